Background: an optimization exercise with open tools, aiming at small area, a short achievable clock period and few clock cycles per item. Do not read the settings as production practice. RTL that was checked went through simulation tests only; none was proved equivalent to the original. Runs are listed by start time; runs that overlapped did not see each other's results, and the first one shown may already differ from the original design. The series may have gaps, and a smaller design here may also do less where the tests do not look. Function not checked in runs 3, 4 and 11: the RTL went through the layout flow alone.

<file path="design/flow/run.sh">
#!/bin/bash
# synth_recipe.tcl (not shown) runs the flow's synth.tcl, then flattens the netlist and writes it again
# the make line also repeats each setting of config.mk as NAME=value (left out here)
make -C /OpenROAD-flow-scripts/flow DESIGN_CONFIG=/design/flow/config.mk WORK_HOME=/design/flow/orfs CLKGATE_MAP_FILE= SYNTH_SCRIPT=/design/flow/synth_recipe.tcl finish
</file>
<file path="design/flow/config.mk">
export PLATFORM = sky130hd
export DESIGN_NAME = vrm_core
export DESIGN_NICKNAME = vrm_core
export VERILOG_FILES = /design/flow/design.v
export SDC_FILE = /design/flow/constraint.sdc
export NUM_CORES = 4
export LEC_CHECK = 0
export CAP_MARGIN = 20
export CORE_MARGIN = 2
export CORE_UTILIZATION = 40
export SLEW_MARGIN = 20
</file>
<file path="design/flow/constraint.sdc">
create_clock -name core_clock -period 12.0 [get_ports {clk}]
set_input_delay 2.4000 -clock core_clock [delete_from_list [all_inputs] [get_ports {clk}]]
set_output_delay 2.4000 -clock core_clock [all_outputs]
set_load 0.01 [all_outputs]
</file>
<file path="design/flow/design.v">
module vrm_alu (
    input  wire        clk,
    input  wire        rst,         
    input  wire        in_valid,
    output wire        in_ready,
    input  wire [2:0]  op,          
    input  wire [39:0] tmp,         
    input  wire [39:0] mem,         
    output reg         out_valid,
    output reg  [39:0] res,         
    output reg  [1:0]  status,      
    output reg  [1:0]  cmp          
);
    localparam OP_AD = 3'd0;
    localparam OP_SB = 3'd1;
    localparam OP_ML = 3'd2;
    localparam OP_MD = 3'd3;
    localparam OP_DV = 3'd4;
    localparam OP_CP = 3'd5;
    localparam ST_OK     = 2'd0;
    localparam ST_OVF    = 2'd1;
    localparam ST_NONNUM = 2'd2;
    localparam C_EQUAL = 2'd0;
    localparam C_LESS  = 2'd1;
    localparam C_MORE  = 2'd2;
    localparam S_IDLE  = 3'd0;
    localparam S_EXEC  = 3'd1;
    localparam S_DIV   = 3'd2;
    localparam S_CONV  = 3'd3;
    localparam S_DONE  = 3'd4;
    reg [2:0]  state;
    reg [2:0]  op_r;
    reg [39:0] a_str;
    reg [39:0] b_str;
    function is_digit(input [7:0] ch);
        is_digit = (ch >= 8'h30) && (ch <= 8'h39);
    endfunction
    function is_num(input [39:0] w);
        is_num = is_digit(w[39:32]) && is_digit(w[31:24]) && is_digit(w[23:16]) &&
                 is_digit(w[15:8])  && is_digit(w[7:0]);
    endfunction
    function [16:0] to_bin(input [39:0] w);
        to_bin = (w[35:32] * 17'd10000) + (w[27:24] * 17'd1000) +
                 (w[19:16] * 17'd100)   + (w[11:8]  * 17'd10)   + {13'd0, w[3:0]};
    endfunction
    wire        a_num = is_num(a_str);
    wire        b_num = is_num(b_str);
    wire [16:0] a_bin = to_bin(a_str);
    wire [16:0] b_bin = to_bin(b_str);
    wire        b_zero = (b_str == "00000");
    wire [1:0] cmp_w = (a_str == b_str) ? C_EQUAL :
                       (a_str <  b_str) ? C_LESS  : C_MORE;
    wire [17:0] sum  = {1'b0, a_bin} + {1'b0, b_bin};
    wire [17:0] diff = {1'b0, a_bin} - {1'b0, b_bin};    
    wire [33:0] prod = a_bin * b_bin;
    reg [16:0] quo;       
    reg [16:0] rem;
    reg [16:0] divisor;
    reg [4:0]  count;
    wire [17:0] rem_shift = {rem, quo[16]};
    wire [17:0] rem_try   = rem_shift - {1'b0, divisor};
    wire        rem_ge    = !rem_try[17];
    reg [16:0] bin;
    reg [19:0] bcd;
    function [3:0] dabble(input [3:0] d);
        dabble = (d >= 4'd5) ? d + 4'd3 : d;
    endfunction
    wire [19:0] bcd_adj = {dabble(bcd[19:16]), dabble(bcd[15:12]), dabble(bcd[11:8]),
                           dabble(bcd[7:4]),   dabble(bcd[3:0])};
    assign in_ready = (state == S_IDLE);
    always @(posedge clk) begin
        if (rst) begin
            state     <= S_IDLE;
            out_valid <= 1'b0;
            op_r      <= 3'd0;
            a_str     <= 40'd0;
            b_str     <= 40'd0;
            res       <= 40'd0;
            status    <= ST_OK;
            cmp       <= C_EQUAL;
            quo       <= 17'd0;
            rem       <= 17'd0;
            divisor   <= 17'd0;
            count     <= 5'd0;
            bin       <= 17'd0;
            bcd       <= 20'd0;
        end else begin
            out_valid <= 1'b0;
            case (state)
                S_IDLE: begin
                    if (in_valid) begin
                        op_r  <= op;
                        a_str <= tmp;
                        b_str <= mem;
                        state <= S_EXEC;
                    end
                end
                S_EXEC: begin
                    res    <= a_str;
                    status <= ST_OK;
                    cmp    <= cmp_w;
                    if (op_r == OP_CP) begin
                        state <= S_DONE;
                    end else if ((op_r == OP_DV || op_r == OP_MD) && b_zero) begin
                        status <= ST_OVF;
                        state  <= S_DONE;
                    end else if (!a_num || !b_num) begin
                        status <= ST_NONNUM;
                        state  <= S_DONE;
                    end else begin
                        case (op_r)
                            OP_AD: begin
                                if (sum > 18'd99999) begin
                                    status <= ST_OVF;
                                    state  <= S_DONE;
                                end else begin
                                    bin   <= sum[16:0];
                                    bcd   <= 20'd0;
                                    count <= 5'd0;
                                    state <= S_CONV;
                                end
                            end
                            OP_SB: begin
                                if (diff[17]) begin
                                    status <= ST_OVF;
                                    state  <= S_DONE;
                                end else begin
                                    bin   <= diff[16:0];
                                    bcd   <= 20'd0;
                                    count <= 5'd0;
                                    state <= S_CONV;
                                end
                            end
                            OP_ML: begin
                                if (prod > 34'd99999) begin
                                    status <= ST_OVF;
                                    state  <= S_DONE;
                                end else begin
                                    bin   <= prod[16:0];
                                    bcd   <= 20'd0;
                                    count <= 5'd0;
                                    state <= S_CONV;
                                end
                            end
                            default: begin   
                                quo     <= a_bin;
                                rem     <= 17'd0;
                                divisor <= b_bin;
                                count   <= 5'd0;
                                state   <= S_DIV;
                            end
                        endcase
                    end
                end
                S_DIV: begin
                    rem   <= rem_ge ? rem_try[16:0] : rem_shift[16:0];
                    quo   <= {quo[15:0], rem_ge};
                    count <= count + 5'd1;
                    if (count == 5'd16) begin
                        count <= 5'd0;
                        bcd   <= 20'd0;
                        state <= S_CONV;
                        if (op_r == OP_DV)
                            bin <= {quo[15:0], rem_ge};
                        else
                            bin <= rem_ge ? rem_try[16:0] : rem_shift[16:0];
                    end
                end
                S_CONV: begin
                    bcd   <= {bcd_adj[18:0], bin[16]};
                    bin   <= {bin[15:0], 1'b0};
                    count <= count + 5'd1;
                    if (count == 5'd16) begin
                        state <= S_DONE;
                    end
                end
                S_DONE: begin
                    if (status == ST_OK && op_r != OP_CP) begin
                        res <= {4'h3, bcd[19:16], 4'h3, bcd[15:12], 4'h3, bcd[11:8],
                                4'h3, bcd[7:4],   4'h3, bcd[3:0]};
                    end
                    out_valid <= 1'b1;
                    state     <= S_IDLE;
                end
                default: state <= S_IDLE;
            endcase
        end
    end
endmodule
module vrm_core (
    input  wire        clk,
    input  wire        rst,         
    output reg         mem_req,
    output reg         mem_we,
    output reg  [9:0]  mem_addr,
    output reg  [39:0] mem_wdata,
    input  wire        mem_gnt,
    input  wire [39:0] mem_rdata,
    output reg         halted,
    output reg         fatal,
    output reg  [2:0]  reason,      
    output reg  [9:0]  ic,
    output reg  [39:0] tmp,
    output reg  [1:0]  c            
);
    localparam RESET_IC = 10'd100;
    localparam MEM_SIZE = 10'd1000;
    localparam R_INV_ADDRESS = 3'd1;
    localparam R_INV_OP      = 3'd2;
    localparam R_OVERFLOW    = 3'd3;
    localparam R_NON_NUMERIC = 3'd4;
    localparam R_UNSUPPORTED = 3'd5;
    localparam C_EQUAL = 2'd0;
    localparam C_LESS  = 2'd1;
    localparam C_MORE  = 2'd2;
    localparam K_CR    = 4'd0;
    localparam K_CM    = 4'd1;
    localparam K_ALU   = 4'd2;
    localparam K_JP    = 4'd3;
    localparam K_JE    = 4'd4;
    localparam K_JL    = 4'd5;
    localparam K_JM    = 4'd6;
    localparam K_HALT  = 4'd7;
    localparam K_UNSUP = 4'd8;
    localparam K_BAD   = 4'd9;
    localparam S_FETCH = 3'd0;
    localparam S_FDATA = 3'd1;
    localparam S_DEC   = 3'd2;
    localparam S_OREQ  = 3'd3;
    localparam S_ODATA = 3'd4;
    localparam S_ALU   = 3'd5;
    localparam S_WREQ  = 3'd6;
    localparam S_STOP  = 3'd7;
    reg [2:0]  state;
    reg [39:0] ir;
    reg [39:0] opnd;
    reg        alu_start;
    function is_digit(input [7:0] ch);
        is_digit = (ch >= 8'h30) && (ch <= 8'h39);
    endfunction
    wire [7:0] c0 = ir[39:32];
    wire [7:0] c1 = ir[31:24];
    wire [7:0] c2 = ir[23:16];
    wire [7:0] c3 = ir[15:8];
    wire [7:0] c4 = ir[7:0];
    wire [15:0] mn2 = ir[39:24];
    wire [31:0] mn4 = ir[39:8];
    wire        args3_ok = is_digit(c2) && is_digit(c3) && is_digit(c4);
    wire        arg1_ok  = is_digit(c4);
    wire [9:0]  arg = c2[3:0] * 10'd100 + c3[3:0] * 10'd10 + {6'd0, c4[3:0]};
    reg [3:0] kind;
    reg [2:0] alu_op;
    always @(*) begin
        kind   = K_BAD;
        alu_op = 3'd0;
        case (mn2)
            "CR": kind = args3_ok ? K_CR : K_BAD;
            "CM": kind = args3_ok ? K_CM : K_BAD;
            "AD": begin kind = args3_ok ? K_ALU : K_BAD; alu_op = 3'd0; end
            "SB": begin kind = args3_ok ? K_ALU : K_BAD; alu_op = 3'd1; end
            "ML": begin kind = args3_ok ? K_ALU : K_BAD; alu_op = 3'd2; end
            "MD": begin kind = args3_ok ? K_ALU : K_BAD; alu_op = 3'd3; end
            "DV": begin kind = args3_ok ? K_ALU : K_BAD; alu_op = 3'd4; end
            "CP": begin kind = args3_ok ? K_ALU : K_BAD; alu_op = 3'd5; end
            "JP": kind = args3_ok ? K_JP : K_BAD;
            "JE": kind = args3_ok ? K_JE : K_BAD;
            "JL": kind = args3_ok ? K_JL : K_BAD;
            "JM": kind = args3_ok ? K_JM : K_BAD;
            "GD", "PD", "RD", "WD", "SD", "GT", "PT":
                  kind = args3_ok ? K_UNSUP : K_BAD;
            default: begin
                case (mn4)
                    "HALT":                 kind = arg1_ok ? K_HALT : K_BAD;
                    "STVM", "SVRG", "LDRG": kind = arg1_ok ? K_UNSUP : K_BAD;
                    default:                kind = K_BAD;
                endcase
            end
        endcase
    end
    reg  [2:0]  alu_op_r;
    wire        alu_ready;
    wire        alu_done;
    wire [39:0] alu_res;
    wire [1:0]  alu_status;
    wire [1:0]  alu_cmp;
    vrm_alu u_alu (
        .clk(clk), .rst(rst),
        .in_valid(alu_start), .in_ready(alu_ready),
        .op(alu_op_r), .tmp(tmp), .mem(opnd),
        .out_valid(alu_done), .res(alu_res), .status(alu_status), .cmp(alu_cmp)
    );
    always @(posedge clk) begin
        if (rst) begin
            state     <= S_FETCH;
            ic        <= RESET_IC;
            tmp       <= "00000";
            c         <= C_EQUAL;
            halted    <= 1'b0;
            fatal     <= 1'b0;
            reason    <= 3'd0;
            ir        <= 40'd0;
            opnd      <= 40'd0;
            alu_op_r  <= 3'd0;
            alu_start <= 1'b0;
            mem_req   <= 1'b0;
            mem_we    <= 1'b0;
            mem_addr  <= 10'd0;
            mem_wdata <= 40'd0;
        end else begin
            alu_start <= 1'b0;
            case (state)
                S_FETCH: begin
                    if (mem_req) begin
                        if (mem_gnt) begin
                            mem_req <= 1'b0;
                            state   <= S_FDATA;
                        end
                    end else if (ic >= MEM_SIZE) begin
                        fatal  <= 1'b1;
                        reason <= R_INV_ADDRESS;
                        state  <= S_STOP;
                    end else begin
                        mem_req  <= 1'b1;
                        mem_we   <= 1'b0;
                        mem_addr <= ic;
                    end
                end
                S_FDATA: begin
                    ir    <= mem_rdata;
                    state <= S_DEC;
                end
                S_DEC: begin
                    alu_op_r <= alu_op;
                    case (kind)
                        K_CR, K_ALU: begin
                            mem_req  <= 1'b1;
                            mem_we   <= 1'b0;
                            mem_addr <= arg;
                            state    <= S_OREQ;
                        end
                        K_CM: begin
                            mem_req   <= 1'b1;
                            mem_we    <= 1'b1;
                            mem_addr  <= arg;
                            mem_wdata <= tmp;
                            state     <= S_WREQ;
                        end
                        K_JP: begin
                            ic    <= arg;
                            state <= S_FETCH;
                        end
                        K_JE: begin
                            ic    <= (c == C_EQUAL) ? arg : ic + 10'd1;
                            state <= S_FETCH;
                        end
                        K_JL: begin
                            ic    <= (c == C_LESS) ? arg : ic + 10'd1;
                            state <= S_FETCH;
                        end
                        K_JM: begin
                            ic    <= (c == C_MORE) ? arg : ic + 10'd1;
                            state <= S_FETCH;
                        end
                        K_HALT: begin
                            halted <= 1'b1;
                            state  <= S_STOP;
                        end
                        K_UNSUP: begin
                            fatal  <= 1'b1;
                            reason <= R_UNSUPPORTED;
                            state  <= S_STOP;
                        end
                        default: begin
                            fatal  <= 1'b1;
                            reason <= R_INV_OP;
                            state  <= S_STOP;
                        end
                    endcase
                end
                S_OREQ: begin
                    if (mem_gnt) begin
                        mem_req <= 1'b0;
                        state   <= S_ODATA;
                    end
                end
                S_ODATA: begin
                    if (kind == K_CR) begin
                        tmp   <= mem_rdata;
                        ic    <= ic + 10'd1;
                        state <= S_FETCH;
                    end else begin
                        opnd      <= mem_rdata;
                        alu_start <= 1'b1;
                        state     <= S_ALU;
                    end
                end
                S_ALU: begin
                    if (alu_done) begin
                        case (alu_status)
                            2'd0: begin
                                if (alu_op_r == 3'd5)
                                    c <= alu_cmp;
                                else
                                    tmp <= alu_res;
                                ic    <= ic + 10'd1;
                                state <= S_FETCH;
                            end
                            2'd1: begin
                                fatal  <= 1'b1;
                                reason <= R_OVERFLOW;
                                state  <= S_STOP;
                            end
                            default: begin
                                fatal  <= 1'b1;
                                reason <= R_NON_NUMERIC;
                                state  <= S_STOP;
                            end
                        endcase
                    end
                end
                S_WREQ: begin
                    if (mem_gnt) begin
                        mem_req <= 1'b0;
                        mem_we  <= 1'b0;
                        ic      <= ic + 10'd1;
                        state   <= S_FETCH;
                    end
                end
                default: begin   
                    mem_req <= 1'b0;
                end
            endcase
        end
    end
endmodule
</file>
==> impl_metrics.yaml, run 1 <==
synthesis:
  yosysSeqAreaShare_pct: 22.30
  synth_flop_cell: "dfxtp_1"
  synth_cells: 4744
  syn_nets: 5474
  synth_seq_cells: 420
  syn_area_um2: 37700
  synth_edf_count: 0
  syn_area_per_cell_um2: 7.946
  ys_types: 96
  synthArstFlopShare_pct: 0
  synth_warnings: 2
die:
  die_x_um: 311.0
  core_um2: 93330
  rows: 112
  dieArea_um2: 96710
  ioPinCount: 152
  start_util_pct: 40.39
  die_h_um: 311.0
finish:
  syn_to_final_growth_pct: 13.08
  num-nets-final: 5549
  final_cell_area_um2: 42630
  final_common_cell: "nand2_1"
  final_core_util_pct: 45.68
  layout_common_cells: "nand2_1, inv_1, a21oi_1"
  drive_gt1_share_pct: 6.164
  n_antenna_cell: 0
detailed_routing:
  drtPass1Iterations: 5
  drt_wl_total_mm: 125.2
  drt-initial-drc-count: 3200
  vias_per_cell: 5.594
  ant_nets: 0
  drc_errors: 0
  vias: 34150
  routedWlPerCell_um: 20.50
min_path:
  hold_depth: 2
  hold_class: "reg -> reg"
critical_path:
  worstPathArrival_ns: 12.04
  end_kind: "register"
  cpLargestDelayFamily: "adder cells"
  critPathKind: "reg -> reg"
  cp-start-kind: "register"
  crit_buf_inv: 12
  required_ns: 12.50
  crit_top_cell: "fa_1"
  critical-path-max-stage-delay_ns: 0.55
  cp.depth: 46
  crit_fanout: 7
  crit_slowest_cell: "fa_1"
  rrSetupSlack_ns: 0.46
  ff2ff_path_depth: 46
run:
  drv_cap: 0
global_routing:
  grt_max_degree: 234
  grt.total_usage_pct: 25.21
  grt_pass1_vias: 32410
  grt_first_pass_wirelength_mm: 193.9
  overflow: 0
  antenna_found_initial: 3
cts:
  clkLatencyLatePin_ns: 0.61
  clk_pin_slew_ns: 0.06
  cts.sinks: 420
  cts-root-buf: "clkbuf_16"
  h-tree-depth: 2
  clockBufferDepth: 3
  cts_tree: "built"
  numCtsBuffers: 44
place:
  hpwl_mm: 94.18
  gp_congestion: 0.9286
  io_buffer_count: 151
  place_area_um2: 40910
timing:
  fin_crit_sh_pct: 96.19
  period_minus_slack_ns: 11.54
  finClkSkew_ns: 0.06339
  max_freq_ghz: 0.08664
  drv_slew: 0
  setup_violations: 0
  hold_viol_final: 0
  relSlewSlack_pct: 20.68
  setup-tns-final_ns: 0
  worst-slew-pin-transition_ns: 1.186
outcome:
  status: "timing/DRC/antenna clean"
[kinds of logic (layout without fill, tap and decap cells)]
family	Yosys count	count (layout)	share of synthesized area, %
AND/OR/NAND/NOR	1648	1648	19.50
flip-flops	420	420	22.30
XOR/XNOR	125	125	2.904
AO/OA/AOI/OAI	1040	1040	17.75
adder cells (fa/ha/maj)	687	687	28.50
multiplexers	38	38	1.082
buffers and inverters	786	893	7.959
[synthesized netlist by cell type (24+ instances only)]
library cell / instances / share of area [%]
xor2_1: 45 / 1.0
dfxtp_1: 420 / 22
a21o_1: 51 / 1.0
o31ai_1: 29 / 0.58
xnor2_1: 80 / 1.9
o211ai_1: 24 / 0.48
a211oi_1: 31 / 0.62
nor2b_1: 33 / 0.55
clkbuf_1: 225 / 2.2
o21ai_0: 129 / 1.7
mux2i_1: 34 / 0.90
a311oi_1: 64 / 1.5
fa_1: 286 / 15
nor3_1: 90 / 1.2
ha_1: 401 / 13
nand2_1: 884 / 8.8
nand4_1: 40 / 0.66
nand3_1: 57 / 0.76
nor2_1: 292 / 2.9
and2_1: 88 / 1.5
a21oi_1: 448 / 5.9
nand2b_1: 37 / 0.61
inv_1: 534 / 5.3
[timing repair]
| action | 4_1_cts | 5_1_grt |
|---|---|---|
| resized for setup | 3 | 54 |
| hold buffers | 0 | 0 |
| setup buffers | 0 | 2 |
| pin swaps | 1 | 14 |
| endpoints found under the setup margin | 39 | 46 |
[layout make-up]
cell class                      instances  area [um^2]
Fill cell                            9467        50700
Clock buffer                           63         1242
Tap cell                             1254         1569
Multi-Input combinational cell       3538        26670
Timing Repair Buffer                  277         2516
Clock inverter                         15        198.9
Inverter                              538         2019
Sequential cell                       420         8409
[per-stage QoR]
step	cells	setup WS, ns	hold slack [ns]
final	6105	0.4574	0.4065
after global routing	6105	-0.03706	0.4183
after CTS	6103	0.01103	0.4021
after detailed placement	6025	-0.03431	0.4436
after global placement	6025	0.06018	0.4369
after floorplan	4744	0.4341	0.4196
[path summary, 6_finish.rpt]
check | startpoint | to
setup / recovery | u_alu.b_str[25] | u_alu.bcd[1]
hold / removal | opnd[0] | u_alu.b_str[0]
setup reg to reg | u_alu.b_str[25] | u_alu.bcd[1]
hold reg to reg | opnd[0] | u_alu.b_str[0]
[metal layers]
metal / GRT usage, % / wire, um
met2: 39.97 / 56460
met3: 3.846 / 8804
met5: 0 / 31
met1: 35.62 / 56460
met4: 6.829 / 3403
[tightest hold or removal path: stages, from the launching register on]
cell,delay (ns)
dfxtp_1,0.31
nand2_1,0.05
a21oi_1,0.05
[flip-flops by register name, summed over array words and instances, names as in the netlist, 20 cells and up]
register	cells
mem_wdata	40
ir	40
u_alu.a_str	40
u_alu.res	40
u_alu.bcd	20
opnd	40
u_alu.b_str	40
tmp	40
Testbench counts, summed over its fixed seeds: cycles 396,279, instrs 28,647.
Power of run 1 is not shown: the default activity estimate is doubtful for this run.
==> run 2: changes to the inputs <==
==> design/flow/design.v (replaced) <==
module vrm_core (
    input  wire        clk,
    input  wire        rst,         
    output reg         mem_req,
    output reg         mem_we,
    output reg  [9:0]  mem_addr,
    output wire [39:0] mem_wdata,
    input  wire        mem_gnt,
    input  wire [39:0] mem_rdata,
    output reg         halted,
    output reg         fatal,
    output reg  [2:0]  reason,      
    output reg  [9:0]  ic,
    output reg  [39:0] tmp,
    output reg  [1:0]  c            
);
    localparam R_INV_ADDRESS = 3'd1;
    localparam R_INV_OP      = 3'd2;
    localparam R_OVERFLOW    = 3'd3;
    localparam R_NON_NUMERIC = 3'd4;
    localparam R_UNSUPPORTED = 3'd5;
    localparam K_CR    = 4'd0;
    localparam K_AD    = 4'd1;
    localparam K_SB    = 4'd2;
    localparam K_ML    = 4'd3;
    localparam K_MD    = 4'd4;
    localparam K_DV    = 4'd5;
    localparam K_CP    = 4'd6;
    localparam K_CM    = 4'd7;
    localparam K_JP    = 4'd8;
    localparam K_JE    = 4'd9;
    localparam K_JL    = 4'd10;
    localparam K_JM    = 4'd11;
    localparam K_HALT  = 4'd12;
    localparam K_UNSUP = 4'd13;
    localparam K_BAD   = 4'd14;
    localparam S_F    = 3'd0;
    localparam S_D    = 3'd1;
    localparam S_X    = 3'd2;
    localparam S_E    = 3'd3;
    localparam S_M    = 3'd4;
    localparam S_DB   = 3'd5;
    localparam S_STOP = 3'd6;
    reg [2:0]  state;
    reg        tnum;        
    reg        ai;          
    reg        bv;          
    reg [3:0]  bk;
    reg [9:0]  ba;
    reg [2:0]  xop;         
    assign mem_wdata = tmp;
    function is_d(input [7:0] ch);
        is_d = (ch[7:4] == 4'h3) && (ch[3:0] <= 4'd9);
    endfunction
    function is_num(input [39:0] w);
        is_num = is_d(w[39:32]) && is_d(w[31:24]) && is_d(w[23:16]) &&
                 is_d(w[15:8]) && is_d(w[7:0]);
    endfunction
    function [19:0] digits(input [39:0] w);
        digits = {w[35:32], w[27:24], w[19:16], w[11:8], w[3:0]};
    endfunction
    function [39:0] ascii(input [19:0] d);
        ascii = {4'h3, d[19:16], 4'h3, d[15:12], 4'h3, d[11:8], 4'h3, d[7:4], 4'h3, d[3:0]};
    endfunction
    function [4:0] dadd(input [3:0] a, input [3:0] b, input ci);
        reg [4:0] t;
        begin
            t = {1'b0, a} + {1'b0, b} + {4'd0, ci};
            dadd = (t >= 5'd10) ? {1'b1, t[3:0] + 4'd6} : {1'b0, t[3:0]};
        end
    endfunction
    function [3:0] nines(input [3:0] d);
        nines = 4'd9 - d;
    endfunction
    function [23:0] dbl(input [19:0] d, input ci);
        integer k;
        reg [3:0] x;
        reg       cin;
        begin
            cin = ci;
            for (k = 0; k < 5; k = k + 1) begin
                x = d[4*k +: 4];
                dbl[4*k +: 4] = ((x >= 4'd5) ? ({x[2:0], 1'b0} + 4'd6) : {x[2:0], 1'b0}) | {3'd0, cin};
                cin = (x >= 4'd5);
            end
            dbl[23:20] = {3'd0, cin};
        end
    endfunction
    wire [7:0] rc2 = mem_rdata[23:16];
    wire [7:0] rc3 = mem_rdata[15:8];
    wire [7:0] rc4 = mem_rdata[7:0];
    wire       args3 = is_d(rc2) && is_d(rc3) && is_d(rc4);
    wire       arg1  = is_d(rc4);
    wire [9:0] rarg  = {6'd0, rc2[3:0]} * 10'd100 + {6'd0, rc3[3:0]} * 10'd10 + {6'd0, rc4[3:0]};
    reg [3:0] rkind;
    always @(*) begin
        case (mem_rdata[39:24])
            "CR": rkind = args3 ? K_CR : K_BAD;
            "CM": rkind = args3 ? K_CM : K_BAD;
            "AD": rkind = args3 ? K_AD : K_BAD;
            "SB": rkind = args3 ? K_SB : K_BAD;
            "ML": rkind = args3 ? K_ML : K_BAD;
            "MD": rkind = args3 ? K_MD : K_BAD;
            "DV": rkind = args3 ? K_DV : K_BAD;
            "CP": rkind = args3 ? K_CP : K_BAD;
            "JP": rkind = args3 ? K_JP : K_BAD;
            "JE": rkind = args3 ? K_JE : K_BAD;
            "JL": rkind = args3 ? K_JL : K_BAD;
            "JM": rkind = args3 ? K_JM : K_BAD;
            "GD", "PD", "RD", "WD", "SD", "GT", "PT":
                  rkind = args3 ? K_UNSUP : K_BAD;
            default: begin
                case (mem_rdata[39:8])
                    "HALT":                 rkind = arg1 ? K_HALT : K_BAD;
                    "STVM", "SVRG", "LDRG": rkind = arg1 ? K_UNSUP : K_BAD;
                    default:                rkind = K_BAD;
                endcase
            end
        endcase
    end
    wire [19:0] td = digits(tmp);
    wire [19:0] md = digits(mem_rdata);
    wire        m_num  = is_num(mem_rdata);
    wire        m_zero = (mem_rdata == "00000");
    wire        both_num = tnum && m_num;
    wire        is_sub = (xop == K_SB);
    reg  [19:0] as_res;
    reg         as_co;
    integer     j;
    always @(*) begin : addsub
        reg [4:0] t;
        as_co = is_sub;
        for (j = 0; j < 5; j = j + 1) begin
            t = dadd(td[4*j +: 4], is_sub ? nines(md[4*j +: 4]) : md[4*j +: 4], as_co);
            as_res[4*j +: 4] = t[3:0];
            as_co = t[4];
        end
    end
    wire        as_ovf = is_sub ? !as_co : as_co;
    wire [1:0]  cmp_w = (tmp == mem_rdata) ? 2'd0 : (tmp < mem_rdata) ? 2'd1 : 2'd2;
    reg  [16:0] mb;         
    reg  [19:0] mr;         
    reg  [19:0] mdv;        
    reg  [4:0]  mcnt;       
    reg         mseen;      
    wire [16:0] tbin = td[19:16] * 17'd10000 + td[15:12] * 17'd1000 +
                       td[11:8] * 17'd100 + td[7:4] * 17'd10 + {13'd0, td[3:0]};
    wire        m_div  = (xop != K_ML);
    wire        m_bit  = mb[16];
    wire        m_skip = !mseen && (mb[16:13] == 4'd0) && (mcnt <= 5'd13);
    wire [23:0] m_r2   = dbl(mr, m_div & m_bit);
    wire [23:0] m_y    = m_div ? {4'd9, nines(mdv[19:16]), nines(mdv[15:12]), nines(mdv[11:8]),
                                  nines(mdv[7:4]), nines(mdv[3:0])}
                               : (m_bit ? {4'd0, mdv} : 24'd0);
    reg  [23:0] m_s;
    reg         m_co;
    always @(*) begin : mdadd
        reg [4:0] t;
        m_co = m_div;
        for (j = 0; j < 6; j = j + 1) begin
            t = dadd(m_r2[4*j +: 4], m_y[4*j +: 4], m_co);
            m_s[4*j +: 4] = t[3:0];
            m_co = t[4];
        end
    end
    wire        m_ge   = m_co;                        
    wire [19:0] m_rn   = (m_div && !m_ge) ? m_r2[19:0] : m_s[19:0];
    wire        m_ovf  = !m_div && (m_s[23:20] != 4'd0);
    wire [23:0] m_qd   = dbl(td, m_ge);
    wire [4:0]  m_cntn = mcnt + (m_skip ? 5'd4 : 5'd1);
    wire        m_last = (m_cntn == 5'd17);
    reg [2:0]  n_state;
    reg        n_req, n_we;
    reg [9:0]  n_addr;
    reg [9:0]  n_ic;
    reg        n_halted, n_fatal;
    reg [2:0]  n_reason;
    reg        n_bv;
    reg [2:0]  n_xop;
    wire [9:0] ic1 = ic + 10'd1;
    wire [9:0] ic2 = ic + 10'd2;
    wire [9:0] ic3 = ic + 10'd3;
    wire       pf  = mem_req && mem_gnt;    
    task fault(input [2:0] r);
        begin
            n_fatal  = 1'b1;
            n_reason = r;
            n_req    = 1'b0;
            n_we     = 1'b0;
            n_state  = S_STOP;
        end
    endtask
    task goto_f(input [9:0] a);
        begin
            n_ic = a;
            if (a >= 10'd1000) begin
                fault(R_INV_ADDRESS);
            end else begin
                n_req   = 1'b1;
                n_we    = 1'b0;
                n_addr  = a;
                n_state = S_F;
            end
        end
    endtask
    task dec(input [3:0] k, input [9:0] a, input [9:0] h, input [9:0] h1,
             input [9:0] h2, input [1:0] cc);
        reg jt;
        begin
            n_ic = h;
            if (k <= K_CM) begin
                n_req   = 1'b1;
                n_we    = (k == K_CM);
                n_addr  = a;
                n_xop   = k[2:0];
                n_state = S_X;
            end else if (k <= K_JM) begin
                jt = (k == K_JP) || (k == K_JE && cc == 2'd0) ||
                     (k == K_JL && cc == 2'd1) || (k == K_JM && cc == 2'd2);
                if (jt) begin
                    goto_f(a);
                end else if (pf) begin
                    n_ic    = h1;
                    n_req   = (h2 < 10'd1000);
                    n_we    = 1'b0;
                    n_addr  = h2;
                    n_state = S_D;
                end else begin
                    goto_f(h1);
                end
            end else if (k == K_HALT) begin
                n_halted = 1'b1;
                n_req    = 1'b0;
                n_we     = 1'b0;
                n_state  = S_STOP;
            end else if (k == K_UNSUP) begin
                fault(R_UNSUPPORTED);
            end else begin
                fault(R_INV_OP);
            end
        end
    endtask
    reg        e_ok;        
    reg        e_md;        
    reg [39:0] n_tmp;
    reg        n_tnum;
    reg [1:0]  n_c;
    always @(*) begin
        n_state  = state;
        n_req    = mem_req;
        n_we     = mem_we;
        n_addr   = mem_addr;
        n_ic     = ic;
        n_halted = halted;
        n_fatal  = fatal;
        n_reason = reason;
        n_bv     = bv;
        n_xop    = xop;
        n_tmp    = tmp;
        n_tnum   = tnum;
        n_c      = c;
        e_ok     = 1'b0;
        e_md     = 1'b0;
        case (state)
            S_F: begin
                if (mem_gnt) begin
                    n_req   = (ic1 < 10'd1000);
                    n_addr  = ic1;
                    n_state = S_D;
                end
            end
            S_D: begin
                n_bv = 1'b0;
                dec(rkind, rarg, ic, ic1, ic2, c);
            end
            S_DB: begin
                n_bv = 1'b0;
                dec(bk, ba, ic, ic1, ic2, c);
            end
            S_X: begin
                if (ai) n_bv = 1'b1;
                if (mem_gnt) begin
                    if (mem_we) begin
                        if (mem_addr == ic1) n_bv = 1'b0;
                        n_ic = ic1;
                        if (n_bv) begin
                            n_req   = (ic2 < 10'd1000);
                            n_we    = 1'b0;
                            n_addr  = ic2;
                            n_state = S_DB;
                        end else begin
                            goto_f(ic1);
                        end
                    end else begin
                        n_we    = 1'b0;
                        n_addr  = n_bv ? ic2 : ic1;
                        n_req   = (n_addr < 10'd1000);
                        n_state = S_E;
                    end
                end
            end
            S_E: begin
                case (xop)
                    K_CR[2:0]: begin
                        n_tmp  = mem_rdata;
                        n_tnum = m_num;
                        e_ok   = 1'b1;
                    end
                    K_AD[2:0], K_SB[2:0]: begin
                        if (!both_num) fault(R_NON_NUMERIC);
                        else if (as_ovf) fault(R_OVERFLOW);
                        else begin
                            n_tmp = ascii(as_res);
                            e_ok  = 1'b1;
                        end
                    end
                    K_CP[2:0]: begin
                        n_c  = cmp_w;
                        e_ok = 1'b1;
                    end
                    K_ML[2:0]: begin
                        if (!both_num) fault(R_NON_NUMERIC);
                        else e_md = 1'b1;
                    end
                    default: begin   
                        if (m_zero) fault(R_OVERFLOW);
                        else if (!both_num) fault(R_NON_NUMERIC);
                        else e_md = 1'b1;
                    end
                endcase
                if (e_md) begin
                    n_req   = 1'b0;
                    n_state = S_M;
                    if (xop == K_DV[2:0]) n_tmp = "00000";
                end
                if (e_ok) begin
                    n_ic = ic1;
                    if (bv) begin
                        n_bv = 1'b0;
                        dec(bk, ba, ic1, ic2, ic3, n_c);
                    end else if (pf) begin
                        n_req   = (ic2 < 10'd1000);
                        n_we    = 1'b0;
                        n_addr  = ic2;
                        n_state = S_D;
                    end else begin
                        goto_f(ic1);
                    end
                end
            end
            S_M: begin
                if (!m_skip) begin
                    if (m_ovf) fault(R_OVERFLOW);
                    else if (xop == K_DV[2:0]) n_tmp = ascii(m_qd[19:0]);
                end
                if (m_last && !(!m_skip && m_ovf)) begin
                    if (xop != K_DV[2:0]) n_tmp = ascii(m_skip ? mr : m_rn);
                    n_ic = ic1;
                    if (bv) begin
                        n_req   = (ic2 < 10'd1000);
                        n_we    = 1'b0;
                        n_addr  = ic2;
                        n_state = S_DB;
                    end else begin
                        goto_f(ic1);
                    end
                end
            end
            default: begin   
                n_req = 1'b0;
                n_we  = 1'b0;
            end
        endcase
    end
    always @(posedge clk) begin
        if (rst) begin
            state    <= S_F;
            mem_req  <= 1'b1;
            mem_we   <= 1'b0;
            mem_addr <= 10'd100;
            ic       <= 10'd100;
            tmp      <= "00000";
            tnum     <= 1'b1;
            c        <= 2'd0;
            halted   <= 1'b0;
            fatal    <= 1'b0;
            bv       <= 1'b0;
            ai       <= 1'b0;
        end else begin
            state    <= n_state;
            mem_req  <= n_req;
            mem_we   <= n_we;
            mem_addr <= n_addr;
            ic       <= n_ic;
            tmp      <= n_tmp;
            tnum     <= n_tnum;
            c        <= n_c;
            halted   <= n_halted;
            fatal    <= n_fatal;
            bv       <= n_bv;
            ai       <= pf;
        end
    end
    always @(posedge clk) begin
        reason <= n_reason;
        xop    <= n_xop;
        if (state == S_X && ai) begin
            bk <= rkind;
            ba <= rarg;
        end
        if (state == S_E) begin
            mb    <= tbin;
            mr    <= 20'd0;
            mdv   <= md;
            mcnt  <= 5'd0;
            mseen <= 1'b0;
        end else if (state == S_M) begin
            mcnt <= m_cntn;
            if (m_skip) begin
                mb <= {mb[12:0], 4'd0};
            end else begin
                mb    <= {mb[15:0], 1'b0};
                mr    <= m_rn;
                mseen <= mseen | m_bit;
            end
        end
    end
endmodule
==> run 2 against run 1 <==
Still clean on timing, DRC and antenna. Routed wire length fell by 32%. Fmax fell by 1.3%. Critical path depth rose by 1. Utilization rose by 1.6 points. Die area fell by 45%. Worst hold slack improved by 0.082 ns. Clock-buffer cell count fell by 43. First-iteration DRC count fell by 24%. Register-to-register slack improved by 0.04 ns. Non-clock buffer count rose by 3. Critical path type is now in -> reg. Highest routed layer unchanged.
==> impl_metrics.yaml, run 2 <==
outcome:
  status: "timing/DRC/antenna clean"
run:
  drv_cap: 0
global_routing:
  overflow: 0
  grt_first_pass_wirelength_mm: 126.8
  grt.total_usage_pct: 31.18
  grt_pass1_vias: 20650
  grt_max_degree: 54
  antenna_found_initial: 4
critical_path:
  end_kind: "register"
  critical-path-max-stage-delay_ns: 0.69
  crit_path_start: "mem_rdata[0]"
  crit_top_cell: "fa_2"
  worstPathArrival_ns: 12.07
  timing.rr.start: "xop[2]"
  crit_slowest_cell: "or4b_2"
  critPathKind: "in -> reg"
  ff2ff_path_depth: 55
  required_ns: 12.37
  cp-start-kind: "input pin"
  crit_fanout: 7
synthesis:
  syn_area_um2: 20410
  synthArstFlopShare_pct: 0
  synth_top_cell_by_area: "ha_1"
  ys_top_cells_by_count: "nand2_1, ha_1, nor2_1, inv_1, o21ai_0"
  syn_nets: 2972
  synth_cells: 2664
  yosysMostFrequentCell: "nand2_1"
  synth_flop_cell: "dfxtp_1"
  synth_warnings: 1
  ys_top_cells_by_area: "ha_1, dfxtp_1, edfxtp_1"
  yosysTopAreaCellShare_pct: 13.12
  yosysSeqAreaShare_pct: 18.00
  synth_edf_count: 57
  syn_area_per_cell_um2: 7.661
  ys_types: 107
  synth_seq_cells: 155
timing:
  max_freq_ghz: 0.08547
  relSlewSlack_pct: 23.97
  period_minus_slack_ns: 11.70
  worst-slew-pin-transition_ns: 1.139
  finClkSkew_ns: 0.01164
  setup_violations: 0
  fin_crit_sh_pct: 97.49
  drv_slew: 0
  hold_viol_final: 0
cts:
  holdBufCountCts: 0
  clockBufferDepth: 2
  cts_tree: "built"
  cts.sinks: 155
  cts-root-buf: "clkbuf_16"
  h-tree-depth: 4
  numCtsBuffers: 17
  clk_pin_slew_ns: 0.07
  clkLatencyLatePin_ns: 0.49
min_path:
  hp-start: "mcnt[0]"
  hold_depth: 1
  hold_class: "reg -> reg"
finish:
  final_common_cell: "nand2_1"
  drive_gt1_share_pct: 10.44
  top_register: "tmp"
  reg_top3: "tmp: 40 flops, mdv: 20 flops, mr: 20 flops"
  stdcell_count: 3470
  num-nets-final: 3092
  final_cell_area_um2: 23790
  register_area_um2: 3674
  multi_input_area_um2: 15400
  layout_common_cells: "nand2_1, ha_1, nor2_1"
  syn_to_final_growth_pct: 16.57
  fillers: 5097
  largest_reg_flops: 40
die:
  ioPinCount: 152
  rows: 82
  die_x_um: 229.9
  die_h_um: 229.9
  start_util_pct: 40.59
  dieArea_um2: 52840
  core_um2: 50270
place:
  hpwl_mm: 64.62
  place_area_um2: 22860
  io_buffer_count: 151
  gp_congestion: 0.9959
  dpl.cell_count: 3431
detailed_routing:
  wl_met2_mm: 36.35
  top_layer: "met5"
  ant_nets: 0
  vias: 21960
  routedWlPerCell_um: 24.56
  drt-initial-drc-count: 2441
  met1_length_mm: 36.24
  drc_errors: 0
  vias_per_cell: 6.327
  dr_wl_met3_mm: 9.149
  drt_wl_total_mm: 85.21
  drtPass1Iterations: 5
## run 2: worst max-delay path: cells and delay by family
family,cells,cell delay [ns]
compound gates,11,2.26
xor+xnor,4,0.66
fa+ha+maj,13,3.92
buf+inv,10,1.17
simple gates,9,1.64
## run 2: stage by stage
step	setup TNS [ns]	hold slack [ns]	util, %	worst slack (ns)
finish	0	0.4886	47.32	0.3006
CTS	0	0.4892	46.81	0.003337
global route	-1.659	0.5075	47.31	-0.09837
floorplan	0	0.4490	-	0.007993
global placement	-20.88	0.4667	45.45	-0.5872
detailed placement	-53.51	0.4683	45.47	-1.107
## run 2: repair_timing
action | 4_1_cts | 5_1_grt
pin swaps | 2 | 23
cloned | 0 | 1
gates resized for setup | 14 | 55
setup endpoints to repair | 68 | 92
setup buffers | 2 | 3
## run 2: cells by family (layout without fill, tap and decap cells)
| family | Yosys count | in the layout | synth area share, % |
|---|---|---|---|
| AO/OA/AOI/OAI | 811 | 811 | 26.55 |
| XOR/XNOR | 120 | 120 | 5.499 |
| adder cells (fa/ha/maj) | 265 | 265 | 18.12 |
| buffers and inverters | 388 | 520 | 8.056 |
| flip-flops | 155 | 155 | 18.00 |
| multiplexers | 65 | 65 | 3.304 |
| other | 0 | 1 | 0 |
| AND/OR/NAND/NOR | 860 | 861 | 20.46 |
## run 2: worst paths after layout
kind	endpoint	slack (ns)
min reg2reg	mcnt[0]	0.49
max reg2reg	mem_addr[6]	0.50
min	mcnt[0]	0.49
max	mem_addr[6]	0.30
## run 2: cell type report
| type | instances | area share, % |
|---|---|---|
| clock buffers | 20 | 1.962 |
| diodes | 1 | 0.01052 |
| repair buffers | 280 | 10.43 |
| well taps | 672 | 3.534 |
| flip-flops and latches | 155 | 15.44 |
| clock inverters | 12 | 0.5943 |
| inverters | 208 | 3.282 |
| multi-input cells | 2122 | 64.74 |
## run 2: metal layers
layer,up-vias,global-route usage [%]
li1,9937,-
met1,10510,42.77
met2,1300,47.12
met3,206,7.267
met4,4,12.32
met5,-,0
Testbench counts for the RTL of run 2, summed over its fixed seeds: cycles 112,247, instrs 28,647.
Power of run 2 is not shown: the default activity estimate is doubtful for this run.
==> run 3: changes to the inputs <==
--- a/design/flow/design.v
+++ b/design/flow/design.v
@@ -64,7 +64,13 @@
     endfunction
-    function [4:0] dadd(input [3:0] a, input [3:0] b, input ci);
-        reg [4:0] t;
+    function ge5(input [3:0] d);
+        ge5 = d[3] | (d[2] & (d[1] | d[0]));
+    endfunction
+    function [2:0] sub5(input [3:0] d);
+        sub5 = {d[3] & d[0], (d[2] & d[1] & d[0]) | (d[3] & !d[0]), !d[0]};
+    endfunction
+    function [4:0] dcor(input [4:0] t);
+        reg cy;
         begin
-            t = {1'b0, a} + {1'b0, b} + {4'd0, ci};
-            dadd = (t >= 5'd10) ? {1'b1, t[3:0] + 4'd6} : {1'b0, t[3:0]};
+            cy   = t[4] | (t[3] & (t[2] | t[1]));
+            dcor = {cy, cy ? {sub5(t[4:1]), t[0]} : t[3:0]};
         end
@@ -72,17 +78,17 @@
     function [3:0] nines(input [3:0] d);
-        nines = 4'd9 - d;
+        nines = {!(d[3] | d[2] | d[1]), d[2] ^ d[1], d[1], !d[0]};
+    endfunction
+    function [3:0] dbl1(input [3:0] d);
+        dbl1 = ge5(d) ? {sub5(d), 1'b0} : {d[2:0], 1'b0};
     endfunction
     function [23:0] dbl(input [19:0] d, input ci);
-        integer k;
-        reg [3:0] x;
-        reg       cin;
-        begin
-            cin = ci;
-            for (k = 0; k < 5; k = k + 1) begin
-                x = d[4*k +: 4];
-                dbl[4*k +: 4] = ((x >= 4'd5) ? ({x[2:0], 1'b0} + 4'd6) : {x[2:0], 1'b0}) | {3'd0, cin};
-                cin = (x >= 4'd5);
-            end
-            dbl[23:20] = {3'd0, cin};
-        end
+        dbl = {3'd0, ge5(d[19:16]),
+               dbl1(d[19:16]) | {3'd0, ge5(d[15:12])},
+               dbl1(d[15:12]) | {3'd0, ge5(d[11:8])},
+               dbl1(d[11:8])  | {3'd0, ge5(d[7:4])},
+               dbl1(d[7:4])   | {3'd0, ge5(d[3:0])},
+               dbl1(d[3:0])   | {3'd0, ci}};
+    endfunction
+    function [23:0] dbl6(input [23:0] d);
+        dbl6 = {dbl1(d[23:20]) | {3'd0, ge5(d[19:16])}, dbl(d[19:0], 1'b0)} ;
     endfunction
@@ -93,3 +99,5 @@
     wire       arg1  = is_d(rc4);
-    wire [9:0] rarg  = {6'd0, rc2[3:0]} * 10'd100 + {6'd0, rc3[3:0]} * 10'd10 + {6'd0, rc4[3:0]};
+    wire [9:0] r100  = {rc2[3:0], 6'd0} + {1'b0, rc2[3:0], 5'd0} + {4'd0, rc2[3:0], 2'd0};
+    wire [6:0] r10   = {rc3[3:0], 3'd0} + {2'd0, rc3[3:0], 1'b0};
+    wire [9:0] rarg  = r100 + {3'd0, r10} + {6'd0, rc4[3:0]};
     reg [3:0] rkind;
@@ -125,48 +133,65 @@
     wire        both_num = tnum && m_num;
-    wire        is_sub = (xop == K_SB);
-    reg  [19:0] as_res;
-    reg         as_co;
+    reg         cmp_lt, cmp_gt;
     integer     j;
-    always @(*) begin : addsub
-        reg [4:0] t;
-        as_co = is_sub;
-        for (j = 0; j < 5; j = j + 1) begin
-            t = dadd(td[4*j +: 4], is_sub ? nines(md[4*j +: 4]) : md[4*j +: 4], as_co);
-            as_res[4*j +: 4] = t[3:0];
-            as_co = t[4];
+    always @(*) begin
+        cmp_lt = 1'b0;
+        cmp_gt = 1'b0;
+        for (j = 0; j < 40; j = j + 1) begin
+            if (tmp[j] && !mem_rdata[j]) begin
+                cmp_gt = 1'b1;
+                cmp_lt = 1'b0;
+            end else if (!tmp[j] && mem_rdata[j]) begin
+                cmp_lt = 1'b1;
+                cmp_gt = 1'b0;
+            end
         end
     end
-    wire        as_ovf = is_sub ? !as_co : as_co;
-    wire [1:0]  cmp_w = (tmp == mem_rdata) ? 2'd0 : (tmp < mem_rdata) ? 2'd1 : 2'd2;
-    reg  [16:0] mb;         
-    reg  [19:0] mr;         
-    reg  [19:0] mdv;        
-    reg  [4:0]  mcnt;       
-    reg         mseen;      
-    wire [16:0] tbin = td[19:16] * 17'd10000 + td[15:12] * 17'd1000 +
-                       td[11:8] * 17'd100 + td[7:4] * 17'd10 + {13'd0, td[3:0]};
-    wire        m_div  = (xop != K_ML);
-    wire        m_bit  = mb[16];
-    wire        m_skip = !mseen && (mb[16:13] == 4'd0) && (mcnt <= 5'd13);
-    wire [23:0] m_r2   = dbl(mr, m_div & m_bit);
-    wire [23:0] m_y    = m_div ? {4'd9, nines(mdv[19:16]), nines(mdv[15:12]), nines(mdv[11:8]),
-                                  nines(mdv[7:4]), nines(mdv[3:0])}
-                               : (m_bit ? {4'd0, mdv} : 24'd0);
-    reg  [23:0] m_s;
-    reg         m_co;
-    always @(*) begin : mdadd
+    wire [1:0]  cmp_w = {cmp_gt, cmp_lt};
+    reg  [23:0] mr;         
+    reg  [19:0] mx;         
+    reg  [3:1]  mq;         
+    reg  [2:0]  mdig;       
+    reg  [1:0]  mbit;       
+    wire        in_m   = (state == S_M);
+    wire        m_ml   = (xop == K_ML);
+    wire [3:0]  m_x    = m_ml ? mx[19:16] : td[19:16];
+    wire [19:0] m_y1   = m_ml ? td : mx;
+    wire [23:0] m_y2   = dbl(m_y1, 1'b0);
+    wire [23:0] m_y4   = dbl6(m_y2);
+    wire [23:0] m_y8   = dbl6(m_y4);
+    wire [23:0] m_yb   = (mbit == 2'd3) ? m_y8 : (mbit == 2'd2) ? m_y4 :
+                         (mbit == 2'd1) ? m_y2 : {4'd0, m_y1};
+    wire        m_first = (mbit == 2'd3);
+    wire        m_skip  = m_first && (m_x == 4'd0) && (m_ml || mr == 24'd0);
+    wire [23:0] m_c     = m_first ? {mr[19:0], m_ml ? 4'd0 : m_x} : mr;
+    wire        m_xb    = m_x[mbit];
+    wire        a_sub  = in_m ? !m_ml : (xop == K_SB);
+    wire [23:0] a_x    = in_m ? m_c : {4'd0, td};
+    wire [23:0] a_yp   = in_m ? ((m_ml && !m_xb) ? 24'd0 : m_yb) : {4'd0, md};
+    wire [23:0] a_y    = a_sub ? {nines(a_yp[23:20]), nines(a_yp[19:16]), nines(a_yp[15:12]),
+                                  nines(a_yp[11:8]), nines(a_yp[7:4]), nines(a_yp[3:0])}
+                               : a_yp;
+    reg  [23:0] a_s;
+    reg  [6:0]  a_c;        
+    always @(*) begin : bcdadd
         reg [4:0] t;
-        m_co = m_div;
+        reg [4:0] r0, r1;
+        a_c[0] = a_sub;
         for (j = 0; j < 6; j = j + 1) begin
-            t = dadd(m_r2[4*j +: 4], m_y[4*j +: 4], m_co);
-            m_s[4*j +: 4] = t[3:0];
-            m_co = t[4];
+            t  = {1'b0, a_x[4*j +: 4]} + {1'b0, a_y[4*j +: 4]};
+            r0 = dcor(t);
+            r1 = dcor(t + 5'd1);
+            a_c[j+1] = r0[4] | (r1[4] & a_c[j]);
+            a_s[4*j +: 4] = a_c[j] ? r1[3:0] : r0[3:0];
         end
     end
-    wire        m_ge   = m_co;                        
-    wire [19:0] m_rn   = (m_div && !m_ge) ? m_r2[19:0] : m_s[19:0];
-    wire        m_ovf  = !m_div && (m_s[23:20] != 4'd0);
-    wire [23:0] m_qd   = dbl(td, m_ge);
-    wire [4:0]  m_cntn = mcnt + (m_skip ? 5'd4 : 5'd1);
-    wire        m_last = (m_cntn == 5'd17);
+    wire        as_ovf = (xop == K_SB) ? !a_c[5] : a_c[5];
+    wire        m_ge   = a_c[6];                      
+    wire [23:0] m_rn   = m_skip ? {mr[19:0], 4'd0} :
+                         (!m_ml && !m_ge) ? m_c : a_s;
+    wire        m_ovf  = m_ml && (m_skip ? (mr[19:16] != 4'd0)
+                                         : ((a_s[23:20] != 4'd0) || a_c[6]));
+    wire        m_dend = m_skip || (mbit == 2'd0);    
+    wire        m_last = m_dend && (mdig == 3'd4);
+    wire [3:0]  m_qd   = m_skip ? 4'd0 : {mq[3], mq[2], mq[1], m_ge};
     reg [2:0]  n_state;
@@ -295,5 +320,5 @@
                         n_we    = 1'b0;
+                        n_state = S_E;
                         n_addr  = n_bv ? ic2 : ic1;
                         n_req   = (n_addr < 10'd1000);
-                        n_state = S_E;
                     end
@@ -306,44 +331,48 @@
                         n_tnum = m_num;
-                        e_ok   = 1'b1;
                     end
+                    K_AD[2:0], K_SB[2:0]: n_tmp = ascii(a_s[19:0]);
+                    K_CP[2:0]: n_c = cmp_w;
+                    default: ;
+                endcase
+                n_ic = ic1;
+                if (bv) begin
+                    n_bv = 1'b0;
+                    dec(bk, ba, ic1, ic2, ic3, n_c);
+                end else if (pf) begin
+                    n_req   = (ic2 < 10'd1000);
+                    n_we    = 1'b0;
+                    n_addr  = ic2;
+                    n_state = S_D;
+                end else begin
+                    goto_f(ic1);
+                end
+                e_md = 1'b0;
+                e_ok = 1'b1;
+                case (xop)
                     K_AD[2:0], K_SB[2:0]: begin
-                        if (!both_num) fault(R_NON_NUMERIC);
-                        else if (as_ovf) fault(R_OVERFLOW);
-                        else begin
-                            n_tmp = ascii(as_res);
-                            e_ok  = 1'b1;
-                        end
-                    end
-                    K_CP[2:0]: begin
-                        n_c  = cmp_w;
-                        e_ok = 1'b1;
+                        if (!both_num) begin e_ok = 1'b0; n_reason = R_NON_NUMERIC; end
+                        else if (as_ovf) begin e_ok = 1'b0; n_reason = R_OVERFLOW; end
                     end
                     K_ML[2:0]: begin
-                        if (!both_num) fault(R_NON_NUMERIC);
+                        if (!both_num) begin e_ok = 1'b0; n_reason = R_NON_NUMERIC; end
                         else e_md = 1'b1;
                     end
-                    default: begin   
-                        if (m_zero) fault(R_OVERFLOW);
-                        else if (!both_num) fault(R_NON_NUMERIC);
+                    K_MD[2:0], K_DV[2:0]: begin
+                        if (m_zero) begin e_ok = 1'b0; n_reason = R_OVERFLOW; end
+                        else if (!both_num) begin e_ok = 1'b0; n_reason = R_NON_NUMERIC; end
                         else e_md = 1'b1;
                     end
+                    default: ;
                 endcase
-                if (e_md) begin
-                    n_req   = 1'b0;
-                    n_state = S_M;
-                    if (xop == K_DV[2:0]) n_tmp = "00000";
-                end
-                if (e_ok) begin
-                    n_ic = ic1;
-                    if (bv) begin
-                        n_bv = 1'b0;
-                        dec(bk, ba, ic1, ic2, ic3, n_c);
-                    end else if (pf) begin
-                        n_req   = (ic2 < 10'd1000);
-                        n_we    = 1'b0;
-                        n_addr  = ic2;
-                        n_state = S_D;
-                    end else begin
-                        goto_f(ic1);
-                    end
+                if (!e_ok || e_md) begin
+                    n_ic     = ic;
+                    n_tmp    = tmp;
+                    n_tnum   = tnum;
+                    n_bv     = bv;
+                    n_xop    = xop;
+                    n_halted = 1'b0;
+                    n_req    = 1'b0;
+                    n_we     = 1'b0;
+                    n_fatal  = !e_ok;
+                    n_state  = e_ok ? S_M : S_STOP;
                 end
@@ -351,8 +380,8 @@
             S_M: begin
-                if (!m_skip) begin
-                    if (m_ovf) fault(R_OVERFLOW);
-                    else if (xop == K_DV[2:0]) n_tmp = ascii(m_qd[19:0]);
+                if (m_dend) begin
+                    if (xop == K_DV[2:0])      n_tmp = ascii({td[15:0], m_qd});
+                    else if (xop == K_MD[2:0]) n_tmp = ascii({td[15:0], td[19:16]});
                 end
-                if (m_last && !(!m_skip && m_ovf)) begin
-                    if (xop != K_DV[2:0]) n_tmp = ascii(m_skip ? mr : m_rn);
+                if (m_last) begin
+                    if (xop != K_DV[2:0]) n_tmp = ascii(m_rn[19:0]);
                     n_ic = ic1;
@@ -367,2 +396,7 @@
                 end
+                if (m_ovf) begin
+                    n_tmp = tmp;
+                    n_ic  = ic;
+                    fault(R_OVERFLOW);
+                end
             end
@@ -411,16 +445,18 @@
         if (state == S_E) begin
-            mb    <= tbin;
-            mr    <= 20'd0;
-            mdv   <= md;
-            mcnt  <= 5'd0;
-            mseen <= 1'b0;
+            mx   <= md;
+            mr   <= 24'd0;
+            mdig <= 3'd0;
+            mbit <= 2'd3;
         end else if (state == S_M) begin
-            mcnt <= m_cntn;
+            mr <= m_rn;
             if (m_skip) begin
-                mb <= {mb[12:0], 4'd0};
+                mdig <= mdig + 3'd1;
             end else begin
-                mb    <= {mb[15:0], 1'b0};
-                mr    <= m_rn;
-                mseen <= mseen | m_bit;
+                if (mbit == 2'd3) mq[3] <= m_ge;
+                if (mbit == 2'd2) mq[2] <= m_ge;
+                if (mbit == 2'd1) mq[1] <= m_ge;
+                mbit <= mbit - 2'd1;
+                if (mbit == 2'd0) mdig <= mdig + 3'd1;
             end
+            if (m_dend && m_ml) mx <= {mx[15:0], 4'd0};
         end
==> run 3 against run 2 <==
Critical path type is now reg -> reg. Still clean on timing, DRC and antenna. Utilization fell by 2.1 points. Setup slack improved by 2.6 ns. Die area fell by 4.8%. Critical endpoint is now tmp[6]. Sequential share of layout area fell by 0.12 points. Critical path depth fell by 22. Register-to-register slack improved by 2.4 ns.
==> impl_metrics.yaml, run 3 <==
outcome:
  status: "timing/DRC/antenna clean"
finish:
  drive_gt1_share_pct: 5.782
  layout_common_cells: "nand2_1, a21oi_1, o21ai_0"
  reg_top3: "tmp: 40 flops, mr: 24 flops, mx: 20 flops"
  final_core_util_pct: 45.19
  top_register: "tmp"
  largest_reg_flops: 40
  final_common_cell: "nand2_1"
  syn_to_final_growth_pct: 11.44
  stdcell_count: 3365
  num-nets-final: 2852
  n_antenna_cell: 0
synthesis:
  ys_types: 113
  yosysTopAreaCellShare_pct: 10.42
  yosysMostFrequentCell: "nand2_1"
  syn_area_um2: 19400
  yosysSeqAreaShare_pct: 17.08
  synth_edf_count: 43
  synthArstFlopShare_pct: 0
  ys_top_cells_by_area: "dfxtp_1, a21oi_1, edfxtp_1"
  synth_cells: 2747
  syn_nets: 2861
  ys_top_cells_by_count: "nand2_1, a21oi_1, o21ai_0, nor2_1, clkbuf_1"
  synth_top_cell_by_area: "dfxtp_1"
  synth_seq_cells: 144
  syn_area_per_cell_um2: 7.063
  synth_warnings: 1
  synth_flop_cell: "dfxtp_1"
cts:
  cts.sinks: 144
  clkLatencyLatePin_ns: 0.47
  cts_setup_buffers: 0
  clockBufferDepth: 2
  cts_tree: "built"
  cts-root-buf: "clkbuf_16"
  holdBufCountCts: 0
  postCtsResizedCells: 0
  clk_pin_slew_ns: 0.07
  h-tree-depth: 4
  numCtsBuffers: 17
place:
  io_buffer_count: 151
  dpl.cell_count: 3334
  dpl_worst_slack_ns: 3.156
  hpwl_mm: 64.27
  gp_congestion: 0.9846
timing:
  finClkSkew_ns: 0.01485
  period_minus_slack_ns: 9.138
  grt_setup_unrepaired: "no"
  max_freq_ghz: 0.1094
  hold_viol_final: 0
  setup-tns-final_ns: 0
  setup_ws_ns: 2.862
  drv_slew: 0
  relSlewSlack_pct: 26.18
  setup_violations: 0
  fin_crit_sh_pct: 76.15
  worst-slew-pin-transition_ns: 1.103
critical_path:
  end_kind: "register"
  cp-start-kind: "register"
  rrSetupSlack_ns: 2.86
  crit_path_end: "tmp[6]"
  required_ns: 12.35
  timing.rr.start: "xop[0]"
  worstPathArrival_ns: 9.49
  crit_fanout: 58
  regToRegEndpoint: "tmp[6]"
  crit_path_start: "xop[0]"
  ff2ff_path_depth: 25
  critPathKind: "reg -> reg"
die:
  rows: 80
  die_h_um: 224.2
  start_util_pct: 40.55
  die_x_um: 224.2
  dieArea_um2: 50280
  ioPinCount: 152
  core_um2: 47850
global_routing:
  overflow: 0
  grt.total_usage_pct: 33.59
  grt_first_pass_wirelength_mm: 130.3
  antenna_found_initial: 0
  grt_max_degree: 63
  grt_pass1_vias: 20650
detailed_routing:
  drt_wl_total_mm: 87.38
  drc_errors: 0
  ant_nets: 0
  routedWlPerCell_um: 25.97
  vias_per_cell: 6.816
  drtPass1Iterations: 6
  drt-initial-drc-count: 3185
  vias: 22940
run:
  drv_cap: 0
min_path:
  hold_class: "reg -> reg"
## run 3: changes by cell type in the layout (fill, tap and decap cells not counted), sizes merged, moves of 17 or more
cell    previous run  this run
nor3              62        80
inv              212        97
a21oi            186       262
buf              130        47
ha               214        60
nor2             207       244
mux2i             46        82
o221ai             7        27
o21ai            198       250
o22ai             30        47
fa                51        11
## run 3: stage by stage
stage	hold WS (ns)	area [um^2]
finish	0.5024	21620
global route	0.5214	21620
CTS	0.4928	21620
detailed placement	0.4831	21020
global placement	0.4775	21020
floorplan	0.4558	19400
## run 3: cell type report
type                       count  area (um^2)
multi-input combinational   2279        14710
clock buffer                  24        555.5
timing repair buffer         198         1864
tap                          615        769.5
clock inverter                 7        41.29
fill                        4890        26230
inverter                      98        367.9
sequential                   144         3313
## run 3: logic make-up (layout without fill, tap and decap cells)
family	count (synthesis)	in the layout	synth area share, %
muxes	109	109	5.875
DFF	144	144	17.08
and+or+nand+nor	947	947	23.69
buffers and inverters	324	327	7.365
AOI/OAI and AO/OA	1036	1036	35.25
adders and majority gates	77	77	5.314
xor gates and xnor gates	110	110	5.430
## run 3: worst min path at each step
stage                 from     end  slack (ns)  cells after the start
finish              mr[21]  mr[21]        0.50                      2
CTS                 mr[21]  mr[21]        0.49                      2
global route        mr[17]  mr[17]        0.52                      2
global placement    mr[21]  mr[21]        0.48                      2
floorplan           mr[21]  mr[21]        0.46                      2
detailed placement  mr[21]  mr[21]        0.48                      2
## run 3: routing by layer
metal  track usage (%)  share of wire [%]
met5                 0                  0
met4             13.33                4.3
met3             6.662                 11
met2             50.08                 42
met1             47.40                 43
## run 3: critical path, cell delays in order, from the launching register on
cell and delay (ns):
edfxtp_1 0.58, nand3b_1 0.17, buf_4 0.59, mux2i_1 0.52
a21oi_1 0.22, nor2_2 0.39, xnor2_1 0.10, o21ai_0 0.57
a21oi_1 0.15, o21a_1 0.20, o21ai_0 0.70, nand2_1 0.15
xnor2_1 0.17, ha_1 0.39, a21oi_1 0.36, a21bo_2 0.24
nand2_1 0.21, o21ai_0 0.56, a31oi_1 0.34, and2_1 0.33
a311oi_4 0.56, nor2b_2 0.17, a31oi_2 0.70, nor4_2 0.10
buf_4 0.23, a22o_1 0.25
Power of run 3 is not shown: the default activity estimate is doubtful for this run.
==> run 4: changes to the inputs <==
--- a/design/flow/config.mk
+++ b/design/flow/config.mk
@@ -10,2 +10,3 @@
 export CORE_UTILIZATION = 40
+export SETUP_SLACK_MARGIN = 5
 export SLEW_MARGIN = 20
==> run 4 against run 3 <==
Still clean. Global-route usage increased by 0.45 points. Clock-buffer cell count unchanged. Register-to-register slack improved by 2.3 ns. Flip-flop and latch count unchanged. Synthesized cell count unchanged. Critical path depth decreased by 11.
==> impl_metrics.yaml, run 4 <==
die:
  die_h_um: 224.2
  dieArea_um2: 50280
  rows: 80
  ioPinCount: 152
  start_util_pct: 40.55
  core_um2: 47850
  die_x_um: 224.2
outcome:
  status: "timing/DRC/antenna clean"
synthesis:
  ys_types: 113
  ys_top_cells_by_count: "nand2_1, a21oi_1, o21ai_0, nor2_1, clkbuf_1"
  syn_area_per_cell_um2: 7.063
  ys_top_cells_by_area: "dfxtp_1, a21oi_1, edfxtp_1"
  synth_warnings: 1
  synth_top_cell_by_area: "dfxtp_1"
  yosysSeqAreaShare_pct: 17.08
  syn_nets: 2861
  synth_flop_cell: "dfxtp_1"
  yosysTopAreaCellShare_pct: 10.42
  synth_edf_count: 43
  yosysMostFrequentCell: "nand2_1"
  synth_seq_cells: 144
  synthArstFlopShare_pct: 0
  synth_cells: 2747
  syn_area_um2: 19400
timing:
  grt_setup_unrepaired: "yes"
  setup-tns-final_ns: 0
  finClkSkew_ns: 0.01691
  period_minus_slack_ns: 6.932
  relSlewSlack_pct: 23.66
  hold_viol_final: 0
  drv_slew: 0
  max_freq_ghz: 0.1443
  setup_violations: 0
  fin_crit_sh_pct: 57.76
  worst-slew-pin-transition_ns: 1.141
finish:
  syn_to_final_growth_pct: 19.07
  num-nets-final: 2902
  largest_reg_flops: 40
  layout_common_cells: "nand2_1, a21oi_1, nor2_1, o21ai_0, clkdlybuf4s50_1"
  reg_top3: "tmp: 40 flops, mr: 24 flops, mx: 20 flops"
  drive_gt1_share_pct: 11.82
  top_register: "tmp"
  final_common_cell: "nand2_1"
cts:
  cts_tree: "built"
  numCtsBuffers: 17
  clockBufferDepth: 2
  clk_pin_slew_ns: 0.07
  h-tree-depth: 4
  cts.sinks: 144
  cts-root-buf: "clkbuf_16"
  clkLatencyLatePin_ns: 0.48
  holdBufCountCts: 0
critical_path:
  ff2ff_path_depth: 30
  worstPathArrival_ns: 7.31
  regToRegEndpoint: "tmp[6]"
  end_kind: "register"
  critPathKind: "in -> reg"
  crit_fanout: 32
  rrSetupSlack_ns: 5.19
  timing.rr.start: "xop[2]"
  cp-start-kind: "input pin"
  required_ns: 12.38
min_path:
  whs_endpoint: "mr[21]"
  hp-start: "mr[21]"
  hold_class: "reg -> reg"
  hold_depth: 2
global_routing:
  overflow: 0
  grt.total_usage_pct: 34.04
  antenna_found_initial: 1
  grt_first_pass_wirelength_mm: 132.1
  grt_pass1_vias: 20990
  grt_max_degree: 63
detailed_routing:
  vias_per_cell: 6.898
  drt-initial-drc-count: 3384
  drt_wl_total_mm: 90.64
  routedWlPerCell_um: 26.53
  drc_errors: 0
  ant_nets: 0
  vias: 23560
  drtPass1Iterations: 8
place:
  hpwl_mm: 64.27
  gp_congestion: 0.9846
  io_buffer_count: 151
run:
  drv_cap: 0
==> run 4: timing repair <==
action                     4_1_cts  5_1_grt
gates resized for setup        106      116
pin swaps                        8       33
setup buffers                   13       31
gates cloned                     2        4
setup endpoints to repair      105       97
==> run 4: cell type report <==
class	instances	area (um^2)
clock inverters	7	41.29
repair buffers	246	2342
fillers	4737	24750
clock buffers	24	555.5
multi-input cells	2281	15700
flip-flops and latches	144	3313
well taps	615	769.5
inverters	98	376.6
diodes	1	2.502
==> run 4: worst max-delay path by stage <==
stage / startpoint / end / slack, ns
2_1_floorplan: xop[1] / reason[1] / 5.09
5_1_grt: xop[2] / reason[1] / 4.96
6_report: mem_rdata[17] / mem_addr[9] / 5.07
3_5_place_dp: xop[0] / tmp[6] / 3.16
3_3_place_gp: xop[0] / tmp[23] / 3.40
4_1_cts: mem_rdata[18] / ic[6] / 4.98
==> run 4: critical path, cell delays in order <==
cell and delay [ns]:
clkdlybuf4s50_1 0.67, nor2b_1 0.30, a2111oi_1 0.50, o221a_2 0.29, o211ai_1 0.13, o211ai_1 0.50, a21oi_1 0.21, o22ai_1 0.37
o32ai_4 0.13, buf_4 0.28, or4_1 0.64, nand2_4 0.28, mux2_2 0.37, a311oi_1 0.23
==> run 4: logic make-up (layout without fill, tap and decap cells) <==
family	count (synthesis)	after routing	share of synthesized area, %
flip-flops	144	144	17.08
multiplexers	109	109	5.875
AND/OR/NAND/NOR	947	949	23.69
AO/OA/AOI/OAI	1036	1036	35.25
XOR/XNOR	110	110	5.430
adder cells (fa/ha/maj)	77	77	5.314
buffers and inverters	324	375	7.365
other	0	1	0
==> run 4: per-layer routing <==
layer | share of wire, % | GRT usage, %
met2 | 42 | 50.80
met3 | 12 | 6.871
met1 | 42 | 47.75
met4 | 4.6 | 13.99
met5 | 0.020 | 0
==> run 4: metrics by stage <==
step / setup slack [ns] / util [%] / cell area, um^2 / instances / hold slack, ns
global route: 4.956 / 48.28 / 23100 / 3415 / 0.5241
global placement: 3.398 / 43.93 / 21020 / 3334 / 0.4775
floorplan: 5.094 / - / 19400 / 2747 / 0.4558
detailed placement: 3.156 / 43.93 / 21020 / 3334 / 0.4831
finish: 5.068 / 48.28 / 23100 / 3416 / 0.4972
CTS: 4.985 / 46.46 / 22230 / 3380 / 0.4928
Power of run 4 is not shown: the default activity estimate is doubtful for this run.
==> run 5: changes to the inputs <==
--- a/design/flow/design.v
+++ b/design/flow/design.v
@@ -92,3 +92,7 @@
     function [23:0] dbl6(input [23:0] d);
-        dbl6 = {dbl1(d[23:20]) | {3'd0, ge5(d[19:16])}, dbl(d[19:0], 1'b0)} ;
+        reg [23:0] lo;
+        begin
+            lo   = dbl(d[19:0], 1'b0);
+            dbl6 = {dbl1(d[23:20]) | lo[23:20], lo[19:0]};
+        end
     endfunction
@@ -153,3 +157,3 @@
     reg  [2:0]  mdig;       
-    reg  [1:0]  mbit;       
+    reg  [1:0]  mph;        
     wire        in_m   = (state == S_M);
@@ -161,11 +165,19 @@
     wire [23:0] m_y8   = dbl6(m_y4);
-    wire [23:0] m_yb   = (mbit == 2'd3) ? m_y8 : (mbit == 2'd2) ? m_y4 :
-                         (mbit == 2'd1) ? m_y2 : {4'd0, m_y1};
-    wire        m_first = (mbit == 2'd3);
-    wire        m_skip  = m_first && (m_x == 4'd0) && (m_ml || mr == 24'd0);
+    wire        m_first = (mph == 2'd0);
     wire [23:0] m_c     = m_first ? {mr[19:0], m_ml ? 4'd0 : m_x} : mr;
-    wire        m_xb    = m_x[mbit];
+    wire        m_c1 = m_ml ? m_x[0] : (m_c >= {4'd0, m_y1});
+    wire        m_c2 = m_ml ? m_x[1] : (m_c >= m_y2);
+    wire        m_c4 = m_ml ? (m_x[3] | m_x[2]) : (m_c >= m_y4);
+    wire        m_c8 = m_ml ? m_x[3] : (m_c >= m_y8);
+    wire        m_hi   = m_first && m_c4;
+    wire        m_two  = !m_hi && (mph != 2'd2) && m_c2;
+    wire        m_one  = !m_hi && !m_two && m_c1;
+    wire        m_dend = !m_hi && !m_two ? 1'b1 :
+                         m_ml ? (m_hi ? (m_x[1:0] == 2'd0) : !m_x[0]) : 1'b0;
+    wire [23:0] m_yb   = m_hi ? (m_c8 ? m_y8 : m_y4) : m_two ? m_y2 :
+                         m_one ? {4'd0, m_y1} : 24'd0;
+    wire        m_last = m_dend && (mdig == 3'd4);
     wire        a_sub  = in_m ? !m_ml : (xop == K_SB);
     wire [23:0] a_x    = in_m ? m_c : {4'd0, td};
-    wire [23:0] a_yp   = in_m ? ((m_ml && !m_xb) ? 24'd0 : m_yb) : {4'd0, md};
+    wire [23:0] a_yp   = in_m ? m_yb : {4'd0, md};
     wire [23:0] a_y    = a_sub ? {nines(a_yp[23:20]), nines(a_yp[19:16]), nines(a_yp[15:12]),
@@ -188,10 +200,5 @@
     wire        as_ovf = (xop == K_SB) ? !a_c[5] : a_c[5];
-    wire        m_ge   = a_c[6];                      
-    wire [23:0] m_rn   = m_skip ? {mr[19:0], 4'd0} :
-                         (!m_ml && !m_ge) ? m_c : a_s;
-    wire        m_ovf  = m_ml && (m_skip ? (mr[19:16] != 4'd0)
-                                         : ((a_s[23:20] != 4'd0) || a_c[6]));
-    wire        m_dend = m_skip || (mbit == 2'd0);    
-    wire        m_last = m_dend && (mdig == 3'd4);
-    wire [3:0]  m_qd   = m_skip ? 4'd0 : {mq[3], mq[2], mq[1], m_ge};
+    wire [23:0] m_rn   = a_s;
+    wire        m_ovf  = m_ml && ((a_s[23:20] != 4'd0) || a_c[6]);
+    wire [3:0]  m_qd   = {mq[3], mq[2], mq[1], m_one};
     reg [2:0]  n_state;
@@ -448,15 +455,19 @@
             mdig <= 3'd0;
-            mbit <= 2'd3;
+            mph  <= 2'd0;
+            mq   <= 3'd0;
         end else if (state == S_M) begin
             mr <= m_rn;
-            if (m_skip) begin
+            if (m_dend) begin
                 mdig <= mdig + 3'd1;
+                mph  <= 2'd0;
+                mq   <= 3'd0;
+                if (m_ml) mx <= {mx[15:0], 4'd0};
+            end else if (m_hi) begin
+                mph   <= 2'd1;
+                mq[3] <= m_c8;
+                mq[2] <= !m_c8;
             end else begin
-                if (mbit == 2'd3) mq[3] <= m_ge;
-                if (mbit == 2'd2) mq[2] <= m_ge;
-                if (mbit == 2'd1) mq[1] <= m_ge;
-                mbit <= mbit - 2'd1;
-                if (mbit == 2'd0) mdig <= mdig + 3'd1;
+                mph   <= 2'd2;
+                mq[1] <= 1'b1;
             end
-            if (m_dend && m_ml) mx <= {mx[15:0], 4'd0};
         end
==> run 5 against run 4 <==
Critical path depth grew 28. Setup slack lost 1.5 ns. Still clean. Largest cell class unchanged. Final cell count grew 14%. Cell area grew 18%. Non-clock buffer count grew 195. Register-to-register slack lost 1.6 ns. Routed wire length grew 16%.
==> impl_metrics.yaml, run 5 <==
global_routing:
  grt_use_met3_pct: 5.930
  overflow: 0
  use_met1_pct: 48.51
  grt.busiest_layer: "met2"
  grt_max_degree: 55
  grt_pass1_vias: 24870
  antenna_found_initial: 2
  grt_first_pass_wirelength_mm: 154.8
  grt.total_usage_pct: 37.95
  grt_use_met2_pct: 59.55
cts:
  clk_pin_slew_ns: 0.07
  numCtsBuffers: 17
  cts.sinks: 144
  clockBufferDepth: 2
  h-tree-depth: 4
  clkLatencyLatePin_ns: 0.48
  cts_tree: "built"
  cts-root-buf: "clkbuf_16"
place:
  gp_congestion: 1.015
  io_buffer_count: 151
  hpwl_mm: 74.18
synthesis:
  ys_types: 126
  yosysMostFrequentCell: "nand2_1"
  synth_top_cell_by_area: "dfxtp_1"
  synthArstFlopShare_pct: 0
  yosysSeqAreaShare_pct: 15.89
  ys_top_cells_by_count: "nand2_1, nor2_1, o21ai_0, a21oi_1, ha_1"
  syn_area_per_cell_um2: 7.017
  synth_cells: 2945
  synth_seq_cells: 144
  synth_flop_cell: "dfxtp_1"
  syn_nets: 3141
  yosysTopAreaCellShare_pct: 10.07
  syn_area_um2: 20670
  synth_edf_count: 40
  synth_warnings: 1
  ys_top_cells_by_area: "dfxtp_1, ha_1, nand2_1"
timing:
  finClkSkew_ns: 0.01395
  relSlewSlack_pct: 21.95
  setup-tns-final_ns: 0
  hold_viol_final: 0
  worst-slew-pin-transition_ns: 1.170
  fin_crit_sh_pct: 70.42
  period_minus_slack_ns: 8.451
  max_freq_ghz: 0.1183
  drv_slew: 0
  grt_setup_unrepaired: "yes"
  setup_violations: 0
critical_path:
  crit_slowest_cell: "a2111o_1"
  critical-path-max-stage-delay_ns: 0.41
  crit_fanout: 8
  required_ns: 12.38
  cp-start-kind: "register"
  crit_top_cell: "nor2_4"
  end_kind: "register"
  critPathKind: "reg -> reg"
  worstPathArrival_ns: 8.83
finish:
  layout_common_cells: "nand2_1, buf_4, nor2_1"
  reg_top3: "tmp: 40 flops, mr: 24 flops, mx: 20 flops"
  drive_gt1_share_pct: 22.34
  num-nets-final: 3388
  n_antenna_cell: 0
  fillers: 4929
  final_common_cell: "nand2_1"
  largest_reg_flops: 40
  top_register: "tmp"
  final_core_util_pct: 53.08
  syn_to_final_growth_pct: 31.49
die:
  die_h_um: 231.3
  ioPinCount: 152
  die_x_um: 231.3
  dieArea_um2: 53500
  rows: 83
  start_util_pct: 40.37
  core_um2: 51200
detailed_routing:
  drt-initial-drc-count: 3110
  routedWlPerCell_um: 27.08
  drtPass1Iterations: 7
  drt_wl_total_mm: 105.2
  drc_errors: 0
  vias: 25910
  ant_nets: 0
  vias_per_cell: 6.669
run:
  drv_cap: 0
min_path:
  hold_class: "reg -> reg"
outcome:
  status: "timing/DRC/antenna clean"
==> run 5: per-layer routing <==
layer,wire length [um],share of wire [%]
met3,9921,9.4
met4,7574,7.2
met5,0,0
met1,41240,39
met2,46470,44
==> run 5: cell type report <==
type | instances | area [um^2] | area share, %
Inverter | 140 | 580.6 | 2.136
Sequential cell | 144 | 3283 | 12.08
Multi-Input combinational cell | 2448 | 17920 | 65.95
Tap cell | 680 | 850.8 | 3.131
Clock buffer | 21 | 483.0 | 1.777
Clock inverter | 11 | 93.84 | 0.3453
Timing Repair Buffer | 441 | 3961 | 14.58
==> run 5: final timing paths <==
path / from / endpoint / slack [ns] / cells past startpoint
worst max register to register: xop[2] / tmp[4] / 3.55 / 42
worst max-delay path: xop[2] / tmp[4] / 3.55 / 42
worst min register to register: mr[20] / mr[20] / 0.47 / 2
worst min-delay path: mr[20] / mr[20] / 0.47 / 2
==> run 5: cell families (layout without fill, tap and decap cells) <==
kind of cell | after synthesis | in the layout | share of synthesized area, %
AND/OR/NAND/NOR | 1098 | 1099 | 25.20
flip-flops | 144 | 144 | 15.89
multiplexers | 66 | 66 | 3.390
adder cells (fa/ha/maj) | 159 | 159 | 9.990
XOR/XNOR | 102 | 102 | 4.620
AO/OA/AOI/OAI | 1021 | 1022 | 33.32
buffers and inverters | 355 | 613 | 7.592
==> run 5: worst max-delay path: cells and delay by family, from the launching register on <==
family | cells | cell delay, ns
simple gates | 18 | 2.47
mux | 2 | 0.57
flops | 1 | 0.40
buf+inv | 6 | 0.98
compound gates | 12 | 2.89
xor+xnor | 1 | 0.12
fa+ha+maj | 3 | 0.90
==> run 5: metrics by stage <==
stage                     worst slack (ns)  cell area (um^2)  instances  hold WS (ns)
after floorplan                      4.236             21050       2945        0.4249
after global placement               1.797             22850       3631        0.4400
after detailed placement             1.700             22860       3632        0.4465
after CTS                            3.756             26220       3831        0.4633
after global routing                 3.310             27170       3885        0.4941
final                                3.549             27170       3885        0.4664
==> run 5: timing repair <==
action	in CTS	in global routing
hold endpoints to repair	0	0
gates resized for setup	351	115
setup endpoints to repair	101	99
setup buffers	158	52
hold buffers	0	0
cloned	9	2
pin swaps	101	71
Testbench counts for the RTL of run 5, summed over its fixed seeds: cycles 85,121, instrs 28,647.
Power of run 5 is not shown: the default activity estimate is doubtful for this run.
==> run 6: changes to the inputs <==
--- a/design/flow/design.v
+++ b/design/flow/design.v
@@ -77,2 +77,5 @@
     endfunction
+    function [3:0] dinc(input [3:0] d);
+        dinc = {d[3] | (d[2] & d[1] & d[0]), d[2] ^ (d[1] & d[0]), d[1] ^ d[0], !d[0]};
+    endfunction
     function [3:0] nines(input [3:0] d);
@@ -91,2 +94,13 @@
     endfunction
+    function [4:0] lz(input [19:0] d);
+        reg n4, n3, n2, n1;
+        begin
+            n4 = (d[19:16] != 4'd0);
+            n3 = (d[15:12] != 4'd0);
+            n2 = (d[11:8]  != 4'd0);
+            n1 = (d[7:4]   != 4'd0);
+            lz = {n4, !n4 & n3, !n4 & !n3 & n2, !n4 & !n3 & !n2 & n1,
+                  !n4 & !n3 & !n2 & !n1};
+        end
+    endfunction
     function [23:0] dbl6(input [23:0] d);
@@ -156,3 +170,3 @@
     reg  [3:1]  mq;         
-    reg  [2:0]  mdig;       
+    reg  [4:0]  mdig;       
     reg  [1:0]  mph;        
@@ -160,3 +174,6 @@
     wire        m_ml   = (xop == K_ML);
-    wire [3:0]  m_x    = m_ml ? mx[19:16] : td[19:16];
+    wire [19:0] m_xw   = m_ml ? mx : td;
+    wire [3:0]  m_x    = ({4{mdig[4]}} & m_xw[19:16]) | ({4{mdig[3]}} & m_xw[15:12]) |
+                         ({4{mdig[2]}} & m_xw[11:8])  | ({4{mdig[1]}} & m_xw[7:4]) |
+                         ({4{mdig[0]}} & m_xw[3:0]);
     wire [19:0] m_y1   = m_ml ? td : mx;
@@ -178,3 +195,3 @@
                          m_one ? {4'd0, m_y1} : 24'd0;
-    wire        m_last = m_dend && (mdig == 3'd4);
+    wire        m_last = m_dend && mdig[0];
     wire        a_sub  = in_m ? !m_ml : (xop == K_SB);
@@ -189,3 +206,4 @@
         reg [4:0] t;
-        reg [4:0] r0, r1;
+        reg [4:0] r0;
+        reg       p9;
         a_c[0] = a_sub;
@@ -194,5 +212,5 @@
             r0 = dcor(t);
-            r1 = dcor(t + 5'd1);
-            a_c[j+1] = r0[4] | (r1[4] & a_c[j]);
-            a_s[4*j +: 4] = a_c[j] ? r1[3:0] : r0[3:0];
+            p9 = (t == 5'd9);
+            a_c[j+1] = r0[4] | (p9 & a_c[j]);
+            a_s[4*j +: 4] = !a_c[j] ? r0[3:0] : p9 ? 4'd0 : dinc(r0[3:0]);
         end
@@ -274,2 +292,26 @@
     endtask
+    task retire;
+        begin
+            n_ic = ic1;
+            if (bv) begin
+                n_bv = 1'b0;
+                d_go = 1'b1;
+            end else if (pf) begin
+                n_req   = (ic2 < 10'd1000);
+                n_we    = 1'b0;
+                n_addr  = ic2;
+                n_state = S_D;
+            end else begin
+                goto_f(ic1);
+            end
+        end
+    endtask
+    reg         d_go;
+    wire        d_mem = (state == S_D);
+    wire        d_nxt = (state == S_E) || (state == S_M);
+    wire [3:0]  d_k   = d_mem ? rkind : bk;
+    wire [9:0]  d_a   = d_mem ? rarg : ba;
+    wire [9:0]  d_h   = d_nxt ? ic1 : ic;
+    wire [9:0]  d_h1  = d_nxt ? ic2 : ic1;
+    wire [9:0]  d_h2  = d_nxt ? ic3 : ic2;
     reg        e_ok;        
@@ -295,2 +337,3 @@
         e_md     = 1'b0;
+        d_go     = 1'b0;
         case (state)
@@ -303,9 +346,5 @@
             end
-            S_D: begin
-                n_bv = 1'b0;
-                dec(rkind, rarg, ic, ic1, ic2, c);
-            end
-            S_DB: begin
+            S_D, S_DB: begin
                 n_bv = 1'b0;
-                dec(bk, ba, ic, ic1, ic2, c);
+                d_go = 1'b1;
             end
@@ -343,66 +382,14 @@
                 endcase
-                n_ic = ic1;
-                if (bv) begin
-                    n_bv = 1'b0;
-                    dec(bk, ba, ic1, ic2, ic3, n_c);
-                end else if (pf) begin
-                    n_req   = (ic2 < 10'd1000);
-                    n_we    = 1'b0;
-                    n_addr  = ic2;
-                    n_state = S_D;
-                end else begin
-                    goto_f(ic1);
-                end
-                e_md = 1'b0;
-                e_ok = 1'b1;
-                case (xop)
-                    K_AD[2:0], K_SB[2:0]: begin
-                        if (!both_num) begin e_ok = 1'b0; n_reason = R_NON_NUMERIC; end
-                        else if (as_ovf) begin e_ok = 1'b0; n_reason = R_OVERFLOW; end
-                    end
-                    K_ML[2:0]: begin
-                        if (!both_num) begin e_ok = 1'b0; n_reason = R_NON_NUMERIC; end
-                        else e_md = 1'b1;
-                    end
-                    K_MD[2:0], K_DV[2:0]: begin
-                        if (m_zero) begin e_ok = 1'b0; n_reason = R_OVERFLOW; end
-                        else if (!both_num) begin e_ok = 1'b0; n_reason = R_NON_NUMERIC; end
-                        else e_md = 1'b1;
-                    end
-                    default: ;
-                endcase
-                if (!e_ok || e_md) begin
-                    n_ic     = ic;
-                    n_tmp    = tmp;
-                    n_tnum   = tnum;
-                    n_bv     = bv;
-                    n_xop    = xop;
-                    n_halted = 1'b0;
-                    n_req    = 1'b0;
-                    n_we     = 1'b0;
-                    n_fatal  = !e_ok;
-                    n_state  = e_ok ? S_M : S_STOP;
-                end
+                retire;
             end
             S_M: begin
-                if (m_dend) begin
-                    if (xop == K_DV[2:0])      n_tmp = ascii({td[15:0], m_qd});
-                    else if (xop == K_MD[2:0]) n_tmp = ascii({td[15:0], td[19:16]});
-                end
+                if (m_dend && xop == K_DV[2:0])
+                    n_tmp = ascii({mdig[4] ? m_qd : td[19:16],
+                                   mdig[3] ? m_qd : td[15:12],
+                                   mdig[2] ? m_qd : td[11:8],
+                                   mdig[1] ? m_qd : td[7:4],
+                                   mdig[0] ? m_qd : td[3:0]});
                 if (m_last) begin
                     if (xop != K_DV[2:0]) n_tmp = ascii(m_rn[19:0]);
-                    n_ic = ic1;
-                    if (bv) begin
-                        n_req   = (ic2 < 10'd1000);
-                        n_we    = 1'b0;
-                        n_addr  = ic2;
-                        n_state = S_DB;
-                    end else begin
-                        goto_f(ic1);
-                    end
-                end
-                if (m_ovf) begin
-                    n_tmp = tmp;
-                    n_ic  = ic;
-                    fault(R_OVERFLOW);
+                    retire;
                 end
@@ -414,2 +401,42 @@
         endcase
+        if (d_go) dec(d_k, d_a, d_h, d_h1, d_h2, n_c);
+        if (state == S_E) begin
+        e_md = 1'b0;
+        e_ok = 1'b1;
+        case (xop)
+            K_AD[2:0], K_SB[2:0]: begin
+                if (!both_num) begin e_ok = 1'b0; n_reason = R_NON_NUMERIC; end
+                else if (as_ovf) begin e_ok = 1'b0; n_reason = R_OVERFLOW; end
+            end
+            K_ML[2:0]: begin
+                if (!both_num) begin e_ok = 1'b0; n_reason = R_NON_NUMERIC; end
+                else e_md = 1'b1;
+            end
+            K_MD[2:0], K_DV[2:0]: begin
+                if (m_zero) begin e_ok = 1'b0; n_reason = R_OVERFLOW; end
+                else if (!both_num) begin e_ok = 1'b0; n_reason = R_NON_NUMERIC; end
+                else e_md = 1'b1;
+            end
+            default: ;
+        endcase
+        if (!e_ok || e_md) begin
+            n_ic     = ic;
+            n_tmp    = tmp;
+            n_tnum   = tnum;
+            n_bv     = bv;
+            n_xop    = xop;
+            n_halted = 1'b0;
+            n_we     = 1'b0;
+            n_fatal  = !e_ok;
+            n_state  = e_ok ? S_M : S_STOP;
+            n_req    = e_ok && mem_req;
+            n_addr   = mem_addr;
+        end
+        end
+        if (state == S_M && m_ovf) begin
+            n_tmp    = tmp;
+            n_ic     = ic;
+            n_halted = 1'b0;
+            fault(R_OVERFLOW);
+        end
     end
@@ -453,4 +480,4 @@
             mx   <= md;
+            mdig <= lz(xop == K_ML ? md : td);
             mr   <= 24'd0;
-            mdig <= 3'd0;
             mph  <= 2'd0;
@@ -460,6 +487,5 @@
             if (m_dend) begin
-                mdig <= mdig + 3'd1;
+                mdig <= {1'b0, mdig[4:1]};
                 mph  <= 2'd0;
                 mq   <= 3'd0;
-                if (m_ml) mx <= {mx[15:0], 4'd0};
             end else if (m_hi) begin
==> run 6 against run 5 <==
Die area is 7.8% lower. Register-to-register slack got worse by 0.45 ns. Fmax down 5.1%. Non-clock buffer count fell by 17. Utilization increased by 1.5 points. Clock-buffer cell count decreased by 2. Still clean on timing, DRC and antenna. Clock skew is 0.0017 ns lower. Critical path depth is the same. Synthesized area shrank 8.0%. Critical endpoint is now tmp[5].
==> impl_metrics.yaml, run 6 <==
synthesis:
  synthArstFlopShare_pct: 0
  syn_nets: 2828
  synth_top_cell_by_area: "dfxtp_1"
  yosysTopAreaCellShare_pct: 10.95
  ys_top_cells_by_area: "dfxtp_1, ha_1, edfxtp_1"
  syn_area_um2: 19020
  synth_warnings: 1
  synth_seq_cells: 146
  synth_cells: 2634
  yosysMostFrequentCell: "nand2_1"
  yosysSeqAreaShare_pct: 17.58
  synth_edf_count: 42
  ys_types: 102
  syn_area_per_cell_um2: 7.220
  synth_flop_cell: "dfxtp_1"
  ys_top_cells_by_count: "nand2_1, nor2_1, a21oi_1, o21ai_0, ha_1"
cts:
  clockBufferDepth: 2
  holdBufCountCts: 0
  cts.sinks: 146
  cts_tree: "built"
  clkLatencyLatePin_ns: 0.47
  numCtsBuffers: 17
  cts-root-buf: "clkbuf_16"
  h-tree-depth: 4
  clk_pin_slew_ns: 0.07
detailed_routing:
  drt-initial-drc-count: 2903
  drtPass1Iterations: 8
  routedWlPerCell_um: 26.64
  drc_errors: 0
  drt_wl_total_mm: 93.60
  ant_nets: 0
  vias: 23380
  vias_per_cell: 6.656
die:
  start_util_pct: 40.68
  die_h_um: 222.1
  ioPinCount: 152
  dieArea_um2: 49310
  core_um2: 46750
  rows: 79
  die_x_um: 222.1
outcome:
  status: "timing/DRC/antenna clean"
global_routing:
  grt_max_degree: 56
  grt_first_pass_wirelength_mm: 136.0
  overflow: 0
  antenna_found_initial: 0
  grt.total_usage_pct: 35.62
  grt_pass1_vias: 21740
critical_path:
  crit_buf_inv: 8
  regToRegEndpoint: "tmp[5]"
  critPathKind: "reg -> reg"
  crit_top_cell: "buf_12"
  ff2ff_path_depth: 42
  timing.rr.start: "xop[2]"
  critical-path-max-stage-delay_ns: 0.41
  required_ns: 12.35
  rrSetupSlack_ns: 3.10
  crit_slowest_cell: "fa_2"
  end_kind: "register"
  cp-start-kind: "register"
  crit_fanout: 7
  cpLargestDelayFamily: "simple AND/OR/NAND/NOR gates"
  worstPathArrival_ns: 9.26
finish:
  final_common_cell: "nand2_1"
  syn_to_final_growth_pct: 34.20
  stdcell_count: 3513
  layout_common_cells: "nand2_1, buf_4, nor2_1"
  reg_top3: "tmp: 40 flops, mr: 24 flops, mx: 20 flops"
  num-nets-final: 3087
  n_antenna_cell: 0
  drive_gt1_share_pct: 23.26
  top_register: "tmp"
  largest_reg_flops: 40
timing:
  period_minus_slack_ns: 8.904
  fin_crit_sh_pct: 74.20
  worst-slew-pin-transition_ns: 1.174
  max_freq_ghz: 0.1123
  setup-tns-final_ns: 0
  setup_violations: 0
  relSlewSlack_pct: 20.90
  hold_viol_final: 0
  finClkSkew_ns: 0.01230
  setup_ws_ns: 3.096
  grt_setup_unrepaired: "yes"
  drv_slew: 0
min_path:
  whs_endpoint: "mr[20]"
  hp-start: "mr[20]"
  hold_depth: 2
  hold_class: "reg -> reg"
place:
  dpl_worst_slack_ns: 0.5454
  io_buffer_count: 151
  gp_congestion: 1.011
  dpl.cell_count: 3257
  hpwl_mm: 65.69
run:
  drv_cap: 0
## run 6: per-layer routing
| metal | GRT usage (%) | part of all wire (%) | vias up | wire, um |
|---|---|---|---|---|
| met3 | 7.660 | 11 | 361 | 10240 |
| met1 | 46.24 | 39 | 11130 | 36750 |
| met5 | 0 | 0 | - | 0 |
| met2 | 55.94 | 44 | 1618 | 41030 |
| li1 | - | - | 10270 | - |
| met4 | 17.39 | 6.0 | 0 | 5579 |
## run 6: what timing repair did
action | in CTS | in global routing
gates resized for setup | 281 | 156
pin swaps | 115 | 100
cloned | 8 | 2
endpoints found under the setup margin | 98 | 97
setup buffers | 150 | 64
## run 6: worst max-delay path by stage
stage | startpoint | endpoint | cells past startpoint
floorplan | xop[2] | tmp[14] | 40
global placement | xop[0] | ic[9] | 31
global route | xop[2] | tmp[31] | 41
CTS | xop[2] | ic[3] | 42
finish | xop[2] | tmp[5] | 42
detailed placement | xop[2] | ic[9] | 31
## run 6: per-stage QoR
step | instance area (um^2) | utilization [%] | hold WS, ns
4_1_cts | 24250 | 51.87 | 0.4778
3_3_place_gp | 21020 | 44.95 | 0.4477
6_report | 25520 | 54.59 | 0.4714
3_5_place_dp | 21030 | 44.98 | 0.4635
5_1_grt | 25520 | 54.59 | 0.5058
2_1_floorplan | 19330 | - | 0.4249
## run 6: cell families after synthesis
logic type      count (synthesis)  share of synthesized area (%)
compound gates                855                          29.93
xor+xnor                       80                          4.046
buf+inv                       317                          7.368
simple gates                  979                          24.85
fa+ha+maj                     157                          10.72
mux                           100                          5.507
flops                         146                          17.58
## run 6: final cells by class
| class | instances | area (um^2) |
|---|---|---|
| multi-input cells | 2172 | 16270 |
| well taps | 607 | 759.5 |
| inverters | 132 | 531.8 |
| flip-flops and latches | 146 | 3344 |
| clock inverters | 13 | 146.4 |
| clock buffers | 19 | 464.2 |
| repair buffers | 424 | 4008 |
| fillers | 4310 | 21230 |
## run 6: worst min-delay path, cell delays in order (launching register included)
cell	delay (ns)
dfxtp_1	0.32
nand2_1	0.05
o21ai_1	0.06
Testbench counts for the RTL of run 6, summed over its fixed seeds: cycles 73,702, instrs 28,647.
Power of run 6 is not shown: the default activity estimate is doubtful for this run.
==> run 7: changes to the inputs <==
--- a/design/flow/design.v
+++ b/design/flow/design.v
@@ -120,28 +120,25 @@
     wire [9:0] rarg  = r100 + {3'd0, r10} + {6'd0, rc4[3:0]};
-    reg [3:0] rkind;
-    always @(*) begin
-        case (mem_rdata[39:24])
-            "CR": rkind = args3 ? K_CR : K_BAD;
-            "CM": rkind = args3 ? K_CM : K_BAD;
-            "AD": rkind = args3 ? K_AD : K_BAD;
-            "SB": rkind = args3 ? K_SB : K_BAD;
-            "ML": rkind = args3 ? K_ML : K_BAD;
-            "MD": rkind = args3 ? K_MD : K_BAD;
-            "DV": rkind = args3 ? K_DV : K_BAD;
-            "CP": rkind = args3 ? K_CP : K_BAD;
-            "JP": rkind = args3 ? K_JP : K_BAD;
-            "JE": rkind = args3 ? K_JE : K_BAD;
-            "JL": rkind = args3 ? K_JL : K_BAD;
-            "JM": rkind = args3 ? K_JM : K_BAD;
-            "GD", "PD", "RD", "WD", "SD", "GT", "PT":
-                  rkind = args3 ? K_UNSUP : K_BAD;
-            default: begin
-                case (mem_rdata[39:8])
-                    "HALT":                 rkind = arg1 ? K_HALT : K_BAD;
-                    "STVM", "SVRG", "LDRG": rkind = arg1 ? K_UNSUP : K_BAD;
-                    default:                rkind = K_BAD;
-                endcase
-            end
-        endcase
-    end
+    wire [7:0] rc0 = mem_rdata[39:32];
+    wire [7:0] rc1 = mem_rdata[31:24];
+    wire a_C = (rc0 == "C"), a_A = (rc0 == "A"), a_S = (rc0 == "S"), a_M = (rc0 == "M"),
+         a_D = (rc0 == "D"), a_J = (rc0 == "J"), a_G = (rc0 == "G"), a_P = (rc0 == "P"),
+         a_R = (rc0 == "R"), a_W = (rc0 == "W"), a_H = (rc0 == "H"), a_L = (rc0 == "L");
+    wire b_R = (rc1 == "R"), b_M = (rc1 == "M"), b_D = (rc1 == "D"), b_B = (rc1 == "B"),
+         b_L = (rc1 == "L"), b_V = (rc1 == "V"), b_P = (rc1 == "P"), b_E = (rc1 == "E"),
+         b_T = (rc1 == "T"), b_A = (rc1 == "A");
+    wire i_CR = a_C & b_R, i_CM = a_C & b_M, i_AD = a_A & b_D, i_SB = a_S & b_B,
+         i_ML = a_M & b_L, i_MD = a_M & b_D, i_DV = a_D & b_V, i_CP = a_C & b_P,
+         i_JP = a_J & b_P, i_JE = a_J & b_E, i_JL = a_J & b_L, i_JM = a_J & b_M;
+    wire i_U2 = ((a_G | a_P | a_R | a_W | a_S) & b_D) | ((a_G | a_P) & b_T);
+    wire i_HALT = a_H & b_A & (rc2 == "L") & (rc3 == "T");
+    wire i_U4 = ((a_S & b_T & (rc2 == "V") & (rc3 == "M")) |
+                 (((a_S & b_V) | (a_L & b_D)) & (rc2 == "R") & (rc3 == "G")));
+    wire i_two = i_CR | i_CM | i_AD | i_SB | i_ML | i_MD | i_DV | i_CP |
+                 i_JP | i_JE | i_JL | i_JM | i_U2;
+    wire r_ok  = (i_two & args3) | ((i_HALT | i_U4) & arg1);
+    wire [3:0] rkind = !r_ok ? K_BAD :
+        ({4{i_AD}} & K_AD) | ({4{i_SB}} & K_SB) | ({4{i_ML}} & K_ML) | ({4{i_MD}} & K_MD) |
+        ({4{i_DV}} & K_DV) | ({4{i_CP}} & K_CP) | ({4{i_CM}} & K_CM) | ({4{i_JP}} & K_JP) |
+        ({4{i_JE}} & K_JE) | ({4{i_JL}} & K_JL) | ({4{i_JM}} & K_JM) |
+        ({4{i_HALT}} & K_HALT) | ({4{i_U2 | i_U4}} & K_UNSUP);
     wire [19:0] td = digits(tmp);
@@ -172,4 +169,6 @@
     reg  [1:0]  mph;        
+    reg         m_ml;       
+    reg  [23:0] m_y4;       
+    reg  [23:0] m_y8;
     wire        in_m   = (state == S_M);
-    wire        m_ml   = (xop == K_ML);
     wire [19:0] m_xw   = m_ml ? mx : td;
@@ -180,4 +179,4 @@
     wire [23:0] m_y2   = dbl(m_y1, 1'b0);
-    wire [23:0] m_y4   = dbl6(m_y2);
-    wire [23:0] m_y8   = dbl6(m_y4);
+    wire [19:0] m_ys   = (xop == K_ML) ? td : md;    
+    wire [23:0] m_ys4  = dbl6(dbl(m_ys, 1'b0));
     wire        m_first = (mph == 2'd0);
@@ -480,2 +479,5 @@
             mx   <= md;
+            m_ml <= (xop == K_ML);
+            m_y4 <= m_ys4;
+            m_y8 <= dbl6(m_ys4);
             mdig <= lz(xop == K_ML ? md : td);
==> run 7 against run 6 <==
Synthesized area grew 13%. Synthesized cell count rose by 9.6%. Fmax rose by 17%. Utilization shrank 4.7 points. Clock skew about the same. Clock-buffer cell count decreased by 1. Final cell count rose by 6.7%. Cell area rose by 4.7%. Routed wire length grew 8.1%. Highest routed layer is now met5.
==> impl_metrics.yaml, run 7 <==
outcome:
  status: "timing/DRC/antenna clean"
cts:
  clk_pin_slew_ns: 0.07
  cts-root-buf: "clkbuf_16"
  holdBufCountCts: 0
  cts_tree: "built"
  clkLatencyLatePin_ns: 0.48
  numCtsBuffers: 17
  h-tree-depth: 4
  cts.sinks: 187
  clockBufferDepth: 2
timing:
  drv_slew: 0
  setup-tns-final_ns: 0
  period_minus_slack_ns: 7.618
  worst-slew-pin-transition_ns: 1.116
  setup_violations: 0
  hold_viol_final: 0
  relSlewSlack_pct: 25.35
  grt_setup_unrepaired: "yes"
  max_freq_ghz: 0.1313
  finClkSkew_ns: 0.01243
  fin_crit_sh_pct: 63.48
place:
  gp_congestion: 1.022
  dpl.cell_count: 3569
  io_buffer_count: 151
  place_area_um2: 23590
  hpwl_mm: 71.52
finish:
  fillers: 5223
  final_cell_area_um2: 26720
  top_register: "tmp"
  final_core_util_pct: 49.85
  layout_common_cells: "nand2_1, nor2_1, o21ai_0"
  reg_top3: "tmp: 40 flops, mr: 24 flops, m_y8: 21 flops"
  stdcell_count: 3750
  num-nets-final: 3235
  syn_to_final_growth_pct: 23.92
  final_common_cell: "nand2_1"
  largest_reg_flops: 40
  n_antenna_cell: 0
  drive_gt1_share_pct: 17.42
global_routing:
  grt_first_pass_wirelength_mm: 149.6
  overflow: 0
  grt_max_degree: 67
  grt_pass1_vias: 24020
  grt.total_usage_pct: 35.02
  antenna_found_initial: 4
critical_path:
  crit_top_cell: "buf_6"
  worstPathArrival_ns: 7.98
  critical-path-max-stage-delay_ns: 0.53
  crit_slowest_cell: "or4_4"
  end_kind: "register"
  ff2ff_path_depth: 33
  critPathKind: "reg -> reg"
  crit_buf_inv: 7
  cp-start-kind: "register"
  required_ns: 12.36
  cpLargestDelayFamily: "compound AO/OA/AOI/OAI gates"
  cp.depth: 33
  crit_fanout: 8
min_path:
  hold_class: "reg -> reg"
  hold_depth: 2
synthesis:
  synth_edf_count: 83
  syn_nets: 3080
  synthArstFlopShare_pct: 0
  synth_warnings: 1
  ys_top_cells_by_area: "edfxtp_1, dfxtp_1, ha_1"
  yosysMostFrequentCell: "nand2_1"
  ys_top_cells_by_count: "nand2_1, nor2_1, o21ai_0, a21oi_1, ha_1"
  syn_area_per_cell_um2: 7.472
  syn_area_um2: 21560
  yosysSeqAreaShare_pct: 21.21
  yosysTopAreaCellShare_pct: 11.56
  ys_types: 106
  synth_seq_cells: 187
  synth_cells: 2886
  synth_top_cell_by_area: "edfxtp_1"
  synth_flop_cell: "dfxtp_1"
detailed_routing:
  vias: 24840
  drt-initial-drc-count: 2745
  drtPass1Iterations: 8
  vias_per_cell: 6.624
  drc_errors: 0
  routedWlPerCell_um: 26.97
  drt_wl_total_mm: 101.1
  ant_nets: 0
run:
  drv_cap: 0
die:
  die_x_um: 236.2
  die_h_um: 236.2
  start_util_pct: 40.23
  rows: 85
  dieArea_um2: 55780
  core_um2: 53600
  ioPinCount: 152
## run 7: cell types whose count changed after synthesis, sizes merged, moves of 23 or more
| cell | before | now |
|---|---|---|
| o21ai | 199 | 239 |
| nor2 | 244 | 221 |
| nor2b | 37 | 60 |
| clkbuf | 107 | 136 |
| o211ai | 18 | 42 |
| edfxtp | 42 | 83 |
## run 7: final timing paths
| kind | start | endpoint | slack (ns) |
|---|---|---|---|
| worst max-delay path | m_ml | tmp[15] | 4.38 |
| worst max register to register | m_ml | tmp[15] | 4.38 |
| worst min register to register | mr[21] | mr[21] | 0.47 |
| worst min-delay path | mr[21] | mr[21] | 0.47 |
## run 7: metrics by stage
stage | hold WS [ns] | setup WS [ns]
after floorplan | 0.4248 | 4.666
after global placement | 0.4439 | 2.218
after detailed placement | 0.4514 | 2.020
after CTS | 0.4685 | 4.568
after global routing | 0.5175 | 4.140
final | 0.4686 | 4.382
## run 7: cell type report
type / instances / area [um^2] / share of cell area, %
flip-flops and latches: 187 / 4589 / 17.17
well taps: 696 / 870.8 / 3.259
clock inverters: 14 / 112.6 / 0.4214
multi-input cells: 2354 / 16820 / 62.96
repair buffers: 353 / 3402 / 12.73
inverters: 128 / 494.2 / 1.850
clock buffers: 18 / 429.2 / 1.606
## run 7: timing repair
action	in CTS	in global routing
setup buffers	105	31
pin swaps	76	74
gates resized for setup	210	111
cloned	10	3
setup endpoints to repair	98	94
## run 7: tightest hold or removal path: cells and delay by family (launching register included)
| kind | cells | cell delay [ns] |
|---|---|---|
| simple gates | 1 | 0.05 |
| flops | 1 | 0.33 |
| compound gates | 1 | 0.06 |
## run 7: kinds of logic (layout without fill, tap and decap cells)
family / after synthesis / after routing / share of synthesized area (%)
fa+ha+maj: 154 / 154 / 9.318
compound gates: 932 / 935 / 28.96
flops: 187 / 187 / 21.21
mux: 112 / 112 / 5.367
xor+xnor: 83 / 83 / 3.632
simple gates: 1064 / 1070 / 24.40
buf+inv: 354 / 513 / 7.108
## run 7: layer usage
layer / vias to the layer above / GRT usage (%) / part of all wire, %
met5: - / 0 / 0.013
met4: 2 / 22.04 / 7.6
met3: 426 / 7.431 / 9.7
met2: 1495 / 56.37 / 45
met1: 11910 / 42.64 / 38
li1: 11010 / - / -
Testbench counts for the RTL of run 7, summed over its fixed seeds: cycles 73,702, instrs 28,647.
Power of run 7 is not shown: the default activity estimate is doubtful for this run.
==> run 8: changes to the inputs <==
--- a/design/flow/config.mk
+++ b/design/flow/config.mk
@@ -7,2 +7,3 @@
 export LEC_CHECK = 0
+export ABC_AREA = 1
 export CAP_MARGIN = 20
==> run 8 against run 7 <==
Routed wire length fell by 8.2%. Fmax shrank 13%. Synthesized area down 6.4%. Synthesized cell count increased by 7.0%.
==> impl_metrics.yaml, run 8 <==
timing:
  finClkSkew_ns: 0.01501
  grt_setup_unrepaired: "yes"
  max_freq_ghz: 0.1138
  relSlewSlack_pct: 20.27
  fin_crit_sh_pct: 73.23
  period_minus_slack_ns: 8.787
  hold_viol_final: 0
  worst-slew-pin-transition_ns: 1.195
  setup_ws_ns: 3.213
  setup_violations: 0
  setup-tns-final_ns: 0
  drv_slew: 0
finish:
  final_common_cell: "nand2_1"
  num-nets-final: 3488
  n_antenna_cell: 0
  top_register: "tmp"
  reg_top3: "tmp: 40 flops, mr: 24 flops, m_y8: 21 flops"
  drive_gt1_share_pct: 16.45
  stdcell_count: 3979
  syn_to_final_growth_pct: 27.74
  final_core_util_pct: 51.60
  largest_reg_flops: 40
  layout_common_cells: "nand2_1, inv_1, o21ai_0"
place:
  io_buffer_count: 151
  hpwl_mm: 67.43
  dpl.cell_count: 3803
  dpl_worst_slack_ns: 1.602
  gp_congestion: 0.9814
global_routing:
  grt_max_degree: 73
  grt.total_usage_pct: 33.64
  grt_pass1_vias: 22400
  overflow: 0
  grt_first_pass_wirelength_mm: 134.9
  antenna_found_initial: 1
synthesis:
  synth_flop_cell: "dfxtp_1"
  syn_area_um2: 20180
  ys_top_cells_by_area: "edfxtp_1, nand2_1, dfxtp_1"
  syn_area_per_cell_um2: 6.536
  ys_top_cells_by_count: "nand2_1, inv_1, o21ai_0, nor2_1, a21oi_1"
  synth_edf_count: 83
  syn_nets: 3282
  synth_top_cell_by_area: "edfxtp_1"
  synth_cells: 3088
  synthArstFlopShare_pct: 0
  yosysSeqAreaShare_pct: 22.67
  yosysMostFrequentCell: "nand2_1"
  yosysTopAreaCellShare_pct: 12.35
  ys_types: 77
  synth_seq_cells: 187
  synth_warnings: 1
detailed_routing:
  drtPass1Iterations: 8
  ant_nets: 0
  vias: 24110
  drc_errors: 0
  routedWlPerCell_um: 23.33
  drt_wl_total_mm: 92.84
  drt-initial-drc-count: 2819
  vias_per_cell: 6.060
cts:
  holdBufCountCts: 0
  cts-root-buf: "clkbuf_16"
  cts_tree: "built"
  h-tree-depth: 4
  clockBufferDepth: 2
  cts.sinks: 187
  clk_pin_slew_ns: 0.08
  clkLatencyLatePin_ns: 0.51
  numCtsBuffers: 17
critical_path:
  worstPathArrival_ns: 9.25
  critPathKind: "reg -> reg"
  required_ns: 12.46
  crit_fanout: 8
  end_kind: "register"
  crit_slowest_cell: "edfxtp_1"
  cp-start-kind: "register"
  crit_top_cell: "nor2_4"
  critical-path-max-stage-delay_ns: 0.43
die:
  dieArea_um2: 52270
  rows: 82
  start_util_pct: 40.39
  die_h_um: 228.6
  ioPinCount: 152
  core_um2: 49970
  die_x_um: 228.6
run:
  drv_cap: 0
min_path:
  hold_class: "reg -> reg"
outcome:
  status: "timing/DRC/antenna clean"
run 8: worst max-delay path, delay by kind of cell, from the launching register on:
kind,cells,cell delay (ns)
flip-flops,1,0.43
AND/OR/NAND/NOR,22,2.49
adder cells (fa/ha/maj),2,0.43
buffers and inverters,11,1.73
XOR/XNOR,2,0.43
AO/OA/AOI/OAI,22,3.18
run 8: cell families (layout without fill, tap and decap cells):
kind of cell,Yosys count,count (layout),synth area share (%)
AO/OA/AOI/OAI,885,885,26.75
adder cells (fa/ha/maj),151,151,9.808
buffers and inverters,640,854,13.00
flip-flops,187,187,22.67
XOR/XNOR,69,69,3.032
AND/OR/NAND/NOR,1153,1158,24.59
multiplexers,3,3,0.1488
run 8: cell type report:
cell class | count | area (um^2)
clock buffer | 23 | 516.7
clock inverter | 9 | 75.07
fill | 4945 | 24190
inverter | 492 | 1934
multi-input combinational | 2266 | 14550
sequential | 187 | 4576
tap | 672 | 840.8
timing repair buffer | 326 | 3258
timing repair inverter | 4 | 32.53
run 8: path summary, 6_finish.rpt:
path	slack, ns	to	depth (start not counted)	from
setup / recovery	3.21	tmp[5]	59	m_ml
setup reg to reg	3.21	tmp[5]	59	m_ml
hold reg to reg	0.47	mr[23]	2	mr[23]
hold / removal	0.47	mr[23]	2	mr[23]
run 8: per-stage QoR:
| stage | hold WS, ns | instance area (um^2) |
|---|---|---|
| finish | 0.4690 | 25780 |
| global route | 0.5120 | 25780 |
| CTS | 0.4843 | 24320 |
| detailed placement | 0.4648 | 22220 |
| global placement | 0.4579 | 22220 |
| floorplan | 0.4231 | 20390 |
run 8: timing repair:
| item | 4_1_cts | 5_1_grt |
|---|---|---|
| cloned | 13 | 0 |
| setup buffers | 74 | 56 |
| setup endpoints to repair | 98 | 98 |
| pin swaps | 66 | 109 |
| resized for setup | 199 | 239 |
run 8: metal layers:
metal / share of wire, % / global-route usage [%] / up-vias
li1: - / - / 10960
met1: 41 / 44.71 / 11410
met2: 43 / 51.99 / 1430
met3: 10 / 6.712 / 306
met4: 5.6 / 16.52 / 2
met5: 0.011 / 0 / -
Power of run 8 is not shown: the default activity estimate is doubtful for this run.
==> run 9: changes to the inputs <==
--- a/design/flow/design.v
+++ b/design/flow/design.v
@@ -170,3 +170,5 @@
     reg         m_ml;       
-    reg  [23:0] m_y4;       
+    reg  [19:0] m_y1;       
+    reg  [23:0] m_y2;
+    reg  [23:0] m_y4;
     reg  [23:0] m_y8;
@@ -177,6 +179,5 @@
                          ({4{mdig[0]}} & m_xw[3:0]);
-    wire [19:0] m_y1   = m_ml ? td : mx;
-    wire [23:0] m_y2   = dbl(m_y1, 1'b0);
     wire [19:0] m_ys   = (xop == K_ML) ? td : md;    
-    wire [23:0] m_ys4  = dbl6(dbl(m_ys, 1'b0));
+    wire [23:0] m_ys2  = dbl(m_ys, 1'b0);
+    wire [23:0] m_ys4  = dbl6(m_ys2);
     wire        m_first = (mph == 2'd0);
@@ -296,3 +297,3 @@
                 n_bv = 1'b0;
-                d_go = 1'b1;
+                use_dv;
             end else if (pf) begin
@@ -307,3 +308,6 @@
     endtask
-    reg         d_go;
+    reg [2:0]   dv_state, dv_reason, dv_xop;
+    reg         dv_req, dv_we, dv_halted, dv_fatal;
+    reg [9:0]   dv_addr, dv_ic;
+    wire [1:0]  d_cc  = (state == S_E && xop == K_CP[2:0]) ? cmp_w : c;
     wire        d_mem = (state == S_D);
@@ -315,2 +319,28 @@
     wire [9:0]  d_h2  = d_nxt ? ic3 : ic2;
+    task set_defaults;
+        begin
+            n_state  = state;
+            n_req    = mem_req;
+            n_we     = mem_we;
+            n_addr   = mem_addr;
+            n_ic     = ic;
+            n_halted = halted;
+            n_fatal  = fatal;
+            n_reason = reason;
+            n_xop    = xop;
+        end
+    endtask
+    task use_dv;
+        begin
+            n_state  = dv_state;
+            n_req    = dv_req;
+            n_we     = dv_we;
+            n_addr   = dv_addr;
+            n_ic     = dv_ic;
+            n_halted = dv_halted;
+            n_fatal  = dv_fatal;
+            n_reason = dv_reason;
+            n_xop    = dv_xop;
+        end
+    endtask
     reg        e_ok;        
@@ -321,12 +351,15 @@
     always @(*) begin
-        n_state  = state;
-        n_req    = mem_req;
-        n_we     = mem_we;
-        n_addr   = mem_addr;
-        n_ic     = ic;
-        n_halted = halted;
-        n_fatal  = fatal;
-        n_reason = reason;
+        set_defaults;
+        dec(d_k, d_a, d_h, d_h1, d_h2, d_cc);
+        dv_state  = n_state;
+        dv_req    = n_req;
+        dv_we     = n_we;
+        dv_addr   = n_addr;
+        dv_ic     = n_ic;
+        dv_halted = n_halted;
+        dv_fatal  = n_fatal;
+        dv_reason = n_reason;
+        dv_xop    = n_xop;
+        set_defaults;
         n_bv     = bv;
-        n_xop    = xop;
         n_tmp    = tmp;
@@ -336,3 +369,2 @@
         e_md     = 1'b0;
-        d_go     = 1'b0;
         case (state)
@@ -347,3 +379,3 @@
                 n_bv = 1'b0;
-                d_go = 1'b1;
+                use_dv;
             end
@@ -384,3 +416,3 @@
             S_M: begin
-                if (m_dend && xop == K_DV[2:0])
+                if (xop == K_DV[2:0])
                     n_tmp = ascii({mdig[4] ? m_qd : td[19:16],
@@ -400,3 +432,2 @@
         endcase
-        if (d_go) dec(d_k, d_a, d_h, d_h1, d_h2, n_c);
         if (state == S_E) begin
@@ -480,2 +511,4 @@
             m_ml <= (xop == K_ML);
+            m_y1 <= m_ys;
+            m_y2 <= m_ys2;
             m_y4 <= m_ys4;
--- a/design/flow/config.mk
+++ b/design/flow/config.mk
@@ -7,3 +7,2 @@
 export LEC_CHECK = 0
-export ABC_AREA = 1
 export CAP_MARGIN = 20
==> run 9 against run 8 <==
Still clean. Sequential share of layout area grew 3.5 points. Non-clock buffer count shrank 5. First-iteration DRC count grew 7.4%. Setup slack gained 1.3 ns. Flip-flop and latch count grew 39. Worst hold slack lost 0.012 ns. Highest routed layer is now met4. Utilization shrank 2.2 points. Routed wire length grew 4.5%. Clock-buffer cell count grew 12.
==> impl_metrics.yaml, run 9 <==
outcome:
  status: "timing/DRC/antenna clean"
finish:
  final_cell_area_um2: 27090
  fillers: 5256
  drive_gt1_share_pct: 13.65
  num-nets-final: 3235
  largest_reg_flops: 40
  register_area_um2: 5753
  multi_input_area_um2: 15750
  reg_top3: "tmp: 40 flops, mr: 24 flops, m_y8: 21 flops"
  top_register: "tmp"
  syn_to_final_growth_pct: 22.50
  final_common_cell: "nand2_1"
  layout_common_cells: "nand2_1, nor2_1, o21ai_0"
die:
  die_x_um: 239.1
  die_h_um: 239.1
  core_um2: 54880
  rows: 86
  start_util_pct: 40.29
  ioPinCount: 152
  dieArea_um2: 57180
timing:
  max_freq_ghz: 0.1330
  grt_setup_unrepaired: "yes"
  relSlewSlack_pct: 26.63
  setup_ws_ns: 4.484
  period_minus_slack_ns: 7.516
  setup-tns-final_ns: 0
  setup_violations: 0
  fin_crit_sh_pct: 62.64
  finClkSkew_ns: 0.02268
  hold_viol_final: 0
  worst-slew-pin-transition_ns: 1.101
  drv_slew: 0
detailed_routing:
  vias: 24630
  top_layer: "met4"
  drt_wl_total_mm: 96.98
  drt-initial-drc-count: 3028
  drc_errors: 0
  dr_wl_met3_mm: 11.23
  wl_met2_mm: 41.63
  routedWlPerCell_um: 25.74
  met1_length_mm: 39.41
  vias_per_cell: 6.537
  drtPass1Iterations: 6
  ant_nets: 0
synthesis:
  synth_flop_cell: "edfxtp_1"
  synth_top_cell_by_area: "edfxtp_1"
  synth_warnings: 1
  synth_cells: 2887
  syn_area_um2: 22110
  yosysSeqAreaShare_pct: 25.98
  yosysTopAreaCellShare_pct: 16.57
  ys_top_cells_by_count: "nand2_1, nor2_1, o21ai_0, a21oi_1, inv_1"
  synthArstFlopShare_pct: 0
  ys_types: 97
  synth_edf_count: 122
  syn_area_per_cell_um2: 7.659
  syn_nets: 3081
  ys_top_cells_by_area: "edfxtp_1, dfxtp_1, ha_1"
  synth_seq_cells: 226
  yosysMostFrequentCell: "nand2_1"
cts:
  cts.sinks: 226
  clk_pin_slew_ns: 0.06
  numCtsBuffers: 28
  cts_tree: "built"
  cts-root-buf: "clkbuf_16"
  clkLatencyLatePin_ns: 0.59
  h-tree-depth: 1
  clockBufferDepth: 3
critical_path:
  critPathKind: "in -> reg"
  cpLargestDelayFamily: "compound AO/OA/AOI/OAI gates"
  required_ns: 12.47
  cp.depth: 21
  path_cells: "clkdlybuf4s50_1 > inv_1 > nor2_1 > a21oi_1 > xnor2_1 > ha_2 > fa_2 > a21o_1 > a2111oi_4 > nor4bb_4 > o211ai_4 > a21oi_4 > buf_6 > o21ai_2 > a2111o_1 > o31a_1 > nor3_4 > buf_12 > buf_8 > a21oi_4 > a22o_1"
  rrSetupSlack_ns: 4.50
  crit_path_start: "mem_rdata[16]"
  critical-path-max-stage-delay_ns: 0.84
  timing.rr.start: "mdig[2]"
  crit_buf_inv: 5
  end_kind: "register"
  regToRegEndpoint: "tmp[31]"
  crit_top_cell: "a21oi_4"
  worstPathArrival_ns: 7.99
  ff2ff_path_depth: 32
  crit_path_end: "tmp[31]"
  crit_fanout: 8
  cp-start-kind: "input pin"
  crit_slowest_cell: "clkdlybuf4s50_1"
place:
  hpwl_mm: 68.28
  gp_congestion: 1.004
  dpl_worst_slack_ns: 2.881
  io_buffer_count: 151
  place_area_um2: 24150
global_routing:
  grt_pass1_vias: 23260
  grt_max_degree: 73
  overflow: 0
  antenna_found_initial: 1
  grt_first_pass_wirelength_mm: 144.0
  grt.total_usage_pct: 32.75
run:
  drv_cap: 0
min_path:
  hold_class: "reg -> reg"
## run 9: changes by cell type in the layout (fill, tap and decap cells not counted), sizes merged, moves of 48 or more
| cell | change |
|---|---|
| inv | -304 |
| nand2 | -276 |
| o21ai | -172 |
| mux2i | +63 |
| nor2b | +52 |
| o22ai | -48 |
## run 9: per-stage QoR
stage,cells,hold WS (ns),utilization [%]
3_5_place_dp,3597,0.4452,44.01
3_3_place_gp,3597,0.4546,44.01
2_1_floorplan,2887,0.4196,-
6_report,3768,0.4569,49.36
5_1_grt,3767,0.5065,49.35
4_1_cts,3728,0.4590,48.11
## run 9: worst min path at each step
stage / endpoint / from / cells past startpoint / slack, ns
2_1_floorplan: mr[21] / mr[21] / 2 / 0.42
3_3_place_gp: mr[21] / mr[21] / 2 / 0.45
3_5_place_dp: mr[21] / mr[21] / 2 / 0.45
4_1_cts: mr[21] / mr[21] / 2 / 0.46
5_1_grt: mr[20] / mr[20] / 2 / 0.51
6_report: mr[21] / mr[21] / 2 / 0.46
## run 9: layer usage
| metal | global-route usage (%) | vias to the layer above |
|---|---|---|
| met5 | 0 | - |
| met3 | 6.316 | 300 |
| met4 | 14.70 | 0 |
| met1 | 44.42 | 11740 |
| li1 | - | 10960 |
| met2 | 50.37 | 1631 |
## run 9: timing repair
item,4_1_cts,5_1_grt
pin swaps,62,72
hold buffers,0,0
cloned,11,3
gates resized for setup,138,80
setup endpoints to repair,94,82
setup buffers,68,36
endpoints found under the hold margin,0,0
## run 9: cell type report
| class | instances | share of cell area (%) |
|---|---|---|
| Tap cell | 704 | 3.252 |
| Timing Repair Buffer | 321 | 11.25 |
| Multi-Input combinational cell | 2279 | 58.15 |
| Antenna cell | 1 | 0.009238 |
| Sequential cell | 226 | 21.24 |
| Clock buffer | 35 | 2.762 |
| Clock inverter | 17 | 0.7714 |
| Inverter | 185 | 2.573 |
## run 9: cells by family after synthesis
logic type               synth area share [%]
flip-flops                              25.98
adder cells (fa/ha/maj)                 9.314
multiplexers                            4.023
buffers and inverters                   7.486
AO/OA/AOI/OAI                           26.15
AND/OR/NAND/NOR                         23.44
XOR/XNOR                                3.610
## run 9: worst min-delay path, stage by stage (launching register included)
cell and delay [ns]:
dfxtp_1 0.33, nand2_1 0.04, o21ai_0 0.05
Testbench counts for the RTL of run 9, summed over its fixed seeds: cycles 73,702, instrs 28,647.
Power of run 9 is not shown: the default activity estimate is doubtful for this run.
==> run 10: changes to the inputs <==
--- a/design/flow/design.v
+++ b/design/flow/design.v
@@ -47,2 +47,3 @@
     reg        bv;          
+    reg        pj;          
     reg [3:0]  bk;
@@ -256,3 +257,3 @@
     task dec(input [3:0] k, input [9:0] a, input [9:0] h, input [9:0] h1,
-             input [9:0] h2, input [1:0] cc);
+             input [9:0] h2, input [1:0] cc, input tp, input [9:0] a1);
         reg jt;
@@ -269,5 +270,11 @@
                      (k == K_JL && cc == 2'd1) || (k == K_JM && cc == 2'd2);
-                if (jt) begin
+                if (jt && tp) begin
+                    n_ic    = a;
+                    n_req   = (a1 < 10'd1000);
+                    n_we    = 1'b0;
+                    n_addr  = a1;
+                    n_state = S_D;
+                end else if (jt) begin
                     goto_f(a);
-                end else if (pf) begin
+                end else if (pf && !pj) begin
                     n_ic    = h1;
@@ -345,2 +352,5 @@
     endtask
+    reg        n_pj;
+    wire [3:0] x_bk  = ai ? rkind : bk;
+    wire       x_jmp = (x_bk >= K_JP) && (x_bk <= K_JM);
     reg        e_ok;        
@@ -352,3 +362,3 @@
         set_defaults;
-        dec(d_k, d_a, d_h, d_h1, d_h2, d_cc);
+        dec(d_k, d_a, d_h, d_h1, d_h2, d_cc, pj && pf, ba + 10'd1);
         dv_state  = n_state;
@@ -363,2 +373,3 @@
         set_defaults;
+        n_pj     = 1'b0;
         n_bv     = bv;
@@ -401,2 +412,7 @@
                     end
+                    if (n_bv && x_jmp) begin
+                        n_req  = 1'b1;
+                        n_addr = ai ? rarg : ba;
+                        n_pj   = 1'b1;
+                    end
                 end
@@ -425,2 +441,4 @@
                     retire;
+                end else begin
+                    n_pj = pj;
                 end
@@ -462,2 +480,3 @@
             n_req    = e_ok && mem_req;
+            n_pj     = e_ok && pj;
             n_addr   = mem_addr;
@@ -485,2 +504,3 @@
             bv       <= 1'b0;
+            pj       <= 1'b0;
             ai       <= 1'b0;
@@ -498,2 +518,3 @@
             bv       <= n_bv;
+            pj       <= n_pj;
             ai       <= pf;
==> run 10 against run 9 <==
Clock skew is 0.0017 ns lower. Critical path type is now reg -> reg. Register-to-register slack worse by 0.08 ns. Critical endpoint is now tmp[33]. Utilization is 0.12 points higher. Still clean on timing, DRC and antenna. Sequential share of layout area hardly changed. Synthesized cell count is 0.45% higher.
==> impl_metrics.yaml, run 10 <==
synthesis:
  synth_comb_area_leader: "compound AO/OA/AOI/OAI gates"
  synth_cells: 2900
  syn_area_um2: 22280
  ys_types: 101
  synthMuxAreaShare_pct: 4.398
  yosysTopAreaCellShare_pct: 16.45
  yosysMostFrequentCell: "nand2_1"
  ys_top_cells_by_area: "edfxtp_1, dfxtp_1, ha_1"
  syn_area_per_cell_um2: 7.681
  ys_top_cells_by_count: "nand2_1, o21ai_0, nor2_1, a21oi_1, inv_1"
  synth_flop_cell: "edfxtp_1"
  synth_seq_cells: 227
  synthArstFlopShare_pct: 0
  synth_xor_area_share_pct: 4.095
  yosys.area_share.simple_pct: 22.55
  synth-compound-area-share_pct: 26.36
  synth_edf_count: 122
  syn_nets: 3095
  synth_fa_ha_area_share_pct: 9.257
  synth_warnings: 1
  synth_top_cell_by_area: "edfxtp_1"
  yosysSeqAreaShare_pct: 25.88
finish:
  syn_to_final_growth_pct: 22.38
  layout_common_cells: "nand2_1, o21ai_0, nor2_1"
  fillers: 5387
  drive_gt1_share_pct: 13.26
  largest_reg_flops: 40
  top_register: "tmp"
  num-nets-final: 3247
  final_common_cell: "nand2_1"
  reg_top3: "tmp: 40 flops, mr: 24 flops"
cts:
  cts-root-buf: "clkbuf_16"
  h-tree-depth: 1
  clkLatencyLatePin_ns: 0.61
  cts.sinks: 227
  clockBufferDepth: 3
  holdBufCountCts: 0
  clk_pin_slew_ns: 0.07
  cts_tree: "built"
  numCtsBuffers: 30
die:
  die_h_um: 240.0
  ioPinCount: 152
  dieArea_um2: 57590
  core_um2: 55090
  rows: 86
  start_util_pct: 40.43
  die_x_um: 240.0
timing:
  max_freq_ghz: 0.1319
  hold_viol_final: 0
  relSlewSlack_pct: 20.27
  fin_crit_sh_pct: 63.16
  grt_setup_unrepaired: "yes"
  setup-tns-final_ns: 0
  drv_slew: 0
  worst-slew-pin-transition_ns: 1.193
  period_minus_slack_ns: 7.579
  finClkSkew_ns: 0.02094
  setup_violations: 0
global_routing:
  grt_first_pass_wirelength_mm: 142.8
  antenna_found_initial: 1
  grt_pass1_vias: 23070
  overflow: 0
  grt.total_usage_pct: 32.35
  grt_max_degree: 70
critical_path:
  critPathKind: "reg -> reg"
  cp-start-kind: "register"
  critical-path-max-stage-delay_ns: 0.55
  required_ns: 12.51
  worstPathArrival_ns: 8.09
  crit_fanout: 7
  end_kind: "register"
  crit_slowest_cell: "edfxtp_1"
detailed_routing:
  drtPass1Iterations: 7
  ant_nets: 0
  drt_wl_total_mm: 96.72
  drt-initial-drc-count: 2854
  vias: 24480
  vias_per_cell: 6.399
  routedWlPerCell_um: 25.28
  drc_errors: 0
min_path:
  hold_class: "reg -> reg"
outcome:
  status: "timing/DRC/antenna clean"
place:
  hpwl_mm: 69.05
  gp_congestion: 0.9800
  io_buffer_count: 151
run:
  drv_cap: 0
==> run 10: cell types whose count changed after synthesis, moves of 11 or more <==
cell,change
o22ai_1,-17
a22oi_1,+18
o21ai_0,+28
a211oi_1,-21
inv_1,+15
a21oi_1,+18
nor2_1,-32
nand3_1,+15
nand2b_1,+13
mux2i_1,+16
a311oi_1,+11
a31oi_1,-17
==> run 10: metrics by stage <==
| stage | hold slack (ns) | setup WS [ns] | area (um^2) | utilization [%] | instances |
|---|---|---|---|---|---|
| after floorplan | 0.4248 | 5.007 | 22360 | - | 2900 |
| after global placement | 0.4547 | 3.187 | 24240 | 43.99 | 3648 |
| after detailed placement | 0.4583 | 2.896 | 24240 | 43.99 | 3648 |
| after CTS | 0.4717 | 4.550 | 26690 | 48.44 | 3788 |
| after global routing | 0.4957 | 4.165 | 27250 | 49.47 | 3824 |
| final | 0.4709 | 4.421 | 27260 | 49.48 | 3826 |
==> run 10: layout make-up <==
| type | instances | area (um^2) | share of cell area (%) |
|---|---|---|---|
| Tap cell | 748 | 935.9 | 3.433 |
| Clock inverter | 21 | 175.2 | 0.6426 |
| Timing Repair Buffer | 317 | 3082 | 11.30 |
| Inverter | 195 | 738.2 | 2.708 |
| Sequential cell | 227 | 5777 | 21.19 |
| Clock buffer | 35 | 810.8 | 2.974 |
| Antenna cell | 2 | 5.005 | 0.01836 |
| Multi-Input combinational cell | 2281 | 15740 | 57.73 |
==> run 10: logic make-up after synthesis <==
family | after synthesis
DFF | 227
buffers and inverters | 396
muxes | 95
AOI/OAI and AO/OA | 893
adders and majority gates | 159
xor gates and xnor gates | 96
and+or+nand+nor | 1034
==> run 10: repair_timing <==
item	in CTS	in global routing
gates resized for setup	169	58
setup buffers	72	35
pin swaps	68	85
setup endpoints to repair	94	81
gates cloned	12	1
==> run 10: critical path: cells and delay by family (launching register included) <==
family,cells,cell delay (ns)
fa+ha+maj,3,0.94
simple gates,10,1.66
flops,1,0.55
compound gates,13,3.06
buf+inv,7,1.10
xor+xnor,1,0.15
==> run 10: final timing paths <==
path	start	endpoint	slack [ns]	depth (start not counted)
max reg2reg	mdig[3]	tmp[33]	4.42	34
max	mdig[3]	tmp[33]	4.42	34
min	mr[21]	mr[21]	0.47	2
min reg2reg	mr[21]	mr[21]	0.47	2
==> run 10: layer usage <==
layer / vias to the layer above / routed length, um / track usage [%]
li1: 10970 / - / -
met1: 11750 / 40440 / 43.77
met2: 1447 / 42210 / 50.58
met3: 320 / 9181 / 5.304
met4: 0 / 4894 / 14.55
met5: - / 0 / 0
Testbench counts for the RTL of run 10, summed over its fixed seeds: cycles 72,153, instrs 28,647.
Power of run 10 is not shown: the default activity estimate is doubtful for this run.
==> run 11: changes to the inputs <==
--- a/design/flow/design.v
+++ b/design/flow/design.v
@@ -166,3 +166,3 @@
     reg  [23:0] mr;         
-    reg  [19:0] mx;         
+    reg  [19:0] mm;         
     reg  [3:1]  mq;         
@@ -171,4 +171,3 @@
     reg         m_ml;       
-    reg  [19:0] m_y1;       
-    reg  [23:0] m_y2;
+    reg  [23:0] m_y2;       
     reg  [23:0] m_y4;
@@ -176,3 +175,4 @@
     wire        in_m   = (state == S_M);
-    wire [19:0] m_xw   = m_ml ? mx : td;
+    wire [19:0] m_xw   = m_ml ? mm : td;
+    wire [19:0] m_y1   = m_ml ? td : mm;
     wire [3:0]  m_x    = ({4{mdig[4]}} & m_xw[19:16]) | ({4{mdig[3]}} & m_xw[15:12]) |
@@ -530,5 +530,4 @@
         if (state == S_E) begin
-            mx   <= md;
+            mm   <= md;
             m_ml <= (xop == K_ML);
-            m_y1 <= m_ys;
             m_y2 <= m_ys2;
--- a/design/flow/config.mk
+++ b/design/flow/config.mk
@@ -12 +12,2 @@
 export SLEW_MARGIN = 20
+export TNS_END_PERCENT = 10
==> run 11 against run 10 <==
Still clean on timing, DRC and antenna. Worst hold slack better by 0.0052 ns. Setup slack improved by 0.050 ns. Die area fell by 1.6%. Via count up 2.7%. Sequential share of layout area decreased by 2.1 points. Register-to-register slack gained 0.05 ns. Critical path depth is 1 lower. Global-route usage up 3.4 points. Clock skew is 0.0081 ns higher. Flip-flop and latch count down 20. First-iteration DRC count is 18% higher. Critical path type unchanged. Critical endpoint is now ic[5]. Largest cell class unchanged. Highest routed layer is now met5.
==> impl_metrics.yaml, run 11 <==
outcome:
  status: "timing/DRC/antenna clean"
global_routing:
  grt_first_pass_wirelength_mm: 153.2
  grt_max_degree: 72
  antenna_found_initial: 5
  grt_pass1_vias: 23050
  overflow: 0
  grt.total_usage_pct: 35.73
critical_path:
  crit_slowest_cell: "edfxtp_1"
  regToRegEndpoint: "ic[5]"
  critical-path-max-stage-delay_ns: 0.50
  cpLargestDelayFamily: "compound AO/OA/AOI/OAI gates"
  required_ns: 12.48
  critPathKind: "reg -> reg"
  ff2ff_path_depth: 33
  crit_path_start: "mdig[2]"
  crit_fanout: 10
  crit_path_end: "ic[5]"
  rrSetupSlack_ns: 4.47
  end_kind: "register"
  worstPathArrival_ns: 8.01
  cp-start-kind: "register"
  crit_buf_inv: 4
  timing.rr.start: "mdig[2]"
  cp.depth: 33
die:
  die_x_um: 238.0
  dieArea_um2: 56660
  start_util_pct: 40.55
  die_h_um: 238.0
  core_um2: 54030
  rows: 85
  ioPinCount: 152
timing:
  finClkSkew_ns: 0.02903
  hold_viol_final: 0
  fin_crit_sh_pct: 62.74
  relSlewSlack_pct: 27.36
  setup-tns-final_ns: 0
  max_freq_ghz: 0.1328
  period_minus_slack_ns: 7.528
  worst-slew-pin-transition_ns: 1.075
  grt_setup_unrepaired: "yes"
  drv_slew: 0
  setup_violations: 0
finish:
  final_common_cell: "nand2_1"
  fillers: 5232
  syn_to_final_growth_pct: 23.42
  largest_reg_flops: 40
  drive_gt1_share_pct: 14.91
  top_register: "tmp"
  final_core_util_pct: 50.04
  layout_common_cells: "nand2_1, nor2_1, o21ai_0"
  num-nets-final: 3240
  reg_top3: "tmp: 40 flops, mr: 24 flops"
detailed_routing:
  vias: 25140
  routedWlPerCell_um: 28.13
  drt-initial-drc-count: 3364
  drc_errors: 0
  drtPass1Iterations: 6
  drt_wl_total_mm: 105.8
  ant_nets: 0
  vias_per_cell: 6.681
synthesis:
  yosys.area_share.simple_pct: 22.54
  ys_top_cells_by_count: "nand2_1, nor2_1, o21ai_0, a21oi_1, inv_1"
  yosysMostFrequentCell: "nand2_1"
  synth_cells: 2880
  yosysSeqAreaShare_pct: 23.58
  synth_xor_area_share_pct: 4.512
  synthMuxAreaShare_pct: 4.678
  synthArstFlopShare_pct: 0
  synth_warnings: 1
  syn_nets: 3075
  synth_comb_area_leader: "compound AO/OA/AOI/OAI gates"
  synth-compound-area-share_pct: 27.83
  synth_flop_cell: "dfxtp_1"
  yosysTopAreaCellShare_pct: 13.98
  syn_area_um2: 21910
  syn_area_per_cell_um2: 7.607
  synth_top_cell_by_area: "edfxtp_1"
  ys_top_cells_by_area: "edfxtp_1, dfxtp_1, ha_1"
  synth_edf_count: 102
  synth_fa_ha_area_share_pct: 9.367
  ys_types: 111
  synth_seq_cells: 207
cts:
  cts_tree: "built"
  h-tree-depth: 1
  clk_pin_slew_ns: 0.07
  numCtsBuffers: 27
  cts.sinks: 207
  clkLatencyLatePin_ns: 0.61
  cts-root-buf: "clkbuf_16"
  clockBufferDepth: 3
run:
  drv_cap: 0
place:
  gp_congestion: 0.9998
  hpwl_mm: 75.82
  io_buffer_count: 151
min_path:
  hold_class: "reg -> reg"
## run 11: worst min path at each step
| stage | from | cells after the start | end |
|---|---|---|---|
| after detailed placement | tnum | 1 | tnum |
| after global routing | tnum | 1 | tnum |
| after global placement | tnum | 1 | tnum |
| final | tnum | 1 | tnum |
| after floorplan | mr[20] | 2 | mr[20] |
| after CTS | tnum | 1 | tnum |
## run 11: per-stage QoR
stage / area, um^2 / setup slack [ns] / cells / hold slack [ns]
final: 27040 / 4.472 / 3763 / 0.4761
after global routing: 27030 / 4.400 / 3762 / 0.4861
after CTS: 26360 / 4.795 / 3731 / 0.4697
after detailed placement: 23950 / 2.406 / 3591 / 0.4547
after global placement: 23950 / 2.629 / 3591 / 0.4422
after floorplan: 21980 / 5.005 / 2880 / 0.4248
## run 11: final cells by class
type	instances	area, um^2	share of cell area, %
diodes	1	2.502	0.009255
clock buffers	36	749.5	2.772
clock inverters	14	171.4	0.6340
inverters	174	660.6	2.443
multi-input cells	2291	16140	59.69
flip-flops and latches	207	5166	19.11
well taps	696	870.8	3.221
repair buffers	344	3278	12.12
## run 11: timing repair
| action | 4_1_cts | 5_1_grt |
|---|---|---|
| cloned | 3 | 5 |
| setup endpoints to repair | 98 | 81 |
| endpoints found under the hold margin | 0 | 0 |
| hold buffers | 0 | 0 |
| setup buffers | 87 | 26 |
| gates resized for setup | 163 | 66 |
| pin swaps | 70 | 72 |
## run 11: routing by layer
layer | share of wire (%) | vias to the layer above | GRT usage (%)
met3 | 12 | 340 | 9.671
met1 | 42 | 12230 | 49.73
li1 | - | 10990 | -
met5 | 0.026 | - | 0
met2 | 41 | 1576 | 52.45
met4 | 4.6 | 4 | 13.67
## run 11: cell families after synthesis
kind of cell	Yosys count
and+or+nand+nor	1018
AOI/OAI and AO/OA	913
buffers and inverters	384
DFF	207
adders and majority gates	158
xor gates and xnor gates	100
muxes	100
Power of run 11 is not shown: the default activity estimate is doubtful for this run.
==> run 12: changes to the inputs <==
--- a/design/flow/design.v
+++ b/design/flow/design.v
@@ -357,5 +357,18 @@
     reg        e_md;        
-    reg [39:0] n_tmp;
-    reg        n_tnum;
-    reg [1:0]  n_c;
+    wire       t_cr = (state == S_E) && (xop == K_CR[2:0]);
+    wire       t_as = (state == S_E) && (xop == K_AD[2:0] || xop == K_SB[2:0]) &&
+                      both_num && !as_ovf;
+    wire       t_dv = (state == S_M) && (xop == K_DV[2:0]);
+    wire       t_mr = (state == S_M) && (xop != K_DV[2:0]) && m_last && !m_ovf;
+    wire [19:0] t_q = {mdig[4] ? m_qd : td[19:16], mdig[3] ? m_qd : td[15:12],
+                       mdig[2] ? m_qd : td[11:8],  mdig[1] ? m_qd : td[7:4],
+                       mdig[0] ? m_qd : td[3:0]};
+    wire [19:0] n_tlo = t_cr ? md : t_as ? a_s[19:0] : t_mr ? m_rn[19:0] : t_dv ? t_q : td;
+    wire [39:0] n_tmp = {t_cr ? mem_rdata[39:36] : tmp[39:36], n_tlo[19:16],
+                         t_cr ? mem_rdata[31:28] : tmp[31:28], n_tlo[15:12],
+                         t_cr ? mem_rdata[23:20] : tmp[23:20], n_tlo[11:8],
+                         t_cr ? mem_rdata[15:12] : tmp[15:12], n_tlo[7:4],
+                         t_cr ? mem_rdata[7:4]   : tmp[7:4],   n_tlo[3:0]};
+    wire       n_tnum = t_cr ? m_num : tnum;
+    wire [1:0] n_c    = (state == S_E && xop == K_CP[2:0]) ? cmp_w : c;
     always @(*) begin
@@ -375,5 +388,2 @@
         n_bv     = bv;
-        n_tmp    = tmp;
-        n_tnum   = tnum;
-        n_c      = c;
         e_ok     = 1'b0;
@@ -420,11 +430,2 @@
             S_E: begin
-                case (xop)
-                    K_CR[2:0]: begin
-                        n_tmp  = mem_rdata;
-                        n_tnum = m_num;
-                    end
-                    K_AD[2:0], K_SB[2:0]: n_tmp = ascii(a_s[19:0]);
-                    K_CP[2:0]: n_c = cmp_w;
-                    default: ;
-                endcase
                 retire;
@@ -432,10 +433,3 @@
             S_M: begin
-                if (xop == K_DV[2:0])
-                    n_tmp = ascii({mdig[4] ? m_qd : td[19:16],
-                                   mdig[3] ? m_qd : td[15:12],
-                                   mdig[2] ? m_qd : td[11:8],
-                                   mdig[1] ? m_qd : td[7:4],
-                                   mdig[0] ? m_qd : td[3:0]});
                 if (m_last) begin
-                    if (xop != K_DV[2:0]) n_tmp = ascii(m_rn[19:0]);
                     retire;
@@ -471,4 +465,2 @@
             n_ic     = ic;
-            n_tmp    = tmp;
-            n_tnum   = tnum;
             n_bv     = bv;
@@ -485,3 +477,2 @@
         if (state == S_M && m_ovf) begin
-            n_tmp    = tmp;
             n_ic     = ic;
--- a/design/flow/config.mk
+++ b/design/flow/config.mk
@@ -12,2 +12 @@
 export SLEW_MARGIN = 20
-export TNS_END_PERCENT = 10
==> run 12 against run 11 <==
Still clean on timing, DRC and antenna. Utilization rose by 0.37 points. Critical path depth fell by 1. Register-to-register slack improved by 0.08 ns. Clock skew up 0.0051 ns. Worst hold slack improved by 0.012 ns. Synthesized area about the same. Clock-buffer cell count down 1. Non-clock buffer count shrank 5. Sequential share of layout area decreased by 0.061 points. Flip-flop and latch count unchanged. Routed wire length increased by 0.91%. Highest routed layer unchanged.
==> impl_metrics.yaml, run 12 <==
die:
  core_um2: 53920
  ioPinCount: 152
  dieArea_um2: 56620
  rows: 85
  start_util_pct: 40.60
  die_x_um: 238.0
  die_h_um: 238.0
synthesis:
  syn_area_per_cell_um2: 7.618
  synthArstFlopShare_pct: 0
  synth_top_cell_by_area: "edfxtp_1"
  synth_cells: 2874
  synth_warnings: 1
  synth_edf_count: 102
  syn_area_um2: 21890
  synth_seq_cells: 207
  synth_flop_cell: "dfxtp_1"
  yosysMostFrequentCell: "nand2_1"
  syn_nets: 3069
  ys_top_cells_by_area: "edfxtp_1, dfxtp_1, ha_1"
  ys_types: 111
  ys_top_cells_by_count: "nand2_1, nor2_1, o21ai_0, a21oi_1, inv_1"
  yosysTopAreaCellShare_pct: 13.99
  yosysSeqAreaShare_pct: 23.59
global_routing:
  grt_pass1_vias: 23000
  overflow: 0
  grt.total_usage_pct: 36.22
  grt_first_pass_wirelength_mm: 153.9
  antenna_found_initial: 6
  grt_max_degree: 79
timing:
  period_minus_slack_ns: 7.450
  fin_crit_sh_pct: 62.08
  hold_viol_final: 0
  worst-slew-pin-transition_ns: 1.054
  finClkSkew_ns: 0.03415
  max_freq_ghz: 0.1342
  setup_violations: 0
  drv_slew: 0
  setup-tns-final_ns: 0
  grt_setup_unrepaired: "yes"
  relSlewSlack_pct: 29.71
cts:
  numCtsBuffers: 28
  cts_tree: "built"
  cts-root-buf: "clkbuf_16"
  h-tree-depth: 1
  cts.sinks: 207
  clkLatencyLatePin_ns: 0.61
  clk_pin_slew_ns: 0.07
  clockBufferDepth: 3
place:
  io_buffer_count: 151
  gp_congestion: 0.9927
  hpwl_mm: 77.83
  place_area_um2: 23970
finish:
  final_common_cell: "nand2_1"
  largest_reg_flops: 40
  drive_gt1_share_pct: 16.31
  final_cell_area_um2: 27180
  reg_top3: "tmp: 40 flops, mr: 24 flops, m_y8: 21 flops"
  num-nets-final: 3232
  top_register: "tmp"
  syn_to_final_growth_pct: 24.16
  layout_common_cells: "nand2_1, nor2_1, o21ai_0"
detailed_routing:
  ant_nets: 0
  routedWlPerCell_um: 28.43
  vias: 24970
  drtPass1Iterations: 9
  drc_errors: 0
  vias_per_cell: 6.645
  drt-initial-drc-count: 3342
  drt_wl_total_mm: 106.8
critical_path:
  crit_top_cell: "buf_4"
  crit_path_end: "tmp[2]"
  ff2ff_path_depth: 32
  cp-start-kind: "register"
  crit_fanout: 7
  rrSetupSlack_ns: 4.55
  required_ns: 12.56
  critical-path-max-stage-delay_ns: 0.48
  regToRegEndpoint: "tmp[2]"
  critPathKind: "reg -> reg"
  worstPathArrival_ns: 8.00
  end_kind: "register"
  timing.rr.start: "mdig[2]"
  crit_slowest_cell: "or3b_4"
  crit_path_start: "mdig[2]"
run:
  drv_cap: 0
outcome:
  status: "timing/DRC/antenna clean"
min_path:
  hold_class: "reg -> reg"
## run 12: per-layer routing
layer,part of all wire [%],wire [um],GRT usage (%)
met2,41,44180,53.47
met1,44,46630,52.88
met4,4.2,4471,12.60
met3,11,11500,6.120
met5,0.026,28,0
## run 12: layout make-up
type,instances,area (um^2)
tap,696,870.8
timing repair buffer,339,3191
inverter,167,641.9
clock inverter,17,210.2
antenna,2,5.005
multi-input combinational,2294,16320
clock buffer,35,767.0
sequential,207,5177
fill,5188,26740
## run 12: how the worst min path moves through the flow
stage,cells after the start,startpoint,slack [ns],end
floorplan,2,mr[20],0.42,mr[20]
detailed placement,2,tmp[31],0.48,tmp[31]
finish,2,tmp[31],0.49,tmp[31]
CTS,2,mr[13],0.49,mr[13]
global placement,2,mr[8],0.47,mr[8]
global route,2,mr[8],0.52,mr[8]
## run 12: through the flow
stage	cells	hold WS [ns]	worst slack (ns)	utilization (%)
global route	3756	0.5184	4.414	50.41
finish	3757	0.4883	4.550	50.41
CTS	3714	0.4910	4.764	48.92
detailed placement	3571	0.4816	3.198	44.45
global placement	3570	0.4679	3.430	44.40
floorplan	2874	0.4196	5.002	-
## run 12: kinds of logic (layout without fill, tap and decap cells)
family	Yosys count	after routing	share of synthesized area, %
AND/OR/NAND/NOR	1051	1052	23.75
AO/OA/AOI/OAI	891	894	27.48
buffers and inverters	377	558	7.355
flip-flops	207	207	23.59
adder cells (fa/ha/maj)	157	157	9.327
multiplexers	99	99	4.629
XOR/XNOR	92	92	3.869
other	0	2	0
## run 12: critical path: cells and delay by family (launching register included)
kind | cells | cell delay, ns
AO/OA/AOI/OAI | 18 | 4.19
flip-flops | 1 | 0.46
adder cells (fa/ha/maj) | 2 | 0.56
AND/OR/NAND/NOR | 5 | 1.12
buffers and inverters | 7 | 1.07
## run 12: timing repair
action / 4_1_cts / 5_1_grt
setup buffers: 86 / 40
endpoints found under the setup margin: 72 / 62
gates resized for setup: 169 / 106
pin swaps: 88 / 61
hold buffers: 0 / 0
gates cloned: 5 / 1
Testbench counts for the RTL of run 12, summed over its fixed seeds: cycles 72,153, instrs 28,647.
Power of run 12 is not shown: the default activity estimate is doubtful for this run.
==> run 13: changes to the inputs <==
--- a/design/flow/design.v
+++ b/design/flow/design.v
@@ -177,5 +177,10 @@
     wire [19:0] m_y1   = m_ml ? td : mm;
-    wire [3:0]  m_x    = ({4{mdig[4]}} & m_xw[19:16]) | ({4{mdig[3]}} & m_xw[15:12]) |
-                         ({4{mdig[2]}} & m_xw[11:8])  | ({4{mdig[1]}} & m_xw[7:4]) |
-                         ({4{mdig[0]}} & m_xw[3:0]);
+    reg  [3:0]  m_x;        
+    wire [3:0]  m_xn   = ({4{mdig[4]}} & m_xw[15:12]) | ({4{mdig[3]}} & m_xw[11:8]) |
+                         ({4{mdig[2]}} & m_xw[7:4])  | ({4{mdig[1]}} & m_xw[3:0]);
+    wire [19:0] m_xs   = (xop == K_ML) ? md : td;
+    wire [4:0]  m_d0   = lz(m_xs);
+    wire [3:0]  m_x0   = ({4{m_d0[4]}} & m_xs[19:16]) | ({4{m_d0[3]}} & m_xs[15:12]) |
+                         ({4{m_d0[2]}} & m_xs[11:8])  | ({4{m_d0[1]}} & m_xs[7:4]) |
+                         ({4{m_d0[0]}} & m_xs[3:0]);
     wire [19:0] m_ys   = (xop == K_ML) ? td : md;    
@@ -526,3 +531,4 @@
             m_y8 <= dbl6(m_ys4);
-            mdig <= lz(xop == K_ML ? md : td);
+            mdig <= m_d0;
+            m_x  <= m_x0;
             mr   <= 24'd0;
@@ -534,2 +540,3 @@
                 mdig <= {1'b0, mdig[4:1]};
+                m_x  <= m_xn;
                 mph  <= 2'd0;
==> run 13 against run 12 <==
Routed wire length is 0.15% lower. Flip-flop and latch count is 4 higher. Final cell count is 0.83% higher. Setup slack worse by 0.15 ns. Die area is 0.50% higher. Fmax is 2.0% lower. Critical path depth stayed put. Worst hold slack better by 0.011 ns. Global-route usage is 0.12 points lower. Non-clock buffer count is 27 higher. Critical endpoint is now ic[4].
==> impl_metrics.yaml, run 13 <==
min_path:
  hold_class: "reg -> reg"
  whs_endpoint: "tnum"
  hp-start: "tnum"
  hold_depth: 2
finish:
  syn_to_final_growth_pct: 25.13
  num-nets-final: 3264
  final_core_util_pct: 50.86
  drive_gt1_share_pct: 16.47
  final_common_cell: "nand2_1"
  largest_reg_flops: 40
  fillers: 5195
  top_register: "tmp"
  reg_top3: "tmp: 40 flops, mr: 24 flops, m_y8: 21 flops"
  layout_common_cells: "nand2_1, nor2_1, a21oi_1"
synthesis:
  synth_seq_cells: 211
  synth_warnings: 1
  synth_top_cell_by_area: "edfxtp_1"
  syn_area_per_cell_um2: 7.659
  synth_edf_count: 106
  syn_area_um2: 22000
  yosysSeqAreaShare_pct: 24.02
  synth_cells: 2873
  synth_flop_cell: "edfxtp_1"
  ys_top_cells_by_count: "nand2_1, nor2_1, o21ai_0, a21oi_1, inv_1"
  ys_types: 109
  syn_nets: 3068
  yosysTopAreaCellShare_pct: 14.47
  synthArstFlopShare_pct: 0
  ys_top_cells_by_area: "edfxtp_1, dfxtp_1, ha_1"
  yosysMostFrequentCell: "nand2_1"
global_routing:
  antenna_found_initial: 3
  grt_pass1_vias: 22640
  grt.total_usage_pct: 36.10
  overflow: 0
  grt_max_degree: 71
  grt_first_pass_wirelength_mm: 154.0
cts:
  numCtsBuffers: 28
  cts.sinks: 211
  clockBufferDepth: 3
  cts_tree: "built"
  cts-root-buf: "clkbuf_16"
  clkLatencyLatePin_ns: 0.61
  h-tree-depth: 1
  holdBufCountCts: 0
  clk_pin_slew_ns: 0.07
die:
  dieArea_um2: 56900
  ioPinCount: 152
  rows: 85
  core_um2: 54130
  die_x_um: 238.5
  die_h_um: 238.5
  start_util_pct: 40.65
critical_path:
  crit_fanout: 7
  critical-path-max-stage-delay_ns: 0.66
  crit_buf_inv: 5
  worstPathArrival_ns: 8.13
  cpLargestDelayFamily: "compound AO/OA/AOI/OAI gates"
  required_ns: 12.53
  rrSetupSlack_ns: 4.40
  end_kind: "register"
  critPathKind: "reg -> reg"
  crit_slowest_cell: "or4_4"
  regToRegEndpoint: "ic[4]"
  cp-start-kind: "register"
  crit_top_cell: "buf_6"
  timing.rr.start: "mph[1]"
  ff2ff_path_depth: 32
timing:
  max_freq_ghz: 0.1315
  period_minus_slack_ns: 7.603
  drv_slew: 0
  hold_viol_final: 0
  setup-tns-final_ns: 0
  relSlewSlack_pct: 19.66
  worst-slew-pin-transition_ns: 1.193
  finClkSkew_ns: 0.01546
  grt_setup_unrepaired: "yes"
  fin_crit_sh_pct: 63.36
  setup_violations: 0
place:
  hpwl_mm: 78.19
  io_buffer_count: 151
  gp_congestion: 1.021
detailed_routing:
  routedWlPerCell_um: 28.15
  ant_nets: 0
  vias_per_cell: 6.546
  drtPass1Iterations: 7
  vias: 24800
  drt_wl_total_mm: 106.6
  drc_errors: 0
  drt-initial-drc-count: 3396
run:
  drv_cap: 0
outcome:
  status: "timing/DRC/antenna clean"
-- run 13: changes by cell type after synthesis, sizes merged, moves of 10 or more --
cell     change
nand4       -10
nand2       +37
clkbuf      -20
a2111oi     -10
nor4        -16
nor2b       +17
nand3       -11
mux2i       +22
buf         +14
-- run 13: metal layers --
| metal | up-vias | GRT usage [%] | wire (um) |
|---|---|---|---|
| li1 | 10960 | - | - |
| met1 | 11990 | 51.97 | 46330 |
| met2 | 1576 | 52.42 | 43750 |
| met3 | 272 | 9.111 | 12540 |
| met4 | 2 | 11.53 | 4012 |
| met5 | - | 0 | 11 |
-- run 13: area by class of cell --
class                   count  area (um^2)  area share, %
diodes                      1        2.502       0.009088
clock buffers              37        808.3          2.936
clock inverters            15        180.2         0.6544
inverters                 165        630.6          2.290
multi-input cells        2297        16320          59.29
flip-flops and latches    211         5293          19.22
well taps                 696        870.8          3.163
repair buffers            366         3425          12.44
-- run 13: kinds of logic after synthesis --
| group | share of synthesized area, % |
|---|---|
| AOI/OAI and AO/OA | 26.68 |
| xor gates and xnor gates | 3.656 |
| adders and majority gates | 9.462 |
| buffers and inverters | 7.375 |
| DFF | 24.02 |
| muxes | 5.590 |
| and+or+nand+nor | 23.22 |
-- run 13: how the worst max path moves through the flow --
stage,from,endpoint,slack [ns],cells past startpoint
floorplan,mph[1],mem_addr[8],4.97,36
global placement,mph[0],tmp[16],2.13,29
detailed placement,mph[0],tmp[16],1.93,29
CTS,mph[0],tmp[16],4.67,34
global route,mph[0],tmp[11],4.20,45
finish,mph[1],ic[4],4.40,32
-- run 13: timing repair --
action / 4_1_cts / 5_1_grt
cloned: 8 / 0
endpoints found under the setup margin: 77 / 69
pin swaps: 68 / 60
resized for setup: 210 / 125
setup buffers: 101 / 43
-- run 13: per-stage QoR --
stage                     hold WS [ns]  instances  area (um^2)  worst slack (ns)
after detailed placement        0.4771       3583        23930             1.926
after floorplan                 0.4196       2873        22040             4.965
after global routing            0.5385       3787        27530             4.199
final                           0.4998       3788        27530             4.397
after global placement          0.4686       3583        23930             2.132
after CTS                       0.4985       3744        26710             4.667
-- run 13: worst register-to-register path, delay by kind of cell (launching register included) --
kind | cells | cell delay (ns)
AO/OA/AOI/OAI | 13 | 2.86
XOR/XNOR | 1 | 0.14
adder cells (fa/ha/maj) | 2 | 0.62
buffers and inverters | 5 | 0.94
flip-flops | 1 | 0.38
AND/OR/NAND/NOR | 11 | 2.60
Testbench counts for the RTL of run 13, summed over its fixed seeds: cycles 72,153, instrs 28,647.
Power of run 13 is not shown: the default activity estimate is doubtful for this run.
==> run 14: changes to the inputs <==
--- a/design/flow/config.mk
+++ b/design/flow/config.mk
@@ -10,3 +10,3 @@
 export CORE_UTILIZATION = 40
-export SETUP_SLACK_MARGIN = 5
+export SETUP_SLACK_MARGIN = 4
 export SLEW_MARGIN = 20
==> run 14 against run 13 <==
Cell area is 8.2% lower. Flip-flop and latch count stayed put. Setup slack worse by 0.21 ns. Register-to-register slack worse by 0.21 ns. Fmax is 2.7% lower. Non-clock buffer count is 135 lower. Die area stayed put. Global-route usage is 1.4 points lower. Sequential share of layout area is 1.7 points higher. Synthesized area stayed put. Via count is 2.9% lower. Critical path type unchanged. Critical endpoint is now ic[0].
==> impl_metrics.yaml, run 14 <==
outcome:
  status: "timing/DRC/antenna clean"
cts:
  cts.sinks: 211
  h-tree-depth: 1
  clockBufferDepth: 3
  holdBufCountCts: 0
  cts-root-buf: "clkbuf_16"
  clkLatencyLatePin_ns: 0.58
  clk_pin_slew_ns: 0.06
  cts_tree: "built"
  numCtsBuffers: 27
die:
  core_um2: 54130
  rows: 85
  die_x_um: 238.5
  die_h_um: 238.5
  start_util_pct: 40.65
  dieArea_um2: 56900
  ioPinCount: 152
detailed_routing:
  drc_errors: 0
  vias: 24080
  routedWlPerCell_um: 27.98
  vias_per_cell: 6.596
  drtPass1Iterations: 8
  drt_wl_total_mm: 102.2
  ant_nets: 0
  drt-initial-drc-count: 3228
timing:
  finClkSkew_ns: 0.01619
  setup_violations: 0
  drv_slew: 0
  fin_crit_sh_pct: 65.11
  worst-slew-pin-transition_ns: 1.143
  hold_viol_final: 0
  relSlewSlack_pct: 23.64
  max_freq_ghz: 0.1280
  grt_setup_unrepaired: "no"
  setup-tns-final_ns: 0
  period_minus_slack_ns: 7.814
min_path:
  hold_class: "reg -> reg"
  hp-start: "mr[21]"
  hold_depth: 2
  whs_endpoint: "mr[21]"
synthesis:
  ys_types: 109
  synth_edf_count: 106
  ys_top_cells_by_area: "edfxtp_1, dfxtp_1, ha_1"
  synth_cells: 2873
  yosysMostFrequentCell: "nand2_1"
  yosysSeqAreaShare_pct: 24.02
  yosysTopAreaCellShare_pct: 14.47
  ys_top_cells_by_count: "nand2_1, nor2_1, o21ai_0, a21oi_1, inv_1"
  synthArstFlopShare_pct: 0
  synth_warnings: 1
  synth_seq_cells: 211
  synth_top_cell_by_area: "edfxtp_1"
  syn_area_um2: 22000
  syn_area_per_cell_um2: 7.659
  syn_nets: 3068
  synth_flop_cell: "edfxtp_1"
critical_path:
  cp-start-kind: "register"
  critical-path-max-stage-delay_ns: 0.55
  crit_top_cell: "a21oi_1"
  crit_slowest_cell: "or4_4"
  rrSetupSlack_ns: 4.19
  worstPathArrival_ns: 8.32
  cpLargestDelayFamily: "compound AO/OA/AOI/OAI gates"
  crit_fanout: 22
  timing.rr.start: "mph[0]"
  ff2ff_path_depth: 31
  cp.depth: 31
  required_ns: 12.50
  end_kind: "register"
  crit_buf_inv: 2
  critPathKind: "reg -> reg"
  regToRegEndpoint: "ic[0]"
finish:
  drive_gt1_share_pct: 7.893
  reg_top3: "tmp: 40 flops, mr: 24 flops, m_y8: 21 flops"
  num-nets-final: 3127
  largest_reg_flops: 40
  top_register: "tmp"
  final_common_cell: "nand2_1"
  final_core_util_pct: 46.70
  layout_common_cells: "nand2_1, nor2_1, o21ai_0"
  syn_to_final_growth_pct: 14.89
global_routing:
  grt_first_pass_wirelength_mm: 147.3
  overflow: 0
  grt_pass1_vias: 21790
  grt_max_degree: 82
  antenna_found_initial: 4
  grt.total_usage_pct: 34.69
run:
  drv_cap: 0
place:
  io_buffer_count: 151
  gp_congestion: 1.018
  hpwl_mm: 76.63
-- run 14: kinds of logic after synthesis --
kind of cell / after synthesis / synth area share [%]
mux: 121 / 5.590
xor+xnor: 87 / 3.656
compound gates: 881 / 26.68
simple gates: 1043 / 23.22
fa+ha+maj: 161 / 9.462
flops: 211 / 24.02
buf+inv: 369 / 7.375
-- run 14: cell type report --
type / count / area [um^2]
clock buffer: 34 / 711.9
fill: 5302 / 28850
clock inverter: 15 / 256.5
antenna: 3 / 7.507
multi-input combinational: 2296 / 15350
timing repair buffer: 231 / 2172
inverter: 165 / 623.1
sequential: 211 / 5288
tap: 696 / 870.8
-- run 14: worst max path at each step --
stage	start	to	slack [ns]
after global placement	mph[0]	tmp[16]	2.97
after global routing	mph[0]	ic[0]	3.98
final	mph[0]	ic[0]	4.19
after detailed placement	m_ml	mem_addr[8]	2.77
after CTS	mph[0]	ic[0]	4.02
after floorplan	m_ml	mem_addr[8]	4.39
-- run 14: timing repair --
item | in CTS | in global routing
cloned | 3 | 1
endpoints found under the setup margin | 64 | 44
gates resized for setup | 28 | 24
pin swaps | 5 | 7
setup buffers | 9 | 9
-- run 14: worst min-delay path, delay by kind of cell, from the launching register on --
| kind | cells | cell delay (ns) |
|---|---|---|
| simple gates | 1 | 0.05 |
| compound gates | 1 | 0.06 |
| flops | 1 | 0.33 |
-- run 14: through the flow --
step | instances | cell area, um^2 | hold slack [ns] | setup WS (ns)
final | 3651 | 25280 | 0.4695 | 4.186
after global routing | 3648 | 25270 | 0.5240 | 3.978
after CTS | 3636 | 25050 | 0.4825 | 4.017
after detailed placement | 3575 | 23850 | 0.4632 | 2.771
after global placement | 3575 | 23850 | 0.4612 | 2.966
after floorplan | 2873 | 22000 | 0.4196 | 4.385
-- run 14: per-layer routing --
metal	vias up	global-route usage (%)	part of all wire [%]
li1	10700	-	-
met5	-	0	0
met1	11550	50.89	44
met2	1590	50.11	41
met4	0	11.29	3.6
met3	242	7.448	12
Power of run 14 is not shown: the default activity estimate is doubtful for this run.
==> run 15: changes to the inputs <==
--- a/design/flow/design.v
+++ b/design/flow/design.v
@@ -177,10 +177,5 @@
     wire [19:0] m_y1   = m_ml ? td : mm;
-    reg  [3:0]  m_x;        
-    wire [3:0]  m_xn   = ({4{mdig[4]}} & m_xw[15:12]) | ({4{mdig[3]}} & m_xw[11:8]) |
-                         ({4{mdig[2]}} & m_xw[7:4])  | ({4{mdig[1]}} & m_xw[3:0]);
-    wire [19:0] m_xs   = (xop == K_ML) ? md : td;
-    wire [4:0]  m_d0   = lz(m_xs);
-    wire [3:0]  m_x0   = ({4{m_d0[4]}} & m_xs[19:16]) | ({4{m_d0[3]}} & m_xs[15:12]) |
-                         ({4{m_d0[2]}} & m_xs[11:8])  | ({4{m_d0[1]}} & m_xs[7:4]) |
-                         ({4{m_d0[0]}} & m_xs[3:0]);
+    wire [3:0]  m_x    = ({4{mdig[4]}} & m_xw[19:16]) | ({4{mdig[3]}} & m_xw[15:12]) |
+                         ({4{mdig[2]}} & m_xw[11:8])  | ({4{mdig[1]}} & m_xw[7:4]) |
+                         ({4{mdig[0]}} & m_xw[3:0]);
     wire [19:0] m_ys   = (xop == K_ML) ? td : md;    
@@ -531,4 +526,3 @@
             m_y8 <= dbl6(m_ys4);
-            mdig <= m_d0;
-            m_x  <= m_x0;
+            mdig <= lz(xop == K_ML ? md : td);
             mr   <= 24'd0;
@@ -540,3 +534,2 @@
                 mdig <= {1'b0, mdig[4:1]};
-                m_x  <= m_xn;
                 mph  <= 2'd0;
==> design/flow/flow/run.sh (new file) <==
#!/bin/bash
# The standard layout (standard.sh, unchanged synthesis and steps),
# except that the ports are buffered with buf_2 cells instead of the
# platform's default delay buffer, which is larger and slower.
cp standard.sh standard_sh.txt
export BUFFER_PORTS_ARGS="-buffer_cell sky130_fd_sc_hd__buf_2"
bash standard.sh > standard.log 2>&1
==> design/flow/standard.sh (new file) <==
#!/bin/bash
# synth_recipe.tcl (not shown) runs the flow's synth.tcl, then flattens the netlist and writes it again
# the make line also repeats each setting of config.mk as NAME=value (left out here)
make -C /OpenROAD-flow-scripts/flow DESIGN_CONFIG=/design/flow/config.mk WORK_HOME=/design/flow/orfs CLKGATE_MAP_FILE= SYNTH_SCRIPT=/design/flow/synth_recipe.tcl "${@:-finish}"
--- a/design/flow/config.mk
+++ b/design/flow/config.mk
@@ -10,3 +10,3 @@
 export CORE_UTILIZATION = 40
-export SETUP_SLACK_MARGIN = 4
+export SETUP_SLACK_MARGIN = 5
 export SLEW_MARGIN = 20
removed: design/flow/run.sh
==> run 15 against run 14 <==
Worst hold slack better by 0.014 ns. Clock-buffer cell count down 5. Critical endpoint is now reason[2]. Final cell count up 2.5%. Sequential share of layout area down 1.2 points. Still clean. Routed wire length up 0.73%. Flip-flop and latch count down 4. Utilization up 2.0 points.
==> impl_metrics.yaml, run 15 <==
outcome:
  status: "timing/DRC/antenna clean"
die:
  start_util_pct: 40.60
  ioPinCount: 152
  core_um2: 53920
  die_x_um: 238.0
  dieArea_um2: 56620
  die_h_um: 238.0
  rows: 85
cts:
  holdBufCountCts: 0
  numCtsBuffers: 27
  clockBufferDepth: 3
  cts.sinks: 207
  clkLatencyLatePin_ns: 0.59
  cts-root-buf: "clkbuf_16"
  h-tree-depth: 1
  cts_tree: "built"
  clk_pin_slew_ns: 0.07
detailed_routing:
  ant_nets: 0
  drc_errors: 0
  vias: 24660
  drt-initial-drc-count: 3560
  routedWlPerCell_um: 27.50
  drtPass1Iterations: 6
  vias_per_cell: 6.589
  drt_wl_total_mm: 102.9
timing:
  worst-slew-pin-transition_ns: 1.104
  setup_violations: 0
  fin_crit_sh_pct: 61.43
  finClkSkew_ns: 0.02830
  whs_ns: 0.4832
  hold_viol_final: 0
  max_freq_ghz: 0.1357
  relSlewSlack_pct: 25.74
  setup-tns-final_ns: 0
  grt_setup_unrepaired: "yes"
  period_minus_slack_ns: 7.372
  drv_slew: 0
global_routing:
  grt_pass1_vias: 23070
  antenna_found_initial: 8
  grt_first_pass_wirelength_mm: 149.3
  grt.total_usage_pct: 34.78
  grt_max_degree: 55
  overflow: 0
synthesis:
  yosysTopAreaCellShare_pct: 13.99
  synth_seq_cells: 207
  yosysSeqAreaShare_pct: 23.59
  ys_top_cells_by_count: "nand2_1, nor2_1, o21ai_0, a21oi_1, inv_1"
  yosysMostFrequentCell: "nand2_1"
  synth_cells: 2874
  synth_edf_count: 102
  syn_area_um2: 21890
  ys_types: 111
  synth_warnings: 1
  synth_flop_cell: "dfxtp_1"
  synth_top_cell_by_area: "edfxtp_1"
  syn_nets: 3069
  synthArstFlopShare_pct: 0
  ys_top_cells_by_area: "edfxtp_1, dfxtp_1, ha_1"
  syn_area_per_cell_um2: 7.618
critical_path:
  ff2ff_path_depth: 35
  worstPathArrival_ns: 7.88
  crit_path_end: "reason[2]"
  end_kind: "register"
  crit_top_cell: "buf_6"
  critical-path-max-stage-delay_ns: 0.48
  crit_slowest_cell: "edfxtp_1"
  crit_fanout: 6
  crit_path_start: "mdig[3]"
  required_ns: 12.51
  regToRegEndpoint: "reason[2]"
  timing.rr.start: "mdig[3]"
  rrSetupSlack_ns: 4.63
  critPathKind: "reg -> reg"
  cp-start-kind: "register"
finish:
  final_common_cell: "nand2_1"
  reg_top3: "tmp: 40 flops, mr: 24 flops, m_y8: 21 flops"
  num-nets-final: 3218
  largest_reg_flops: 40
  top_register: "tmp"
  layout_common_cells: "nand2_1, nor2_1, o21ai_0"
  final_core_util_pct: 48.67
  syn_to_final_growth_pct: 19.88
  drive_gt1_share_pct: 20.53
min_path:
  hold_class: "reg -> reg"
place:
  hpwl_mm: 74.08
  io_buffer_count: 151
  gp_congestion: 1.006
run:
  drv_cap: 0
-- run 15: worst min path at each step --
stage / start / endpoint / slack [ns] / cells after the start
after CTS: tmp[30] / tmp[30] / 0.48 / 2
after global routing: tmp[30] / tmp[30] / 0.50 / 2
after global placement: tmp[31] / tmp[31] / 0.47 / 2
after floorplan: mr[20] / mr[20] / 0.42 / 2
final: tmp[30] / tmp[30] / 0.48 / 2
after detailed placement: tmp[30] / tmp[30] / 0.48 / 2
-- run 15: metal layers --
metal | track usage (%) | vias up | wire [um]
met5 | 0 | - | 22
met4 | 14.08 | 4 | 4827
met3 | 7.612 | 281 | 12140
met2 | 52.42 | 1600 | 43100
met1 | 48.07 | 11800 | 42800
li1 | - | 10970 | -
-- run 15: cell families after synthesis --
logic type | Yosys count | share of synthesized area, %
XOR/XNOR | 92 | 3.869
flip-flops | 207 | 23.59
buffers and inverters | 377 | 7.355
AO/OA/AOI/OAI | 891 | 27.48
AND/OR/NAND/NOR | 1051 | 23.75
adder cells (fa/ha/maj) | 157 | 9.327
multiplexers | 99 | 4.629
-- run 15: timing repair --
item	4_1_cts	5_1_grt
gates cloned	7	2
gates resized for setup	166	101
pin swaps	96	68
setup buffers	93	23
hold endpoints to repair	0	0
endpoints found under the setup margin	72	59
-- run 15: metrics by stage --
| stage | setup slack, ns | instances | cell area, um^2 |
|---|---|---|---|
| after global placement | 3.182 | 3563 | 23140 |
| after floorplan | 5.002 | 2874 | 22130 |
| final | 4.628 | 3742 | 26250 |
| after CTS | 4.867 | 3714 | 25510 |
| after global routing | 4.446 | 3741 | 26240 |
| after detailed placement | 3.076 | 3564 | 23160 |
-- run 15: worst max-delay path: cells and delay by family (launching register included) --
family,cells,cell delay [ns]
AO/OA/AOI/OAI,19,3.78
XOR/XNOR,1,0.14
adder cells (fa/ha/maj),2,0.47
buffers and inverters,8,1.17
flip-flops,1,0.48
AND/OR/NAND/NOR,5,1.20
-- run 15: area by class of cell --
class	instances	area, um^2
fillers	5220	27680
multi-input cells	2295	16390
flip-flops and latches	207	5177
repair buffers	325	2317
well taps	696	870.8
clock buffers	29	683.2
inverters	167	630.6
clock inverters	21	167.7
diodes	2	5.005
Testbench counts for the RTL of run 15, summed over its fixed seeds: cycles 72,153, instrs 28,647.
Power of run 15 is not shown: the default activity estimate is doubtful for this run.
==> run 16: changes to the inputs <==
==> design/flow/run.sh (new file) <==
#!/bin/bash
# synth_recipe.tcl (not shown) runs the flow's synth.tcl, then flattens the netlist and writes it again
# the make line also repeats each setting of config.mk as NAME=value (left out here)
make -C /OpenROAD-flow-scripts/flow DESIGN_CONFIG=/design/flow/config.mk WORK_HOME=/design/flow/orfs CLKGATE_MAP_FILE= SYNTH_SCRIPT=/design/flow/synth_recipe.tcl finish
--- a/design/flow/config.mk
+++ b/design/flow/config.mk
@@ -10,3 +10,3 @@
 export CORE_UTILIZATION = 40
-export SETUP_SLACK_MARGIN = 5
+export SETUP_SLACK_MARGIN = 3
 export SLEW_MARGIN = 20
removed: design/flow/flow/run.sh
removed: design/flow/standard.sh
==> run 16 against run 15 <==
Synthesized cell count unchanged. Flip-flop and latch count unchanged. Still clean on timing, DRC and antenna. Fmax down 15%. Highest routed layer unchanged. Die area unchanged. Clock skew up 0.0094 ns. Non-clock buffer count down 104. Sequential share of layout area up 1.0 points. First-iteration DRC count down 14%. Final cell count down 2.9%.
==> impl_metrics.yaml, run 16 <==
outcome:
  status: "timing/DRC/antenna clean"
die:
  die_x_um: 238.0
  start_util_pct: 40.60
  core_um2: 53920
  die_h_um: 238.0
  dieArea_um2: 56620
  ioPinCount: 152
  rows: 85
timing:
  finClkSkew_ns: 0.03775
  whs_ns: 0.4925
  relSlewSlack_pct: 20.04
  period_minus_slack_ns: 8.720
  drv_slew: 0
  setup-tns-final_ns: 0
  setup_violations: 0
  max_freq_ghz: 0.1147
  fin_crit_sh_pct: 72.67
  hold_viol_final: 0
  worst-slew-pin-transition_ns: 1.198
  grt_setup_unrepaired: "no"
synthesis:
  ys_top_cells_by_area: "edfxtp_1, dfxtp_1, ha_1"
  yosys.area_share.simple_pct: 23.75
  syn_area_per_cell_um2: 7.618
  synth_flop_cell: "dfxtp_1"
  ys_top_cells_by_count: "nand2_1, nor2_1, o21ai_0, a21oi_1, inv_1"
  yosysSeqAreaShare_pct: 23.59
  synth_comb_area_leader: "compound AO/OA/AOI/OAI gates"
  synth_cells: 2874
  synthMuxAreaShare_pct: 4.629
  ys_types: 111
  synth_warnings: 1
  yosysTopAreaCellShare_pct: 13.99
  yosysMostFrequentCell: "nand2_1"
  synth-compound-area-share_pct: 27.48
  syn_nets: 3069
  synth_fa_ha_area_share_pct: 9.327
  syn_area_um2: 21890
  synth_edf_count: 102
  synth_xor_area_share_pct: 3.869
  synth_seq_cells: 207
  synthArstFlopShare_pct: 0
  synth_top_cell_by_area: "edfxtp_1"
global_routing:
  overflow: 0
  grt_first_pass_wirelength_mm: 145.1
  grt_max_degree: 60
  antenna_found_initial: 5
  grt_pass1_vias: 22110
  grt.total_usage_pct: 33.71
finish:
  final_common_cell: "nand2_1"
  largest_reg_flops: 40
  fillers: 5298
  layout_common_cells: "nand2_1, nor2_1, o21ai_0"
  drive_gt1_share_pct: 7.252
  n_antenna_cell: 0
  top_register: "tmp"
  reg_top3: "tmp: 40 flops, mr: 24 flops, m_y8: 21 flops"
  final_cell_area_um2: 24900
  num-nets-final: 3111
  syn_to_final_growth_pct: 13.75
place:
  io_buffer_count: 151
  gp_congestion: 0.9812
  hpwl_mm: 73.80
  place_area_um2: 23730
cts:
  clk_pin_slew_ns: 0.07
  cts.sinks: 207
  clkLatencyLatePin_ns: 0.60
  clockBufferDepth: 3
  holdBufCountCts: 0
  cts-root-buf: "clkbuf_16"
  cts_tree: "built"
  numCtsBuffers: 27
  h-tree-depth: 1
critical_path:
  crit_fanout: 16
  critical-path-max-stage-delay_ns: 0.69
  critPathKind: "reg -> reg"
  cp-start-kind: "register"
  rrSetupSlack_ns: 3.28
  worstPathArrival_ns: 9.14
  crit_top_cell: "a21oi_1"
  regToRegEndpoint: "ic[4]"
  ff2ff_path_depth: 30
  required_ns: 12.42
  crit_slowest_cell: "or3b_2"
  end_kind: "register"
  timing.rr.start: "tmp[19]"
detailed_routing:
  drt_wl_total_mm: 99.34
  ant_nets: 0
  drtPass1Iterations: 6
  vias: 24220
  vias_per_cell: 6.668
  routedWlPerCell_um: 27.34
  drt-initial-drc-count: 3072
  drc_errors: 0
min_path:
  hp-start: "mr[6]"
  hold_depth: 2
  whs_endpoint: "mr[6]"
  hold_class: "reg -> reg"
run:
  drv_cap: 0
[run 16: area by class of cell]
| cell class | instances | area (um^2) | area share, % |
|---|---|---|---|
| tap | 696 | 870.8 | 3.497 |
| inverter | 167 | 628.1 | 2.522 |
| clock buffer | 38 | 757.0 | 3.040 |
| multi-input combinational | 2292 | 15300 | 61.44 |
| timing repair buffer | 221 | 2057 | 8.260 |
| sequential | 207 | 5166 | 20.74 |
| clock inverter | 12 | 122.6 | 0.4924 |
[run 16: timing repair]
item | 4_1_cts | 5_1_grt
setup endpoints to repair | 35 | 52
cloned | 1 | 1
pin swaps | 2 | 7
setup buffers | 4 | 12
gates resized for setup | 8 | 18
[run 16: through the flow]
stage	setup WS, ns	utilization [%]	cells
6_report	3.280	46.19	3633
5_1_grt	2.971	46.19	3633
4_1_cts	3.019	45.81	3620
3_5_place_dp	2.487	44.02	3565
3_3_place_gp	2.635	44.02	3565
2_1_floorplan	3.724	-	2874
[run 16: kinds of logic after synthesis]
group                      Yosys count
AOI/OAI and AO/OA                  891
xor gates and xnor gates            92
adders and majority gates          157
buffers and inverters              377
DFF                                207
muxes                               99
and+or+nand+nor                   1051
[run 16: per-layer routing]
metal  wire [um]  part of all wire (%)  track usage, %  vias to the layer above
met5          23                 0.023               0                        -
met4        4336                   4.4           13.25                        4
met3       11200                    11           6.270                      223
met2       40890                    41           49.41                     1578
met1       42880                    43           48.55                    11680
li1            -                     -               -                    10740
[run 16: worst max path at each step]
stage          startpoint  endpoint  slack, ns  cells past startpoint
2_1_floorplan        m_ml     ic[9]       3.72                     33
3_5_place_dp         m_ml     ic[4]       2.49                     31
3_3_place_gp         m_ml     ic[4]       2.64                     31
4_1_cts            mph[0]     ic[4]       3.02                     30
6_report          tmp[19]     ic[4]       3.28                     30
5_1_grt           mdig[3]   tmp[25]       2.97                     31
[run 16: critical path, delay by kind of cell (launching register included)]
| kind | cells | cell delay (ns) |
|---|---|---|
| adder cells (fa/ha/maj) | 3 | 0.98 |
| buffers and inverters | 1 | 0.23 |
| AO/OA/AOI/OAI | 20 | 4.87 |
| flip-flops | 1 | 0.59 |
| XOR/XNOR | 1 | 0.15 |
| AND/OR/NAND/NOR | 5 | 1.69 |
Power of run 16 is not shown: the default activity estimate is doubtful for this run.
==> run 17: changes to the inputs <==
==> design/flow/flow/run.sh (new file) <==
#!/bin/bash
# The standard layout (standard.sh, unchanged synthesis and steps),
# except that the ports are buffered with buf_2 cells instead of the
# platform's default delay buffer, which is larger and slower.
cp standard.sh standard_sh.txt
export BUFFER_PORTS_ARGS="-buffer_cell sky130_fd_sc_hd__buf_2"
bash standard.sh > standard.log 2>&1
==> design/flow/standard.sh (new file) <==
#!/bin/bash
# synth_recipe.tcl (not shown) runs the flow's synth.tcl, then flattens the netlist and writes it again
# the make line also repeats each setting of config.mk as NAME=value (left out here)
make -C /OpenROAD-flow-scripts/flow DESIGN_CONFIG=/design/flow/config.mk WORK_HOME=/design/flow/orfs CLKGATE_MAP_FILE= SYNTH_SCRIPT=/design/flow/synth_recipe.tcl "${@:-finish}"
--- a/design/flow/config.mk
+++ b/design/flow/config.mk
@@ -10,3 +10,3 @@
 export CORE_UTILIZATION = 40
-export SETUP_SLACK_MARGIN = 3
+export SETUP_SLACK_MARGIN = 4
 export SLEW_MARGIN = 20
removed: design/flow/run.sh
==> run 17 against run 16 <==
Clock-buffer cell count down 7. Highest routed layer unchanged. Final cell count up 0.63%. Critical path type unchanged. Cell area down 0.59%. Utilization down 0.27 points. Global-route usage up 0.060 points. Critical path depth up 4. Critical endpoint is now tmp[24].
==> impl_metrics.yaml, run 17 <==
timing:
  whs_ns: 0.4823
  period_minus_slack_ns: 7.799
  drv_slew: 0
  worst-slew-pin-transition_ns: 0.9953
  setup_violations: 0
  setup_ws_ns: 4.201
  hold_viol_final: 0
  setup-tns-final_ns: 0
  finClkSkew_ns: 0.03854
  relSlewSlack_pct: 32.95
  grt_setup_unrepaired: "no"
  max_freq_ghz: 0.1282
  fin_crit_sh_pct: 64.99
critical_path:
  crit_top_cell: "a21oi_1"
  cp-start-kind: "register"
  timing.rr.start: "mph[0]"
  critPathKind: "reg -> reg"
  crit_path_start: "mph[0]"
  critical-path-max-stage-delay_ns: 0.51
  rrSetupSlack_ns: 4.20
  worstPathArrival_ns: 8.25
  crit_slowest_cell: "or3b_4"
  required_ns: 12.45
  crit_fanout: 10
  end_kind: "register"
place:
  io_buffer_count: 151
  dpl_worst_slack_ns: 2.840
  hpwl_mm: 74.73
  gp_congestion: 1.006
detailed_routing:
  drt_wl_total_mm: 100.2
  drtPass1Iterations: 6
  drt-initial-drc-count: 3324
  vias: 24270
  drc_errors: 0
  routedWlPerCell_um: 27.40
  vias_per_cell: 6.637
  ant_nets: 0
finish:
  num-nets-final: 3134
  n_antenna_cell: 0
  drive_gt1_share_pct: 14.32
  layout_common_cells: "nand2_1, nor2_1, o21ai_0"
  final_core_util_pct: 45.91
  reg_top3: "tmp: 40 flops, mr: 24 flops, m_y8: 21 flops"
  top_register: "tmp"
  largest_reg_flops: 40
  fillers: 5345
  final_common_cell: "nand2_1"
  syn_to_final_growth_pct: 13.08
cts:
  cts-root-buf: "clkbuf_16"
  holdBufCountCts: 0
  clk_pin_slew_ns: 0.07
  h-tree-depth: 1
  numCtsBuffers: 27
  cts_tree: "built"
  cts.sinks: 207
  clockBufferDepth: 3
  clkLatencyLatePin_ns: 0.60
synthesis:
  ys_top_cells_by_count: "nand2_1, nor2_1, o21ai_0, a21oi_1, inv_1"
  synth_cells: 2874
  ys_types: 111
  synth_edf_count: 102
  synth_warnings: 1
  ys_top_cells_by_area: "edfxtp_1, dfxtp_1, ha_1"
  yosysSeqAreaShare_pct: 23.59
  yosysMostFrequentCell: "nand2_1"
  syn_nets: 3069
  synth_flop_cell: "dfxtp_1"
  synth_top_cell_by_area: "edfxtp_1"
  synth_seq_cells: 207
  syn_area_per_cell_um2: 7.618
  syn_area_um2: 21890
  synthArstFlopShare_pct: 0
  yosysTopAreaCellShare_pct: 13.99
die:
  rows: 85
  die_x_um: 238.0
  dieArea_um2: 56620
  ioPinCount: 152
  core_um2: 53920
  start_util_pct: 40.60
  die_h_um: 238.0
min_path:
  hold_class: "reg -> reg"
  hp-start: "tmp[39]"
outcome:
  status: "timing/DRC/antenna clean"
global_routing:
  grt_use_met2_pct: 50.61
  antenna_found_initial: 3
  grt.busiest_layer: "met2"
  grt.total_usage_pct: 33.77
  grt_max_degree: 70
  overflow: 0
  grt_pass1_vias: 22040
  use_met1_pct: 48.05
  grt_first_pass_wirelength_mm: 145.0
  grt_use_met3_pct: 6.120
run:
  drv_cap: 0
[run 17: cell counts after synthesis]
Identical to the previous run, type by type.
[run 17: per-layer routing]
metal	share of wire (%)	wire length, um
met5	0.013	13
met3	11	11170
met1	43	43000
met4	4.1	4155
met2	42	41850
[run 17: cell families (layout without fill, tap and decap cells)]
kind of cell / Yosys count / after routing / share of synthesized area, %
fa+ha+maj: 157 / 157 / 9.327
buf+inv: 377 / 459 / 7.355
flops: 207 / 207 / 23.59
simple gates: 1051 / 1053 / 23.75
compound gates: 891 / 893 / 27.48
mux: 99 / 99 / 4.629
xor+xnor: 92 / 92 / 3.869
[run 17: final timing paths]
kind,to,cells past startpoint
worst max-delay path,tmp[24],34
worst min-delay path,tmp[39],2
worst max register to register,tmp[24],34
worst min register to register,tmp[39],2
[run 17: final cells by class]
| class | instances | area [um^2] | share of cell area (%) |
|---|---|---|---|
| Multi-Input combinational cell | 2294 | 15490 | 62.59 |
| Inverter | 167 | 628.1 | 2.537 |
| Tap cell | 696 | 870.8 | 3.518 |
| Clock buffer | 31 | 710.7 | 2.871 |
| Timing Repair Buffer | 242 | 1540 | 6.222 |
| Sequential cell | 207 | 5174 | 20.90 |
| Clock inverter | 19 | 337.8 | 1.365 |
[run 17: timing repair]
action                     4_1_cts  5_1_grt
setup endpoints to repair       54       54
setup buffers                   20       23
gates resized for setup         29       51
cloned                           2        5
hold endpoints to repair         0        0
pin swaps                        7       12
[run 17: critical path, delay by kind of cell, from the launching register on]
family,cells,cell delay (ns)
flops,1,0.38
simple gates,7,1.62
compound gates,16,3.17
fa+ha+maj,3,0.97
buf+inv,5,0.81
mux,1,0.31
xor+xnor,2,0.38
[run 17: stage by stage]
step / instances / area, um^2
after CTS: 3628 / 24300
final: 3656 / 24760
after detailed placement: 3556 / 22920
after global routing: 3656 / 24760
after global placement: 3556 / 22920
after floorplan: 2874 / 21900
Power of run 17 is not shown: the default activity estimate is doubtful for this run.
==> run 18: changes to the inputs <==
--- a/design/flow/config.mk
+++ b/design/flow/config.mk
@@ -10,3 +10,3 @@
 export CORE_UTILIZATION = 40
-export SETUP_SLACK_MARGIN = 4
+export SETUP_SLACK_MARGIN = 4.5
 export SLEW_MARGIN = 20
==> run 18 against run 17 <==
Largest cell class unchanged. Setup slack better by 0.30 ns. Critical path depth is 3 lower. Global-route usage is 0.24 points lower. Non-clock buffer count is 52 higher. Die area stayed put. Via count is 0.75% higher. Routed wire length is 0.51% higher. Synthesized area stayed put. Utilization is 1.5 points higher. Fmax is 4.0% higher.
==> impl_metrics.yaml, run 18 <==
die:
  core_um2: 53920
  dieArea_um2: 56620
  start_util_pct: 40.60
  die_x_um: 238.0
  rows: 85
  die_h_um: 238.0
  ioPinCount: 152
timing:
  setup-tns-final_ns: 0
  max_freq_ghz: 0.1334
  drv_slew: 0
  period_minus_slack_ns: 7.496
  finClkSkew_ns: 0.02883
  worst-slew-pin-transition_ns: 1.105
  relSlewSlack_pct: 26.34
  grt_setup_unrepaired: "yes"
  setup_violations: 0
  hold_viol_final: 0
  fin_crit_sh_pct: 62.46
synthesis:
  syn_area_um2: 21890
  synth_edf_count: 102
  synth_warnings: 1
  synth_cells: 2874
  syn_area_per_cell_um2: 7.618
  yosysMostFrequentCell: "nand2_1"
  yosysTopAreaCellShare_pct: 13.99
  synth_flop_cell: "dfxtp_1"
  yosysSeqAreaShare_pct: 23.59
  ys_types: 111
  syn_nets: 3069
  ys_top_cells_by_area: "edfxtp_1, dfxtp_1, ha_1"
  ys_top_cells_by_count: "nand2_1, nor2_1, o21ai_0, a21oi_1, inv_1"
  synthArstFlopShare_pct: 0
  synth_top_cell_by_area: "edfxtp_1"
  synth_seq_cells: 207
critical_path:
  end_kind: "register"
  cp-start-kind: "register"
  crit_fanout: 6
  required_ns: 12.48
  crit_top_cell: "buf_4"
  critical-path-max-stage-delay_ns: 0.77
  crit_slowest_cell: "a221oi_1"
  worstPathArrival_ns: 7.98
  critPathKind: "reg -> reg"
finish:
  final_common_cell: "nand2_1"
  largest_reg_flops: 40
  syn_to_final_growth_pct: 16.71
  drive_gt1_share_pct: 17.95
  layout_common_cells: "nand2_1, nor2_1, o21ai_0"
  num-nets-final: 3188
  top_register: "tmp"
  reg_top3: "tmp: 40 flops, mr: 24 flops, m_y8: 21 flops"
detailed_routing:
  vias: 24450
  drt-initial-drc-count: 3226
  ant_nets: 0
  drt_wl_total_mm: 100.7
  routedWlPerCell_um: 27.13
  vias_per_cell: 6.586
  drc_errors: 0
  drtPass1Iterations: 6
cts:
  clkLatencyLatePin_ns: 0.59
  cts-root-buf: "clkbuf_16"
  cts_tree: "built"
  clk_pin_slew_ns: 0.07
  numCtsBuffers: 27
  h-tree-depth: 1
  clockBufferDepth: 3
  holdBufCountCts: 0
  cts.sinks: 207
place:
  io_buffer_count: 151
  gp_congestion: 0.9906
  hpwl_mm: 73.63
global_routing:
  overflow: 0
  grt.total_usage_pct: 33.52
  antenna_found_initial: 4
  grt_max_degree: 74
  grt_pass1_vias: 22210
  grt_first_pass_wirelength_mm: 144.6
run:
  drv_cap: 0
min_path:
  hold_class: "reg -> reg"
outcome:
  status: "timing/DRC/antenna clean"
run 18: what timing repair did:
action / CTS / global route
pin swaps: 21 / 53
endpoints found under the hold margin: 0 / 0
setup buffers: 35 / 57
cloned: 4 / 4
setup endpoints to repair: 68 / 54
gates resized for setup: 77 / 115
run 18: cell families (layout without fill, tap and decap cells):
logic type | count (synthesis) | count (layout) | share of synthesized area, %
other | 0 | 2 | 0
and+or+nand+nor | 1051 | 1055 | 23.75
DFF | 207 | 207 | 23.59
muxes | 99 | 99 | 4.629
adders and majority gates | 157 | 157 | 9.327
buffers and inverters | 377 | 511 | 7.355
xor gates and xnor gates | 92 | 92 | 3.869
AOI/OAI and AO/OA | 891 | 893 | 27.48
run 18: worst paths after layout:
path | startpoint | slack [ns] | to | depth (start not counted)
worst max-delay path | mdig[2] | 4.50 | tmp[17] | 31
worst max register to register | mdig[2] | 4.50 | tmp[17] | 31
worst min-delay path | tmp[30] | 0.48 | tmp[30] | 2
worst min register to register | tmp[30] | 0.48 | tmp[30] | 2
run 18: per-layer routing:
metal / vias up / part of all wire (%) / track usage [%]
li1: 10900 / - / -
met1: 11720 / 43 / 47.65
met2: 1590 / 42 / 50.47
met3: 238 / 11 / 5.484
met4: 0 / 4.3 / 13.21
met5: - / 0 / 0
run 18: cell type report:
type | instances | area, um^2
flip-flops and latches | 207 | 5185
diodes | 2 | 5.005
clock buffers | 42 | 813.3
inverters | 167 | 633.1
fillers | 5350 | 28370
well taps | 696 | 870.8
repair buffers | 294 | 1912
multi-input cells | 2296 | 16010
clock inverters | 8 | 121.4
run 18: critical path, delay by kind of cell, from the launching register on:
kind / cells / cell delay [ns]
xor+xnor: 1 / 0.16
simple gates: 6 / 1.36
buf+inv: 7 / 1.02
flops: 1 / 0.47
compound gates: 15 / 3.72
fa+ha+maj: 2 / 0.66
run 18: stage by stage:
| step | cell area [um^2] | setup WS, ns | std cells | hold slack (ns) | utilization (%) |
|---|---|---|---|---|---|
| floorplan | 21930 | 4.529 | 2874 | 0.4196 | - |
| global placement | 22980 | 2.929 | 3560 | 0.4713 | 42.62 |
| detailed placement | 22980 | 2.719 | 3560 | 0.4726 | 42.62 |
| CTS | 24530 | 4.501 | 3649 | 0.4902 | 45.49 |
| global route | 25550 | 4.386 | 3710 | 0.5124 | 47.38 |
| finish | 25550 | 4.504 | 3712 | 0.4843 | 47.39 |
Power of run 18 is not shown: the default activity estimate is doubtful for this run.
==> run 19: changes to the inputs <==
--- a/design/flow/design.v
+++ b/design/flow/design.v
@@ -43,2 +43,3 @@
     localparam S_STOP = 3'd6;
+    localparam S_W    = 3'd7;
     reg [2:0]  state;
@@ -320,3 +321,3 @@
     wire        d_mem = (state == S_D);
-    wire        d_nxt = (state == S_E) || (state == S_M);
+    wire        d_nxt = (state == S_E) || (state == S_M) || (state == S_W);
     wire [3:0]  d_k   = d_mem ? rkind : bk;
@@ -361,3 +362,4 @@
     wire       t_dv = (state == S_M) && (xop == K_DV[2:0]);
-    wire       t_mr = (state == S_M) && (xop != K_DV[2:0]) && m_last && !m_ovf;
+    wire       t_mr = (state == S_M) && (xop == K_MD[2:0]) && m_last;
+    wire       t_w  = (state == S_W);
     wire [19:0] t_q = {mdig[4] ? m_qd : td[19:16], mdig[3] ? m_qd : td[15:12],
@@ -365,3 +367,4 @@
                        mdig[0] ? m_qd : td[3:0]};
-    wire [19:0] n_tlo = t_cr ? md : t_as ? a_s[19:0] : t_mr ? m_rn[19:0] : t_dv ? t_q : td;
+    wire [19:0] n_tlo = t_cr ? md : t_as ? a_s[19:0] : t_mr ? m_rn[19:0] : t_w ? mr[19:0] :
+                        t_dv ? t_q : td;
     wire [39:0] n_tmp = {t_cr ? mem_rdata[39:36] : tmp[39:36], n_tlo[19:16],
@@ -433,3 +436,3 @@
             S_M: begin
-                if (m_last) begin
+                if (m_last && !m_ml) begin
                     retire;
@@ -437,4 +440,8 @@
                     n_pj = pj;
+                    if (m_last) n_state = S_W;
                 end
             end
+            S_W: begin
+                retire;
+            end
             default: begin   
==> run 19 against run 18 <==
Flip-flop and latch count is the same. Via count shrank 5.0%. Worst hold slack lost 0.035 ns. Register-to-register slack is essentially flat. Highest routed layer is now met5. Non-clock buffer count shrank 11. Critical path depth shrank 1. Clock skew shrank 0.015 ns. Die area shrank 4.2%. Routed wire length shrank 4.3%. Still clean.
==> impl_metrics.yaml, run 19 <==
finish:
  layout_common_cells: "nand2_1, nor2_1, a21oi_1, o21ai_0, inv_1"
  fillers: 5137
  largest_reg_flops: 40
  num-nets-final: 3065
  final_common_cell: "nand2_1"
  syn_to_final_growth_pct: 16.80
  reg_top3: "tmp: 40 flops, mr: 24 flops, m_y8: 21 flops"
  drive_gt1_share_pct: 17.10
  top_register: "tmp"
critical_path:
  end_kind: "register"
  worstPathArrival_ns: 7.97
  required_ns: 12.48
  crit_buf_inv: 4
  critical-path-max-stage-delay_ns: 0.54
  crit_slowest_cell: "edfxtp_1"
  cp-start-kind: "register"
  critPathKind: "reg -> reg"
  cpLargestDelayFamily: "compound AO/OA/AOI/OAI gates"
  crit_fanout: 10
detailed_routing:
  drc_errors: 0
  routedWlPerCell_um: 26.97
  ant_nets: 0
  drt-initial-drc-count: 3288
  vias: 23230
  drt_wl_total_mm: 96.32
  drtPass1Iterations: 6
  vias_per_cell: 6.504
synthesis:
  synth_flop_cell: "dfxtp_1"
  syn_area_um2: 20950
  syn_nets: 2959
  yosysSeqAreaShare_pct: 24.65
  yosysTopAreaCellShare_pct: 14.62
  synth_cells: 2764
  synth_seq_cells: 207
  yosysMostFrequentCell: "nand2_1"
  ys_top_cells_by_count: "nand2_1, nor2_1, o21ai_0, a21oi_1, inv_1"
  synth_top_cell_by_area: "edfxtp_1"
  ys_top_cells_by_area: "edfxtp_1, dfxtp_1, ha_1"
  syn_area_per_cell_um2: 7.581
  synth_warnings: 1
  synth_edf_count: 102
  ys_types: 100
  synthArstFlopShare_pct: 0
place:
  hpwl_mm: 69.64
  gp_congestion: 0.9938
  io_buffer_count: 151
cts:
  h-tree-depth: 1
  cts_tree: "built"
  cts.sinks: 207
  holdBufCountCts: 0
  clk_pin_slew_ns: 0.06
  clockBufferDepth: 3
  numCtsBuffers: 27
  cts-root-buf: "clkbuf_16"
  clkLatencyLatePin_ns: 0.59
timing:
  relSlewSlack_pct: 22.39
  fin_crit_sh_pct: 62.43
  hold_viol_final: 0
  drv_slew: 0
  period_minus_slack_ns: 7.492
  setup_violations: 0
  grt_setup_unrepaired: "yes"
  max_freq_ghz: 0.1335
  setup-tns-final_ns: 0
  worst-slew-pin-transition_ns: 1.160
  finClkSkew_ns: 0.01392
run:
  drv_cap: 0
min_path:
  hold_class: "reg -> reg"
global_routing:
  grt_first_pass_wirelength_mm: 138.6
  overflow: 0
  grt.total_usage_pct: 34.10
  grt_pass1_vias: 21200
  antenna_found_initial: 6
  grt_max_degree: 82
die:
  die_h_um: 232.9
  start_util_pct: 40.68
  ioPinCount: 152
  rows: 83
  dieArea_um2: 54230
  die_x_um: 232.9
  core_um2: 51510
outcome:
  status: "timing/DRC/antenna clean"
==> run 19: worst paths after layout <==
path	from	endpoint	slack [ns]	cells after the start
hold reg to reg	mq[2]	mq[2]	0.45	2
hold / removal	mq[2]	mq[2]	0.45	2
setup / recovery	mdig[3]	tmp[8]	4.51	30
setup reg to reg	mdig[3]	tmp[8]	4.51	30
==> run 19: layout make-up <==
| type | count | area [um^2] | share of cell area (%) |
|---|---|---|---|
| antenna | 3 | 7.507 | 0.03068 |
| clock buffer | 37 | 755.7 | 3.088 |
| clock inverter | 11 | 231.5 | 0.9459 |
| inverter | 159 | 598.1 | 2.444 |
| multi-input combinational | 2192 | 14990 | 61.25 |
| sequential | 207 | 5170 | 21.13 |
| tap | 680 | 850.8 | 3.477 |
| timing repair buffer | 283 | 1871 | 7.644 |
==> run 19: timing repair <==
action,4_1_cts,5_1_grt
setup endpoints to repair,69,54
setup buffers,30,53
pin swaps,23,60
resized for setup,71,103
hold endpoints to repair,0,0
cloned,5,2
==> run 19: cell families after synthesis <==
kind of cell	synth area share, %
flops	24.65
buf+inv	7.482
mux	5.022
simple gates	22.97
compound gates	25.86
xor+xnor	4.371
fa+ha+maj	9.650
==> run 19: routing by layer <==
metal  wire length (um)  GRT usage [%]  up-vias  share of wire [%]
li1                   -              -    10260                  -
met1              39780          47.00    11160                 41
met2              40620          51.26     1492                 42
met3              10730          7.059      319                 11
met4               5178          14.83        2                5.4
met5                 17              0        -              0.018
==> run 19: tightest hold or removal path, cell delays in order (launching register included) <==
cell and delay (ns):
dfxtp_1 0.30, nand2_1 0.05, a21oi_1 0.05
==> run 19: metrics by stage <==
step	utilization (%)	setup slack [ns]	hold slack [ns]	instance area [um^2]	cells
5_1_grt	47.50	4.269	0.4651	24460	3569
4_1_cts	45.72	4.505	0.4503	23550	3514
2_1_floorplan	-	4.575	0.4249	20950	2764
3_5_place_dp	42.68	2.617	0.4422	21990	3431
6_report	47.51	4.508	0.4497	24470	3572
3_3_place_gp	42.68	2.640	0.4418	21990	3431
Testbench counts for the RTL of run 19, summed over its fixed seeds: cycles 72,933, instrs 28,647.
Power of run 19 is not shown: the default activity estimate is doubtful for this run.
==> run 20: changes to the inputs <==
--- a/design/flow/config.mk
+++ b/design/flow/config.mk
@@ -10,3 +10,3 @@
 export CORE_UTILIZATION = 40
-export SETUP_SLACK_MARGIN = 4.5
+export SETUP_SLACK_MARGIN = 4
 export SLEW_MARGIN = 20
==> run 20 against run 19 <==
Register-to-register slack lost 0.25 ns. Still clean on timing, DRC and antenna. Final cell count shrank 1.9%. Critical path type unchanged. Highest routed layer is now met4. Flip-flop and latch count is the same. Worst hold slack gained 0.0090 ns. Die area is the same. Non-clock buffer count shrank 68. Global-route usage shrank 1.1 points. First-iteration DRC count shrank 12%.
==> impl_metrics.yaml, run 20 <==
global_routing:
  grt.total_usage_pct: 32.97
  overflow: 0
  grt_pass1_vias: 20760
  grt_first_pass_wirelength_mm: 134.4
  antenna_found_initial: 5
  grt_max_degree: 78
finish:
  layout_common_cells: "nand2_1, nor2_1, o21ai_0"
  largest_reg_flops: 40
  syn_to_final_growth_pct: 11.38
  final_common_cell: "nand2_1"
  drive_gt1_share_pct: 13.00
  n_antenna_cell: 0
  num-nets-final: 2996
  top_register: "tmp"
  reg_top3: "tmp: 40 flops, mr: 24 flops, m_y8: 21 flops"
timing:
  period_minus_slack_ns: 7.740
  setup_violations: 0
  worst-slew-pin-transition_ns: 1.236
  grt_setup_unrepaired: "no"
  setup_ws_ns: 4.260
  drv_slew: 0
  setup-tns-final_ns: 0
  fin_crit_sh_pct: 64.50
  finClkSkew_ns: 0.02705
  relSlewSlack_pct: 17.57
  hold_viol_final: 0
  max_freq_ghz: 0.1292
die:
  die_h_um: 232.9
  core_um2: 51510
  ioPinCount: 152
  start_util_pct: 40.68
  rows: 83
  dieArea_um2: 54230
  die_x_um: 232.9
cts:
  clkLatencyLatePin_ns: 0.61
  h-tree-depth: 1
  clk_pin_slew_ns: 0.06
  cts.sinks: 207
  cts_tree: "built"
  clockBufferDepth: 3
  cts-root-buf: "clkbuf_16"
  numCtsBuffers: 29
place:
  io_buffer_count: 151
  dpl_worst_slack_ns: 2.666
  gp_congestion: 1.007
  hpwl_mm: 69.68
detailed_routing:
  drtPass1Iterations: 6
  drc_errors: 0
  vias: 22560
  routedWlPerCell_um: 26.45
  drt-initial-drc-count: 2886
  ant_nets: 0
  drt_wl_total_mm: 92.67
  vias_per_cell: 6.438
critical_path:
  ff2ff_path_depth: 28
  crit_fanout: 22
  critPathKind: "reg -> reg"
  rrSetupSlack_ns: 4.26
  required_ns: 12.42
  critical-path-max-stage-delay_ns: 0.52
  worstPathArrival_ns: 8.16
  end_kind: "register"
  cp-start-kind: "register"
  crit_slowest_cell: "or4_1"
synthesis:
  synthArstFlopShare_pct: 0
  synth_cells: 2764
  syn_nets: 2959
  yosysSeqAreaShare_pct: 24.65
  ys_top_cells_by_count: "nand2_1, nor2_1, o21ai_0, a21oi_1, inv_1"
  synth_seq_cells: 207
  synth_warnings: 1
  ys_top_cells_by_area: "edfxtp_1, dfxtp_1, ha_1"
  syn_area_um2: 20950
  yosysMostFrequentCell: "nand2_1"
  yosysTopAreaCellShare_pct: 14.62
  synth_edf_count: 102
  synth_flop_cell: "dfxtp_1"
  synth_top_cell_by_area: "edfxtp_1"
  syn_area_per_cell_um2: 7.581
  ys_types: 100
min_path:
  hold_class: "reg -> reg"
  hold_depth: 2
run:
  drv_cap: 0
outcome:
  status: "timing/DRC/antenna clean"
## run 20: cell count changes in the layout (fill, tap and decap cells not counted), sizes merged
cell,delta
bufbuf,-1
clkinv,+2
diode,-3
clkinvlp,+2
bufinv,-6
a31oi,-3
inv,+1
clkbuf,+6
buf,-66
## run 20: repair_timing
action,4_1_cts,5_1_grt
endpoints found under the setup margin,58,52
gates resized for setup,21,41
cloned,0,2
pin swaps,3,3
hold buffers,0,0
setup buffers,9,19
## run 20: critical path, delay by kind of cell, from the launching register on
kind | cells | cell delay (ns)
DFF | 1 | 0.49
buffers and inverters | 2 | 0.43
and+or+nand+nor | 7 | 1.59
AOI/OAI and AO/OA | 15 | 4.00
adders and majority gates | 3 | 0.86
xor gates and xnor gates | 1 | 0.16
## run 20: cells by family (layout without fill, tap and decap cells)
| family | count (synthesis) | in the layout | synth area share, % |
|---|---|---|---|
| AOI/OAI and AO/OA | 821 | 821 | 25.86 |
| DFF | 207 | 207 | 24.65 |
| and+or+nand+nor | 1015 | 1017 | 22.97 |
| adders and majority gates | 155 | 155 | 9.650 |
| xor gates and xnor gates | 95 | 95 | 4.371 |
| muxes | 101 | 101 | 5.022 |
| buffers and inverters | 370 | 428 | 7.482 |
## run 20: metrics by stage
stage / cell area [um^2] / hold WS [ns] / util (%) / cells
floorplan: 20950 / 0.4249 / - / 2764
global placement: 21900 / 0.4426 / 42.52 / 3420
detailed placement: 21900 / 0.4497 / 42.52 / 3420
CTS: 23010 / 0.4570 / 44.67 / 3483
global route: 23340 / 0.5006 / 45.31 / 3504
finish: 23340 / 0.4587 / 45.31 / 3504
## run 20: metal layers
layer	global-route usage (%)	share of wire, %
met5	0	0
met4	10.97	3.7
met3	7.475	11
met2	50.16	43
met1	45.83	43
## run 20: area by class of cell
cell class | instances | area [um^2]
well taps | 680 | 850.8
repair buffers | 215 | 1256
multi-input cells | 2189 | 14500
clock inverters | 10 | 91.34
inverters | 159 | 598.1
fillers | 5210 | 28170
clock buffers | 44 | 865.8
flip-flops and latches | 207 | 5175
## run 20: path summary, 6_finish.rpt
check,to,startpoint
hold reg to reg,mq[2],mq[2]
setup reg to reg,state[2],mdig[2]
hold / removal,mq[2],mq[2]
setup / recovery,state[2],mdig[2]
Power of run 20 is not shown: the default activity estimate is doubtful for this run.
==> run 21: changes to the inputs <==
--- a/design/flow/config.mk
+++ b/design/flow/config.mk
@@ -10,3 +10,3 @@
 export CORE_UTILIZATION = 40
-export SETUP_SLACK_MARGIN = 4
+export SETUP_SLACK_MARGIN = 4.75
 export SLEW_MARGIN = 20
==> run 21 against run 20 <==
Register-to-register slack improved by 0.32 ns. Fmax rose by 4.3%. Flip-flop and latch count did not move. Final cell count rose by 1.9%. Utilization rose by 2.2 points. Critical path depth rose by 3. Cell area rose by 4.9%. Setup slack improved by 0.32 ns.
==> impl_metrics.yaml, run 21 <==
timing:
  fin_crit_sh_pct: 61.83
  setup_violations: 0
  grt_setup_unrepaired: "yes"
  finClkSkew_ns: 0.03059
  whs_ns: 0.4731
  relSlewSlack_pct: 21.36
  worst-slew-pin-transition_ns: 1.177
  setup-tns-final_ns: 0
  hold_viol_final: 0
  max_freq_ghz: 0.1348
  drv_slew: 0
  period_minus_slack_ns: 7.419
die:
  ioPinCount: 152
  core_um2: 51510
  start_util_pct: 40.68
  die_h_um: 232.9
  die_x_um: 232.9
  dieArea_um2: 54230
  rows: 83
global_routing:
  grt_use_met3_pct: 5.784
  grt_pass1_vias: 21260
  grt_use_met2_pct: 50.89
  grt.total_usage_pct: 34.20
  grt_first_pass_wirelength_mm: 138.7
  antenna_found_initial: 5
  grt.busiest_layer: "met2"
  use_met1_pct: 48.44
  grt_max_degree: 78
  overflow: 0
detailed_routing:
  drt_wl_total_mm: 96.35
  drtPass1Iterations: 6
  vias: 23150
  ant_nets: 0
  routedWlPerCell_um: 27.00
  drc_errors: 0
  vias_per_cell: 6.486
  drt-initial-drc-count: 3051
cts:
  cts.sinks: 207
  numCtsBuffers: 27
  clkLatencyLatePin_ns: 0.59
  clockBufferDepth: 3
  holdBufCountCts: 0
  cts-root-buf: "clkbuf_16"
  h-tree-depth: 1
  clk_pin_slew_ns: 0.07
  cts_tree: "built"
outcome:
  status: "timing/DRC/antenna clean"
min_path:
  hold_depth: 1
  hp-start: "tnum"
  hold_class: "reg -> reg"
  whs_endpoint: "tnum"
finish:
  layout_common_cells: "nand2_1, nor2_1, o21ai_0"
  fillers: 5175
  final_common_cell: "nand2_1"
  top_register: "tmp"
  drive_gt1_share_pct: 17.71
  largest_reg_flops: 40
  reg_top3: "tmp: 40 flops, mr: 24 flops, m_y8: 21 flops"
  num-nets-final: 3060
  syn_to_final_growth_pct: 16.85
synthesis:
  yosysTopAreaCellShare_pct: 14.62
  ys_top_cells_by_area: "edfxtp_1, dfxtp_1, ha_1"
  synth_warnings: 1
  synth_seq_cells: 207
  syn_nets: 2959
  ys_top_cells_by_count: "nand2_1, nor2_1, o21ai_0, a21oi_1, inv_1"
  syn_area_um2: 20950
  syn_area_per_cell_um2: 7.581
  yosysMostFrequentCell: "nand2_1"
  synth_top_cell_by_area: "edfxtp_1"
  synth_edf_count: 102
  synthArstFlopShare_pct: 0
  synth_flop_cell: "dfxtp_1"
  synth_cells: 2764
  ys_types: 100
  yosysSeqAreaShare_pct: 24.65
run:
  drv_cap: 0
critical_path:
  regToRegEndpoint: "mem_addr[7]"
  end_kind: "register"
  cp-start-kind: "register"
  timing.rr.start: "mph[1]"
  ff2ff_path_depth: 31
  required_ns: 12.54
  worstPathArrival_ns: 7.96
  critPathKind: "reg -> reg"
  crit_slowest_cell: "fa_1"
  crit_fanout: 7
  critical-path-max-stage-delay_ns: 0.43
  rrSetupSlack_ns: 4.58
place:
  gp_congestion: 1.041
  hpwl_mm: 70.80
  io_buffer_count: 151
## run 21: worst max-delay path by stage
stage	from	endpoint	slack [ns]	cells past startpoint
after floorplan	mph[0]	mem_addr[7]	4.83	33
after global placement	m_ml	tmp[24]	2.76	31
after detailed placement	m_ml	tmp[8]	2.52	30
after CTS	mdig[3]	mem_addr[7]	4.75	29
after global routing	mdig[3]	tmp[34]	4.39	29
final	mph[1]	mem_addr[7]	4.58	31
## run 21: metal layers
| metal | up-vias | wire, um |
|---|---|---|
| met2 | 1483 | 40400 |
| met5 | - | 27 |
| li1 | 10260 | - |
| met1 | 11130 | 41010 |
| met4 | 4 | 4531 |
| met3 | 272 | 10380 |
## run 21: logic make-up (layout without fill, tap and decap cells)
| family | after synthesis | count (layout) | share of synthesized area (%) |
|---|---|---|---|
| other cells | 0 | 3 | 0 |
| mux | 101 | 101 | 5.022 |
| flops | 207 | 207 | 24.65 |
| xor+xnor | 95 | 95 | 4.371 |
| buf+inv | 370 | 486 | 7.482 |
| compound gates | 821 | 822 | 25.86 |
| fa+ha+maj | 155 | 155 | 9.650 |
| simple gates | 1015 | 1020 | 22.97 |
## run 21: area by class of cell
class | count | area (um^2) | share of cell area [%]
multi-input cells | 2193 | 15080 | 61.61
flip-flops and latches | 207 | 5170 | 21.12
repair buffers | 277 | 1911 | 7.804
well taps | 680 | 850.8 | 3.475
clock buffers | 34 | 711.9 | 2.908
inverters | 159 | 598.1 | 2.443
clock inverters | 16 | 150.1 | 0.6133
diodes | 3 | 7.507 | 0.03066
## run 21: timing repair
item	4_1_cts	5_1_grt
setup endpoints to repair	76	55
gates cloned	5	4
pin swaps	24	56
gates resized for setup	96	117
hold endpoints to repair	0	0
setup buffers	41	36
## run 21: through the flow
step | setup WS, ns | std cells | utilization, % | area [um^2]
2_1_floorplan | 4.828 | 2764 | - | 20960
3_3_place_gp | 2.760 | 3430 | 42.67 | 21980
3_5_place_dp | 2.522 | 3430 | 42.67 | 21980
4_1_cts | 4.753 | 3526 | 45.83 | 23610
5_1_grt | 4.393 | 3568 | 47.52 | 24480
6_report | 4.581 | 3569 | 47.53 | 24480
## run 21: critical path: cells and delay by family, from the launching register on
| family | cells | cell delay, ns |
|---|---|---|
| AND/OR/NAND/NOR | 10 | 2.16 |
| XOR/XNOR | 2 | 0.36 |
| flip-flops | 1 | 0.37 |
| AO/OA/AOI/OAI | 13 | 3.00 |
| adder cells (fa/ha/maj) | 3 | 0.95 |
| buffers and inverters | 3 | 0.50 |
Power of run 21 is not shown: the default activity estimate is doubtful for this run.
==> run 22: changes to the inputs <==
--- a/design/flow/config.mk
+++ b/design/flow/config.mk
@@ -10,3 +10,3 @@
 export CORE_UTILIZATION = 40
-export SETUP_SLACK_MARGIN = 4.75
+export SETUP_SLACK_MARGIN = 3.75
 export SLEW_MARGIN = 20
==> run 22 against run 21 <==
Clock-buffer cell count up 10. Register-to-register slack lost 0.57 ns. Highest routed layer is now met4. Setup slack lost 0.57 ns. Cell area fell by 5.1%. Sequential share of layout area is 1.2 points higher. First-iteration DRC count is 1.1% higher. Worst hold slack lost 0.013 ns. Fmax fell by 7.2%. Die area unchanged. Critical path depth fell by 3. Largest cell class unchanged.
==> impl_metrics.yaml, run 22 <==
place:
  io_buffer_count: 151
  hpwl_mm: 69.68
  gp_congestion: 1.007
synthesis:
  synth_comb_area_leader: "compound AO/OA/AOI/OAI gates"
  yosysSeqAreaShare_pct: 24.65
  yosysMostFrequentCell: "nand2_1"
  syn_area_per_cell_um2: 7.581
  synth_xor_area_share_pct: 4.371
  synthMuxAreaShare_pct: 5.022
  syn_nets: 2959
  synth_warnings: 1
  synth_flop_cell: "dfxtp_1"
  synth_cells: 2764
  yosys.area_share.simple_pct: 22.97
  synth_seq_cells: 207
  synth_top_cell_by_area: "edfxtp_1"
  synth_edf_count: 102
  synthArstFlopShare_pct: 0
  yosysTopAreaCellShare_pct: 14.62
  ys_top_cells_by_area: "edfxtp_1, dfxtp_1, ha_1"
  ys_types: 100
  synth-compound-area-share_pct: 25.86
  synth_fa_ha_area_share_pct: 9.650
  syn_area_um2: 20950
  ys_top_cells_by_count: "nand2_1, nor2_1, o21ai_0, a21oi_1, inv_1"
outcome:
  status: "timing/DRC/antenna clean"
critical_path:
  crit_fanout: 22
  required_ns: 12.50
  critical-path-max-stage-delay_ns: 0.64
  cp-start-kind: "register"
  crit_slowest_cell: "and3_1"
  end_kind: "register"
  cpLargestDelayFamily: "compound AO/OA/AOI/OAI gates"
  critPathKind: "reg -> reg"
  worstPathArrival_ns: 8.49
  crit_buf_inv: 2
cts:
  h-tree-depth: 1
  cts_tree: "built"
  numCtsBuffers: 29
  cts-root-buf: "clkbuf_16"
  clkLatencyLatePin_ns: 0.60
  clockBufferDepth: 3
  holdBufCountCts: 0
  clk_pin_slew_ns: 0.07
  cts.sinks: 207
timing:
  grt_setup_unrepaired: "no"
  fin_crit_sh_pct: 66.59
  worst-slew-pin-transition_ns: 1.172
  finClkSkew_ns: 0.02788
  hold_viol_final: 0
  period_minus_slack_ns: 7.991
  relSlewSlack_pct: 21.88
  max_freq_ghz: 0.1251
  setup-tns-final_ns: 0
  drv_slew: 0
  whs_ns: 0.4601
  setup_violations: 0
finish:
  largest_reg_flops: 40
  final_common_cell: "nand2_1"
  fillers: 5208
  multi_input_area_um2: 14420
  register_area_um2: 5175
  drive_gt1_share_pct: 12.56
  top_register: "tmp"
  num-nets-final: 2991
  reg_top3: "tmp: 40 flops, mr: 24 flops, m_y8: 21 flops"
  syn_to_final_growth_pct: 10.84
  layout_common_cells: "nand2_1, nor2_1, o21ai_0"
detailed_routing:
  ant_nets: 0
  drtPass1Iterations: 6
  routedWlPerCell_um: 26.37
  vias: 22550
  drt-initial-drc-count: 3085
  drt_wl_total_mm: 92.29
  drc_errors: 0
  vias_per_cell: 6.442
run:
  drv_cap: 0
die:
  die_h_um: 232.9
  ioPinCount: 152
  dieArea_um2: 54230
  start_util_pct: 40.68
  core_um2: 51510
  die_x_um: 232.9
  rows: 83
global_routing:
  overflow: 0
  use_met1_pct: 45.89
  grt.busiest_layer: "met2"
  grt_pass1_vias: 20760
  grt.total_usage_pct: 32.94
  grt_max_degree: 78
  grt_first_pass_wirelength_mm: 134.3
  grt_use_met3_pct: 7.304
  antenna_found_initial: 5
  grt_use_met2_pct: 49.92
min_path:
  hold_class: "reg -> reg"
[run 22: cell counts after synthesis]
Identical to the previous run, type by type.
[run 22: cell families after synthesis]
kind of cell / count (synthesis)
fa+ha+maj: 155
mux: 101
xor+xnor: 95
buf+inv: 370
flops: 207
simple gates: 1015
compound gates: 821
[run 22: path summary, 6_finish.rpt]
| kind | to | slack [ns] | depth (start not counted) | start |
|---|---|---|---|---|
| worst max register to register | mem_addr[7] | 4.01 | 28 | mdig[2] |
| worst min-delay path | mq[2] | 0.46 | 2 | mq[2] |
| worst max-delay path | mem_addr[7] | 4.01 | 28 | mdig[2] |
| worst min register to register | mq[2] | 0.46 | 2 | mq[2] |
[run 22: metrics by stage]
step	std cells	setup slack (ns)	cell area (um^2)	utilization, %
after CTS	3479	3.810	22970	44.59
after global placement	3420	2.913	21900	42.52
final	3500	4.009	23220	45.09
after detailed placement	3420	2.666	21900	42.52
after global routing	3499	3.745	23220	45.08
after floorplan	2764	4.428	20950	-
[run 22: routing by layer]
| layer | up-vias | share of wire, % |
|---|---|---|
| li1 | 10100 | - |
| met1 | 10850 | 43 |
| met2 | 1367 | 42 |
| met3 | 223 | 11 |
| met4 | 0 | 4.0 |
| met5 | - | 0 |
[run 22: cell type report]
class                   count  area share (%)
repair buffers            211           5.247
clock inverters            10          0.3933
multi-input cells        2188           62.10
inverters                 159           2.575
clock buffers              44           3.728
flip-flops and latches    207           22.28
well taps                 680           3.663
diodes                      1         0.01077
[run 22: worst register-to-register path, delay by kind of cell, from the launching register on]
family,cells,cell delay [ns]
AO/OA/AOI/OAI,14,3.64
buffers and inverters,2,0.43
AND/OR/NAND/NOR,8,2.28
XOR/XNOR,1,0.15
adder cells (fa/ha/maj),3,0.87
flip-flops,1,0.49
[run 22: what timing repair did]
item / in CTS / in global routing
setup buffers: 5 / 19
endpoints found under the hold margin: 0 / 0
endpoints found under the setup margin: 55 / 52
gates cloned: 0 / 1
resized for setup: 13 / 33
pin swaps: 2 / 2
Power of run 22 is not shown: the default activity estimate is doubtful for this run.

-- afterwards: timing with drivers on the ports --
The results above use ideal ports. As a check the final layouts listed here were re-extracted and re-timed, cells and wires unchanged. Step 1, drivers: a clkbuf_16 drives clk and a buf_2 each remaining input, both assumed. Step 2, shift: input delay + t, output delay - t, t = (earliest + latest rising clock arrival at the registers) / 2. This alone moves slack from input paths to output paths. Three values: ideal ports, drivers, drivers and shift; two values: the first two.
run | shift t [ns] | setup WS [ns] | clock arrival spread, ns
run 1 | 0.641 | 0.457 / 0.457 / 0.457 | 0.064 / 0.064
run 2 | 0.546 | 0.301 / 0.340 / -0.206 | 0.012 / 0.012
run 3 | 0.522 | 2.862 / 2.862 / 2.862 | 0.014 / 0.015
run 4 | 0.524 | 5.068 / 5.094 / 4.570 | 0.017 / 0.017
run 5 | 0.531 | 3.549 / 3.549 / 3.549 | 0.014 / 0.014
run 6 | 0.520 | 3.096 / 3.096 / 3.096 | 0.013 / 0.012
run 7 | 0.537 | 4.382 / 4.382 / 4.018 | 0.012 / 0.012
run 8 | 0.566 | 3.213 / 3.213 / 3.213 | 0.016 / 0.015
run 9 | 0.639 | 4.484 / 4.504 / 3.871 | 0.022 / 0.022
run 10 | 0.662 | 4.421 / 4.421 / 3.914 | 0.022 / 0.022
run 11 | 0.659 | 4.472 / 4.472 / 4.155 | 0.029 / 0.029
run 12 | 0.661 | 4.550 / 4.550 / 4.243 | 0.037 / 0.037
run 13 | 0.669 | 4.397 / 4.397 / 4.019 | 0.015 / 0.015
run 14 | 0.636 | 4.186 / 4.186 / 3.760 | 0.016 / 0.016
run 15 | 0.645 | 4.628 / 4.628 / 4.236 | 0.028 / 0.029
run 16 | 0.638 | 3.280 / 3.280 / 3.280 | 0.038 / 0.038
run 17 | 0.637 | 4.201 / 4.201 / 4.201 | 0.038 / 0.038
run 18 | 0.637 | 4.504 / 4.504 / 4.191 | 0.029 / 0.029
run 19 | 0.641 | 4.508 / 4.508 / 4.133 | 0.014 / 0.014
run 20 | 0.653 | 4.260 / 4.260 / 4.174 | 0.028 / 0.027
run 21 | 0.645 | 4.581 / 4.581 / 4.347 | 0.030 / 0.031
run 22 | 0.654 | 4.009 / 4.009 / 4.009 | 0.028 / 0.028
With both steps, setup timing fails in run 2, where it was met with ideal ports. The setup slack of run 9, which loses most, moves by +0.020 ns with the drivers and by -0.613 ns with both steps.
